This design comes from an exercise in tuning for small area, a short achievable clock period and few clock cycles per item on the open sky130 flow, not from production work. At most, simulation tests tie the RTL to the original design; equivalence was not proved. The runs stand in the order in which they began. Some may have run side by side, so a run need not build on the results above it, and the first need not be the original design. The series may have gaps, and a smaller design here may also do less where the tests do not look. The RTL of runs 2 to 5 was laid out without a check of its function. No activity file was given, so power comes from the tool's default toggle rates.

$ cat flow/design.v
module linkcore_dp (
    input  wire        clk,
    input  wire        rst,         
    input  wire        op_valid,
    output wire        op_ready,
    input  wire [7:0]  op_code,
    input  wire [31:0] op_a,
    input  wire [31:0] op_b,
    output reg         res_valid,
    output reg         res_err,
    output wire [31:0] res_data,
    output wire [31:0] key,
    output wire [31:0] csum,
    output wire [31:0] localkey,
    output wire [31:0] remotekey,
    output wire [31:0] err
);
    localparam [31:0] CSUM_SEED      = 32'h0000_15A0;
    localparam [31:0] MASK_OFS_NEG   = 32'hFE00_0000;   
    localparam [31:0] MASK_CONST     = 32'h2079_6220;
    localparam [31:0] REMOTE_KEY_XOR = 32'h6F64_6573;
    localparam [31:0] KDF_C0         = 32'h4B61_7761;
    localparam [31:0] KDF_C1         = 32'h7365_646F;
    reg [31:0] key_r, nk_r, csum_r, lkey_r, rkey_r, opr_r;
    reg [9:0]  err_bits;
    reg [7:0]  last_err;
    reg        pend;    
    reg        fin;     
    assign op_ready  = ~fin;
    assign key       = key_r;
    assign csum      = csum_r;
    assign localkey  = lkey_r;
    assign remotekey = rkey_r;
    assign err       = {8'd0, last_err, 6'd0, err_bits};
    assign res_data  = opr_r;
    function [31:0] kdf_fn(input [31:0] w);
        reg [31:0] n, i, s, v;
        begin
            n = (w - 32'h200) >> 3;
            i = ((n & 32'h3F80) << 1) | ((n & 32'h4000) << 2) | (n & 32'h7F) | 32'h0038_0000;
            s = (i >> 8) + (i >> 16);
            v = (s << 24) | i | 32'h8080_8080;
            kdf_fn = {v[7:0], v[15:8], v[23:16], v[31:24]} ^ (v[9] ? KDF_C1 : KDF_C0);
        end
    endfunction
    wire [3:0] opc      = op_code[3:0];
    wire       hi_zero  = (op_code[7:4] == 4'h0);
    wire       reserved = !hi_zero || (opc == 4'hA) || (opc == 4'hD)
                       || (opc == 4'hE) || (opc == 4'hF);
    wire       misaligned = (op_a[1:0] != 2'b00);
    wire       acc      = op_valid & ~fin;
    wire       is_kadv  = hi_zero && (opc == 4'h7);
    wire       is_mask  = hi_zero && (opc == 4'h8);
    wire       is_crypt = hi_zero && (opc == 4'h9);
    wire       is_payw  = hi_zero && (opc == 4'hB);
    wire       is_seal  = hi_zero && (opc == 4'hC);
    wire       adv_op   = is_kadv || is_crypt || is_seal || (is_payw && !misaligned);
    wire [31:0] m_out;
    lc_adv u_adv (.x(pend ? key_r : nk_r), .y(m_out));
    wire [15:0] fold_res;
    lc_fold u_fold (.x(csum_r ^ (op_code[3] ? op_b : op_a)), .y(fold_res));
    wire [31:0] or_csum = csum_r | {op_a[15:0], 16'd0};
    wire [31:0] nm_a    = MASK_OFS_NEG - op_a;    
    wire [31:0] nm_b    = MASK_OFS_NEG - op_b;
    wire [31:0] kmask   = is_mask ? key_r : (pend ? 32'd0 : nk_r);
    wire [31:0] crypt_r = op_b ^ nm_a ^ MASK_CONST ^ kmask;
    wire [31:0] seal_r  = or_csum ^ nm_b ^ MASK_CONST ^ kmask;
    always @(posedge clk) begin
        if (rst) begin
            key_r     <= 32'd0;
            nk_r      <= 32'd1;       
            pend      <= 1'b0;
            fin       <= 1'b0;
            csum_r    <= CSUM_SEED;
            lkey_r    <= 32'd0;
            rkey_r    <= 32'd0;
            opr_r     <= 32'd0;
            err_bits  <= 10'd0;
            last_err  <= 8'd0;
            res_valid <= 1'b0;
            res_err   <= 1'b0;
        end else begin
            res_valid <= 1'b0;
            res_err   <= 1'b0;
            if (pend) begin
                nk_r <= m_out;
                pend <= 1'b0;
            end
            if (fin) begin
                fin       <= 1'b0;
                res_valid <= 1'b1;
                key_r     <= nk_r;
                nk_r      <= m_out;
                opr_r     <= opr_r ^ nk_r;
            end else if (op_valid) begin
                res_valid <= !(adv_op && pend);
                if (adv_op) begin
                    if (pend) fin <= 1'b1;
                    else begin
                        key_r <= nk_r;
                        nk_r  <= m_out;
                    end
                end
                if (reserved) begin
                    res_err     <= 1'b1;
                    err_bits[6] <= 1'b1;
                    last_err    <= 8'd7;
                end else begin
                    case (opc)
                        4'h1: begin csum_r <= CSUM_SEED; opr_r <= CSUM_SEED; end
                        4'h2: begin csum_r <= {16'd0, fold_res}; opr_r <= {16'd0, fold_res}; end
                        4'h3: begin csum_r <= or_csum; opr_r <= or_csum; end
                        4'h4: begin
                            if (op_a < 32'h200) begin
                                res_err     <= 1'b1;
                                err_bits[4] <= 1'b1;
                                last_err    <= 8'd5;
                            end else begin
                                lkey_r <= kdf_fn(op_a);
                                opr_r  <= kdf_fn(op_a);
                            end
                        end
                        4'h5: begin rkey_r <= op_a ^ REMOTE_KEY_XOR; opr_r <= op_a ^ REMOTE_KEY_XOR; end
                        4'h6: begin key_r <= rkey_r; opr_r <= rkey_r; pend <= 1'b1; end
                        4'h7: opr_r <= pend ? 32'd0 : nk_r;
                        4'h8: opr_r <= crypt_r;
                        4'h9: opr_r <= crypt_r;
                        4'hB: begin
                            if (misaligned) begin
                                res_err     <= 1'b1;
                                err_bits[8] <= 1'b1;
                                last_err    <= 8'd9;
                            end else begin
                                csum_r <= {16'd0, fold_res};
                                opr_r  <= crypt_r;
                            end
                        end
                        4'hC: begin
                            csum_r <= or_csum;
                            opr_r  <= seal_r;
                        end
                        default: ;
                    endcase
                end
            end
        end
    end
endmodule
module lc_adv (input wire [31:0] x, output wire [31:0] y);
    wire t1 = ~x[23] ^ ~x[21];
    wire t2 = ~x[23] & ~x[21];
    wire t3 = ~x[24] ^ ~x[22];
    wire t4 = ~x[24] & ~x[22];
    wire t5 = ~x[25] ^ ~x[23] ^ x[21];
    wire t6 = (~x[25] & ~x[23]) | (x[21] & (~x[25] ^ ~x[23]));
    wire t7 = ~x[26] ^ ~x[24] ^ x[22];
    wire t8 = (~x[26] & ~x[24]) | (x[22] & (~x[26] ^ ~x[24]));
    wire t9 = ~x[27] ^ ~x[25] ^ x[23];
    wire t10 = (~x[27] & ~x[25]) | (x[23] & (~x[27] ^ ~x[25]));
    wire t11 = ~x[28] ^ ~x[26] ^ x[24];
    wire t12 = (~x[28] & ~x[26]) | (x[24] & (~x[28] ^ ~x[26]));
    wire t13 = ~x[29] ^ ~x[27] ^ x[25];
    wire t14 = (~x[29] & ~x[27]) | (x[25] & (~x[29] ^ ~x[27]));
    wire t15 = x[23] ^ x[21] ^ ~x[16];
    wire t16 = (x[23] & x[21]) | (~x[16] & (x[23] ^ x[21]));
    wire t17 = ~x[30] ^ ~x[28] ^ x[26];
    wire t18 = (~x[30] & ~x[28]) | (x[26] & (~x[30] ^ ~x[28]));
    wire t19 = x[24] ^ x[22] ^ ~x[17];
    wire t20 = (x[24] & x[22]) | (~x[17] & (x[24] ^ x[22]));
    wire t21 = ~x[31] ^ ~x[29] ^ x[27];
    wire t22 = (~x[31] & ~x[29]) | (x[27] & (~x[31] ^ ~x[29]));
    wire t23 = x[25] ^ x[23] ^ ~x[18];
    wire t24 = (x[25] & x[23]) | (~x[18] & (x[25] ^ x[23]));
    wire t25 = ~x[16] ^ ~x[12];
    wire t26 = ~x[16] & ~x[12];
    wire t27 = ~x[13] ^ ~x[11];
    wire t28 = ~x[13] & ~x[11];
    wire t29 = ~x[14] ^ ~x[12];
    wire t30 = ~x[14] & ~x[12];
    wire t31 = ~x[15] ^ ~x[13] ^ x[11];
    wire t32 = (~x[15] & ~x[13]) | (x[11] & (~x[15] ^ ~x[13]));
    wire t33 = x[9] ^ x[7];
    wire t34 = x[9] & x[7];
    wire t35 = ~x[16] ^ ~x[14] ^ x[12];
    wire t36 = (~x[16] & ~x[14]) | (x[12] & (~x[16] ^ ~x[14]));
    wire t37 = x[10] ^ x[8];
    wire t38 = x[10] & x[8];
    wire t39 = ~x[17] ^ ~x[15] ^ x[13];
    wire t40 = (~x[17] & ~x[15]) | (x[13] & (~x[17] ^ ~x[15]));
    wire t41 = x[11] ^ x[9];
    wire t42 = x[11] & x[9];
    wire t43 = ~x[18] ^ ~x[16] ^ x[14];
    wire t44 = (~x[18] & ~x[16]) | (x[14] & (~x[18] ^ ~x[16]));
    wire t45 = x[12] ^ x[10];
    wire t46 = x[12] & x[10];
    wire t47 = ~x[19] ^ ~x[17] ^ x[15];
    wire t48 = (~x[19] & ~x[17]) | (x[15] & (~x[19] ^ ~x[17]));
    wire t49 = x[13] ^ x[11] ^ ~x[6];
    wire t50 = (x[13] & x[11]) | (~x[6] & (x[13] ^ x[11]));
    wire t51 = ~x[4] ^ ~x[0];
    wire t52 = ~x[4] & ~x[0];
    wire t53 = ~x[20] ^ ~x[18] ^ x[16];
    wire t54 = (~x[20] & ~x[18]) | (x[16] & (~x[20] ^ ~x[18]));
    wire t55 = x[14] ^ x[12] ^ ~x[7];
    wire t56 = (x[14] & x[12]) | (~x[7] & (x[14] ^ x[12]));
    wire t57 = ~x[5] ^ ~x[1];
    wire t58 = ~x[5] & ~x[1];
    wire t59 = ~x[21] ^ ~x[19] ^ x[17];
    wire t60 = (~x[21] & ~x[19]) | (x[17] & (~x[21] ^ ~x[19]));
    wire t61 = x[15] ^ x[13] ^ ~x[8];
    wire t62 = (x[15] & x[13]) | (~x[8] & (x[15] ^ x[13]));
    wire t63 = ~x[6] ^ ~x[2];
    wire t64 = ~x[6] & ~x[2];
    wire t65 = ~x[22] ^ ~x[20] ^ x[18];
    wire t66 = (~x[22] & ~x[20]) | (x[18] & (~x[22] ^ ~x[20]));
    wire t67 = x[16] ^ x[14] ^ ~x[9];
    wire t68 = (x[16] & x[14]) | (~x[9] & (x[16] ^ x[14]));
    wire t69 = ~x[7] ^ ~x[3];
    wire t70 = ~x[7] & ~x[3];
    wire t71 = x[19] ^ x[17] ^ x[15];
    wire t72 = (x[19] & x[17]) | (x[15] & (x[19] ^ x[17]));
    wire t73 = ~x[10] ^ ~x[8] ^ ~x[4];
    wire t74 = (~x[10] & ~x[8]) | (~x[4] & (~x[10] ^ ~x[8]));
    wire t75 = ~x[0] ^ 1'b1 ^ t1;
    wire t76 = (~x[0] & 1'b1) | (t1 & (~x[0] ^ 1'b1));
    wire t77 = x[20] ^ x[18] ^ x[16];
    wire t78 = (x[20] & x[18]) | (x[16] & (x[20] ^ x[18]));
    wire t79 = ~x[11] ^ ~x[9] ^ ~x[5];
    wire t80 = (~x[11] & ~x[9]) | (~x[5] & (~x[11] ^ ~x[9]));
    wire t81 = ~x[1] ^ t2 ^ t3;
    wire t82 = (~x[1] & t2) | (t3 & (~x[1] ^ t2));
    wire t83 = x[19] ^ x[17] ^ ~x[12];
    wire t84 = (x[19] & x[17]) | (~x[12] & (x[19] ^ x[17]));
    wire t85 = ~x[10] ^ ~x[6] ^ ~x[2];
    wire t86 = (~x[10] & ~x[6]) | (~x[2] & (~x[10] ^ ~x[6]));
    wire t87 = x[0] ^ t4 ^ t5;
    wire t88 = (x[0] & t4) | (t5 & (x[0] ^ t4));
    wire t89 = x[20] ^ x[18] ^ ~x[13];
    wire t90 = (x[20] & x[18]) | (~x[13] & (x[20] ^ x[18]));
    wire t91 = ~x[11] ^ ~x[7] ^ ~x[3];
    wire t92 = (~x[11] & ~x[7]) | (~x[3] & (~x[11] ^ ~x[7]));
    wire t93 = x[1] ^ t6 ^ t7;
    wire t94 = (x[1] & t6) | (t7 & (x[1] ^ t6));
    wire t95 = x[21] ^ x[19] ^ ~x[14];
    wire t96 = (x[21] & x[19]) | (~x[14] & (x[21] ^ x[19]));
    wire t97 = ~x[12] ^ ~x[8] ^ ~x[4];
    wire t98 = (~x[12] & ~x[8]) | (~x[4] & (~x[12] ^ ~x[8]));
    wire t99 = x[2] ^ t8 ^ t9;
    wire t100 = (x[2] & t8) | (t9 & (x[2] ^ t8));
    wire t101 = x[22] ^ x[20] ^ ~x[15];
    wire t102 = (x[22] & x[20]) | (~x[15] & (x[22] ^ x[20]));
    wire t103 = ~x[13] ^ ~x[9] ^ ~x[5];
    wire t104 = (~x[13] & ~x[9]) | (~x[5] & (~x[13] ^ ~x[9]));
    wire t105 = x[3] ^ t10 ^ t11;
    wire t106 = (x[3] & t10) | (t11 & (x[3] ^ t10));
    wire t107 = ~x[14] ^ ~x[10] ^ ~x[6];
    wire t108 = (~x[14] & ~x[10]) | (~x[6] & (~x[14] ^ ~x[10]));
    wire t109 = x[4] ^ ~x[0] ^ 1'b1;
    wire t110 = (x[4] & ~x[0]) | (1'b1 & (x[4] ^ ~x[0]));
    wire t111 = t12 ^ t13 ^ t15;
    wire t112 = (t12 & t13) | (t15 & (t12 ^ t13));
    wire t113 = ~x[15] ^ ~x[11] ^ ~x[7];
    wire t114 = (~x[15] & ~x[11]) | (~x[7] & (~x[15] ^ ~x[11]));
    wire t115 = x[5] ^ ~x[1] ^ t14;
    wire t116 = (x[5] & ~x[1]) | (t14 & (x[5] ^ ~x[1]));
    wire t117 = t16 ^ t17 ^ t19;
    wire t118 = (t16 & t17) | (t19 & (t16 ^ t17));
    wire t119 = ~x[8] ^ x[6] ^ ~x[2];
    wire t120 = (~x[8] & x[6]) | (~x[2] & (~x[8] ^ x[6]));
    wire t121 = x[0] ^ t18 ^ t20;
    wire t122 = (x[0] & t18) | (t20 & (x[0] ^ t18));
    wire t123 = t21 ^ t23 ^ t25;
    wire t124 = (t21 & t23) | (t25 & (t21 ^ t23));
    wire t125 = ~x[8] ^ ~x[6];
    wire t126 = ~x[8] & ~x[6];
    wire t127 = ~x[9] ^ ~x[7] ^ x[5];
    wire t128 = (~x[9] & ~x[7]) | (x[5] & (~x[9] ^ ~x[7]));
    wire t129 = ~x[10] ^ ~x[8] ^ x[6];
    wire t130 = (~x[10] & ~x[8]) | (x[6] & (~x[10] ^ ~x[8]));
    wire t131 = ~x[11] ^ ~x[9] ^ x[7];
    wire t132 = (~x[11] & ~x[9]) | (x[7] & (~x[11] ^ ~x[9]));
    wire t133 = ~x[12] ^ ~x[10] ^ x[8];
    wire t134 = (~x[12] & ~x[10]) | (x[8] & (~x[12] ^ ~x[10]));
    wire t135 = x[9] ^ x[7] ^ x[5];
    wire t136 = (x[9] & x[7]) | (x[5] & (x[9] ^ x[7]));
    wire t137 = ~x[0] ^ 1'b1;
    wire t138 = ~x[0] & 1'b1;
    wire t139 = x[10] ^ x[8] ^ x[6];
    wire t140 = (x[10] & x[8]) | (x[6] & (x[10] ^ x[8]));
    wire t141 = ~x[1] ^ t28 ^ t29;
    wire t142 = (~x[1] & t28) | (t29 & (~x[1] ^ t28));
    wire t143 = ~x[2] ^ ~x[0] ^ 1'b1;
    wire t144 = (~x[2] & ~x[0]) | (1'b1 & (~x[2] ^ ~x[0]));
    wire t145 = t30 ^ t31 ^ t33;
    wire t146 = (t30 & t31) | (t33 & (t30 ^ t31));
    wire t147 = ~x[3] ^ ~x[1] ^ t32;
    wire t148 = (~x[3] & ~x[1]) | (t32 & (~x[3] ^ ~x[1]));
    wire t149 = t34 ^ t35 ^ t37;
    wire t150 = (t34 & t35) | (t37 & (t34 ^ t35));
    wire t151 = ~x[4] ^ ~x[2] ^ t36;
    wire t152 = (~x[4] & ~x[2]) | (t36 & (~x[4] ^ ~x[2]));
    wire t153 = t38 ^ t39 ^ t41;
    wire t154 = (t38 & t39) | (t41 & (t38 ^ t39));
    wire t155 = ~x[5] ^ ~x[3] ^ t40;
    wire t156 = (~x[5] & ~x[3]) | (t40 & (~x[5] ^ ~x[3]));
    wire t157 = t42 ^ t43 ^ t45;
    wire t158 = (t42 & t43) | (t45 & (t42 ^ t43));
    wire t159 = 1'b1 ^ t44 ^ t46;
    wire t160 = (1'b1 & t44) | (t46 & (1'b1 ^ t44));
    wire t161 = t47 ^ t49 ^ t51;
    wire t162 = (t47 & t49) | (t51 & (t47 ^ t49));
    wire t163 = t48 ^ t50 ^ t52;
    wire t164 = (t48 & t50) | (t52 & (t48 ^ t50));
    wire t165 = t53 ^ t55 ^ t57;
    wire t166 = (t53 & t55) | (t57 & (t53 ^ t55));
    wire t167 = t54 ^ t56 ^ t58;
    wire t168 = (t54 & t56) | (t58 & (t54 ^ t56));
    wire t169 = t59 ^ t61 ^ t63;
    wire t170 = (t59 & t61) | (t63 & (t59 ^ t61));
    wire t171 = t60 ^ t62 ^ t64;
    wire t172 = (t60 & t62) | (t64 & (t60 ^ t62));
    wire t173 = t65 ^ t67 ^ t69;
    wire t174 = (t65 & t67) | (t69 & (t65 ^ t67));
    wire t175 = t66 ^ t68 ^ t70;
    wire t176 = (t66 & t68) | (t70 & (t66 ^ t68));
    wire t177 = t71 ^ t73 ^ t75;
    wire t178 = (t71 & t73) | (t75 & (t71 ^ t73));
    wire t179 = t72 ^ t74 ^ t76;
    wire t180 = (t72 & t74) | (t76 & (t72 ^ t74));
    wire t181 = t77 ^ t79 ^ t81;
    wire t182 = (t77 & t79) | (t81 & (t77 ^ t79));
    wire t183 = t78 ^ t80 ^ t82;
    wire t184 = (t78 & t80) | (t82 & (t78 ^ t80));
    wire t185 = t83 ^ t85 ^ t87;
    wire t186 = (t83 & t85) | (t87 & (t83 ^ t85));
    wire t187 = t84 ^ t86 ^ t88;
    wire t188 = (t84 & t86) | (t88 & (t84 ^ t86));
    wire t189 = t89 ^ t91 ^ t93;
    wire t190 = (t89 & t91) | (t93 & (t89 ^ t91));
    wire t191 = t90 ^ t92 ^ t94;
    wire t192 = (t90 & t92) | (t94 & (t90 ^ t92));
    wire t193 = t95 ^ t97 ^ t99;
    wire t194 = (t95 & t97) | (t99 & (t95 ^ t97));
    wire t195 = t96 ^ t98 ^ t100;
    wire t196 = (t96 & t98) | (t100 & (t96 ^ t98));
    wire t197 = t101 ^ t103 ^ t105;
    wire t198 = (t101 & t103) | (t105 & (t101 ^ t103));
    wire t199 = t102 ^ t104 ^ t106;
    wire t200 = (t102 & t104) | (t106 & (t102 ^ t104));
    wire t201 = t107 ^ t109 ^ t111;
    wire t202 = (t107 & t109) | (t111 & (t107 ^ t109));
    wire t203 = t108 ^ t110 ^ t112;
    wire t204 = (t108 & t110) | (t112 & (t108 ^ t110));
    wire t205 = t113 ^ t115 ^ t117;
    wire t206 = (t113 & t115) | (t117 & (t113 ^ t115));
    wire t207 = t114 ^ t116 ^ t118;
    wire t208 = (t114 & t116) | (t118 & (t114 ^ t116));
    wire t209 = t119 ^ t121 ^ t123;
    wire t210 = (t119 & t121) | (t123 & (t119 ^ t121));
    wire t211 = ~x[6] ^ ~x[4];
    wire t212 = ~x[6] & ~x[4];
    wire t213 = ~x[7] ^ ~x[5] ^ x[3];
    wire t214 = (~x[7] & ~x[5]) | (x[3] & (~x[7] ^ ~x[5]));
    wire t215 = x[4] ^ x[2] ^ x[0];
    wire t216 = (x[4] & x[2]) | (x[0] & (x[4] ^ x[2]));
    wire t217 = x[3] ^ x[1] ^ t126;
    wire t218 = (x[3] & x[1]) | (t126 & (x[3] ^ x[1]));
    wire t219 = x[4] ^ x[2] ^ t128;
    wire t220 = (x[4] & x[2]) | (t128 & (x[4] ^ x[2]));
    wire t221 = x[5] ^ x[3] ^ t130;
    wire t222 = (x[5] & x[3]) | (t130 & (x[5] ^ x[3]));
    wire t223 = x[6] ^ x[4] ^ t132;
    wire t224 = (x[6] & x[4]) | (t132 & (x[6] ^ x[4]));
    wire t225 = t27 ^ t134 ^ t135;
    wire t226 = (t27 & t134) | (t135 & (t27 ^ t134));
    wire t227 = t136 ^ t138 ^ t139;
    wire t228 = (t136 & t138) | (t139 & (t136 ^ t138));
    wire t229 = t140 ^ t142 ^ t143;
    wire t230 = (t140 & t142) | (t143 & (t140 ^ t142));
    wire t231 = t144 ^ t146 ^ t147;
    wire t232 = (t144 & t146) | (t147 & (t144 ^ t146));
    wire t233 = t148 ^ t150 ^ t151;
    wire t234 = (t148 & t150) | (t151 & (t148 ^ t150));
    wire t235 = t152 ^ t154 ^ t155;
    wire t236 = (t152 & t154) | (t155 & (t152 ^ t154));
    wire t237 = t156 ^ t158 ^ t159;
    wire t238 = (t156 & t158) | (t159 & (t156 ^ t158));
    wire t239 = t160 ^ t162 ^ t163;
    wire t240 = (t160 & t162) | (t163 & (t160 ^ t162));
    wire t241 = t164 ^ t166 ^ t167;
    wire t242 = (t164 & t166) | (t167 & (t164 ^ t166));
    wire t243 = t168 ^ t170 ^ t171;
    wire t244 = (t168 & t170) | (t171 & (t168 ^ t170));
    wire t245 = t172 ^ t174 ^ t175;
    wire t246 = (t172 & t174) | (t175 & (t172 ^ t174));
    wire t247 = t176 ^ t178 ^ t179;
    wire t248 = (t176 & t178) | (t179 & (t176 ^ t178));
    wire t249 = t180 ^ t182 ^ t183;
    wire t250 = (t180 & t182) | (t183 & (t180 ^ t182));
    wire t251 = t184 ^ t186 ^ t187;
    wire t252 = (t184 & t186) | (t187 & (t184 ^ t186));
    wire t253 = t188 ^ t190 ^ t191;
    wire t254 = (t188 & t190) | (t191 & (t188 ^ t190));
    wire t255 = t192 ^ t194 ^ t195;
    wire t256 = (t192 & t194) | (t195 & (t192 ^ t194));
    wire t257 = t196 ^ t198 ^ t199;
    wire t258 = (t196 & t198) | (t199 & (t196 ^ t198));
    wire t259 = t200 ^ t202 ^ t203;
    wire t260 = (t200 & t202) | (t203 & (t200 ^ t202));
    wire t261 = t204 ^ t206 ^ t207;
    wire t262 = (t204 & t206) | (t207 & (t204 ^ t206));
    wire t263 = ~x[2] ^ ~x[0];
    wire t264 = ~x[2] & ~x[0];
    wire t265 = ~x[3] ^ ~x[1];
    wire t266 = ~x[3] & ~x[1];
    wire t267 = ~x[4] ^ ~x[2] ^ x[0];
    wire t268 = (~x[4] & ~x[2]) | (x[0] & (~x[4] ^ ~x[2]));
    wire t269 = ~x[5] ^ ~x[3] ^ x[1];
    wire t270 = (~x[5] & ~x[3]) | (x[1] & (~x[5] ^ ~x[3]));
    wire t271 = x[2] ^ x[0] ^ t211;
    wire t272 = (x[2] & x[0]) | (t211 & (x[2] ^ x[0]));
    wire t273 = x[1] ^ t212 ^ t213;
    wire t274 = (x[1] & t212) | (t213 & (x[1] ^ t212));
    wire t275 = t125 ^ t214 ^ t215;
    wire t276 = (t125 & t214) | (t215 & (t125 ^ t214));
    wire t277 = t127 ^ t216 ^ t217;
    wire t278 = (t127 & t216) | (t217 & (t127 ^ t216));
    wire t279 = t129 ^ t218 ^ t219;
    wire t280 = (t129 & t218) | (t219 & (t129 ^ t218));
    wire t281 = t131 ^ t220 ^ t221;
    wire t282 = (t131 & t220) | (t221 & (t131 ^ t220));
    wire t283 = t133 ^ t222 ^ t223;
    wire t284 = (t133 & t222) | (t223 & (t133 ^ t222));
    wire t285 = t137 ^ t224 ^ t225;
    wire t286 = (t137 & t224) | (t225 & (t137 ^ t224));
    wire t287 = t141 ^ t226 ^ t227;
    wire t288 = (t141 & t226) | (t227 & (t141 ^ t226));
    wire t289 = t145 ^ t228 ^ t229;
    wire t290 = (t145 & t228) | (t229 & (t145 ^ t228));
    wire t291 = t149 ^ t230 ^ t231;
    wire t292 = (t149 & t230) | (t231 & (t149 ^ t230));
    wire t293 = t153 ^ t232 ^ t233;
    wire t294 = (t153 & t232) | (t233 & (t153 ^ t232));
    wire t295 = t157 ^ t234 ^ t235;
    wire t296 = (t157 & t234) | (t235 & (t157 ^ t234));
    wire t297 = t161 ^ t236 ^ t237;
    wire t298 = (t161 & t236) | (t237 & (t161 ^ t236));
    wire t299 = t165 ^ t238 ^ t239;
    wire t300 = (t165 & t238) | (t239 & (t165 ^ t238));
    wire t301 = t169 ^ t240 ^ t241;
    wire t302 = (t169 & t240) | (t241 & (t169 ^ t240));
    wire t303 = t173 ^ t242 ^ t243;
    wire t304 = (t173 & t242) | (t243 & (t173 ^ t242));
    wire t305 = t177 ^ t244 ^ t245;
    wire t306 = (t177 & t244) | (t245 & (t177 ^ t244));
    wire t307 = t181 ^ t246 ^ t247;
    wire t308 = (t181 & t246) | (t247 & (t181 ^ t246));
    wire t309 = t185 ^ t248 ^ t249;
    wire t310 = (t185 & t248) | (t249 & (t185 ^ t248));
    wire t311 = t189 ^ t250 ^ t251;
    wire t312 = (t189 & t250) | (t251 & (t189 ^ t250));
    wire t313 = t193 ^ t252 ^ t253;
    wire t314 = (t193 & t252) | (t253 & (t193 ^ t252));
    wire t315 = t197 ^ t254 ^ t255;
    wire t316 = (t197 & t254) | (t255 & (t197 ^ t254));
    wire t317 = t201 ^ t256 ^ t257;
    wire t318 = (t201 & t256) | (t257 & (t201 ^ t256));
    wire t319 = t205 ^ t258 ^ t259;
    wire t320 = (t205 & t258) | (t259 & (t205 ^ t258));
    wire t321 = t209 ^ t260 ^ t261;
    wire t322 = (t209 & t260) | (t261 & (t209 ^ t260));
    wire [31:0] ra = {t320, t318, t316, t314, t312, t310, t308, t306, t304, t302, t300, t298, t296, t294, t292, t290, t288, t286, t284, t282, t280, t278, t276, t274, t272, t270, t268, t266, t264, 1'b1, ~x[1], ~x[0]};
    wire [31:0] rb = {t321, t319, t317, t315, t313, t311, t309, t307, t305, t303, t301, t299, t297, t295, t293, t291, t289, t287, t285, t283, t281, t279, t277, t275, t273, t271, t269, t267, t265, t263, 1'b1, 1'b0};
    assign y = ra + rb;
endmodule
module lc_fold (input wire [31:0] x, output wire [15:0] y);
    assign y[0] = ^(x & 32'hFCA93E9E);
    assign y[1] = ^(x & 32'h05FB43A2);
    assign y[2] = ^(x & 32'h0BF68744);
    assign y[3] = ^(x & 32'h17ED0E89);
    assign y[4] = ^(x & 32'h2FDA1D12);
    assign y[5] = ^(x & 32'h5FB43A25);
    assign y[6] = ^(x & 32'hBF68744A);
    assign y[7] = ^(x & 32'h8279D60A);
    assign y[8] = ^(x & 32'hF85A928B);
    assign y[9] = ^(x & 32'h0C1C1B89);
    assign y[10] = ^(x & 32'h18383713);
    assign y[11] = ^(x & 32'h30706E27);
    assign y[12] = ^(x & 32'h60E0DC4E);
    assign y[13] = ^(x & 32'hC1C1B89C);
    assign y[14] = ^(x & 32'h7F2A4FA7);
    assign y[15] = ^(x & 32'hFE549F4F);
endmodule
$ cat flow/run.sh
#!/bin/bash
# synth_recipe.tcl (not shown) runs the flow's synth.tcl, then flattens the netlist and writes it again
# the make line also repeats each setting of config.mk as NAME=value (left out here)
make -C /OpenROAD-flow-scripts/flow DESIGN_CONFIG=/design/flow/config.mk WORK_HOME=/design/flow/orfs CLKGATE_MAP_FILE= SYNTH_SCRIPT=/design/flow/synth_recipe.tcl finish
$ cat flow/config.mk
export PLATFORM = sky130hd
export DESIGN_NAME = linkcore_dp
export DESIGN_NICKNAME = linkcore_dp
export VERILOG_FILES = /design/flow/design.v
export SDC_FILE = /design/flow/constraint.sdc
export NUM_CORES = 4
export LEC_CHECK = 0
export CAP_MARGIN = 20
export CORE_MARGIN = 2
export CORE_UTILIZATION = 40
export SLEW_MARGIN = 20
$ cat flow/constraint.sdc
create_clock -name core_clock -period 10.0 [get_ports {clk}]
set_input_delay 2.0000 -clock core_clock [delete_from_list [all_inputs] [get_ports {clk}]]
set_output_delay 2.0000 -clock core_clock [all_outputs]
set_load 0.01 [all_outputs]
==> summary.md, run 1 <==
| Metric | Value |
|---|---|
| Outcome | no timing/DRC/antenna violations |
| Number of synthesized flops with an enable pin | 0 |
| DRT Wirelength | between 80000 and 90000 um |
| Setup repair bufs after CTS | 0 |
| Post-synth top area cell | dfxtp_1 |
| WP data required | 10.43 ns |
| Pwr/cell area | 107 mW/mm^2 |
| Maximum capacitance violations | 0 |
| CP Launch Type | register |
| Worst-path fanout max | 67 |
| Worst path cell trace | buf_4 > nor2b_1 > a21oi_1 > inv_1 > fa_1 > inv_1 > fa_1 > fa_1 > fa_1 > ha_1 > a211oi_1 > nand3_1 > a21oi_1 > a211oi_1 > nor3b_1 > a21oi_1 > o21ai_0 > or3b_2 > a21oi_1 |
| Top cell type's share of synthesized area | 0.199 |
| Max VDD drop | 0.121 mV |
| Core area | 0.0487 sq mm |
| Cells after Synth | 2419 |
| WL/cell | approximately 27 um |
| Final nets | approximately 2800 |
| Antenna diodes | 0 |
| Crit path largest cell delay | roughly 0.59 ns |
| Vias post-DR | just under 20000 |
| TritonCTS buffer count | 17 |
| Max_slew headroom | 0.313 |
| Vias in the first global route | 18517 |
| I/O Pins | 270 |
| Multi-input gate area | ~0.014 sq mm |
| Net Sw Frac | 0.391 |
| Clock slew at reported path FFs | approximately 0.080 ns |
| First DRT Iteration DRCs | roughly 2300 |
| Final Skew | 0.0127 ns |
| Reg power frac | 0.318 |
| Area contributors post-synth | dfxtp_1 (20%), fa_1 (13%), xnor2_1 (9.5%) |
| Max-slew violation count | 0 |
| Worst-margin pin slew | about 1.0 ns |
| Hold_buf cts | 0 |
| Remaining DRCs | 0 |
| Clock share of power | 0.292 |
| GRT overflow | 0 |
| Crit. End Element | register |
| Setup ws final | 3.77 ns |
| Clk root buf | clkbuf_16 |
| Post-Syn Area per Cell | roughly 8.1 sq um |
| Crit path buf inv count | 3 |
| NetSw | 0.000968 W |
| Final ANT Viol Nets | 0 |
| CP arrival | 6.67 ns |
| HP Class | register to register |
| Gate power share | 0.389 |
| Register area | 0.00391 sq mm |
| Kind of critical path | register to register |
| Synthesis-to-layout area growth | 17.9% |
| R2r worst-path depth | 19 |
| Number of setup violations in the final report | 0 |
| Drt pass-1 iters | 7 |
| Die Ht | 226 um |
| Post-synthesis sequential area ratio | 0.199 |
| Hold EP | lkey_r[2] |
| Crit path time final | 6.23 ns |
| Ys Warns | 1 |
| Yosys reg bits | 195 |
| Full die area | slightly above 0.05 sq mm |
| CP max stage cell | fa_1 |
| First-pass GRT wire length | 129000 um |
| Post_cts resized | 0 |
| Largest net degree at the start of global routing | 70 |
| Bufs on Longest Clock Path | 2 |
| Max Clk Rate | 160 MHz |
| Ys flop type | dfxtp_1 |
| # fillers | between 4000 and 5000 |
| Fraction of layout cells with a size suffix above 1 | 0.0479 |
| CTS tree | done |
| Total global-route track usage | 0.350 |
| Worst R2R Setup Slack | 3.77 ns |
| Hold Fails Final Rpt | 0 |
| GP Congestion | about 1 |
| Setup TNS | 0 ns |
| Int Power | ~0.0015 W |
| Hold Path Origin | lkey_r[2] |
| Worst flop-to-flop path endpoint | nk_r[27] |
| Hpwl dp | 70100 um |
| Initial antenna violation count | 0 |
| Distinct cell type count after synthesis | 85 |
| Synth top cells by count | nand2_1 (213), xnor2_1 (213), inv_1 (199) |
| Post-synthesis cell area | 0.0196 sq mm |
| Clk sinks | 195 |
| Die Wd | 226 um |
| CP delay by family, top | adder cells |
| Dpl ws | between 3 and 4 ns |
| Hold depth | 2 |
| I/O Buffers | 243 |
| Worst flop-to-flop path startpoint | pend |
| Via density | 5.93 |
| RSZ-0062 raised after global routing | no |
| Row count | 81 |
| # H-tree levels | 4 |
| Leakage power | 9.16 nW |
| Worst skew pair latency | 0.50 ns |
| Initial core utilization | 0.403 |
| Final Cycle Share | 0.623 |
| Post-synth ARST share | 0 |
## per-stage QoR
| step | cells | instance area (sq um) | hold slack (ns) | total power [W] | utilization |
|---|---|---|---|---|---|
| after global routing | 3255 | 23200 | 0.481 | 0.00257 | 0.475 |
| after floorplan | 2444 | 19700 | 0.462 | 0.00142 | - |
| after CTS | 3255 | 23200 | 0.458 | 0.00247 | 0.475 |
| after detailed placement | 3224 | 22600 | 0.448 | 0.00174 | 0.464 |
| after global placement | 3224 | 22600 | 0.448 | 0.00175 | 0.464 |
| final | 3255 | 23200 | 0.459 | 0.00247 | 0.475 |
## routing by layer
metal  track usage  part of all wire  vias up
met5             0                 0        -
met4         0.162             0.047        0
met3        0.0649             0.086      167
met2         0.548              0.45     1084
met1         0.466              0.41     9389
li1              -                 -     8654
## layout make-up
cell class              instances  area share
clock buffers                  21      0.0203
clock inverters                10     0.00427
inverters                     200      0.0324
multi-input cells            1873       0.618
flip-flops and latches        195       0.169
well taps                     664      0.0359
repair buffers                292       0.121
## layout by cell type, fill, tap and decap left out, types with 21 or more instances in the layout
| cell type | count |
|---|---|
| dfxtp_1 | 193 |
| a31oi_1 | 21 |
| fa_1 | 128 |
| inv_1 | 199 |
| buf_4 | 50 |
| clkdlybuf4s50_1 | 241 |
| ha_1 | 61 |
| xnor2_1 | 213 |
| a222oi_1 | 40 |
| nand2_1 | 213 |
| a221oi_1 | 24 |
| nor3_1 | 50 |
| a21oi_1 | 172 |
| a211oi_1 | 40 |
| o21ai_0 | 126 |
| nand3_1 | 41 |
| mux2i_1 | 76 |
| o22ai_1 | 46 |
| nor2_1 | 178 |
| conb_1 | 26 |
| xor2_1 | 92 |
| nor2b_1 | 37 |
## worst min-delay path, stage by stage, from the launching register on
cell	delay, ns
dfxtp_1	0.31
nand2_1	0.05
a21oi_1	0.05
## registers in the layout, summed over array words and instances, names as in the netlist
register / count
res_err: 1
fin: 1
nk_r: 32
pend: 1
err: 3
csum_r: 32
lkey_r: 24
key_r: 32
opr_r: 32
rkey_r: 32
last_err: 4
res_valid: 1
## how the worst max path moves through the flow
stage               startpoint  slack (ns)   endpoint  cells past startpoint
detailed placement  op_code[3]        3.68   nk_r[19]                     13
floorplan                 pend        3.80   nk_r[27]                     23
CTS                       pend        3.83   nk_r[27]                     19
finish                    pend        3.77   nk_r[27]                     19
global placement      op_a[16]        3.78  opr_r[16]                     11
global route              pend        3.29   nk_r[27]                     19
## cells by family (layout without fill, tap and decap cells)
family | count (synthesis) | after routing | share of synthesized area
and+or+nand+nor | 653 | 653 | 0.157
AOI/OAI and AO/OA | 608 | 608 | 0.204
buffers and inverters | 376 | 523 | 0.0812
xor gates and xnor gates | 317 | 317 | 0.149
DFF | 195 | 195 | 0.199
adders and majority gates | 189 | 189 | 0.169
muxes | 80 | 80 | 0.0410
other | 1 | 26 | 0.000191
## power groups by stage
stage | Clock [W] | Sequential [W] | Combinational [W]
3_3_place_gp | 0 | 0.000806 | 0.000940
3_5_place_dp | 0 | 0.000806 | 0.000934
2_1_floorplan | 0 | 0.000804 | 0.000616
4_1_cts | 0.000736 | 0.000788 | 0.000944
6_report | 0.000723 | 0.000788 | 0.000963
5_1_grt | 0.000754 | 0.000788 | 0.00102
Testbench counts, summed over its fixed seeds: cycles 2,645, ops 2,637.
==> inputs of run 2 (changes only) <==
--- a/flow/design.v
+++ b/flow/design.v
@@ -21,18 +21,14 @@
     localparam [31:0] REMOTE_KEY_XOR = 32'h6F64_6573;
     localparam [31:0] KDF_C0         = 32'h4B61_7761;
     localparam [31:0] KDF_C1         = 32'h7365_646F;
-    reg [31:0] key_r, nk_r, csum_r, lkey_r, rkey_r, opr_r;
-    reg [9:0]  err_bits;
-    reg [7:0]  last_err;
-    reg        pend;    
-    reg        fin;     
-    assign op_ready  = ~fin;
-    assign key       = key_r;
-    assign csum      = csum_r;
-    assign localkey  = lkey_r;
-    assign remotekey = rkey_r;
-    assign err       = {8'd0, last_err, 6'd0, err_bits};
-    assign res_data  = opr_r;
+    reg [31:0] key_r, nk_r, csum_r, rkey_r, mr_r;
+    reg [31:0] lk_r;     
+    reg        lk_w;     
+    reg        eb4, eb6, eb8;    
+    reg [1:0]  ecode;    
+    reg        pend;     
+    reg        fin;      
+    reg        s_csum, s_lk, s_rk, s_key, s_mr;    
     function [31:0] kdf_fn(input [31:0] w);
         reg [31:0] n, i, s, v;
         begin
@@ -43,12 +39,38 @@
             kdf_fn = {v[7:0], v[15:8], v[23:16], v[31:24]} ^ (v[9] ? KDF_C1 : KDF_C0);
         end
     endfunction
+    wire [31:0] lk_view;
+    genvar gi;
+    generate
+        for (gi = 0; gi < 32; gi = gi + 1) begin : g_lk
+            if (gi == 7 || gi == 10 || gi == 11 || gi == 14 || gi == 15 || gi == 23 || gi == 31)
+                assign lk_view[gi] = lk_w;
+            else if (gi == 13)
+                assign lk_view[gi] = 1'b0;
+            else if (gi == 12)
+                assign lk_view[gi] = lk_r[17];
+            else if (gi == 9)
+                assign lk_view[gi] = lk_w & ~lk_r[17];
+            else
+                assign lk_view[gi] = lk_r[gi];
+        end
+    endgenerate
+    assign op_ready  = ~fin;
+    assign key       = key_r;
+    assign csum      = csum_r;
+    assign localkey  = lk_view;
+    assign remotekey = rkey_r;
+    assign err       = {8'd0, 4'd0, ecode == 2'd3, ecode == 2'd1 || ecode == 2'd2,
+                        ecode == 2'd2, ecode != 2'd0, 6'd0,
+                        1'b0, eb8, 1'b0, eb6, 1'b0, eb4, 4'd0};
+    assign res_data  = ({32{s_csum}} & csum_r) | ({32{s_lk}} & lk_view)
+                     | ({32{s_rk}} & rkey_r) | ({32{s_key}} & key_r)
+                     | ({32{s_mr}} & mr_r);
     wire [3:0] opc      = op_code[3:0];
     wire       hi_zero  = (op_code[7:4] == 4'h0);
     wire       reserved = !hi_zero || (opc == 4'hA) || (opc == 4'hD)
                        || (opc == 4'hE) || (opc == 4'hF);
     wire       misaligned = (op_a[1:0] != 2'b00);
-    wire       acc      = op_valid & ~fin;
     wire       is_kadv  = hi_zero && (opc == 4'h7);
     wire       is_mask  = hi_zero && (opc == 4'h8);
     wire       is_crypt = hi_zero && (opc == 4'h9);
@@ -65,80 +87,94 @@
     wire [31:0] kmask   = is_mask ? key_r : (pend ? 32'd0 : nk_r);
     wire [31:0] crypt_r = op_b ^ nm_a ^ MASK_CONST ^ kmask;
     wire [31:0] seal_r  = or_csum ^ nm_b ^ MASK_CONST ^ kmask;
+    wire [31:0] kd      = kdf_fn(op_a);
+    always @(posedge clk) begin
+        if (pend || fin || (op_valid && adv_op))
+            nk_r <= m_out;
+        if (fin)
+            mr_r <= mr_r ^ nk_r;
+        else if (op_valid && !reserved) begin
+            if (is_mask || is_crypt || (is_payw && !misaligned))
+                mr_r <= crypt_r;
+            else if (is_seal)
+                mr_r <= seal_r;
+        end
+    end
     always @(posedge clk) begin
         if (rst) begin
             key_r     <= 32'd0;
-            nk_r      <= 32'd1;       
-            pend      <= 1'b0;
+            pend      <= 1'b1;
             fin       <= 1'b0;
             csum_r    <= CSUM_SEED;
-            lkey_r    <= 32'd0;
+            lk_r      <= 32'd0;
+            lk_w      <= 1'b0;
             rkey_r    <= 32'd0;
-            opr_r     <= 32'd0;
-            err_bits  <= 10'd0;
-            last_err  <= 8'd0;
+            eb4       <= 1'b0;
+            eb6       <= 1'b0;
+            eb8       <= 1'b0;
+            ecode     <= 2'd0;
+            s_csum    <= 1'b0;
+            s_lk      <= 1'b1;       
+            s_rk      <= 1'b0;
+            s_key     <= 1'b0;
+            s_mr      <= 1'b0;
             res_valid <= 1'b0;
             res_err   <= 1'b0;
         end else begin
             res_valid <= 1'b0;
             res_err   <= 1'b0;
-            if (pend) begin
-                nk_r <= m_out;
+            if (pend)
                 pend <= 1'b0;
-            end
             if (fin) begin
                 fin       <= 1'b0;
                 res_valid <= 1'b1;
                 key_r     <= nk_r;
-                nk_r      <= m_out;
-                opr_r     <= opr_r ^ nk_r;
             end else if (op_valid) begin
                 res_valid <= !(adv_op && pend);
                 if (adv_op) begin
                     if (pend) fin <= 1'b1;
-                    else begin
-                        key_r <= nk_r;
-                        nk_r  <= m_out;
-                    end
+                    else key_r <= nk_r;
                 end
                 if (reserved) begin
-                    res_err     <= 1'b1;
-                    err_bits[6] <= 1'b1;
-                    last_err    <= 8'd7;
+                    res_err <= 1'b1;
+                    eb6     <= 1'b1;
+                    ecode   <= 2'd2;
                 end else begin
+                    if (opc == 4'h1 || opc == 4'h2 || opc == 4'h3 || opc == 4'h5 ||
+                        opc == 4'h6 || opc == 4'h7 || opc == 4'h8 || opc == 4'h9 ||
+                        opc == 4'hC || (opc == 4'h4 && op_a >= 32'h200) ||
+                        (opc == 4'hB && !misaligned)) begin
+                        s_csum <= (opc == 4'h1 || opc == 4'h2 || opc == 4'h3);
+                        s_lk   <= (opc == 4'h4);
+                        s_rk   <= (opc == 4'h5);
+                        s_key  <= (opc == 4'h6 || opc == 4'h7);
+                        s_mr   <= (opc == 4'h8 || opc == 4'h9 || opc == 4'hB || opc == 4'hC);
+                    end
                     case (opc)
-                        4'h1: begin csum_r <= CSUM_SEED; opr_r <= CSUM_SEED; end
-                        4'h2: begin csum_r <= {16'd0, fold_res}; opr_r <= {16'd0, fold_res}; end
-                        4'h3: begin csum_r <= or_csum; opr_r <= or_csum; end
+                        4'h1: csum_r <= CSUM_SEED;
+                        4'h2: csum_r <= {16'd0, fold_res};
+                        4'h3: csum_r <= or_csum;
                         4'h4: begin
                             if (op_a < 32'h200) begin
-                                res_err     <= 1'b1;
-                                err_bits[4] <= 1'b1;
-                                last_err    <= 8'd5;
+                                res_err <= 1'b1;
+                                eb4     <= 1'b1;
+                                ecode   <= 2'd1;
                             end else begin
-                                lkey_r <= kdf_fn(op_a);
-                                opr_r  <= kdf_fn(op_a);
+                                lk_r <= kd;
+                                lk_w <= 1'b1;
                             end
                         end
-                        4'h5: begin rkey_r <= op_a ^ REMOTE_KEY_XOR; opr_r <= op_a ^ REMOTE_KEY_XOR; end
-                        4'h6: begin key_r <= rkey_r; opr_r <= rkey_r; pend <= 1'b1; end
-                        4'h7: opr_r <= pend ? 32'd0 : nk_r;
-                        4'h8: opr_r <= crypt_r;
-                        4'h9: opr_r <= crypt_r;
+                        4'h5: rkey_r <= op_a ^ REMOTE_KEY_XOR;
+                        4'h6: begin key_r <= rkey_r; pend <= 1'b1; end
                         4'hB: begin
                             if (misaligned) begin
-                                res_err     <= 1'b1;
-                                err_bits[8] <= 1'b1;
-                                last_err    <= 8'd9;
-                            end else begin
+                                res_err <= 1'b1;
+                                eb8     <= 1'b1;
+                                ecode   <= 2'd3;
+                            end else
                                 csum_r <= {16'd0, fold_res};
-                                opr_r  <= crypt_r;
-                            end
-                        end
-                        4'hC: begin
-                            csum_r <= or_csum;
-                            opr_r  <= seal_r;
                         end
+                        4'hC: csum_r <= or_csum;
                         default: ;
                     endcase
                 end
==> summary.md, run 2 <==
| Metric | Value |
|---|---|
| Worst R2R Setup Slack | 3.06 ns |
| Crit path time final | 6.94 ns |
| Top cell type's share of synthesized area | 0.137 |
| Worst flop-to-flop path endpoint | nk_r[31] |
| Vias in the first global route | 16777 |
| WP data required | 10.25 ns |
| Remaining DRCs | 0 |
| Full die area | 0.0505 sq mm |
| Hold depth | 2 |
| Yosys reg bits | ~200 |
| Number of synthesized flops with an enable pin | 64 |
| Worst-path fanout max | 39 |
| Dpl ws | 3.04 ns |
| Clk sinks | 197 |
| Die Wd | 225 um |
| Crit path buf inv count | 4 |
| Largest net degree at the start of global routing | 83 |
| GP Congestion | 0.989 |
| Clock slew at reported path FFs | 0.08 ns |
| Max-slew violation count | 0 |
| Fraction of layout cells with a size suffix above 1 | 0.0470 |
| # fillers | 4661 |
| Number of setup violations in the final report | 0 |
| Initial antenna violation count | 1 |
| Hold Fails Final Rpt | 0 |
| Worst skew pair latency | 0.50 ns |
| Core area | 0.0479 sq mm |
| Commonest non-fill, non-tap cell in the layout | inv_1 |
| Post-Syn Area per Cell | roughly 8.6 sq um |
| Cells after Synth | 2280 |
| Initial core utilization | 0.407 |
| Synth top cells by count | inv_1 (246), xnor2_1 (235), nand2_1 (198) |
| DRT Wirelength | 77500 um |
| Distinct cell type count after synthesis | between 70 and 80 |
| Post-synthesis cell area | 0.0195 sq mm |
| TritonCTS buffer count | 17 |
| Dpl cells | 3030 |
| Most used cell, CP | fa_1 |
| Final ANT Viol Nets | 0 |
| I/O Pins | 270 |
| Multi-input gate area | approximately 0.013 sq mm |
| Outcome | no timing/DRC/antenna violations |
| Final Cycle Share | 0.694 |
| First DRT Iteration DRCs | around 1900 |
| Hold Path Origin | eb8 |
| R2r worst-path depth | 19 |
| Crit. End Element | register |
| Post-synth top area cell | dfxtp_1 |
| # H-tree levels | 4 |
| Hold EP | eb8 |
| Max Clk Rate | approximately 140 MHz |
| Total global-route track usage | 0.309 |
| Max_slew headroom | 0.273 |
| Worst path cell trace | buf_4 > nor2b_1 > a21oi_1 > inv_1 > fa_1 > inv_1 > fa_1 > fa_1 > inv_1 > fa_1 > ha_1 > a41o_1 > a21oi_1 > o21ai_0 > a22o_1 > or2_2 > o2111ai_1 > and2_1 > o211ai_1 |
| Setup ws final | slightly above 3 ns |
| CP delay by family, top | adder cells |
| CP Launch Type | register |
| Drt pass-1 iters | 8 |
| Bufs on Longest Clock Path | 2 |
| Kind of critical path | register to register |
| Via density | 5.63 |
| Final std cells w/o fill | 3063 |
| Post-synthesis sequential area ratio | 0.235 |
| CP arrival | about 7.2 ns |
| Ys flop type | dfxtp_1 |
| Hpwl dp | 61800 um |
| Cell with the most instances after synthesis | inv_1 |
| CTS tree | done |
| Row count | 80 |
| Ys Warns | 1 |
| Worst flop-to-flop path startpoint | pend |
| Setup TNS | 0 ns |
| Register area | 0.00459 sq mm |
| Synthesis-to-layout area growth | 17.2% |
| Worst-margin pin slew | 1.09 ns |
| WL/cell | 25.3 um |
| First-pass GRT wire length | 114000 um |
| I/O Buffers | 243 |
| CP max stage cell | dfxtp_2 |
| Area contributors post-synth | dfxtp_1 (14%), fa_1 (13%), xnor2_1 (11%) |
| Post_cts resized | 0 |
| Post-synth ARST share | 0 |
| Hold_buf cts | 0 |
| Setup repair bufs after CTS | 0 |
| Clk root buf | clkbuf_16 |
| Maximum capacitance violations | 0 |
| Die Ht | 225 um |
| Commonest cells after routing, fill and taps aside | inv_1 (246), clkdlybuf4s50_1 (240), xnor2_1 (235), nand2_1 (198), a21oi_1 (159) |
| Crit path largest cell delay | approximately 0.79 ns |
| GRT overflow | 0 |
| RSZ-0062 raised after global routing | no |
| HP Class | register to register |
| Final nets | roughly 2700 |
| Final Skew | a little over 0.009 ns |
| Vias post-DR | 17231 |
[run 2: cell count changes after synthesis, sizes merged, moves of 36 or more]
cell / change
inv: +47
xor2: +50
o21ai: -36
dfxtp: -62
edfxtp: +64
[run 2: worst max-delay path by stage]
| stage | from | endpoint | slack (ns) | depth (start not counted) |
|---|---|---|---|---|
| 2_1_floorplan | pend | nk_r[31] | 3.75 | 23 |
| 3_3_place_gp | pend | nk_r[31] | 3.18 | 19 |
| 3_5_place_dp | pend | nk_r[31] | 3.04 | 19 |
| 4_1_cts | pend | nk_r[31] | 3.02 | 19 |
| 5_1_grt | pend | nk_r[29] | 2.60 | 19 |
| 6_report | pend | nk_r[31] | 3.06 | 19 |
[run 2: cell families (layout without fill, tap and decap cells)]
family	Yosys count	in the layout	synth area share
XOR/XNOR	388	388	0.179
other	1	27	0.000192
AND/OR/NAND/NOR	536	536	0.129
buffers and inverters	417	559	0.0914
adder cells (fa/ha/maj)	192	192	0.172
AO/OA/AOI/OAI	473	473	0.154
multiplexers	76	76	0.0391
flip-flops	197	197	0.235
[run 2: routing by layer]
metal | up-vias | track usage | part of all wire
met5 | - | 0 | 0
met4 | 0 | 0.0966 | 0.031
met3 | 100 | 0.0577 | 0.075
met2 | 817 | 0.478 | 0.45
met1 | 8406 | 0.436 | 0.44
li1 | 7908 | - | -
[run 2: worst min-delay path: stages, from the launching register on]
cell	delay, ns
dfxtp_1	0.33
a21oi_1	0.05
nor2_1	0.07
[run 2: area by class of cell]
| class | count | area share |
|---|---|---|
| Antenna cell | 1 | 0.000109 |
| Clock buffer | 17 | 0.0186 |
| Clock inverter | 15 | 0.00810 |
| Inverter | 247 | 0.0406 |
| Multi-Input combinational cell | 1691 | 0.580 |
| Sequential cell | 197 | 0.201 |
| Tap cell | 615 | 0.0337 |
| Timing Repair Buffer | 280 | 0.118 |
[run 2: stage by stage]
stage	utilization	instance area, sq um	hold WS, ns
detailed placement	0.464	22200	0.463
global placement	0.464	22200	0.456
floorplan	-	19600	0.438
finish	0.477	22900	0.481
global route	0.477	22900	0.520
CTS	0.476	22800	0.481
Power of run 2 is not shown: the default activity estimate is doubtful for this run.
==> inputs of run 3 (changes only) <==
--- a/flow/design.v
+++ b/flow/design.v
@@ -78,7 +78,7 @@
     wire       is_seal  = hi_zero && (opc == 4'hC);
     wire       adv_op   = is_kadv || is_crypt || is_seal || (is_payw && !misaligned);
     wire [31:0] m_out;
-    lc_adv u_adv (.x(pend ? key_r : nk_r), .y(m_out));
+    lc_adv u_adv (.x(nk_r), .y(m_out));
     wire [15:0] fold_res;
     lc_fold u_fold (.x(csum_r ^ (op_code[3] ? op_b : op_a)), .y(fold_res));
     wire [31:0] or_csum = csum_r | {op_a[15:0], 16'd0};
@@ -89,8 +89,6 @@
     wire [31:0] seal_r  = or_csum ^ nm_b ^ MASK_CONST ^ kmask;
     wire [31:0] kd      = kdf_fn(op_a);
     always @(posedge clk) begin
-        if (pend || fin || (op_valid && adv_op))
-            nk_r <= m_out;
         if (fin)
             mr_r <= mr_r ^ nk_r;
         else if (op_valid && !reserved) begin
@@ -103,6 +101,7 @@
     always @(posedge clk) begin
         if (rst) begin
             key_r     <= 32'd0;
+            nk_r      <= 32'd0;
             pend      <= 1'b1;
             fin       <= 1'b0;
             csum_r    <= CSUM_SEED;
@@ -123,6 +122,8 @@
         end else begin
             res_valid <= 1'b0;
             res_err   <= 1'b0;
+            if (pend || fin || (op_valid && adv_op))
+                nk_r <= m_out;
             if (pend)
                 pend <= 1'b0;
             if (fin) begin
@@ -165,7 +166,7 @@
                             end
                         end
                         4'h5: rkey_r <= op_a ^ REMOTE_KEY_XOR;
-                        4'h6: begin key_r <= rkey_r; pend <= 1'b1; end
+                        4'h6: begin key_r <= rkey_r; nk_r <= rkey_r; pend <= 1'b1; end
                         4'hB: begin
                             if (misaligned) begin
                                 res_err <= 1'b1;
--- a/flow/config.mk
+++ b/flow/config.mk
@@ -8,4 +8,5 @@
 export CAP_MARGIN = 20
 export CORE_MARGIN = 2
 export CORE_UTILIZATION = 40
+export SETUP_SLACK_MARGIN = 5
 export SLEW_MARGIN = 20
==> summary.md, run 3 <==
| Metric | Value |
|---|---|
| Initial core utilization | 0.405 |
| Die Ht | 224 um |
| I/O Buffers | about 240 |
| Area contributors post-synth | dfxtp_1 (17%), fa_1 (13%), xnor2_1 (12%) |
| Die Wd | 224 um |
| Post-synth ARST share | 0 |
| Ys Warns | 1 |
| Max Clk Rate | about 200 MHz |
| Ys flop type | dfxtp_1 |
| Worst path cell trace | inv_1 > fa_1 > inv_1 > fa_1 > fa_1 > fa_1 > fa_1 > inv_1 > ha_1 > or4b_2 > a221oi_1 > a211oi_1 > xnor2_1 > a2111oi_1 |
| GRT overflow | 0 |
| Crit path largest cell delay | 0.59 ns |
| Synth top cells by count | xnor2_1 (259), nor2_1 (236), inv_1 (213) |
| GP Congestion | 0.975 |
| Final ANT Viol Nets | 0 |
| First DRT Iteration DRCs | 2470 |
| Full die area | 0.0500 sq mm |
| Crit. End Element | register |
| First-pass GRT wire length | 121000 um |
| Hold_buf cts | 0 |
| Cell area after layout | 0.0232 sq mm |
| Core area | 0.0476 sq mm |
| Worst skew pair latency | 0.47 ns |
| Commonest cells after routing, fill and taps aside | xnor2_1 (259), clkdlybuf4s50_1 (240), nor2_1 (235), inv_1 (198), nand2_1 (184) |
| Outcome | no timing/DRC/antenna violations |
| Final Skew | 0.0117 ns |
| Post-synthesis cell area | 0.0193 sq mm |
| Bufs on Longest Clock Path | 2 |
| Via density | 5.95 |
| Worst-path fanout max | 7 |
| Total global-route track usage | 0.330 |
| Maximum capacitance violations | 0 |
| # H-tree levels | 4 |
| Crit path buf inv count | 3 |
| Crit path time final | 5.04 ns |
| Clock slew at reported path FFs | 0.08 ns |
| CP delay by family, top | adder cells |
| Max_slew headroom | 0.264 |
| Remaining DRCs | 0 |
| Vias post-DR | roughly 19000 |
| Commonest non-fill, non-tap cell in the layout | xnor2_1 |
| Largest net degree at the start of global routing | between 80 and 90 |
| Number of synthesized flops with an enable pin | 32 |
| Final nets | 2785 |
| RSZ-0062 raised after global routing | yes |
| Hpwl dp | 63800 um |
| Synthesis-to-layout area growth | 20.3% |
| Post-synth top area cell | dfxtp_1 |
| HP Class | register to register |
| Cells after Synth | 2327 |
| CP Launch Type | register |
| DRT Wirelength | 83900 um |
| Top cell type's share of synthesized area | 0.171 |
| Worst-margin pin slew | 1.10 ns |
| Distinct cell type count after synthesis | 79 |
| Clk sinks | ~200 |
| Setup TNS | 0 ns |
| Fraction of layout cells with a size suffix above 1 | 0.0862 |
| I/O Pins | 270 |
| Initial antenna violation count | 1 |
| CP max stage cell | or4b_2 |
| Most used cell, CP | fa_1 |
| Post-synthesis sequential area ratio | 0.221 |
| Final Cycle Share | 0.504 |
| Number of setup violations in the final report | 0 |
| Post-Syn Area per Cell | 8.29 sq um |
| Kind of critical path | register to register |
| Drt pass-1 iters | 9 |
| CP arrival | 5.39 ns |
| Max-slew violation count | 0 |
| Hold Fails Final Rpt | 0 |
| Yosys reg bits | 197 |
| Clk root buf | clkbuf_16 |
| Vias in the first global route | roughly 18000 |
| Cell with the most instances after synthesis | xnor2_1 |
| CTS tree | done |
| Row count | 80 |
| WP data required | 10.35 ns |
| Placed Area | 0.0220 sq mm |
| TritonCTS buffer count | 17 |
| WL/cell | between 20 and 30 um |
[run 3: final cells by class]
cell class                 count  area, sq um
antenna                        1         2.50
fill                        4667        24400
tap                          615          769
inverter                     213          856
clock inverter                15          130
sequential                   197         4320
multi-input combinational   1766        13600
clock buffer                  17          425
timing repair buffer         321         3060
[run 3: final timing paths]
path / startpoint / to / slack, ns / cells after the start
worst min-delay path: lk_r[30] / lk_r[30] / 0.48 / 2
worst max register to register: nk_r[27] / nk_r[31] / 4.96 / 14
worst min register to register: lk_r[30] / lk_r[30] / 0.48 / 2
worst max-delay path: nk_r[27] / nk_r[31] / 4.96 / 14
[run 3: logic make-up (layout without fill, tap and decap cells)]
logic type,count (synthesis),count (layout),synth area share
flops,197,197,0.221
xor+xnor,386,386,0.179
other cells,1,27,0.000194
compound gates,507,507,0.168
mux,40,40,0.0209
fa+ha+maj,194,194,0.176
simple gates,613,613,0.147
buf+inv,389,566,0.0875
[run 3: worst register-to-register path, delay by kind of cell, from the launching register on]
kind | cells | cell delay (ns)
buf+inv | 3 | 0.26
flops | 1 | 0.53
compound gates | 3 | 0.67
simple gates | 1 | 0.59
fa+ha+maj | 6 | 2.74
xor+xnor | 1 | 0.14
[run 3: layer usage]
layer,share of wire,up-vias,GRT usage
met5,0.00015,-,0
met4,0.054,2,0.160
met3,0.092,235,0.0488
met2,0.45,1186,0.526
met1,0.40,9121,0.439
li1,-,8154,-
[run 3: repair_timing]
action | 4_1_cts | 5_1_grt
endpoints found under the setup margin | 44 | 65
resized for setup | 47 | 47
endpoints found under the hold margin | 0 | 0
pin swaps | 2 | 9
setup buffers | 32 | 6
[run 3: per-stage QoR]
step	util	setup slack, ns	std cells	hold WS [ns]
after global placement	0.462	4.25	3071	0.458
final	0.487	4.96	3145	0.485
after detailed placement	0.463	4.40	3074	0.472
after global routing	0.487	4.76	3144	0.518
after CTS	0.482	4.90	3138	0.483
after floorplan	-	5.18	2352	0.438
Power of run 3 is not shown: the default activity estimate is doubtful for this run.
==> inputs of run 4 (changes only) <==
==> flow/flow/run.sh (new file) <==
#!/bin/bash
# Standard layout, with the port buffers made from the smallest buffer cell.
cat standard.sh > standard_sh.log
export BUFFER_PORTS_ARGS="-buffer_cell sky130_fd_sc_hd__buf_1"
bash standard.sh > standard.log 2>&1
==> flow/standard.sh (new file) <==
#!/bin/bash
# synth_recipe.tcl (not shown) runs the flow's synth.tcl, then flattens the netlist and writes it again
# the make line also repeats each setting of config.mk as NAME=value (left out here)
make -C /OpenROAD-flow-scripts/flow DESIGN_CONFIG=/design/flow/config.mk WORK_HOME=/design/flow/orfs CLKGATE_MAP_FILE= SYNTH_SCRIPT=/design/flow/synth_recipe.tcl "${@:-finish}"
removed: flow/run.sh
==> summary.md, run 4 <==
| Metric | Value |
|---|---|
| Antenna diodes | 0 |
| I/O Buffers | 243 |
| Top cell type's share of synthesized area | 0.171 |
| Hold Fails Final Rpt | 0 |
| CP delay by family, top | adder cells |
| Cell with the most instances after synthesis | xnor2_1 |
| Adder-cell share of the synthesized area | 0.176 |
| # H-tree levels | 4 |
| Placed Area | 0.0205 sq mm |
| Final Skew | 0.0126 ns |
| Final Cycle Share | 0.494 |
| Gr busiest metal | met2 |
| Worst skew pair latency | 0.48 ns |
| TritonCTS buffer count | 17 |
| Drt pass-1 iters | 8 |
| Remaining DRCs | 0 |
| Max_slew headroom | 0.247 |
| Largest family of logic cells by synthesized area | XOR/XNOR gates |
| Ys flop type | dfxtp_1 |
| Die Ht | 224 um |
| GR Util met1 | 0.432 |
| Dpl ws | between 4 and 5 ns |
| Post-Syn Area per Cell | a little over 8 sq um |
| Number of setup violations in the final report | 0 |
| Core area | 0.0476 sq mm |
| Cells after Synth | 2327 |
| Ys Warns | 1 |
| Yosys reg bits | between 150 and 200 |
| Clock slew at reported path FFs | 0.08 ns |
| WL/cell | 26.0 um |
| Hpwl dp | 63300 um |
| Vias post-DR | roughly 18000 |
| Distinct cell type count after synthesis | slightly below 80 |
| Crit path largest cell delay | roughly 0.66 ns |
| Initial core utilization | 0.405 |
| Clk sinks | ~200 |
| Worst-margin pin slew | about 1.1 ns |
| Crit path time final | 4.94 ns |
| Largest net degree at the start of global routing | 110 |
| DRT Wirelength | 82100 um |
| Row count | 80 |
| Post-synthesis xor/xnor area fraction | 0.179 |
| HP Class | register to register |
| Met3 Use GR | 0.0491 |
| Post-synth top area cell | dfxtp_1 |
| Total global-route track usage | 0.322 |
| Maximum capacitance violations | 0 |
| I/O Pins | 270 |
| Commonest cells after routing, fill and taps aside | xnor2_1 (257), buf_1 (240), nor2_1 (236), inv_1 (196) |
| CTS tree | done |
| Multiplexer share of the synthesized area | 0.0209 |
| CP max stage cell | dfxtp_1 |
| Full die area | 0.0500 sq mm |
| First DRT Iteration DRCs | 2314 |
| Max Clk Rate | slightly above 200 MHz |
| Final ANT Viol Nets | 0 |
| Bufs on Longest Clock Path | 2 |
| Kind of critical path | register to register |
| Commonest non-fill, non-tap cell in the layout | xnor2_1 |
| Setup ws final | 5.06 ns |
| Post-synthesis cell area | 0.0193 sq mm |
| Worst path cell trace | clkinvlp_4 > buf_4 > fa_1 > inv_1 > fa_1 > inv_1 > fa_1 > inv_1 > fa_1 > inv_1 > ha_2 > nand2_1 > or4b_2 > a221oi_1 > a211oi_1 > xnor2_1 > a2111oi_1 |
| Die Wd | 224 um |
| Cell area after layout | approximately 0.022 sq mm |
| Crit. End Element | register |
| Post-synthesis sequential area ratio | 0.221 |
| CP Launch Type | register |
| Compound-Gate Fraction of Synth Area | 0.168 |
| Worst-path fanout max | 8 |
| Crit path buf inv count | 6 |
| WP data required | 10.36 ns |
| Synthesis-to-layout area growth | 12.9% |
| CP arrival | 5.30 ns |
| Number of synthesized flops with an enable pin | 32 |
| Via density | approximately 5.8 |
| Met2 usage in global routing | 0.514 |
| Outcome | no timing/DRC/antenna violations |
| GP Congestion | 0.964 |
| Post-synth ARST share | 0 |
| R2r worst-path depth | 17 |
| RSZ-0062 raised after global routing | yes |
| Setup TNS | 0 ns |
| GRT overflow | 0 |
| Synth top cells by count | xnor2_1 (259), nor2_1 (236), inv_1 (213) |
| Final nets | 2793 |
| Max-slew violation count | 0 |
| Vias in the first global route | 17473 |
| Area contributors post-synth | dfxtp_1 (17%), fa_1 (13%), xnor2_1 (12%) |
| Initial antenna violation count | 1 |
| Crit. path cell count | 17 |
| Fraction of layout cells with a size suffix above 1 | 0.0851 |
| Simple-gate share of the synthesized area | 0.147 |
| Clk root buf | clkbuf_16 |
| Hold depth | 2 |
| First-pass GRT wire length | 118000 um |
[run 4: cell counts after synthesis]
No cell type changed its count.
[run 4: what timing repair did]
item                       in CTS  in global routing
setup buffers                  22                 28
gates cloned                    0                  0
setup endpoints to repair      27                 22
hold buffers                    0                  0
gates resized for setup        45                 35
pin swaps                       0                  6
[run 4: worst min-delay path, stage by stage, from the launching register on]
cell and delay [ns]:
dfxtp_1 0.32, nand2_1 0.06, a21oi_1 0.05
[run 4: final timing paths]
| check | slack [ns] | start | endpoint |
|---|---|---|---|
| setup / recovery | 5.06 | nk_r[2] | nk_r[31] |
| hold / removal | 0.48 | lk_r[26] | lk_r[26] |
| setup reg to reg | 5.06 | nk_r[2] | nk_r[31] |
| hold reg to reg | 0.48 | lk_r[26] | lk_r[26] |
[run 4: cells by family (layout without fill, tap and decap cells)]
kind of cell,after synthesis,count (layout)
AO/OA/AOI/OAI,507,507
XOR/XNOR,386,386
adder cells (fa/ha/maj),194,194
buffers and inverters,389,574
flip-flops,197,197
multiplexers,40,40
other,1,26
AND/OR/NAND/NOR,613,613
[run 4: final cells by class]
class	instances	area, sq um
multi-input combinational	1766	13600
sequential	197	4340
tap	615	769
timing repair buffer	329	1600
clock inverter	10	144
inverter	213	863
fill	4739	25900
clock buffer	22	485
[run 4: per-layer routing]
metal  vias up  wire length (um)
li1       8154                 -
met3       157              6600
met4         2              3550
met1      9066             33700
met5         -                12
met2      1018             38200
[run 4: per-stage QoR]
step | std cells | hold WS [ns] | util
after floorplan | 2352 | 0.438 | -
after global placement | 3070 | 0.463 | 0.430
after detailed placement | 3070 | 0.469 | 0.430
after CTS | 3124 | 0.480 | 0.449
after global routing | 3152 | 0.505 | 0.457
final | 3152 | 0.477 | 0.457
Power of run 4 is left out: the tool's default activity adds up to more than one toggle a clock period on the data nets, which glitch-free logic cannot reach.
==> inputs of run 5 (changes only) <==
==> flow/design.v (replaced) <==
module linkcore_dp (
    input  wire        clk,
    input  wire        rst,         
    input  wire        op_valid,
    output wire        op_ready,
    input  wire [7:0]  op_code,
    input  wire [31:0] op_a,
    input  wire [31:0] op_b,
    output reg         res_valid,
    output reg         res_err,
    output wire [31:0] res_data,
    output wire [31:0] key,
    output wire [31:0] csum,
    output wire [31:0] localkey,
    output wire [31:0] remotekey,
    output wire [31:0] err
);
    localparam [31:0] CSUM_SEED      = 32'h0000_15A0;
    localparam [31:0] MASK_OFS_NEG   = 32'hFE00_0000;   
    localparam [31:0] MASK_CONST     = 32'h2079_6220;
    localparam [31:0] REMOTE_KEY_XOR = 32'h6F64_6573;
    localparam [31:0] KDF_C0         = 32'h4B61_7761;
    localparam [31:0] KDF_C1         = 32'h7365_646F;
    reg [31:0] key_r, nk_r, csum_r, rkey_r, mr_r;
    reg [31:0] lk_r;     
    reg        lk_w;     
    reg        eb4, eb6, eb8;    
    reg [1:0]  ecode;    
    reg        pend;     
    reg        s_csum, s_lk, s_rk, s_key, s_mr;    
    function [31:0] kdf_fn(input [31:0] w);
        reg [31:0] n, i, s, v;
        begin
            n = (w - 32'h200) >> 3;
            i = ((n & 32'h3F80) << 1) | ((n & 32'h4000) << 2) | (n & 32'h7F) | 32'h0038_0000;
            s = (i >> 8) + (i >> 16);
            v = (s << 24) | i | 32'h8080_8080;
            kdf_fn = {v[7:0], v[15:8], v[23:16], v[31:24]} ^ (v[9] ? KDF_C1 : KDF_C0);
        end
    endfunction
    wire [31:0] lk_view;
    genvar gi;
    generate
        for (gi = 0; gi < 32; gi = gi + 1) begin : g_lk
            if (gi == 7 || gi == 10 || gi == 11 || gi == 14 || gi == 15 || gi == 23 || gi == 31)
                assign lk_view[gi] = lk_w;
            else if (gi == 13)
                assign lk_view[gi] = 1'b0;
            else if (gi == 12)
                assign lk_view[gi] = lk_r[17];
            else if (gi == 9)
                assign lk_view[gi] = lk_w & ~lk_r[17];
            else
                assign lk_view[gi] = lk_r[gi];
        end
    endgenerate
    assign op_ready  = ~pend;
    assign key       = key_r;
    assign csum      = csum_r;
    assign localkey  = lk_view;
    assign remotekey = rkey_r;
    assign err       = {8'd0, 4'd0, ecode == 2'd3, ecode == 2'd1 || ecode == 2'd2,
                        ecode == 2'd2, ecode != 2'd0, 6'd0,
                        1'b0, eb8, 1'b0, eb6, 1'b0, eb4, 4'd0};
    assign res_data  = ({32{s_csum}} & csum_r) | ({32{s_lk}} & lk_view)
                     | ({32{s_rk}} & rkey_r) | ({32{s_key}} & key_r)
                     | ({32{s_mr}} & mr_r);
    wire [3:0] opc      = op_code[3:0];
    wire       hi_zero  = (op_code[7:4] == 4'h0);
    wire       reserved = !hi_zero || (opc == 4'hA) || (opc == 4'hD)
                       || (opc == 4'hE) || (opc == 4'hF);
    wire       misaligned = (op_a[1:0] != 2'b00);
    wire       is_kadv  = hi_zero && (opc == 4'h7);
    wire       is_mask  = hi_zero && (opc == 4'h8);
    wire       is_crypt = hi_zero && (opc == 4'h9);
    wire       is_payw  = hi_zero && (opc == 4'hB);
    wire       is_seal  = hi_zero && (opc == 4'hC);
    wire       adv_op   = is_kadv || is_crypt || is_seal || (is_payw && !misaligned);
    wire [31:0] m_out;
    lc_adv u_adv (.x(nk_r), .y(m_out));
    wire [15:0] fold_res;
    lc_fold u_fold (.x(csum_r ^ (op_code[3] ? op_b : op_a)), .y(fold_res));
    wire [31:0] or_csum = csum_r | {op_a[15:0], 16'd0};
    wire [31:0] nm_a    = MASK_OFS_NEG - op_a;    
    wire [31:0] nm_b    = MASK_OFS_NEG - op_b;
    wire [31:0] kmask   = is_mask ? key_r : nk_r;
    wire [31:0] crypt_r = op_b ^ nm_a ^ MASK_CONST ^ kmask;
    wire [31:0] seal_r  = or_csum ^ nm_b ^ MASK_CONST ^ kmask;
    wire [31:0] kd      = kdf_fn(op_a);
    always @(posedge clk) begin
        if (op_valid && !pend && !reserved) begin
            if (is_mask || is_crypt || (is_payw && !misaligned))
                mr_r <= crypt_r;
            else if (is_seal)
                mr_r <= seal_r;
        end
    end
    always @(posedge clk) begin
        if (rst) begin
            key_r     <= 32'd0;
            nk_r      <= 32'd1;       
            pend      <= 1'b0;
            csum_r    <= CSUM_SEED;
            lk_r      <= 32'd0;
            lk_w      <= 1'b0;
            rkey_r    <= 32'd0;
            eb4       <= 1'b0;
            eb6       <= 1'b0;
            eb8       <= 1'b0;
            ecode     <= 2'd0;
            s_csum    <= 1'b0;
            s_lk      <= 1'b1;       
            s_rk      <= 1'b0;
            s_key     <= 1'b0;
            s_mr      <= 1'b0;
            res_valid <= 1'b0;
            res_err   <= 1'b0;
        end else begin
            res_valid <= 1'b0;
            res_err   <= 1'b0;
            if (pend || (op_valid && adv_op))
                nk_r <= m_out;
            if (pend)
                pend <= 1'b0;
            else if (op_valid) begin
                res_valid <= 1'b1;
                if (adv_op)
                    key_r <= nk_r;
                if (reserved) begin
                    res_err <= 1'b1;
                    eb6     <= 1'b1;
                    ecode   <= 2'd2;
                end else begin
                    if (opc == 4'h1 || opc == 4'h2 || opc == 4'h3 || opc == 4'h5 ||
                        opc == 4'h6 || opc == 4'h7 || opc == 4'h8 || opc == 4'h9 ||
                        opc == 4'hC || (opc == 4'h4 && op_a >= 32'h200) ||
                        (opc == 4'hB && !misaligned)) begin
                        s_csum <= (opc == 4'h1 || opc == 4'h2 || opc == 4'h3);
                        s_lk   <= (opc == 4'h4);
                        s_rk   <= (opc == 4'h5);
                        s_key  <= (opc == 4'h6 || opc == 4'h7);
                        s_mr   <= (opc == 4'h8 || opc == 4'h9 || opc == 4'hB || opc == 4'hC);
                    end
                    case (opc)
                        4'h1: csum_r <= CSUM_SEED;
                        4'h2: csum_r <= {16'd0, fold_res};
                        4'h3: csum_r <= or_csum;
                        4'h4: begin
                            if (op_a < 32'h200) begin
                                res_err <= 1'b1;
                                eb4     <= 1'b1;
                                ecode   <= 2'd1;
                            end else begin
                                lk_r <= kd;
                                lk_w <= 1'b1;
                            end
                        end
                        4'h5: rkey_r <= op_a ^ REMOTE_KEY_XOR;
                        4'h6: begin key_r <= rkey_r; nk_r <= rkey_r; pend <= 1'b1; end
                        4'hB: begin
                            if (misaligned) begin
                                res_err <= 1'b1;
                                eb8     <= 1'b1;
                                ecode   <= 2'd3;
                            end else
                                csum_r <= {16'd0, fold_res};
                        end
                        4'hC: csum_r <= or_csum;
                        default: ;
                    endcase
                end
            end
        end
    end
endmodule
module lc_adv (input wire [31:0] x, output wire [31:0] y);
    wire t1 = 1'b1 ^ ~x[2] ^ ~x[0];
    wire t2 = (1'b1 & ~x[2]) | (~x[0] & (1'b1 ^ ~x[2]));
    wire t3 = ~x[3] ^ ~x[1] ^ t2;
    wire t4 = (~x[3] & ~x[1]) | (t2 & (~x[3] ^ ~x[1]));
    wire t5 = ~x[4] ^ ~x[2] ^ x[0];
    wire t6 = (~x[4] & ~x[2]) | (x[0] & (~x[4] ^ ~x[2]));
    wire t7 = ~x[5] ^ ~x[3] ^ x[1];
    wire t8 = (~x[5] & ~x[3]) | (x[1] & (~x[5] ^ ~x[3]));
    wire t9 = ~x[6] ^ ~x[4] ^ x[2];
    wire t10 = (~x[6] & ~x[4]) | (x[2] & (~x[6] ^ ~x[4]));
    wire t11 = x[0] ^ t8 ^ t9;
    wire t12 = (x[0] & t8) | (t9 & (x[0] ^ t8));
    wire t13 = ~x[7] ^ ~x[5] ^ x[3];
    wire t14 = (~x[7] & ~x[5]) | (x[3] & (~x[7] ^ ~x[5]));
    wire t15 = x[1] ^ t10 ^ t13;
    wire t16 = (x[1] & t10) | (t13 & (x[1] ^ t10));
    wire t17 = ~x[8] ^ ~x[6] ^ x[4];
    wire t18 = (~x[8] & ~x[6]) | (x[4] & (~x[8] ^ ~x[6]));
    wire t19 = x[2] ^ x[0] ^ t14;
    wire t20 = (x[2] & x[0]) | (t14 & (x[2] ^ x[0]));
    wire t21 = t17 ^ t16 ^ t19;
    wire t22 = (t17 & t16) | (t19 & (t17 ^ t16));
    wire t23 = ~x[9] ^ ~x[7] ^ x[5];
    wire t24 = (~x[9] & ~x[7]) | (x[5] & (~x[9] ^ ~x[7]));
    wire t25 = x[3] ^ x[1] ^ t18;
    wire t26 = (x[3] & x[1]) | (t18 & (x[3] ^ x[1]));
    wire t27 = t23 ^ t20 ^ t25;
    wire t28 = (t23 & t20) | (t25 & (t23 ^ t20));
    wire t29 = ~x[10] ^ ~x[8] ^ x[6];
    wire t30 = (~x[10] & ~x[8]) | (x[6] & (~x[10] ^ ~x[8]));
    wire t31 = x[4] ^ x[2] ^ t24;
    wire t32 = (x[4] & x[2]) | (t24 & (x[4] ^ x[2]));
    wire t33 = t29 ^ t26 ^ t31;
    wire t34 = (t29 & t26) | (t31 & (t29 ^ t26));
    wire t35 = ~x[11] ^ ~x[9] ^ x[7];
    wire t36 = (~x[11] & ~x[9]) | (x[7] & (~x[11] ^ ~x[9]));
    wire t37 = x[5] ^ x[3] ^ t30;
    wire t38 = (x[5] & x[3]) | (t30 & (x[5] ^ x[3]));
    wire t39 = t35 ^ t32 ^ t37;
    wire t40 = (t35 & t32) | (t37 & (t35 ^ t32));
    wire t41 = ~x[12] ^ ~x[10] ^ x[8];
    wire t42 = (~x[12] & ~x[10]) | (x[8] & (~x[12] ^ ~x[10]));
    wire t43 = x[6] ^ x[4] ^ t36;
    wire t44 = (x[6] & x[4]) | (t36 & (x[6] ^ x[4]));
    wire t45 = t41 ^ t38 ^ t43;
    wire t46 = (t41 & t38) | (t43 & (t41 ^ t38));
    wire t47 = 1'b1 ^ ~x[13] ^ ~x[11];
    wire t48 = (1'b1 & ~x[13]) | (~x[11] & (1'b1 ^ ~x[13]));
    wire t49 = x[9] ^ x[7] ^ x[5];
    wire t50 = (x[9] & x[7]) | (x[5] & (x[9] ^ x[7]));
    wire t51 = ~x[0] ^ t42 ^ t47;
    wire t52 = (~x[0] & t42) | (t47 & (~x[0] ^ t42));
    wire t53 = t49 ^ t44 ^ t51;
    wire t54 = (t49 & t44) | (t51 & (t49 ^ t44));
    wire t55 = ~x[14] ^ ~x[12] ^ x[10];
    wire t56 = (~x[14] & ~x[12]) | (x[10] & (~x[14] ^ ~x[12]));
    wire t57 = x[8] ^ x[6] ^ ~x[1];
    wire t58 = (x[8] & x[6]) | (~x[1] & (x[8] ^ x[6]));
    wire t59 = t48 ^ t50 ^ t55;
    wire t60 = (t48 & t50) | (t55 & (t48 ^ t50));
    wire t61 = t57 ^ t52 ^ t59;
    wire t62 = (t57 & t52) | (t59 & (t57 ^ t52));
    wire t63 = 1'b1 ^ ~x[15] ^ ~x[13];
    wire t64 = (1'b1 & ~x[15]) | (~x[13] & (1'b1 ^ ~x[15]));
    wire t65 = x[11] ^ x[9] ^ x[7];
    wire t66 = (x[11] & x[9]) | (x[7] & (x[11] ^ x[9]));
    wire t67 = ~x[2] ^ ~x[0] ^ t56;
    wire t68 = (~x[2] & ~x[0]) | (t56 & (~x[2] ^ ~x[0]));
    wire t69 = t58 ^ t63 ^ t65;
    wire t70 = (t58 & t63) | (t65 & (t58 ^ t63));
    wire t71 = t60 ^ t67 ^ t69;
    wire t72 = (t60 & t67) | (t69 & (t60 ^ t67));
    wire t73 = ~x[16] ^ ~x[14] ^ x[12];
    wire t74 = (~x[16] & ~x[14]) | (x[12] & (~x[16] ^ ~x[14]));
    wire t75 = x[10] ^ x[8] ^ ~x[3];
    wire t76 = (x[10] & x[8]) | (~x[3] & (x[10] ^ x[8]));
    wire t77 = ~x[1] ^ t64 ^ t66;
    wire t78 = (~x[1] & t64) | (t66 & (~x[1] ^ t64));
    wire t79 = t73 ^ t75 ^ t68;
    wire t80 = (t73 & t75) | (t68 & (t73 ^ t75));
    wire t81 = t70 ^ t77 ^ t79;
    wire t82 = (t70 & t77) | (t79 & (t70 ^ t77));
    wire t83 = ~x[17] ^ ~x[15] ^ x[13];
    wire t84 = (~x[17] & ~x[15]) | (x[13] & (~x[17] ^ ~x[15]));
    wire t85 = x[11] ^ x[9] ^ ~x[4];
    wire t86 = (x[11] & x[9]) | (~x[4] & (x[11] ^ x[9]));
    wire t87 = ~x[2] ^ t74 ^ t76;
    wire t88 = (~x[2] & t74) | (t76 & (~x[2] ^ t74));
    wire t89 = t83 ^ t85 ^ t78;
    wire t90 = (t83 & t85) | (t78 & (t83 ^ t85));
    wire t91 = t87 ^ t80 ^ t89;
    wire t92 = (t87 & t80) | (t89 & (t87 ^ t80));
    wire t93 = ~x[18] ^ ~x[16] ^ x[14];
    wire t94 = (~x[18] & ~x[16]) | (x[14] & (~x[18] ^ ~x[16]));
    wire t95 = x[12] ^ x[10] ^ ~x[5];
    wire t96 = (x[12] & x[10]) | (~x[5] & (x[12] ^ x[10]));
    wire t97 = ~x[3] ^ t84 ^ t86;
    wire t98 = (~x[3] & t84) | (t86 & (~x[3] ^ t84));
    wire t99 = t93 ^ t95 ^ t88;
    wire t100 = (t93 & t95) | (t88 & (t93 ^ t95));
    wire t101 = t97 ^ t90 ^ t99;
    wire t102 = (t97 & t90) | (t99 & (t97 ^ t90));
    wire t103 = 1'b1 ^ ~x[19] ^ ~x[17];
    wire t104 = (1'b1 & ~x[19]) | (~x[17] & (1'b1 ^ ~x[19]));
    wire t105 = x[15] ^ x[13] ^ x[11];
    wire t106 = (x[15] & x[13]) | (x[11] & (x[15] ^ x[13]));
    wire t107 = ~x[6] ^ ~x[4] ^ ~x[0];
    wire t108 = (~x[6] & ~x[4]) | (~x[0] & (~x[6] ^ ~x[4]));
    wire t109 = t94 ^ t96 ^ t103;
    wire t110 = (t94 & t96) | (t103 & (t94 ^ t96));
    wire t111 = t105 ^ t107 ^ t98;
    wire t112 = (t105 & t107) | (t98 & (t105 ^ t107));
    wire t113 = t109 ^ t100 ^ t111;
    wire t114 = (t109 & t100) | (t111 & (t109 ^ t100));
    wire t115 = ~x[20] ^ ~x[18] ^ x[16];
    wire t116 = (~x[20] & ~x[18]) | (x[16] & (~x[20] ^ ~x[18]));
    wire t117 = x[14] ^ x[12] ^ ~x[7];
    wire t118 = (x[14] & x[12]) | (~x[7] & (x[14] ^ x[12]));
    wire t119 = ~x[5] ^ ~x[1] ^ t104;
    wire t120 = (~x[5] & ~x[1]) | (t104 & (~x[5] ^ ~x[1]));
    wire t121 = t106 ^ t108 ^ t115;
    wire t122 = (t106 & t108) | (t115 & (t106 ^ t108));
    wire t123 = t117 ^ t110 ^ t119;
    wire t124 = (t117 & t110) | (t119 & (t117 ^ t110));
    wire t125 = t121 ^ t112 ^ t123;
    wire t126 = (t121 & t112) | (t123 & (t121 ^ t112));
    wire t127 = ~x[21] ^ ~x[19] ^ x[17];
    wire t128 = (~x[21] & ~x[19]) | (x[17] & (~x[21] ^ ~x[19]));
    wire t129 = x[15] ^ x[13] ^ ~x[8];
    wire t130 = (x[15] & x[13]) | (~x[8] & (x[15] ^ x[13]));
    wire t131 = ~x[6] ^ ~x[2] ^ t116;
    wire t132 = (~x[6] & ~x[2]) | (t116 & (~x[6] ^ ~x[2]));
    wire t133 = t118 ^ t127 ^ t129;
    wire t134 = (t118 & t127) | (t129 & (t118 ^ t127));
    wire t135 = t120 ^ t122 ^ t131;
    wire t136 = (t120 & t122) | (t131 & (t120 ^ t122));
    wire t137 = t133 ^ t124 ^ t135;
    wire t138 = (t133 & t124) | (t135 & (t133 ^ t124));
    wire t139 = ~x[22] ^ ~x[20] ^ x[18];
    wire t140 = (~x[22] & ~x[20]) | (x[18] & (~x[22] ^ ~x[20]));
    wire t141 = x[16] ^ x[14] ^ ~x[9];
    wire t142 = (x[16] & x[14]) | (~x[9] & (x[16] ^ x[14]));
    wire t143 = ~x[7] ^ ~x[3] ^ t128;
    wire t144 = (~x[7] & ~x[3]) | (t128 & (~x[7] ^ ~x[3]));
    wire t145 = t130 ^ t139 ^ t141;
    wire t146 = (t130 & t139) | (t141 & (t130 ^ t139));
    wire t147 = t132 ^ t134 ^ t143;
    wire t148 = (t132 & t134) | (t143 & (t132 ^ t134));
    wire t149 = t145 ^ t136 ^ t147;
    wire t150 = (t145 & t136) | (t147 & (t145 ^ t136));
    wire t151 = 1'b1 ^ ~x[23] ^ ~x[21];
    wire t152 = (1'b1 & ~x[23]) | (~x[21] & (1'b1 ^ ~x[23]));
    wire t153 = x[19] ^ x[17] ^ x[15];
    wire t154 = (x[19] & x[17]) | (x[15] & (x[19] ^ x[17]));
    wire t155 = ~x[10] ^ ~x[8] ^ ~x[4];
    wire t156 = (~x[10] & ~x[8]) | (~x[4] & (~x[10] ^ ~x[8]));
    wire t157 = ~x[0] ^ t140 ^ t142;
    wire t158 = (~x[0] & t140) | (t142 & (~x[0] ^ t140));
    wire t159 = t151 ^ t153 ^ t155;
    wire t160 = (t151 & t153) | (t155 & (t151 ^ t153));
    wire t161 = t144 ^ t146 ^ t157;
    wire t162 = (t144 & t146) | (t157 & (t144 ^ t146));
    wire t163 = t159 ^ t148 ^ t161;
    wire t164 = (t159 & t148) | (t161 & (t159 ^ t148));
    wire t165 = ~x[24] ^ ~x[22] ^ x[20];
    wire t166 = (~x[24] & ~x[22]) | (x[20] & (~x[24] ^ ~x[22]));
    wire t167 = x[18] ^ x[16] ^ ~x[11];
    wire t168 = (x[18] & x[16]) | (~x[11] & (x[18] ^ x[16]));
    wire t169 = ~x[9] ^ ~x[5] ^ ~x[1];
    wire t170 = (~x[9] & ~x[5]) | (~x[1] & (~x[9] ^ ~x[5]));
    wire t171 = t152 ^ t154 ^ t156;
    wire t172 = (t152 & t154) | (t156 & (t152 ^ t154));
    wire t173 = t165 ^ t167 ^ t169;
    wire t174 = (t165 & t167) | (t169 & (t165 ^ t167));
    wire t175 = t158 ^ t160 ^ t171;
    wire t176 = (t158 & t160) | (t171 & (t158 ^ t160));
    wire t177 = t173 ^ t162 ^ t175;
    wire t178 = (t173 & t162) | (t175 & (t173 ^ t162));
    wire t179 = ~x[25] ^ ~x[23] ^ x[21];
    wire t180 = (~x[25] & ~x[23]) | (x[21] & (~x[25] ^ ~x[23]));
    wire t181 = x[19] ^ x[17] ^ ~x[12];
    wire t182 = (x[19] & x[17]) | (~x[12] & (x[19] ^ x[17]));
    wire t183 = ~x[10] ^ ~x[6] ^ ~x[2];
    wire t184 = (~x[10] & ~x[6]) | (~x[2] & (~x[10] ^ ~x[6]));
    wire t185 = x[0] ^ t166 ^ t168;
    wire t186 = (x[0] & t166) | (t168 & (x[0] ^ t166));
    wire t187 = t170 ^ t179 ^ t181;
    wire t188 = (t170 & t179) | (t181 & (t170 ^ t179));
    wire t189 = t183 ^ t172 ^ t174;
    wire t190 = (t183 & t172) | (t174 & (t183 ^ t172));
    wire t191 = t185 ^ t187 ^ t176;
    wire t192 = (t185 & t187) | (t176 & (t185 ^ t187));
    wire t193 = t189 ^ t178 ^ t191;
    wire t194 = (t189 & t178) | (t191 & (t189 ^ t178));
    wire t195 = ~x[26] ^ ~x[24] ^ x[22];
    wire t196 = (~x[26] & ~x[24]) | (x[22] & (~x[26] ^ ~x[24]));
    wire t197 = x[20] ^ x[18] ^ ~x[13];
    wire t198 = (x[20] & x[18]) | (~x[13] & (x[20] ^ x[18]));
    wire t199 = ~x[11] ^ ~x[7] ^ ~x[3];
    wire t200 = (~x[11] & ~x[7]) | (~x[3] & (~x[11] ^ ~x[7]));
    wire t201 = x[1] ^ t180 ^ t182;
    wire t202 = (x[1] & t180) | (t182 & (x[1] ^ t180));
    wire t203 = t184 ^ t195 ^ t197;
    wire t204 = (t184 & t195) | (t197 & (t184 ^ t195));
    wire t205 = t199 ^ t186 ^ t188;
    wire t206 = (t199 & t186) | (t188 & (t199 ^ t186));
    wire t207 = t201 ^ t203 ^ t190;
    wire t208 = (t201 & t203) | (t190 & (t201 ^ t203));
    wire t209 = t205 ^ t192 ^ t207;
    wire t210 = (t205 & t192) | (t207 & (t205 ^ t192));
    wire t211 = ~x[27] ^ ~x[25] ^ x[23];
    wire t212 = (~x[27] & ~x[25]) | (x[23] & (~x[27] ^ ~x[25]));
    wire t213 = x[21] ^ x[19] ^ ~x[14];
    wire t214 = (x[21] & x[19]) | (~x[14] & (x[21] ^ x[19]));
    wire t215 = ~x[12] ^ ~x[8] ^ ~x[4];
    wire t216 = (~x[12] & ~x[8]) | (~x[4] & (~x[12] ^ ~x[8]));
    wire t217 = x[2] ^ t196 ^ t198;
    wire t218 = (x[2] & t196) | (t198 & (x[2] ^ t196));
    wire t219 = t200 ^ t211 ^ t213;
    wire t220 = (t200 & t211) | (t213 & (t200 ^ t211));
    wire t221 = t215 ^ t202 ^ t204;
    wire t222 = (t215 & t202) | (t204 & (t215 ^ t202));
    wire t223 = t217 ^ t219 ^ t206;
    wire t224 = (t217 & t219) | (t206 & (t217 ^ t219));
    wire t225 = t221 ^ t208 ^ t223;
    wire t226 = (t221 & t208) | (t223 & (t221 ^ t208));
    wire t227 = ~x[28] ^ ~x[26] ^ x[24];
    wire t228 = (~x[28] & ~x[26]) | (x[24] & (~x[28] ^ ~x[26]));
    wire t229 = x[22] ^ x[20] ^ ~x[15];
    wire t230 = (x[22] & x[20]) | (~x[15] & (x[22] ^ x[20]));
    wire t231 = ~x[13] ^ ~x[9] ^ ~x[5];
    wire t232 = (~x[13] & ~x[9]) | (~x[5] & (~x[13] ^ ~x[9]));
    wire t233 = x[3] ^ t212 ^ t214;
    wire t234 = (x[3] & t212) | (t214 & (x[3] ^ t212));
    wire t235 = t216 ^ t227 ^ t229;
    wire t236 = (t216 & t227) | (t229 & (t216 ^ t227));
    wire t237 = t231 ^ t218 ^ t220;
    wire t238 = (t231 & t218) | (t220 & (t231 ^ t218));
    wire t239 = t233 ^ t235 ^ t222;
    wire t240 = (t233 & t235) | (t222 & (t233 ^ t235));
    wire t241 = t237 ^ t224 ^ t239;
    wire t242 = (t237 & t224) | (t239 & (t237 ^ t224));
    wire t243 = 1'b1 ^ ~x[29] ^ ~x[27];
    wire t244 = (1'b1 & ~x[29]) | (~x[27] & (1'b1 ^ ~x[29]));
    wire t245 = x[25] ^ x[23] ^ x[21];
    wire t246 = (x[25] & x[23]) | (x[21] & (x[25] ^ x[23]));
    wire t247 = ~x[16] ^ ~x[14] ^ ~x[10];
    wire t248 = (~x[16] & ~x[14]) | (~x[10] & (~x[16] ^ ~x[14]));
    wire t249 = ~x[6] ^ x[4] ^ ~x[0];
    wire t250 = (~x[6] & x[4]) | (~x[0] & (~x[6] ^ x[4]));
    wire t251 = t228 ^ t230 ^ t232;
    wire t252 = (t228 & t230) | (t232 & (t228 ^ t230));
    wire t253 = t243 ^ t245 ^ t247;
    wire t254 = (t243 & t245) | (t247 & (t243 ^ t245));
    wire t255 = t249 ^ t234 ^ t236;
    wire t256 = (t249 & t234) | (t236 & (t249 ^ t234));
    wire t257 = t251 ^ t253 ^ t238;
    wire t258 = (t251 & t253) | (t238 & (t251 ^ t253));
    wire t259 = t255 ^ t240 ^ t257;
    wire t260 = (t255 & t240) | (t257 & (t255 ^ t240));
    wire t261 = ~x[30] ^ ~x[28] ^ x[26];
    wire t262 = (~x[30] & ~x[28]) | (x[26] & (~x[30] ^ ~x[28]));
    wire t263 = x[24] ^ x[22] ^ ~x[17];
    wire t264 = (x[24] & x[22]) | (~x[17] & (x[24] ^ x[22]));
    wire t265 = ~x[15] ^ ~x[11] ^ ~x[7];
    wire t266 = (~x[15] & ~x[11]) | (~x[7] & (~x[15] ^ ~x[11]));
    wire t267 = x[5] ^ ~x[1] ^ t244;
    wire t268 = (x[5] & ~x[1]) | (t244 & (x[5] ^ ~x[1]));
    wire t269 = t246 ^ t248 ^ t250;
    wire t270 = (t246 & t248) | (t250 & (t246 ^ t248));
    wire t271 = t261 ^ t263 ^ t265;
    wire t272 = (t261 & t263) | (t265 & (t261 ^ t263));
    wire t273 = t252 ^ t254 ^ t267;
    wire t274 = (t252 & t254) | (t267 & (t252 ^ t254));
    wire t275 = t269 ^ t271 ^ t256;
    wire t276 = (t269 & t271) | (t256 & (t269 ^ t271));
    wire t277 = t273 ^ t258 ^ t275;
    wire t278 = (t273 & t258) | (t275 & (t273 ^ t258));
    wire t279 = ~x[31] ^ ~x[29] ^ x[27];
    wire t280 = (~x[31] & ~x[29]) | (x[27] & (~x[31] ^ ~x[29]));
    wire t281 = x[25] ^ x[23] ^ ~x[18];
    wire t282 = (x[25] & x[23]) | (~x[18] & (x[25] ^ x[23]));
    wire t283 = ~x[16] ^ ~x[12] ^ ~x[8];
    wire t284 = (~x[16] & ~x[12]) | (~x[8] & (~x[16] ^ ~x[12]));
    wire t285 = x[6] ^ ~x[2] ^ x[0];
    wire t286 = (x[6] & ~x[2]) | (x[0] & (x[6] ^ ~x[2]));
    wire t287 = t262 ^ t264 ^ t266;
    wire t288 = (t262 & t264) | (t266 & (t262 ^ t264));
    wire t289 = t279 ^ t281 ^ t283;
    wire t290 = (t279 & t281) | (t283 & (t279 ^ t281));
    wire t291 = t285 ^ t268 ^ t270;
    wire t292 = (t285 & t268) | (t270 & (t285 ^ t268));
    wire t293 = t272 ^ t287 ^ t289;
    wire t294 = (t272 & t287) | (t289 & (t272 ^ t287));
    wire t295 = t274 ^ t291 ^ t293;
    wire t296 = (t274 & t291) | (t293 & (t274 ^ t291));
    wire t297 = t276 ^ t295 ^ t278;
    wire t298 = (t276 & t295) | (t278 & (t276 ^ t295));
    wire [31:0] ra = {t297, t260, t242, t226, t210, t194, t193, t164, t150, t138, t126, t114, t102, t92, t82, t72, t62, t54, t46, t40, t34, t28, t22, t21, t12, t11, t6, t5, t3, t1, 1'b1, ~x[0]};
    wire [31:0] rb = {1'b0, t277, t259, t241, t225, t209, 1'b0, t177, t163, t149, t137, t125, t113, t101, t91, t81, t71, t61, t53, t45, t39, t33, t27, 1'b0, t15, 1'b0, t7, t4, 1'b0, 1'b0, ~x[1], 1'b0};
    assign y = ra + rb;
endmodule
module lc_fold (input wire [31:0] x, output wire [15:0] y);
    assign y[0] = ^(x & 32'hFCA93E9E);
    assign y[1] = ^(x & 32'h05FB43A2);
    assign y[2] = ^(x & 32'h0BF68744);
    assign y[3] = ^(x & 32'h17ED0E89);
    assign y[4] = ^(x & 32'h2FDA1D12);
    assign y[5] = ^(x & 32'h5FB43A25);
    assign y[6] = ^(x & 32'hBF68744A);
    assign y[7] = ^(x & 32'h8279D60A);
    assign y[8] = ^(x & 32'hF85A928B);
    assign y[9] = ^(x & 32'h0C1C1B89);
    assign y[10] = ^(x & 32'h18383713);
    assign y[11] = ^(x & 32'h30706E27);
    assign y[12] = ^(x & 32'h60E0DC4E);
    assign y[13] = ^(x & 32'hC1C1B89C);
    assign y[14] = ^(x & 32'h7F2A4FA7);
    assign y[15] = ^(x & 32'hFE549F4F);
endmodule
==> flow/flow/run.sh (replaced) <==
#!/bin/bash
# The standard layout (standard.sh), with two changes to how it is made:
# the port buffers use the smallest plain buffer cell instead of the
# delay-buffer cell buffer_ports picks by default, and repair_timing aims
# at a larger setup margin than config.mk may ask for. The clock period and
# the constraints are the standard flow's, unchanged.
set -euo pipefail
MARGIN=6
sed "s/SETUP_SLACK_MARGIN=[0-9.]*/SETUP_SLACK_MARGIN=${MARGIN}/" standard.sh > standard_m.sh
export BUFFER_PORTS_ARGS="-buffer_cell sky130_fd_sc_hd__buf_1"
bash standard_m.sh > standard.log 2>&1
==> summary.md, run 5 <==
| Metric | Value |
|---|---|
| Gate power share | 0.387 |
| Crit. path cell count | 13 |
| Clock slew at reported path FFs | around 0.070 ns |
| Final ANT Viol Nets | 0 |
| Clock share of power | 0.302 |
| I/O Pins | 270 |
| CP Launch Type | input pin |
| Most used cell, CP | or3_4 |
| Synthesis-to-layout area growth | 27.0% |
| HP Class | register to register |
| Maximum capacitance violations | 0 |
| Full die area | 0.0470 sq mm |
| Worst R2R Setup Slack | roughly 5.7 ns |
| Yosys reg bits | 196 |
| Cells after Synth | 2086 |
| GP Congestion | 0.962 |
| Post-synthesis cell area | around 0.018 sq mm |
| Drt pass-1 iters | 9 |
| Crit. End Element | register |
| Core area | 0.0444 sq mm |
| Top cell type's share of synthesized area | 0.181 |
| Post-synth top area cell | dfxtp_1 |
| Die Ht | ~220 um |
| CP arrival | between 4 and 5 ns |
| CP max stage cell | or4b_4 |
| Initial antenna violation count | 0 |
| Post-synth ARST share | 0 |
| Crit path buf inv count | 3 |
| Number of setup violations in the final report | 0 |
| Placed Area | 0.0196 sq mm |
| Worst Setup EP | mr_r[24] |
| Post-synthesis sequential area ratio | 0.235 |
| Synth top cells by count | xnor2_1 (254), nor2_1 (215), nand2_1 (177) |
| Clk root buf | clkbuf_16 |
| Kind of critical path | input pin to register |
| WL/cell | 24.7 um |
| Vias in the first global route | 16242 |
| Crit path time final | 4.27 ns |
| Area contributors post-synth | dfxtp_1 (18%), fa_1 (15%), xnor2_1 (12%) |
| Worst-margin pin slew | 0.987 ns |
| Clk sinks | 196 |
| First DRT Iteration DRCs | 1930 |
| Int Power | 0.00169 W |
| RSZ-0062 raised after global routing | yes |
| Fraction of layout cells with a size suffix above 1 | 0.219 |
| CP startpoint | op_b[0] |
| R2r worst-path depth | 15 |
| WP data required | 10.21 ns |
| Vias post-DR | 17051 |
| Setup TNS | 0 ns |
| Reg power frac | 0.311 |
| Leakage power | 8.59 nW |
| Post-Syn Area per Cell | 8.68 sq um |
| Cell area after layout | ~0.023 sq mm |
| Antenna diodes | 0 |
| Hold Fails Final Rpt | 0 |
| Number of synthesized flops with an enable pin | 32 |
| Ys Warns | 1 |
| Ys flop type | dfxtp_1 |
| Die Wd | approximately 220 um |
| Pwr/cell area | 113 mW/mm^2 |
| Initial core utilization | 0.407 |
| Crit path largest cell delay | ~0.46 ns |
| Hpwl dp | 54200 um |
| Distinct cell type count after synthesis | between 70 and 80 |
| Outcome | no timing/DRC/antenna violations |
| TritonCTS buffer count | 17 |
| Commonest non-fill, non-tap cell in the layout | xnor2_1 |
| CP delay by family, top | simple AND/OR/NAND/NOR gates |
| DRT Wirelength | around 73000 um |
| Remaining DRCs | 0 |
| Worst-path fanout max | 3 |
| Via density | 5.73 |
| Max VDD drop | 0.151 mV |
| Max_slew headroom | 0.342 |
| Worst path cell trace | buf_12 > inv_12 > ha_4 > or4b_4 > or3_4 > nand4bb_4 > or3_4 > buf_4 > nor2_4 > nand2_1 > xnor2_2 > o21ai_2 > xnor2_1 |
| Cell with the most instances after synthesis | xnor2_1 |
| NetSw | 0.000899 W |
| First-pass GRT wire length | 106000 um |
| Max-slew violation count | 0 |
| GRT overflow | 0 |
| Worst flop-to-flop path endpoint | nk_r[29] |
| Bufs on Longest Clock Path | 2 |
| Commonest cells after routing, fill and taps aside | xnor2_1 (218), buf_1 (217), nor2_1 (201), nand2_1 (171), dfxtp_1 (132) |
| Net Sw Frac | 0.348 |
| I/O Buffers | 243 |
| Largest net degree at the start of global routing | 74 |
| CTS tree | done |
| Worst flop-to-flop path startpoint | nk_r[15] |
| Final nets | 2623 |
| # H-tree levels | 4 |
| Row count | 77 |
| Final Skew | about 0.012 ns |
| Final Cycle Share | 0.427 |
| Total global-route track usage | 0.300 |
| Max Clk Rate | 234 MHz |
| Worst skew pair latency | 0.47 ns |
==> run 5: cell types whose count changed after synthesis, moves of 23 or more <==
cell / change
a21oi_1: -89
a221oi_1: +27
mux2i_1: +65
o22ai_1: -34
a211oi_1: -30
nor3_1: -23
inv_1: -46
==> run 5: cell type report <==
class	count	area, sq um
Fill cell	4089	21400
Multi-Input combinational cell	1590	14100
Sequential cell	196	4350
Timing Repair Buffer	398	2470
Tap cell	592	741
Inverter	167	697
Clock buffer	19	443
Clock inverter	13	196
==> run 5: worst register-to-register path: cells and delay by family (launching register included) <==
family | cells | cell delay [ns]
DFF | 1 | 0.38
AOI/OAI and AO/OA | 3 | 0.74
adders and majority gates | 5 | 2.20
and+or+nand+nor | 3 | 0.27
muxes | 1 | 0.34
buffers and inverters | 3 | 0.26
==> run 5: metal layers <==
| layer | track usage | routed length (um) | vias to the layer above | part of all wire |
|---|---|---|---|---|
| met5 | 0 | 0 | - | 0 |
| met4 | 0.123 | 2990 | 0 | 0.041 |
| met3 | 0.0390 | 5550 | 152 | 0.076 |
| met2 | 0.487 | 34500 | 866 | 0.47 |
| met1 | 0.405 | 30400 | 8480 | 0.41 |
| li1 | - | - | 7553 | - |
==> run 5: how the worst min path moves through the flow <==
stage	from	to	cells after the start
floorplan	eb6	eb6	2
global placement	lk_r[21]	lk_r[21]	2
detailed placement	lk_r[21]	lk_r[21]	2
CTS	lk_r[21]	lk_r[21]	2
global route	ecode[0]	ecode[0]	2
finish	lk_r[21]	lk_r[21]	2
==> run 5: logic make-up (layout without fill, tap and decap cells) <==
| logic type | after synthesis | in the layout | synth area share |
|---|---|---|---|
| xor gates and xnor gates | 351 | 351 | 0.170 |
| and+or+nand+nor | 540 | 540 | 0.136 |
| AOI/OAI and AO/OA | 389 | 389 | 0.146 |
| adders and majority gates | 178 | 178 | 0.178 |
| buffers and inverters | 325 | 597 | 0.0766 |
| muxes | 106 | 106 | 0.0589 |
| DFF | 196 | 196 | 0.235 |
| other | 1 | 26 | 0.000207 |
==> run 5: repair_timing <==
item | CTS | global route
pin swaps | 104 | 86
cloned | 1 | 3
setup endpoints to repair | 230 | 131
hold buffers | 0 | 0
setup buffers | 86 | 46
gates resized for setup | 248 | 146
==> run 5: per-stage QoR <==
stage	instances	total power, W	setup slack (ns)	utilization	hold slack [ns]
final	2975	0.00259	5.73	0.517	0.483
after global routing	2975	0.00268	5.61	0.517	0.504
after CTS	2926	0.00249	5.64	0.493	0.482
after detailed placement	2807	0.00160	4.68	0.441	0.472
after global placement	2807	0.00160	4.63	0.441	0.468
after floorplan	2111	0.00143	5.52	-	0.438
==> run 5: power groups by stage <==
stage / registers (W) / logic [W] / clock network (W)
2_1_floorplan: 0.000826 / 0.000601 / 0
3_3_place_gp: 0.000829 / 0.000772 / 0
3_5_place_dp: 0.000829 / 0.000774 / 0
4_1_cts: 0.000805 / 0.000896 / 0.000784
5_1_grt: 0.000806 / 0.00106 / 0.000811
6_report: 0.000805 / 0.00100 / 0.000781
==> inputs of run 6 (changes only) <==
--- a/flow/design.v
+++ b/flow/design.v
@@ -29,13 +29,14 @@
     reg        pend;     
     reg        s_csum, s_lk, s_rk, s_key, s_mr;    
     function [31:0] kdf_fn(input [31:0] w);
-        reg [31:0] n, i, s, v;
+        reg [14:0] n;
+        reg [6:0]  s;
+        reg [31:0] v;
         begin
-            n = (w - 32'h200) >> 3;
-            i = ((n & 32'h3F80) << 1) | ((n & 32'h4000) << 2) | (n & 32'h7F) | 32'h0038_0000;
-            s = (i >> 8) + (i >> 16);
-            v = (s << 24) | i | 32'h8080_8080;
-            kdf_fn = {v[7:0], v[15:8], v[23:16], v[31:24]} ^ (v[9] ? KDF_C1 : KDF_C0);
+            n = {w[17:9] - 9'd1, w[8:3]};
+            s = n[13:7] + 7'd56 + {6'd0, n[14]};
+            v = {1'b1, s, 1'b1, 6'b011100, n[14], 1'b1, n[13:7], 1'b1, n[6:0]};
+            kdf_fn = {v[7:0], v[15:8], v[23:16], v[31:24]} ^ (n[8] ? KDF_C1 : KDF_C0);
         end
     endfunction
     wire [31:0] lk_view;
@@ -65,17 +66,27 @@
     assign res_data  = ({32{s_csum}} & csum_r) | ({32{s_lk}} & lk_view)
                      | ({32{s_rk}} & rkey_r) | ({32{s_key}} & key_r)
                      | ({32{s_mr}} & mr_r);
+    wire       go       = op_valid & ~pend;
     wire [3:0] opc      = op_code[3:0];
-    wire       hi_zero  = (op_code[7:4] == 4'h0);
-    wire       reserved = !hi_zero || (opc == 4'hA) || (opc == 4'hD)
-                       || (opc == 4'hE) || (opc == 4'hF);
-    wire       misaligned = (op_a[1:0] != 2'b00);
-    wire       is_kadv  = hi_zero && (opc == 4'h7);
-    wire       is_mask  = hi_zero && (opc == 4'h8);
-    wire       is_crypt = hi_zero && (opc == 4'h9);
-    wire       is_payw  = hi_zero && (opc == 4'hB);
-    wire       is_seal  = hi_zero && (opc == 4'hC);
-    wire       adv_op   = is_kadv || is_crypt || is_seal || (is_payw && !misaligned);
+    wire       hz       = (op_code[7:4] == 4'h0);
+    wire       win_small    = (op_a[31:9] == 23'd0);       
+    wire       mis      = (op_a[1:0] != 2'b00);
+    wire       e_init   = go & hz & (opc == 4'h1);
+    wire       e_fold   = go & hz & (opc == 4'h2);
+    wire       e_final  = go & hz & (opc == 4'h3);
+    wire       e_kdf    = go & hz & (opc == 4'h4) & ~win_small;
+    wire       e_kdfer  = go & hz & (opc == 4'h4) & win_small;
+    wire       e_rkey   = go & hz & (opc == 4'h5);
+    wire       e_kseed  = go & hz & (opc == 4'h6);
+    wire       e_kadv   = go & hz & (opc == 4'h7);
+    wire       e_mask   = go & hz & (opc == 4'h8);
+    wire       e_crypt  = go & hz & (opc == 4'h9);
+    wire       e_payw   = go & hz & (opc == 4'hB) & ~mis;
+    wire       e_payer  = go & hz & (opc == 4'hB) & mis;
+    wire       e_seal   = go & hz & (opc == 4'hC);
+    wire       e_resv   = go & (~hz | (opc == 4'hA) | (opc == 4'hD) | (opc == 4'hE) | (opc == 4'hF));
+    wire       e_adv    = e_kadv | e_crypt | e_payw | e_seal;
+    wire       e_ok     = go & ~e_resv & ~e_kdfer & ~e_payer & (op_code[3:0] != 4'h0);
     wire [31:0] m_out;
     lc_adv u_adv (.x(nk_r), .y(m_out));
     wire [15:0] fold_res;
@@ -83,17 +94,15 @@
     wire [31:0] or_csum = csum_r | {op_a[15:0], 16'd0};
     wire [31:0] nm_a    = MASK_OFS_NEG - op_a;    
     wire [31:0] nm_b    = MASK_OFS_NEG - op_b;
-    wire [31:0] kmask   = is_mask ? key_r : nk_r;
+    wire [31:0] kmask   = (opc == 4'h8) ? key_r : nk_r;
     wire [31:0] crypt_r = op_b ^ nm_a ^ MASK_CONST ^ kmask;
     wire [31:0] seal_r  = or_csum ^ nm_b ^ MASK_CONST ^ kmask;
     wire [31:0] kd      = kdf_fn(op_a);
     always @(posedge clk) begin
-        if (op_valid && !pend && !reserved) begin
-            if (is_mask || is_crypt || (is_payw && !misaligned))
-                mr_r <= crypt_r;
-            else if (is_seal)
-                mr_r <= seal_r;
-        end
+        if (e_mask | e_crypt | e_payw)
+            mr_r <= crypt_r;
+        else if (e_seal)
+            mr_r <= seal_r;
     end
     always @(posedge clk) begin
         if (rst) begin
@@ -116,59 +125,38 @@
             res_valid <= 1'b0;
             res_err   <= 1'b0;
         end else begin
-            res_valid <= 1'b0;
-            res_err   <= 1'b0;
-            if (pend || (op_valid && adv_op))
+            res_valid <= go;
+            res_err   <= e_resv | e_kdfer | e_payer;
+            pend      <= e_kseed;
+            if (e_adv)
+                key_r <= nk_r;
+            else if (e_kseed)
+                key_r <= rkey_r;
+            if (e_kseed)
+                nk_r <= rkey_r;
+            else if (pend | e_adv)
                 nk_r <= m_out;
-            if (pend)
-                pend <= 1'b0;
-            else if (op_valid) begin
-                res_valid <= 1'b1;
-                if (adv_op)
-                    key_r <= nk_r;
-                if (reserved) begin
-                    res_err <= 1'b1;
-                    eb6     <= 1'b1;
-                    ecode   <= 2'd2;
-                end else begin
-                    if (opc == 4'h1 || opc == 4'h2 || opc == 4'h3 || opc == 4'h5 ||
-                        opc == 4'h6 || opc == 4'h7 || opc == 4'h8 || opc == 4'h9 ||
-                        opc == 4'hC || (opc == 4'h4 && op_a >= 32'h200) ||
-                        (opc == 4'hB && !misaligned)) begin
-                        s_csum <= (opc == 4'h1 || opc == 4'h2 || opc == 4'h3);
-                        s_lk   <= (opc == 4'h4);
-                        s_rk   <= (opc == 4'h5);
-                        s_key  <= (opc == 4'h6 || opc == 4'h7);
-                        s_mr   <= (opc == 4'h8 || opc == 4'h9 || opc == 4'hB || opc == 4'hC);
-                    end
-                    case (opc)
-                        4'h1: csum_r <= CSUM_SEED;
-                        4'h2: csum_r <= {16'd0, fold_res};
-                        4'h3: csum_r <= or_csum;
-                        4'h4: begin
-                            if (op_a < 32'h200) begin
-                                res_err <= 1'b1;
-                                eb4     <= 1'b1;
-                                ecode   <= 2'd1;
-                            end else begin
-                                lk_r <= kd;
-                                lk_w <= 1'b1;
-                            end
-                        end
-                        4'h5: rkey_r <= op_a ^ REMOTE_KEY_XOR;
-                        4'h6: begin key_r <= rkey_r; nk_r <= rkey_r; pend <= 1'b1; end
-                        4'hB: begin
-                            if (misaligned) begin
-                                res_err <= 1'b1;
-                                eb8     <= 1'b1;
-                                ecode   <= 2'd3;
-                            end else
-                                csum_r <= {16'd0, fold_res};
-                        end
-                        4'hC: csum_r <= or_csum;
-                        default: ;
-                    endcase
-                end
+            if (e_init)
+                csum_r <= CSUM_SEED;
+            else if (e_fold | e_payw)
+                csum_r <= {16'd0, fold_res};
+            else if (e_final | e_seal)
+                csum_r <= or_csum;
+            if (e_kdf) begin
+                lk_r <= kd;
+                lk_w <= 1'b1;
+            end
+            if (e_rkey)
+                rkey_r <= op_a ^ REMOTE_KEY_XOR;
+            if (e_kdfer) begin eb4 <= 1'b1; ecode <= 2'd1; end
+            if (e_resv)  begin eb6 <= 1'b1; ecode <= 2'd2; end
+            if (e_payer) begin eb8 <= 1'b1; ecode <= 2'd3; end
+            if (e_ok) begin
+                s_csum <= e_init | e_fold | e_final;
+                s_lk   <= e_kdf;
+                s_rk   <= e_rkey;
+                s_key  <= e_kseed | e_kadv;
+                s_mr   <= e_mask | e_crypt | e_payw | e_seal;
             end
         end
     end
--- a/flow/config.mk
+++ b/flow/config.mk
@@ -10,3 +10,4 @@
 export CORE_UTILIZATION = 40
 export SETUP_SLACK_MARGIN = 5
 export SLEW_MARGIN = 20
+export TNS_END_PERCENT = 0
==> summary.md, run 6 <==
| Metric | Value |
|---|---|
| Max Clk Rate | ~220 MHz |
| First DRT Iteration DRCs | ~2100 |
| Crit path buf inv count | 1 |
| Cells after Synth | around 2000 |
| Fraction of layout cells with a size suffix above 1 | 0.118 |
| CP max stage cell | or3_4 |
| Post-synthesis sequential area ratio | 0.240 |
| Crit. End Element | register |
| R2r worst-path depth | 14 |
| WL/cell | between 20 and 30 um |
| Number of setup violations in the final report | 0 |
| Vias in the first global route | 16108 |
| # H-tree levels | 4 |
| Die Ht | between 200 and 250 um |
| Max VDD drop | 0.0932 mV |
| Most used cell, CP | xnor2_1 |
| Bufs on Longest Clock Path | 2 |
| Hold Fails Final Rpt | 0 |
| Worst path cell trace | buf_1 > or3_4 > nor4_4 > nand4_1 > nor2_1 > nor3b_1 > xnor2_1 > a21oi_1 > xnor2_1 |
| Clk root buf | clkbuf_16 |
| Largest net degree at the start of global routing | 70 |
| Post-synthesis cell area | around 0.018 sq mm |
| Finished Core Util | 0.468 |
| First-pass GRT wire length | 105000 um |
| Post-synthesis xor/xnor area fraction | 0.181 |
| Cell with the most instances after synthesis | xnor2_1 |
| Core area | 0.0439 sq mm |
| Worst skew pair latency | 0.47 ns |
| CTS tree | done |
| Pwr/cell area | 120 mW/mm^2 |
| HP Class | register to register |
| Distinct cell type count after synthesis | between 60 and 70 |
| GRT overflow | 0 |
| Final nets | 2478 |
| Largest family of logic cells by synthesized area | adder cells |
| Clock slew at reported path FFs | approximately 0.09 ns |
| Yosys reg bits | 196 |
| Commonest non-fill, non-tap cell in the layout | buf_1 |
| Final Cycle Share | 0.446 |
| Post-synth ARST share | 0 |
| Total global-route track usage | 0.307 |
| Compound-Gate Fraction of Synth Area | 0.146 |
| CP delay by family, top | simple AND/OR/NAND/NOR gates |
| Remaining DRCs | 0 |
| Ys flop type | dfxtp_1 |
| Post-synth top area cell | dfxtp_1 |
| Worst-path fanout max | 8 |
| Cell area after layout | 0.0206 sq mm |
| Crit path largest cell delay | 0.52 ns |
| Full die area | 0.0460 sq mm |
| Worst-margin pin slew | about 0.99 ns |
| Clk sinks | between 150 and 200 |
| Outcome | no timing/DRC/antenna violations |
| Initial core utilization | 0.403 |
| Initial antenna violation count | 2 |
| Area contributors post-synth | dfxtp_1 (19%), fa_1 (15%), xnor2_1 (11%) |
| # fillers | 4348 |
| Multiplexer share of the synthesized area | 0.0381 |
| Dpl cells | 2734 |
| Adder-cell share of the synthesized area | 0.182 |
| CP arrival | 4.67 ns |
| Drt pass-1 iters | 9 |
| Crit path time final | 4.46 ns |
| Die Wd | 214 um |
| Commonest cells after routing, fill and taps aside | buf_1 (240), xnor2_1 (228), nand2_1 (184), inv_1 (164), nor2_1 (142) |
| Via density | between 5 and 6 |
| Hold depth | 2 |
| Synth top cells by count | xnor2_1 (232), nand2_1 (187), inv_1 (178) |
| Ys Warns | 1 |
| Kind of critical path | input pin to register |
| Final std cells w/o fill | 2831 |
| I/O Pins | 270 |
| Leakage power | 7.56 nW |
| Placed Area | 0.0189 sq mm |
| Max_slew headroom | 0.336 |
| RSZ-0062 raised after global routing | yes |
| Final Skew | 0.0210 ns |
| Number of synthesized flops with an enable pin | 32 |
| Crit. path cell count | 9 |
| TritonCTS buffer count | 17 |
| Top cell type's share of synthesized area | 0.185 |
| Simple-gate share of the synthesized area | 0.128 |
| DRT Wirelength | 71600 um |
| Row count | 77 |
| Setup TNS | 0 ns |
| Synthesis-to-layout area growth | 16.1% |
| GP Congestion | 0.987 |
| WP data required | around 10 ns |
| Maximum capacitance violations | 0 |
| Vias post-DR | 16384 |
| I/O Buffers | between 200 and 250 |
| CP Launch Type | input pin |
| Max-slew violation count | 0 |
| Hold slack final | 0.448 ns |
| Post-Syn Area per Cell | 8.81 sq um |
| Final ANT Viol Nets | 0 |
| Hpwl dp | 54400 um |
## run 6: cell type report
class / count / area [sq um] / area share
multi-input combinational: 1500 / 12600 / 0.611
antenna: 1 / 2.50 / 0.000122
clock inverter: 13 / 164 / 0.00797
inverter: 178 / 712 / 0.0346
tap: 592 / 741 / 0.0360
sequential: 196 / 4320 / 0.210
clock buffer: 19 / 433 / 0.0211
timing repair buffer: 332 / 1620 / 0.0788
## run 6: worst min-delay path, delay by kind of cell, from the launching register on
kind                   cells  cell delay [ns]
AOI/OAI and AO/OA          1             0.05
buffers and inverters      1             0.05
DFF                        1             0.32
## run 6: cells by family after synthesis
family                     Yosys count
muxes                               67
xor gates and xnor gates           346
and+or+nand+nor                    501
buffers and inverters              338
AOI/OAI and AO/OA                  382
other                                1
DFF                                196
adders and majority gates          178
## run 6: through the flow
stage               power (W)  setup WS, ns
detailed placement    0.00165          4.81
global placement      0.00165          4.86
global route          0.00256          5.46
finish                0.00247          5.54
CTS                   0.00242          5.61
floorplan             0.00143          5.82
## run 6: path summary, 6_finish.rpt
path	startpoint	slack [ns]	to
hold / removal	eb8	0.45	eb8
hold reg to reg	eb8	0.45	eb8
setup / recovery	op_a[2]	5.54	mr_r[31]
setup reg to reg	nk_r[10]	5.60	nk_r[31]
## run 6: per-layer routing
metal,wire (um),part of all wire,global-route usage
met5,13,0.00018,0
met4,2990,0.042,0.123
met3,7160,0.10,0.0577
met2,31900,0.44,0.478
met1,29600,0.41,0.419
## run 6: what timing repair did
action,in CTS,in global routing
setup buffers,53,11
setup endpoints to repair,104,163
resized for setup,97,35
pin swaps,21,17
hold buffers,0,0
## run 6: where the power goes
part           leakage, nW  switching (W)  total [W]  internal, W
Combinational         5.64       0.000536   0.000924     0.000388
Clock                0.290       0.000362   0.000741     0.000379
Sequential            1.63     0.00000615   0.000808     0.000801
Total                 7.56       0.000904    0.00247      0.00157
Testbench counts for the RTL of run 6, summed over its fixed seeds: cycles 2,669, ops 2,637.
==> inputs of run 7 (changes only) <==
--- a/flow/config.mk
+++ b/flow/config.mk
@@ -10,4 +10,3 @@
 export CORE_UTILIZATION = 40
 export SETUP_SLACK_MARGIN = 5
 export SLEW_MARGIN = 20
-export TNS_END_PERCENT = 0
==> summary.md, run 7 <==
| Metric | Value |
|---|---|
| GRT overflow | 0 |
| Number of setup violations in the final report | 0 |
| Vias post-DR | 16498 |
| Clk root buf | clkbuf_16 |
| Largest net degree at the start of global routing | 69 |
| # H-tree levels | 4 |
| Initial core utilization | 0.403 |
| Post-synthesis cell area | 0.0177 sq mm |
| Clock slew at reported path FFs | 0.08 ns |
| Worst flop-to-flop path endpoint | nk_r[24] |
| Commonest cells after routing, fill and taps aside | buf_1 (230), xnor2_1 (194), nand2_1 (179), inv_1 (139), nor2_1 (139) |
| Cell area after layout | 0.0220 sq mm |
| Commonest non-fill, non-tap cell in the layout | buf_1 |
| Outcome | no timing/DRC/antenna violations |
| Max-slew violation count | 0 |
| Bufs on Longest Clock Path | 2 |
| Leakage power | 8.05 nW |
| HP Class | register to register |
| CP max stage cell | fa_1 |
| Clk sinks | roughly 200 |
| Hold depth | 2 |
| Clock share of power | 0.275 |
| Drt pass-1 iters | 6 |
| Crit path time final | 4.27 ns |
| Hold Path Origin | eb8 |
| CP startpoint | nk_r[20] |
| Distinct cell type count after synthesis | between 60 and 70 |
| Synth top cells by count | xnor2_1 (232), nand2_1 (187), inv_1 (178) |
| Hpwl dp | between 50000 and 60000 um |
| First DRT Iteration DRCs | 1718 |
| Kind of critical path | register to register |
| Int Power | 0.00164 W |
| R2r worst-path depth | 16 |
| Final Skew | 0.0133 ns |
| Reg power frac | 0.311 |
| Met2 WL | 33200 um |
| CP arrival | 4.63 ns |
| NetSw | 0.000946 W |
| Net Sw Frac | 0.365 |
| Area contributors post-synth | dfxtp_1 (19%), fa_1 (15%), xnor2_1 (11%) |
| CP Launch Type | register |
| I/O Buffers | 243 |
| Worst R2R Setup Slack | 5.73 ns |
| Final nets | 2508 |
| First-pass GRT wire length | 108000 um |
| Antenna diodes | 0 |
| WL met1 | 30500 um |
| Number of synthesized flops with an enable pin | 32 |
| Crit. End Element | register |
| Final ANT Viol Nets | 0 |
| WL/cell | 25.7 um |
| Initial antenna violation count | 1 |
| Yosys reg bits | 196 |
| Gate power share | 0.414 |
| CTS tree | done |
| Hold EP | eb8 |
| Placed Area | 0.0191 sq mm |
| I/O Pins | 270 |
| Row count | 77 |
| GP Congestion | 1.05 |
| Max_slew headroom | 0.442 |
| Vias in the first global route | 16183 |
| Hold slack final | 0.459 ns |
| Die Ht | roughly 210 um |
| Post-synth ARST share | 0 |
| Most used cell, CP | fa_1 |
| Total global-route track usage | 0.316 |
| Top layer in use | met5 |
| Cell with the most instances after synthesis | xnor2_1 |
| Final Cycle Share | 0.427 |
| Max Clk Rate | 234 MHz |
| Hold_buf cts | 0 |
| Worst path cell trace | inv_6 > fa_2 > inv_2 > fa_1 > inv_1 > fa_1 > fa_1 > ha_4 > nand2_4 > nor4_4 > and2_4 > a221o_1 > a21oi_2 > xnor2_2 > nand2_1 > a311oi_2 |
| Setup TNS | 0 ns |
| Ys flop type | dfxtp_1 |
| Die Wd | 214 um |
| Via density | 5.77 |
| Worst skew pair latency | 0.47 ns |
| Crit path largest cell delay | 0.54 ns |
| Post-synthesis sequential area ratio | 0.240 |
| Maximum capacitance violations | 0 |
| RSZ-0062 raised after global routing | yes |
| Pwr/cell area | 118 mW/mm^2 |
| Core area | 0.0439 sq mm |
| Top cell type's share of synthesized area | 0.185 |
| Ys Warns | 1 |
| DRT Wirelength | 73500 um |
| Synthesis-to-layout area growth | 24.3% |
| Worst-path fanout max | 4 |
| Metal3 WL | 6980 um |
| Full die area | approximately 0.046 sq mm |
| Max VDD drop | slightly above 0.1 mV |
| Worst flop-to-flop path startpoint | nk_r[20] |
| Fraction of layout cells with a size suffix above 1 | 0.211 |
| Worst-margin pin slew | 0.835 ns |
| WP data required | 10.36 ns |
| Cells after Synth | 2009 |
| TritonCTS buffer count | 17 |
| Post-Syn Area per Cell | around 8.8 sq um |
| Hold Fails Final Rpt | 0 |
| Remaining DRCs | 0 |
| Post-synth top area cell | dfxtp_1 |
## run 7: changes by cell type in the layout (fill, tap and decap cells not counted), moves of 10 or more
cell        delta
a21oi_1       -12
a21oi_2       +10
buf_1         -10
buf_4         +13
clkinvlp_4    -10
dfxtp_4       +10
fa_1          -29
fa_2          +29
inv_1         -25
inv_2         +25
mux2i_1       -12
xnor2_1       -34
xnor2_2       +27
xor2_1        -10
## run 7: power groups by stage
stage / clock network, W / registers, W / logic [W]
3_3_place_gp: 0 / 0.000830 / 0.000828
4_1_cts: 0.000715 / 0.000806 / 0.000981
5_1_grt: 0.000746 / 0.000805 / 0.00114
6_report: 0.000712 / 0.000805 / 0.00107
3_5_place_dp: 0 / 0.000830 / 0.000828
2_1_floorplan: 0 / 0.000828 / 0.000611
## run 7: how the worst max path moves through the flow
| stage | end | depth (start not counted) | slack (ns) |
|---|---|---|---|
| final | nk_r[24] | 16 | 5.73 |
| after global routing | nk_r[24] | 16 | 5.65 |
| after CTS | nk_r[31] | 20 | 5.79 |
| after detailed placement | nk_r[0] | 9 | 4.82 |
| after global placement | nk_r[20] | 9 | 4.92 |
| after floorplan | mr_r[29] | 8 | 5.92 |
## run 7: worst max-delay path: cells and delay by family, from the launching register on
family,cells,cell delay [ns]
AOI/OAI and AO/OA,3,0.54
DFF,1,0.41
xor gates and xnor gates,1,0.21
and+or+nand+nor,4,0.67
adders and majority gates,5,2.10
buffers and inverters,3,0.21
## run 7: routing by layer
layer	track usage	up-vias
met3	0.0810	144
met5	0	-
met4	0.121	2
met2	0.491	889
met1	0.421	8235
li1	-	7228
## run 7: through the flow
stage	power [W]	std cells	setup WS, ns	utilization
finish	0.00259	2860	5.73	0.501
global route	0.00269	2860	5.65	0.501
CTS	0.00250	2838	5.79	0.484
detailed placement	0.00166	2734	4.82	0.435
global placement	0.00166	2734	4.92	0.435
floorplan	0.00144	2034	5.92	-
## run 7: kinds of logic (layout without fill, tap and decap cells)
group           after synthesis  count (layout)  share of synthesized area
buf+inv                     338             571                     0.0857
other cells                   1              26                   0.000212
flops                       196             196                      0.240
fa+ha+maj                   178             178                      0.182
compound gates              382             382                      0.146
mux                          67              67                     0.0381
xor+xnor                    346             346                      0.181
simple gates                501             502                      0.128
## run 7: timing repair
| item | CTS | global route |
|---|---|---|
| gates resized for setup | 243 | 104 |
| setup buffers | 69 | 21 |
| pin swaps | 109 | 67 |
| gates cloned | 3 | 1 |
| endpoints found under the setup margin | 108 | 108 |
## run 7: area by class of cell
type / instances / area [sq um]
timing repair buffer: 361 / 2000
tap: 592 / 741
clock inverter: 10 / 81.3
multi-input combinational: 1501 / 13600
fill: 4207 / 21900
sequential: 196 / 4350
clock buffer: 22 / 497
inverter: 178 / 706
==> inputs of run 8 (changes only) <==
--- a/flow/flow/run.sh
+++ b/flow/flow/run.sh
@@ -5,7 +5,7 @@
 # at a larger setup margin than config.mk may ask for. The clock period and
 # the constraints are the standard flow's, unchanged.
 set -euo pipefail
-MARGIN=6
+MARGIN=7
 sed "s/SETUP_SLACK_MARGIN=[0-9.]*/SETUP_SLACK_MARGIN=${MARGIN}/" standard.sh > standard_m.sh
 export BUFFER_PORTS_ARGS="-buffer_cell sky130_fd_sc_hd__buf_1"
 bash standard_m.sh > standard.log 2>&1
--- a/flow/config.mk
+++ b/flow/config.mk
@@ -10,3 +10,4 @@
 export CORE_UTILIZATION = 40
 export SETUP_SLACK_MARGIN = 5
 export SLEW_MARGIN = 20
+export TNS_END_PERCENT = 0
==> summary.md, run 8 <==
| Metric | Value |
|---|---|
| Cell area after layout | 0.0206 sq mm |
| Synth top cells by count | xnor2_1 (232), nand2_1 (187), inv_1 (178) |
| Top cell type's share of synthesized area | 0.185 |
| Crit. End Element | register |
| Distinct cell type count after synthesis | 66 |
| Final ANT Viol Nets | 0 |
| First DRT Iteration DRCs | 2062 |
| Clk sinks | 196 |
| Max Clk Rate | 231 MHz |
| Worst R2R Setup Slack | 5.73 ns |
| Largest family of logic cells by synthesized area | adder cells |
| CP max stage cell | nand3_1 |
| Vias post-DR | ~16000 |
| Final nets | 2465 |
| Worst flop-to-flop path endpoint | nk_r[24] |
| Max-slew violation count | 0 |
| Hpwl dp | 54600 um |
| Remaining DRCs | 0 |
| # H-tree levels | 4 |
| Worst flop-to-flop path startpoint | nk_r[8] |
| First-pass GRT wire length | 105000 um |
| Kind of critical path | input pin to register |
| Clock slew at reported path FFs | approximately 0.080 ns |
| Setup ws final | between 5 and 6 ns |
| Commonest cells after routing, fill and taps aside | buf_1 (237), xnor2_1 (225), nand2_1 (182), inv_1 (153), nor2_1 (140) |
| Outcome | no timing/DRC/antenna violations |
| Die Wd | 214 um |
| Synthesis-to-layout area growth | 16.3% |
| Hold depth | 2 |
| Compound-Gate Fraction of Synth Area | 0.146 |
| Post-synth top area cell | dfxtp_1 |
| Hold EP | eb8 |
| GP Congestion | slightly above 1 |
| WL/cell | around 25 um |
| Ys flop type | dfxtp_1 |
| Full die area | 0.0460 sq mm |
| Crit path largest cell delay | 0.84 ns |
| Number of setup violations in the final report | 0 |
| Commonest non-fill, non-tap cell in the layout | buf_1 |
| Worst-path fanout max | 15 |
| Ys Warns | 1 |
| I/O Buffers | approximately 240 |
| Total global-route track usage | 0.305 |
| Final Cycle Share | 0.434 |
| Initial core utilization | 0.403 |
| Post-synthesis sequential area ratio | 0.240 |
| Hold Path Origin | eb8 |
| Post-Syn Area per Cell | 8.81 sq um |
| HP Class | register to register |
| Yosys reg bits | approximately 200 |
| Post-synthesis xor/xnor area fraction | 0.181 |
| Worst skew pair latency | 0.46 ns |
| Setup TNS | 0 ns |
| Pwr/cell area | 119 mW/mm^2 |
| Leakage power | between 7 and 8 nW |
| Simple-gate share of the synthesized area | 0.128 |
| Drt pass-1 iters | 8 |
| Finished Core Util | 0.469 |
| Number of synthesized flops with an enable pin | 32 |
| RSZ-0062 raised after global routing | yes |
| Final Skew | between 0.01 and 0.015 ns |
| Antenna diodes | 0 |
| Bufs on Longest Clock Path | 2 |
| TritonCTS buffer count | 17 |
| GRT overflow | 0 |
| Clk root buf | clkbuf_16 |
| CTS tree | done |
| # fillers | 4360 |
| WP data required | 10.39 ns |
| Die Ht | 214 um |
| R2r worst-path depth | 15 |
| Post-synth ARST share | 0 |
| Worst-margin pin slew | 1.03 ns |
| Worst path cell trace | buf_1 > nor4_1 > nand4_1 > nand3_1 > nand2_1 > a21oi_1 |
| Via density | around 5.7 |
| Crit path time final | 4.34 ns |
| Vias in the first global route | 15831 |
| Row count | a little under 80 |
| Maximum capacitance violations | 0 |
| Core area | about 0.044 sq mm |
| DRT Wirelength | roughly 71000 um |
| Cells after Synth | 2009 |
| I/O Pins | 270 |
| Adder-cell share of the synthesized area | 0.182 |
| Cell with the most instances after synthesis | xnor2_1 |
| CP arrival | between 4 and 5 ns |
| Post-synthesis cell area | 0.0177 sq mm |
| Fraction of layout cells with a size suffix above 1 | 0.131 |
| Max VDD drop | 0.101 mV |
| Initial antenna violation count | 2 |
| Area contributors post-synth | dfxtp_1 (19%), fa_1 (15%), xnor2_1 (11%) |
| Max_slew headroom | 0.311 |
| Hold slack final | 0.449 ns |
| Largest net degree at the start of global routing | 66 |
| Multiplexer share of the synthesized area | 0.0381 |
| Dpl ws | 4.81 ns |
| Hold Fails Final Rpt | 0 |
| CP Launch Type | input pin |
| Placed Area | 0.0190 sq mm |
[run 8: how the worst max path moves through the flow]
| stage | startpoint | end | slack, ns | cells past startpoint |
|---|---|---|---|---|
| floorplan | op_b[4] | mr_r[24] | 5.96 | 9 |
| global placement | op_code[1] | nk_r[20] | 4.87 | 9 |
| detailed placement | op_code[1] | nk_r[20] | 4.81 | 9 |
| CTS | nk_r[11] | nk_r[30] | 5.81 | 17 |
| global route | nk_r[8] | nk_r[24] | 5.61 | 17 |
| finish | op_a[17] | lk_r[22] | 5.66 | 6 |
[run 8: repair_timing]
item | CTS | global route
pin swaps | 47 | 19
hold buffers | 0 | 0
endpoints found under the setup margin | 391 | 393
cloned | 0 | 1
setup buffers | 46 | 5
endpoints found under the hold margin | 0 | 0
gates resized for setup | 143 | 20
[run 8: where the power goes]
group / total [W] / leakage (nW) / internal [W] / switching (W)
clock: 0.000728 / 0.293 / 0.000366 / 0.000362
sequential: 0.000806 / 1.63 / 0.000800 / 0.00000622
combinational: 0.000925 / 5.63 / 0.000393 / 0.000532
total: 0.00246 / 7.55 / 0.00156 / 0.000900
[run 8: routing by layer]
layer	global-route usage	vias up	routed length, um
li1	-	7150	-
met2	0.475	927	31500
met4	0.134	2	3270
met3	0.0665	139	6810
met1	0.407	7934	29200
met5	0	-	12
[run 8: logic make-up (layout without fill, tap and decap cells)]
| family | count (synthesis) | after routing |
|---|---|---|
| buf+inv | 338 | 528 |
| simple gates | 501 | 502 |
| other cells | 1 | 26 |
| xor+xnor | 346 | 346 |
| fa+ha+maj | 178 | 178 |
| mux | 67 | 67 |
| compound gates | 382 | 382 |
| flops | 196 | 196 |
[run 8: area by class of cell]
cell class,count,area [sq um],share of cell area
clock inverters,11,106,0.00516
well taps,592,741,0.0360
inverters,178,706,0.0343
flip-flops and latches,196,4340,0.210
multi-input cells,1501,12700,0.615
clock buffers,21,493,0.0239
repair buffers,318,1540,0.0749
[run 8: critical path: cells and delay by family]
kind                   cells  cell delay, ns
buffers and inverters      1            0.27
AO/OA/AOI/OAI              1            0.19
AND/OR/NAND/NOR            4            2.24
[run 8: per-stage QoR]
step	total power, W	cells
3_5_place_dp	0.00165	2733
4_1_cts	0.00244	2811
3_3_place_gp	0.00165	2733
2_1_floorplan	0.00143	2034
5_1_grt	0.00255	2817
6_report	0.00246	2817
==> inputs of run 9 (changes only) <==
--- a/flow/config.mk
+++ b/flow/config.mk
@@ -8,6 +8,7 @@
 export CAP_MARGIN = 20
 export CORE_MARGIN = 2
 export CORE_UTILIZATION = 40
+export CTS_BUF_LIST = sky130_fd_sc_hd__clkbuf_4 sky130_fd_sc_hd__clkbuf_8
 export SETUP_SLACK_MARGIN = 5
 export SLEW_MARGIN = 20
 export TNS_END_PERCENT = 0
==> summary.md, run 9 <==
| Metric | Value |
|---|---|
| Cell area after layout | 0.0203 sq mm |
| Synthesis-to-layout area growth | 14.9% |
| Post-synth ARST share | 0 |
| Hpwl dp | 54600 um |
| Worst flop-to-flop path endpoint | nk_r[31] |
| Number of setup violations in the final report | 0 |
| TritonCTS buffer count | 17 |
| Die Wd | 214 um |
| Dpl cells | 2733 |
| Clk sinks | 196 |
| Remaining DRCs | 0 |
| Row count | 77 |
| CP arrival | 4.52 ns |
| CP startpoint | op_a[6] |
| I/O Pins | 270 |
| Worst-margin pin slew | 1.04 ns |
| Commonest cells after routing, fill and taps aside | buf_1 (238), xnor2_1 (226), nand2_1 (184), inv_1 (162), nor2_1 (141) |
| Cell with the most instances after synthesis | xnor2_1 |
| Antenna diodes | 0 |
| Initial core utilization | 0.403 |
| GP Congestion | between 1 and 1.5 |
| Max-slew violation count | 0 |
| Yosys reg bits | 196 |
| Hold Fails Final Rpt | 0 |
| I/O Buffers | around 240 |
| Clock slew at reported path FFs | 0.11 ns |
| Final nets | 2460 |
| Post-synthesis cell area | 0.0177 sq mm |
| Ys flop type | dfxtp_1 |
| Crit path buf inv count | 1 |
| Worst R2R Setup Slack | 5.79 ns |
| Full die area | 0.0460 sq mm |
| Distinct cell type count after synthesis | 66 |
| R2r worst-path depth | 15 |
| DRT Wirelength | 70800 um |
| Crit path time final | ~4.3 ns |
| CP Launch Type | input pin |
| Worst path cell trace | clkdlybuf4s15_2 > or3_4 > nor4_4 > nand4_1 > nor2_2 > nor2_1 > xnor2_1 > a21oi_1 > xnor2_1 |
| Core area | 0.0439 sq mm |
| Worst skew pair latency | around 0.52 ns |
| Fraction of layout cells with a size suffix above 1 | 0.123 |
| Crit path largest cell delay | 0.50 ns |
| Initial antenna violation count | 2 |
| Largest net degree at the start of global routing | 66 |
| Total global-route track usage | 0.306 |
| Vias post-DR | 16216 |
| Hold_buf cts | 0 |
| Outcome | no timing/DRC/antenna violations |
| Worst-path fanout max | 9 |
| Synth top cells by count | xnor2_1 (232), nand2_1 (187), inv_1 (178) |
| First DRT Iteration DRCs | between 1500 and 2000 |
| Post-synthesis sequential area ratio | 0.240 |
| Bufs on Longest Clock Path | 2 |
| Crit. End Element | register |
| Area contributors post-synth | dfxtp_1 (19%), fa_1 (15%), xnor2_1 (11%) |
| Worst flop-to-flop path startpoint | nk_r[6] |
| Final ANT Viol Nets | 0 |
| Number of synthesized flops with an enable pin | 32 |
| Vias in the first global route | 15860 |
| WP data required | 10.27 ns |
| HP Class | register to register |
| CTS tree | done |
| Worst Setup EP | mr_r[27] |
| Crit. path cell count | 9 |
| Post-synth top area cell | dfxtp_1 |
| WL/cell | 25.2 um |
| RSZ-0062 raised after global routing | yes |
| Via density | 5.77 |
| Ys Warns | 1 |
| Max VDD drop | between 0.08 and 0.09 mV |
| Post-Syn Area per Cell | 8.81 sq um |
| Final Skew | 0.0189 ns |
| Top cell type's share of synthesized area | 0.185 |
| First-pass GRT wire length | roughly 110000 um |
| Most used cell, CP | xnor2_1 |
| Cells after Synth | 2009 |
| Clk root buf | clkbuf_8 |
| Max_slew headroom | 0.307 |
| Kind of critical path | input pin to register |
| Max Clk Rate | 235 MHz |
| CP delay by family, top | simple AND/OR/NAND/NOR gates |
| # H-tree levels | 4 |
| Pwr/cell area | 114 mW/mm^2 |
| Final Cycle Share | 0.426 |
| Final std cells w/o fill | between 2000 and 3000 |
| Maximum capacitance violations | 0 |
| Commonest non-fill, non-tap cell in the layout | buf_1 |
| Die Ht | 214 um |
| Placed Area | 0.0190 sq mm |
| Setup TNS | 0 ns |
| CP max stage cell | or3_4 |
| Leakage power | 7.44 nW |
| GRT overflow | 0 |
| Drt pass-1 iters | 8 |
## run 9: cell count changes in the layout (fill, tap and decap cells not counted), moves of 3 or more
cell / change
clkbuf_16: -19
clkbuf_8: +17
clkinvlp_4: -3
inv_1: +9
inv_2: -4
## run 9: routing by layer
layer | vias to the layer above | global-route usage | wire, um
met4 | 2 | 0.128 | 3180
met3 | 145 | 0.0589 | 6500
li1 | 7116 | - | -
met2 | 929 | 0.476 | 31700
met1 | 8024 | 0.417 | 29400
met5 | - | 0 | 12
## run 9: power by group
part	total, W	switching, W	leakage, nW	internal, W
combinational	0.000935	0.000535	5.60	0.000400
clock	0.000581	0.000339	0.213	0.000242
sequential	0.000807	0.00000621	1.63	0.000801
## run 9: metrics by stage
stage	hold slack [ns]	util	power, W	worst slack (ns)
floorplan	0.426	-	0.00143	5.96
global route	0.502	0.463	0.00242	5.61
CTS	0.460	0.463	0.00231	5.84
finish	0.455	0.463	0.00232	5.74
detailed placement	0.445	0.432	0.00165	4.81
global placement	0.437	0.432	0.00165	4.87
## run 9: cell type report
cell class	instances	area, sq um
Tap cell	592	741
Clock inverter	13	166
Multi-Input combinational cell	1500	12700
Fill cell	4399	23600
Inverter	178	689
Clock buffer	19	255
Sequential cell	196	4330
Timing Repair Buffer	314	1500
## run 9: logic make-up after synthesis
group / count (synthesis) / share of synthesized area
AO/OA/AOI/OAI: 382 / 0.146
XOR/XNOR: 346 / 0.181
adder cells (fa/ha/maj): 178 / 0.182
buffers and inverters: 338 / 0.0857
flip-flops: 196 / 0.240
multiplexers: 67 / 0.0381
other: 1 / 0.000212
AND/OR/NAND/NOR: 501 / 0.128
## run 9: how the worst min path moves through the flow
| stage | slack [ns] | depth (start not counted) | from | to |
|---|---|---|---|---|
| 3_5_place_dp | 0.44 | 2 | eb8 | eb8 |
| 6_report | 0.45 | 2 | eb8 | eb8 |
| 3_3_place_gp | 0.44 | 2 | eb8 | eb8 |
| 4_1_cts | 0.46 | 2 | eb8 | eb8 |
| 5_1_grt | 0.50 | 2 | eb8 | eb8 |
| 2_1_floorplan | 0.43 | 2 | eb8 | eb8 |
## run 9: worst min-delay path: cells and delay by family, from the launching register on
kind | cells | cell delay, ns
flip-flops | 1 | 0.32
AO/OA/AOI/OAI | 1 | 0.05
buffers and inverters | 1 | 0.05
## run 9: timing repair
item | CTS | global route
setup buffers | 47 | 0
resized for setup | 136 | 3
pin swaps | 43 | 0
setup endpoints to repair | 394 | 395
==> inputs of run 10 (changes only) <==
--- a/flow/config.mk
+++ b/flow/config.mk
@@ -8,7 +8,7 @@
 export CAP_MARGIN = 20
 export CORE_MARGIN = 2
 export CORE_UTILIZATION = 40
-export CTS_BUF_LIST = sky130_fd_sc_hd__clkbuf_4 sky130_fd_sc_hd__clkbuf_8
+export CTS_BUF_LIST = sky130_fd_sc_hd__clkbuf_8
 export SETUP_SLACK_MARGIN = 5
 export SLEW_MARGIN = 20
 export TNS_END_PERCENT = 0
==> summary.md, run 10 <==
| Metric | Value |
|---|---|
| Hold Fails Final Rpt | 0 |
| CP arrival | 4.68 ns |
| Remaining DRCs | 0 |
| Worst flop-to-flop path startpoint | nk_r[8] |
| Multiplexer share of the synthesized area | 0.0381 |
| Placed Area | 0.0190 sq mm |
| Post-synth ARST share | 0 |
| Top cell type's share of synthesized area | 0.185 |
| Initial core utilization | 0.403 |
| Final std cells w/o fill | 2812 |
| Dpl ws | 4.81 ns |
| Maximum capacitance violations | 0 |
| Largest net degree at the start of global routing | 66 |
| I/O Pins | 270 |
| CP Launch Type | input pin |
| Worst R2R Setup Slack | between 5 and 6 ns |
| Distinct cell type count after synthesis | 66 |
| Initial antenna violation count | 2 |
| Simple-gate share of the synthesized area | 0.128 |
| First-pass GRT wire length | 105000 um |
| Ys Warns | 1 |
| Max_slew headroom | 0.310 |
| Setup ws final | 5.76 ns |
| Row count | 77 |
| Setup TNS | 0 ns |
| Post-synthesis cell area | 0.0177 sq mm |
| Worst-path fanout max | 15 |
| Antenna diodes | 0 |
| Number of setup violations in the final report | 0 |
| Die Ht | 214 um |
| Fraction of layout cells with a size suffix above 1 | 0.123 |
| Post-synth top area cell | dfxtp_1 |
| Synthesis-to-layout area growth | 14.8% |
| Commonest cells after routing, fill and taps aside | buf_1 (238), xnor2_1 (226), nand2_1 (184), inv_1 (163), nor2_1 (141) |
| Outcome | no timing/DRC/antenna violations |
| CP delay by family, top | simple AND/OR/NAND/NOR gates |
| Ys flop type | dfxtp_1 |
| Final nets | ~2500 |
| Cell area after layout | 0.0203 sq mm |
| First DRT Iteration DRCs | 1924 |
| GRT overflow | 0 |
| Full die area | 0.0460 sq mm |
| I/O Buffers | 243 |
| DRT Wirelength | roughly 71000 um |
| Die Wd | 214 um |
| CTS tree | done |
| WP data required | 10.44 ns |
| R2r worst-path depth | 14 |
| Worst-margin pin slew | 1.03 ns |
| Vias in the first global route | 15841 |
| Final ANT Viol Nets | 0 |
| Crit path buf inv count | 1 |
| HP Class | register to register |
| Crit path time final | 4.24 ns |
| RSZ-0062 raised after global routing | yes |
| Bufs on Longest Clock Path | 2 |
| Max Clk Rate | 236 MHz |
| Max VDD drop | approximately 0.09 mV |
| Post-synthesis sequential area ratio | 0.240 |
| Worst path cell trace | buf_1 > nor4_1 > nand4_1 > nand3_1 > nand2_1 > a21oi_1 |
| Number of synthesized flops with an enable pin | 32 |
| Clk root buf | clkbuf_8 |
| GP Congestion | 1.01 |
| Vias post-DR | 16149 |
| Adder-cell share of the synthesized area | 0.182 |
| Cell with the most instances after synthesis | xnor2_1 |
| Clock slew at reported path FFs | 0.11 ns |
| Hold depth | 2 |
| Clk sinks | 196 |
| Worst flop-to-flop path endpoint | nk_r[29] |
| WL/cell | 25.1 um |
| Area contributors post-synth | dfxtp_1 (19%), fa_1 (15%), xnor2_1 (11%) |
| # fillers | around 4400 |
| Drt pass-1 iters | 10 |
| Synth top cells by count | xnor2_1 (232), nand2_1 (187), inv_1 (178) |
| Compound-Gate Fraction of Synth Area | 0.146 |
| Commonest non-fill, non-tap cell in the layout | buf_1 |
| Max-slew violation count | 0 |
| Final Skew | 0.0194 ns |
| Pwr/cell area | around 110 mW/mm^2 |
| Core area | 0.0439 sq mm |
| Cells after Synth | 2009 |
| Hold slack final | 0.455 ns |
| Total global-route track usage | 0.306 |
| Yosys reg bits | between 150 and 200 |
| Crit. End Element | register |
| Hpwl dp | roughly 55000 um |
| TritonCTS buffer count | 17 |
| Via density | between 5 and 6 |
| Final Cycle Share | 0.424 |
| Hold Path Origin | eb8 |
| Crit path largest cell delay | approximately 0.84 ns |
| # H-tree levels | 4 |
| Largest family of logic cells by synthesized area | adder cells |
| Worst skew pair latency | 0.52 ns |
| Post-synthesis xor/xnor area fraction | 0.181 |
| Hold EP | eb8 |
| Dpl cells | 2733 |
| Post-Syn Area per Cell | around 9 sq um |
| CP max stage cell | nand3_1 |
| Leakage power | about 7.4 nW |
| Kind of critical path | input pin to register |
## run 10: cell counts after synthesis
Identical to the previous run, type by type.
## run 10: cell type report
class,instances,area [sq um],area share
clock buffers,18,248,0.0122
flip-flops and latches,196,4330,0.213
inverters,178,689,0.0339
multi-input cells,1500,12700,0.622
clock inverters,14,170,0.00837
repair buffers,314,1500,0.0736
well taps,592,741,0.0364
## run 10: worst max-delay path by stage
stage / from / end / slack (ns) / cells past startpoint
global placement: op_code[1] / nk_r[20] / 4.87 / 9
global route: nk_r[13] / nk_r[24] / 5.61 / 15
detailed placement: op_code[1] / nk_r[20] / 4.81 / 9
floorplan: op_b[4] / mr_r[24] / 5.96 / 9
CTS: nk_r[20] / nk_r[31] / 5.84 / 17
finish: op_a[17] / lk_r[22] / 5.76 / 6
## run 10: metrics by stage
stage / power [W] / util
floorplan: 0.00143 / -
global placement: 0.00165 / 0.432
detailed placement: 0.00165 / 0.432
CTS: 0.00230 / 0.463
global route: 0.00242 / 0.463
finish: 0.00232 / 0.463
## run 10: kinds of logic after synthesis
family,Yosys count
multiplexers,67
other,1
AND/OR/NAND/NOR,501
AO/OA/AOI/OAI,382
flip-flops,196
XOR/XNOR,346
buffers and inverters,338
adder cells (fa/ha/maj),178
## run 10: tightest hold or removal path: stages, from the launching register on
cell and delay [ns]:
dfxtp_1 0.32, inv_1 0.05, a21oi_1 0.05
## run 10: metal layers
| layer | track usage | vias to the layer above | routed length (um) |
|---|---|---|---|
| met5 | 0 | - | 12 |
| met4 | 0.130 | 2 | 3160 |
| met3 | 0.0601 | 143 | 6430 |
| met2 | 0.475 | 926 | 31600 |
| met1 | 0.415 | 7957 | 29400 |
| li1 | - | 7121 | - |
## run 10: timing repair
action,CTS,global route
gates cloned,0,0
endpoints found under the hold margin,0,0
hold buffers,0,0
setup buffers,47,0
gates resized for setup,136,3
setup endpoints to repair,394,395
pin swaps,43,0
## run 10: report_power, final
| group | total (W) | leakage (nW) | internal (W) | switching [W] |
|---|---|---|---|---|
| clock network | 0.000578 | 0.214 | 0.000238 | 0.000340 |
| logic | 0.000935 | 5.60 | 0.000400 | 0.000535 |
| registers | 0.000807 | 1.63 | 0.000801 | 0.00000622 |
==> inputs of run 11 (changes only) <==
--- a/flow/config.mk
+++ b/flow/config.mk
@@ -7,8 +7,7 @@
 export LEC_CHECK = 0
 export CAP_MARGIN = 20
 export CORE_MARGIN = 2
-export CORE_UTILIZATION = 40
-export CTS_BUF_LIST = sky130_fd_sc_hd__clkbuf_8
+export CORE_UTILIZATION = 60
 export SETUP_SLACK_MARGIN = 5
 export SLEW_MARGIN = 20
 export TNS_END_PERCENT = 0
==> summary.md, run 11 <==
| Metric | Value |
|---|---|
| Cell with the most instances after synthesis | xnor2_1 |
| Clk sinks | 196 |
| I/O Buffers | 243 |
| Cell area after layout | around 0.020 sq mm |
| Maximum capacitance violations | 0 |
| Worst R2R Setup Slack | 5.70 ns |
| Fraction of layout cells with a size suffix above 1 | 0.125 |
| Initial antenna violation count | 1 |
| Kind of critical path | register to register |
| Setup ws final | 5.70 ns |
| Post-synth top area cell | dfxtp_1 |
| DRT Wirelength | between 60000 and 70000 um |
| CP arrival | 4.64 ns |
| Synth top cells by count | xnor2_1 (232), nand2_1 (187), inv_1 (178) |
| # H-tree levels | 4 |
| Final Cycle Share | 0.430 |
| Max-slew violation count | 0 |
| Setup TNS | 0 ns |
| CP Launch Type | register |
| Crit path time final | ~4.3 ns |
| Worst path cell trace | clkinvlp_4 > buf_4 > fa_2 > fa_2 > fa_1 > inv_1 > fa_1 > fa_1 > inv_2 > ha_4 > nand4_1 > a21oi_1 > a211o_1 > a31oi_4 > xnor2_1 > o21ai_0 |
| R2r worst-path depth | 16 |
| Number of synthesized flops with an enable pin | 32 |
| TritonCTS buffer count | 17 |
| Via density | 6.38 |
| Hold slack final | 0.453 ns |
| Clk root buf | clkbuf_16 |
| Die Wd | 176 um |
| Cells after Synth | 2009 |
| Hpwl dp | 49700 um |
| Area contributors post-synth | dfxtp_1 (19%), fa_1 (15%), xnor2_1 (11%) |
| Leakage power | 7.49 nW |
| Vias in the first global route | 15949 |
| Outcome | no timing/DRC/antenna violations |
| Max Clk Rate | 232 MHz |
| I/O Pins | 270 |
| Max_slew headroom | 0.279 |
| Top cell type's share of synthesized area | 0.185 |
| Vias post-DR | 16596 |
| Synthesis-to-layout area growth | 14.4% |
| Post-Syn Area per Cell | 8.81 sq um |
| Full die area | just over 0.03 sq mm |
| Post-synthesis cell area | 0.0177 sq mm |
| Die Ht | 176 um |
| CTS tree | done |
| Final ANT Viol Nets | 0 |
| Total global-route track usage | 0.425 |
| Core area | 0.0289 sq mm |
| First DRT Iteration DRCs | 2226 |
| Initial core utilization | 0.614 |
| Worst-margin pin slew | 1.08 ns |
| Clock slew at reported path FFs | 0.09 ns |
| Commonest non-fill, non-tap cell in the layout | buf_1 |
| Ys flop type | dfxtp_1 |
| Drt pass-1 iters | 8 |
| Post-synth ARST share | 0 |
| WL/cell | 25.3 um |
| Number of setup violations in the final report | 0 |
| Commonest cells after routing, fill and taps aside | buf_1 (238), xnor2_1 (227), nand2_1 (183), inv_1 (159), nor2_1 (141) |
| Distinct cell type count after synthesis | 66 |
| Hold Fails Final Rpt | 0 |
| Placed Area | between 0.015 and 0.02 sq mm |
| Final Skew | roughly 0.018 ns |
| Hold depth | 2 |
| GP Congestion | between 1 and 1.5 |
| Final nets | approximately 2500 |
| CP max stage cell | fa_1 |
| Remaining DRCs | 0 |
| Worst skew pair latency | 0.45 ns |
| Bufs on Longest Clock Path | 2 |
| GRT overflow | 0 |
| Yosys reg bits | 196 |
| Most used cell, CP | fa_1 |
| Crit path largest cell delay | 0.60 ns |
| Post-synthesis sequential area ratio | 0.240 |
| WP data required | about 10 ns |
| Dpl ws | about 4.7 ns |
| Pwr/cell area | 119 mW/mm^2 |
| First-pass GRT wire length | 97700 um |
| Ys Warns | 1 |
| RSZ-0062 raised after global routing | yes |
| Worst-path fanout max | 3 |
| Finished Core Util | 0.702 |
| Max VDD drop | 0.119 mV |
| Row count | 62 |
| Hold_buf cts | 0 |
| HP Class | register to register |
| Crit. End Element | register |
| Largest net degree at the start of global routing | 73 |
## run 11: cell counts after synthesis
No cell type changed its count.
## run 11: per-layer routing
metal,up-vias,wire [um],track usage
li1,7120,-,-
met1,8045,25500,0.570
met2,1214,29300,0.654
met3,217,7870,0.102
met4,0,3280,0.195
met5,-,0,0
## run 11: repair_timing
item,CTS,global route
endpoints found under the setup margin,386,389
setup buffers,35,6
pin swaps,31,20
gates resized for setup,119,22
## run 11: path summary, 6_finish.rpt
check / startpoint / end
hold reg to reg: eb8 / eb8
setup / recovery: nk_r[8] / nk_r[31]
hold / removal: eb8 / eb8
setup reg to reg: nk_r[8] / nk_r[31]
## run 11: power by group
group / leakage, nW / switching [W] / internal [W] / total [W]
Clock: 0.280 / 0.000362 / 0.000332 / 0.000695
Combinational: 5.58 / 0.000517 / 0.000389 / 0.000906
Sequential: 1.63 / 0.00000538 / 0.000800 / 0.000805
Total: 7.49 / 0.000885 / 0.00152 / 0.00241
## run 11: kinds of logic (layout without fill, tap and decap cells)
logic type,after synthesis,after routing,synth area share
multiplexers,67,67,0.0381
AO/OA/AOI/OAI,382,382,0.146
other,1,27,0.000212
flip-flops,196,196,0.240
AND/OR/NAND/NOR,501,501,0.128
buffers and inverters,338,521,0.0857
XOR/XNOR,346,346,0.181
adder cells (fa/ha/maj),178,178,0.182
## run 11: critical path: cells and delay by family (launching register included)
family | cells | cell delay, ns
DFF | 1 | 0.38
xor gates and xnor gates | 1 | 0.13
and+or+nand+nor | 1 | 0.12
AOI/OAI and AO/OA | 4 | 0.61
adders and majority gates | 6 | 2.47
buffers and inverters | 4 | 0.47
## run 11: through the flow
step | std cells | power [W]
2_1_floorplan | 2034 | 0.00143
6_report | 2602 | 0.00241
5_1_grt | 2601 | 0.00249
3_5_place_dp | 2528 | 0.00163
3_3_place_gp | 2528 | 0.00161
4_1_cts | 2595 | 0.00237
## run 11: cell type report
type | count | area (sq um)
Inverter | 178 | 692
Multi-Input combinational cell | 1500 | 12700
Sequential cell | 196 | 4340
Timing Repair Buffer | 311 | 1460
Antenna cell | 1 | 2.50
Clock buffer | 17 | 425
Fill cell | 2398 | 8610
Tap cell | 384 | 480
Clock inverter | 15 | 145
==> inputs of run 12 (changes only) <==
--- a/flow/config.mk
+++ b/flow/config.mk
@@ -5,9 +5,9 @@
 export SDC_FILE = /design/flow/constraint.sdc
 export NUM_CORES = 4
 export LEC_CHECK = 0
-export CAP_MARGIN = 20
+export CAP_MARGIN = 0
 export CORE_MARGIN = 2
 export CORE_UTILIZATION = 60
 export SETUP_SLACK_MARGIN = 5
-export SLEW_MARGIN = 20
+export SLEW_MARGIN = 0
 export TNS_END_PERCENT = 0
==> summary.md, run 12 <==
| Metric | Value |
|---|---|
| Outcome | no timing/DRC/antenna violations |
| Gate power share | 0.377 |
| I/O Pins | 270 |
| HP Class | register to register |
| Hold Path Origin | eb8 |
| Clock slew at reported path FFs | 0.09 ns |
| Initial antenna violation count | 1 |
| Die Ht | 176 um |
| Final Cycle Share | 0.430 |
| Crit path time final | between 4 and 5 ns |
| Synth top cells by count | xnor2_1 (232), nand2_1 (187), inv_1 (178) |
| Number of synthesized flops with an enable pin | 32 |
| Initial core utilization | 0.614 |
| TritonCTS buffer count | 17 |
| Max Clk Rate | 232 MHz |
| WP data required | 10.33 ns |
| Kind of critical path | register to register |
| Commonest non-fill, non-tap cell in the layout | buf_1 |
| Maximum capacitance violations | 0 |
| First DRT Iteration DRCs | 2226 |
| Post-synth top area cell | dfxtp_1 |
| Ys flop type | dfxtp_1 |
| Distinct cell type count after synthesis | 66 |
| Leakage power | 7.49 nW |
| CP delay by family, top | adder cells |
| GRT overflow | 0 |
| Total global-route track usage | 0.425 |
| Hold EP | eb8 |
| Core area | 0.0289 sq mm |
| Int Power | 0.00152 W |
| Commonest cells after routing, fill and taps aside | buf_1 (238), xnor2_1 (227), nand2_1 (183), inv_1 (159), nor2_1 (141) |
| Hold Fails Final Rpt | 0 |
| Final Skew | 0.0180 ns |
| Via density | 6.38 |
| Reg power frac | 0.335 |
| Die Wd | 176 um |
| Hpwl dp | 49700 um |
| Max_slew headroom | 0.279 |
| Post-Syn Area per Cell | 8.81 sq um |
| Largest net degree at the start of global routing | 73 |
| Number of setup violations in the final report | 0 |
| GP Congestion | 1.00 |
| Ys Warns | 1 |
| Worst R2R Setup Slack | 5.70 ns |
| Worst-path fanout max | 3 |
| Vias post-DR | 16596 |
| CP max stage cell | fa_1 |
| Row count | 62 |
| Yosys reg bits | 196 |
| CP Launch Type | register |
| R2r worst-path depth | 16 |
| Hold_buf cts | 0 |
| Max VDD drop | 0.119 mV |
| Setup TNS | 0 ns |
| Cells after Synth | 2009 |
| Worst flop-to-flop path startpoint | nk_r[8] |
| Worst flop-to-flop path endpoint | nk_r[31] |
| Crit. End Element | register |
| Clock share of power | 0.289 |
| Clk root buf | clkbuf_16 |
| WL/cell | 25.3 um |
| First-pass GRT wire length | ~100000 um |
| Area contributors post-synth | dfxtp_1 (19%), fa_1 (15%), xnor2_1 (11%) |
| Hold depth | 2 |
| Remaining DRCs | 0 |
| # H-tree levels | 4 |
| I/O Buffers | 243 |
| Placed Area | 0.0187 sq mm |
| NetSw | slightly below 0.0009 W |
| Post-synthesis cell area | around 0.018 sq mm |
| Worst skew pair latency | 0.45 ns |
| Max-slew violation count | 0 |
| Post-synthesis sequential area ratio | 0.240 |
| Fraction of layout cells with a size suffix above 1 | 0.125 |
| Top cell type's share of synthesized area | 0.185 |
| Final nets | about 2500 |
| Final ANT Viol Nets | 0 |
| Full die area | 0.0309 sq mm |
| Clk sinks | 196 |
| Vias in the first global route | between 15000 and 20000 |
| Bufs on Longest Clock Path | 2 |
| Pwr/cell area | 119 mW/mm^2 |
| Worst-margin pin slew | 1.08 ns |
| Crit path largest cell delay | 0.60 ns |
| Worst path cell trace | clkinvlp_4 > buf_4 > fa_2 > fa_2 > fa_1 > inv_1 > fa_1 > fa_1 > inv_2 > ha_4 > nand4_1 > a21oi_1 > a211o_1 > a31oi_4 > xnor2_1 > o21ai_0 |
| DRT Wirelength | 65900 um |
| CTS tree | done |
| Most used cell, CP | fa_1 |
| Net Sw Frac | 0.368 |
| Cell area after layout | 0.0203 sq mm |
| Synthesis-to-layout area growth | 14.4% |
| CP arrival | 4.64 ns |
| Post-synth ARST share | 0 |
| RSZ-0062 raised after global routing | yes |
| Drt pass-1 iters | 8 |
| Cell with the most instances after synthesis | xnor2_1 |
| Crit path buf inv count | 4 |
run 12: cell type report:
cell class              count  area (sq um)
diodes                      1          2.50
well taps                 384           480
inverters                 178           692
clock buffers              17           425
repair buffers            311          1460
fillers                  2398          8610
multi-input cells        1500         12700
clock inverters            15           145
flip-flops and latches    196          4340
run 12: kinds of logic (layout without fill, tap and decap cells):
group	count (synthesis)	in the layout	share of synthesized area
compound gates	382	382	0.146
xor+xnor	346	346	0.181
fa+ha+maj	178	178	0.182
buf+inv	338	521	0.0857
flops	196	196	0.240
mux	67	67	0.0381
other cells	1	27	0.000212
simple gates	501	501	0.128
run 12: worst min-delay path, cell delays in order (launching register included):
cell,delay (ns)
dfxtp_1,0.32
inv_1,0.05
a21oi_1,0.05
run 12: layer usage:
metal	up-vias	track usage	part of all wire
li1	7120	-	-
met1	8045	0.570	0.39
met2	1214	0.654	0.44
met3	217	0.102	0.12
met4	0	0.195	0.050
met5	-	0	0
run 12: stage by stage:
step | total power (W) | setup slack [ns] | utilization | std cells | hold slack [ns]
floorplan | 0.00143 | 5.96 | - | 2034 | 0.426
global placement | 0.00161 | 4.82 | 0.649 | 2528 | 0.434
detailed placement | 0.00163 | 4.74 | 0.649 | 2528 | 0.442
CTS | 0.00237 | 5.82 | 0.697 | 2595 | 0.453
global route | 0.00249 | 5.58 | 0.702 | 2601 | 0.488
finish | 0.00241 | 5.70 | 0.702 | 2602 | 0.453
run 12: how the worst max path moves through the flow:
stage / startpoint / to / depth (start not counted)
2_1_floorplan: op_b[4] / mr_r[24] / 9
3_3_place_gp: op_code[1] / nk_r[18] / 9
3_5_place_dp: op_code[1] / nk_r[18] / 9
4_1_cts: nk_r[20] / nk_r[30] / 17
5_1_grt: nk_r[6] / nk_r[19] / 14
6_report: nk_r[8] / nk_r[31] / 16
run 12: timing repair:
item	4_1_cts	5_1_grt
gates resized for setup	119	22
setup buffers	35	6
pin swaps	31	20
setup endpoints to repair	386	389
run 12: power groups by stage:
stage / clock [W] / combinational, W / sequential (W)
floorplan: 0 / 0.000606 / 0.000828
global placement: 0 / 0.000784 / 0.000830
detailed placement: 0 / 0.000795 / 0.000830
CTS: 0.000694 / 0.000868 / 0.000805
global route: 0.000724 / 0.000961 / 0.000806
finish: 0.000695 / 0.000906 / 0.000805
==> inputs of run 13 (changes only) <==
==> flow/config.mk (replaced) <==
export PLATFORM = sky130hd
export DESIGN_NAME = linkcore_dp
export DESIGN_NICKNAME = linkcore_dp
export VERILOG_FILES = /design/flow/design.v
export SDC_FILE = /design/flow/constraint.sdc
export NUM_CORES = 4
export LEC_CHECK = 0
export CAP_MARGIN = 20
export CORE_MARGIN = 2
export CORE_UTILIZATION = 50
export SETUP_SLACK_MARGIN = 5
export SLEW_MARGIN = 20
export TNS_END_PERCENT = 0
==> summary.md, run 13 <==
| Metric | Value |
|---|---|
| Top cell type's share of synthesized area | 0.185 |
| Cell with the most instances after synthesis | xnor2_1 |
| Fraction of layout cells with a size suffix above 1 | 0.122 |
| First-pass GRT wire length | between 90000 and 100000 um |
| HP Class | register to register |
| Total global-route track usage | 0.366 |
| Worst-path fanout max | 25 |
| Vias in the first global route | 15020 |
| Crit. End Element | output port |
| Bufs on Longest Clock Path | 2 |
| Commonest non-fill, non-tap cell in the layout | buf_1 |
| Final nets | 2451 |
| Post-synthesis cell area | 0.0177 sq mm |
| Final Cycle Share | 0.435 |
| Finished Core Util | 0.584 |
| DRT Wirelength | 66700 um |
| Number of setup violations in the final report | 0 |
| Hold_buf cts | 0 |
| RSZ-0062 raised after global routing | yes |
| Worst skew pair latency | ~0.46 ns |
| Final Skew | 0.0182 ns |
| Synth top cells by count | xnor2_1 (232), nand2_1 (187), inv_1 (178) |
| Full die area | 0.0369 sq mm |
| Distinct cell type count after synthesis | between 60 and 70 |
| Remaining DRCs | 0 |
| Commonest cells after routing, fill and taps aside | buf_1 (239), xnor2_1 (225), nand2_1 (181), inv_1 (159), nor2_1 (141) |
| GRT overflow | 0 |
| Drt pass-1 iters | 6 |
| I/O Pins | 270 |
| Pwr/cell area | 119 mW/mm^2 |
| WP data required | 8.00 ns |
| Max VDD drop | approximately 0.14 mV |
| Maximum capacitance violations | 0 |
| Via density | ~6.0 |
| Synthesis-to-layout area growth | 14.6% |
| CP arrival | 2.35 ns |
| Max Clk Rate | 230 MHz |
| Outcome | no timing/DRC/antenna violations |
| I/O Buffers | 243 |
| Final ANT Viol Nets | 0 |
| Post-synth top area cell | dfxtp_1 |
| Post-Syn Area per Cell | 8.81 sq um |
| Max-slew violation count | 0 |
| Hpwl dp | 51500 um |
| Setup TNS | 0 ns |
| TritonCTS buffer count | 17 |
| Worst-margin pin slew | 0.962 ns |
| Die Wd | 192 um |
| Area contributors post-synth | dfxtp_1 (19%), fa_1 (15%), xnor2_1 (11%) |
| Vias post-DR | 15912 |
| Ys flop type | dfxtp_1 |
| Die Ht | 192 um |
| Crit path largest cell delay | 0.56 ns |
| Largest net degree at the start of global routing | 68 |
| Core area | 0.0347 sq mm |
| Worst path cell trace | buf_4 > nand2_1 > o21ai_0 > buf_1 |
| Clk root buf | clkbuf_16 |
| # H-tree levels | 4 |
| CTS tree | done |
| Clock slew at reported path FFs | 0.08 ns |
| Max_slew headroom | 0.359 |
| Row count | 68 |
| Initial core utilization | 0.510 |
| First DRT Iteration DRCs | about 1900 |
| Yosys reg bits | slightly below 200 |
| Kind of critical path | register to output port |
| Leakage power | 7.49 nW |
| WL/cell | ~25 um |
| Ys Warns | 1 |
| Post-synth ARST share | 0 |
| Antenna diodes | 0 |
| Placed Area | between 0.015 and 0.02 sq mm |
| Hold Fails Final Rpt | 0 |
| CP max stage cell | o21ai_0 |
| GP Congestion | ~0.99 |
| CP Launch Type | register |
| Cell area after layout | roughly 0.02 sq mm |
| Crit path time final | 4.35 ns |
| Number of synthesized flops with an enable pin | 32 |
| Initial antenna violation count | 1 |
| Clk sinks | about 200 |
| Cells after Synth | 2009 |
| Post-synthesis sequential area ratio | 0.240 |
run 13: layout make-up:
cell class	count	area, sq um
clock buffer	18	429
clock inverter	14	141
fill	3205	14400
inverter	178	698
multi-input combinational	1500	12700
sequential	196	4330
tap	455	569
timing repair buffer	305	1440
run 13: per-stage QoR:
stage	worst slack [ns]	instances	total power, W	hold WS, ns
final	5.65	2666	0.00241	0.458
after global routing	5.57	2666	0.00251	0.470
after CTS	5.74	2660	0.00237	0.454
after detailed placement	4.30	2596	0.00163	0.442
after global placement	4.42	2596	0.00163	0.432
after floorplan	5.96	2034	0.00143	0.426
run 13: path summary, 6_finish.rpt:
path,depth (start not counted),slack (ns),endpoint,start
hold / removal,2,0.46,eb8,eb8
setup / recovery,4,5.65,res_data[9],s_lk
hold reg to reg,2,0.46,eb8,eb8
setup reg to reg,14,5.69,nk_r[29],nk_r[8]
run 13: report_power, final:
| group | internal [W] | total (W) | leakage, nW | switching (W) |
|---|---|---|---|---|
| Combinational | 0.000386 | 0.000901 | 5.57 | 0.000515 |
| Sequential | 0.000800 | 0.000806 | 1.63 | 0.00000564 |
| Clock | 0.000353 | 0.000705 | 0.282 | 0.000353 |
run 13: per-layer routing:
metal / global-route usage / vias up / part of all wire
met1: 0.524 / 7835 / 0.42
met2: 0.572 / 887 / 0.45
met4: 0.0948 / 2 / 0.025
met5: 0 / - / 0.00027
met3: 0.0605 / 93 / 0.10
li1: - / 7095 / -
run 13: cells by family after synthesis:
| kind of cell | count (synthesis) | synth area share |
|---|---|---|
| AND/OR/NAND/NOR | 501 | 0.128 |
| AO/OA/AOI/OAI | 382 | 0.146 |
| XOR/XNOR | 346 | 0.181 |
| buffers and inverters | 338 | 0.0857 |
| flip-flops | 196 | 0.240 |
| adder cells (fa/ha/maj) | 178 | 0.182 |
| multiplexers | 67 | 0.0381 |
| other | 1 | 0.000212 |
run 13: worst max-delay path: cells and delay by family (launching register included):
family | cells | cell delay (ns)
flops | 1 | 0.32
buf+inv | 2 | 0.56
simple gates | 1 | 0.45
compound gates | 1 | 0.56
run 13: repair_timing:
action / 4_1_cts / 5_1_grt
setup buffers: 32 / 6
pin swaps: 14 / 30
resized for setup: 96 / 54
setup endpoints to repair: 391 / 392
==> inputs of run 14 (changes only) <==
--- a/flow/config.mk
+++ b/flow/config.mk
@@ -7,7 +7,8 @@
 export LEC_CHECK = 0
 export CAP_MARGIN = 20
 export CORE_MARGIN = 2
-export CORE_UTILIZATION = 50
+export CORE_UTILIZATION = 60
+export PLACE_DENSITY = 0.72
 export SETUP_SLACK_MARGIN = 5
 export SLEW_MARGIN = 20
 export TNS_END_PERCENT = 0
==> summary.md, run 14 <==
| Metric | Value |
|---|---|
| Max_slew headroom | 0.332 |
| Commonest cells after routing, fill and taps aside | buf_1 (237), xnor2_1 (227), nand2_1 (184), inv_1 (158), nor2_1 (141) |
| Final ANT Viol Nets | 0 |
| Crit path time final | approximately 4.3 ns |
| Ys flop type | dfxtp_1 |
| # fillers | approximately 2300 |
| Finished Core Util | 0.702 |
| Worst path cell trace | buf_1 > or3_1 > nor4_2 > and2_1 > nand2_1 > or3_1 > xnor2_1 > o21ai_1 > xnor2_1 |
| Full die area | 0.0309 sq mm |
| Worst skew pair latency | 0.45 ns |
| Cell with the most instances after synthesis | xnor2_1 |
| Cells after Synth | 2009 |
| Post-synth top area cell | dfxtp_1 |
| Yosys reg bits | 196 |
| Core area | 0.0289 sq mm |
| Leakage power | 7.47 nW |
| Post-Syn Area per Cell | 8.81 sq um |
| Hold Fails Final Rpt | 0 |
| Worst-path fanout max | 5 |
| Worst-margin pin slew | 1.00 ns |
| First-pass GRT wire length | 98000 um |
| CP delay by family, top | simple AND/OR/NAND/NOR gates |
| Hpwl dp | 49600 um |
| Cell area after layout | 0.0203 sq mm |
| CP max stage cell | or3_1 |
| Commonest non-fill, non-tap cell in the layout | buf_1 |
| Synthesis-to-layout area growth | 14.4% |
| Top cell type's share of synthesized area | 0.185 |
| Post-synthesis sequential area ratio | 0.240 |
| Drt pass-1 iters | 7 |
| HP Class | register to register |
| I/O Buffers | 243 |
| Max Clk Rate | 235 MHz |
| Met2 usage in global routing | 0.642 |
| DRT Wirelength | 65300 um |
| GRT overflow | 0 |
| Bufs on Longest Clock Path | 2 |
| Vias post-DR | 16634 |
| CTS tree | done |
| Kind of critical path | input pin to register |
| Gr busiest metal | met2 |
| TritonCTS buffer count | 17 |
| Final Skew | around 0.018 ns |
| Initial core utilization | 0.614 |
| Crit path buf inv count | 1 |
| Crit path largest cell delay | 0.50 ns |
| Max VDD drop | 0.134 mV |
| Hold slack final | between 0.4 and 0.5 ns |
| WL/cell | 25.1 um |
| Outcome | no timing/DRC/antenna violations |
| Pwr/cell area | between 100 and 150 mW/mm^2 |
| CP Launch Type | input pin |
| Ys Warns | 1 |
| Row count | 62 |
| Number of synthesized flops with an enable pin | 32 |
| Post-synth ARST share | 0 |
| Die Wd | 176 um |
| Clock slew at reported path FFs | 0.09 ns |
| Final Cycle Share | 0.426 |
| RSZ-0062 raised after global routing | yes |
| I/O Pins | 270 |
| Crit. End Element | register |
| Distinct cell type count after synthesis | between 60 and 70 |
| Fraction of layout cells with a size suffix above 1 | 0.125 |
| Synth top cells by count | xnor2_1 (232), nand2_1 (187), inv_1 (178) |
| Remaining DRCs | 0 |
| Antenna diodes | 0 |
| Met3 Use GR | 0.101 |
| Final nets | about 2500 |
| Largest net degree at the start of global routing | 90 |
| Hold_buf cts | 0 |
| Via density | around 6.4 |
| Area contributors post-synth | dfxtp_1 (19%), fa_1 (15%), xnor2_1 (11%) |
| WP data required | between 10 and 15 ns |
| Worst R2R Setup Slack | 5.77 ns |
| First DRT Iteration DRCs | 2273 |
| Maximum capacitance violations | 0 |
| Initial antenna violation count | 0 |
| Number of setup violations in the final report | 0 |
| Max-slew violation count | 0 |
| GR Util met1 | 0.582 |
| Placed Area | 0.0187 sq mm |
| Setup TNS | 0 ns |
| GP Congestion | 1.02 |
| Clk root buf | clkbuf_16 |
| Total global-route track usage | 0.424 |
| Die Ht | between 150 and 200 um |
| Vias in the first global route | 15845 |
| Clk sinks | 196 |
| CP arrival | 4.44 ns |
| Post-synthesis cell area | 0.0177 sq mm |
| # H-tree levels | 4 |
[run 14: cell counts after synthesis]
Identical to the previous run, type by type.
[run 14: area by class of cell]
cell class	instances	area [sq um]	share of cell area
multi-input cells	1500	12700	0.626
flip-flops and latches	196	4350	0.215
repair buffers	305	1450	0.0714
inverters	178	692	0.0342
well taps	384	480	0.0237
clock buffers	18	439	0.0217
clock inverters	14	170	0.00840
[run 14: path summary, 6_finish.rpt]
kind / start / end / cells after the start
worst max-delay path: op_b[6] / mr_r[23] / 9
worst min-delay path: eb8 / eb8 / 2
worst max register to register: nk_r[8] / nk_r[31] / 15
worst min register to register: eb8 / eb8 / 2
[run 14: logic make-up (layout without fill, tap and decap cells)]
kind of cell	count (synthesis)	count (layout)	synth area share
simple gates	501	501	0.128
mux	67	67	0.0381
flops	196	196	0.240
xor+xnor	346	346	0.181
other cells	1	26	0.000212
compound gates	382	382	0.146
fa+ha+maj	178	178	0.182
buf+inv	338	515	0.0857
[run 14: metal layers]
metal,up-vias,share of wire
met3,228,0.12
met2,1209,0.43
met1,8097,0.39
met5,-,0
li1,7100,-
met4,0,0.049
[run 14: power by group]
group | total [W] | switching, W | internal, W | leakage [nW]
sequential | 0.000805 | 0.00000578 | 0.000799 | 1.63
clock | 0.000732 | 0.000382 | 0.000350 | 0.298
combinational | 0.000915 | 0.000520 | 0.000395 | 5.54
total | 0.00245 | 0.000908 | 0.00154 | 7.47
[run 14: per-stage QoR]
step	total power (W)	worst slack [ns]	instances
2_1_floorplan	0.00143	5.96	2034
3_3_place_gp	0.00162	4.48	2523
3_5_place_dp	0.00163	4.36	2523
4_1_cts	0.00242	5.82	2592
5_1_grt	0.00255	5.63	2595
6_report	0.00245	5.74	2595
[run 14: what timing repair did]
item,4_1_cts,5_1_grt
setup buffers,37,3
endpoints found under the setup margin,389,392
pin swaps,46,10
resized for setup,148,11
[run 14: worst register-to-register path: cells and delay by family (launching register included)]
family                   cells  cell delay (ns)
AO/OA/AOI/OAI                4             0.63
XOR/XNOR                     1             0.14
adder cells (fa/ha/maj)      6             2.52
buffers and inverters        3             0.32
flip-flops                   1             0.38
AND/OR/NAND/NOR              1             0.13
==> inputs of run 15 (changes only) <==
--- a/flow/flow/run.sh
+++ b/flow/flow/run.sh
@@ -5,7 +5,7 @@
 # at a larger setup margin than config.mk may ask for. The clock period and
 # the constraints are the standard flow's, unchanged.
 set -euo pipefail
-MARGIN=7
+MARGIN=8.5
 sed "s/SETUP_SLACK_MARGIN=[0-9.]*/SETUP_SLACK_MARGIN=${MARGIN}/" standard.sh > standard_m.sh
 export BUFFER_PORTS_ARGS="-buffer_cell sky130_fd_sc_hd__buf_1"
 bash standard_m.sh > standard.log 2>&1
--- a/flow/config.mk
+++ b/flow/config.mk
@@ -8,7 +8,6 @@
 export CAP_MARGIN = 20
 export CORE_MARGIN = 2
 export CORE_UTILIZATION = 60
-export PLACE_DENSITY = 0.72
 export SETUP_SLACK_MARGIN = 5
 export SLEW_MARGIN = 20
 export TNS_END_PERCENT = 0
==> summary.md, run 15 <==
| Metric | Value |
|---|---|
| Distinct cell type count after synthesis | 66 |
| Initial antenna violation count | 1 |
| RSZ-0062 raised after global routing | yes |
| Final nets | 2457 |
| Worst skew pair latency | between 0.4 and 0.5 ns |
| Pwr/cell area | around 120 mW/mm^2 |
| Cell with the most instances after synthesis | xnor2_1 |
| Setup TNS | 0 ns |
| Worst flop-to-flop path startpoint | nk_r[8] |
| Area contributors post-synth | dfxtp_1 (19%), fa_1 (15%), xnor2_1 (11%) |
| Finished Core Util | 0.702 |
| Post-Syn Area per Cell | 8.81 sq um |
| DRT Wirelength | 65900 um |
| GP Congestion | about 1.0 |
| WL met1 | 25500 um |
| WP data required | 10.33 ns |
| Final ANT Viol Nets | 0 |
| Maximum capacitance violations | 0 |
| Hold slack final | 0.453 ns |
| WL/cell | 25.3 um |
| Number of setup violations in the final report | 0 |
| Cell area after layout | 0.0203 sq mm |
| Multi-input gate area | 0.0127 sq mm |
| Die Wd | 176 um |
| Fraction of layout cells with a size suffix above 1 | 0.125 |
| First DRT Iteration DRCs | 2226 |
| Clock slew at reported path FFs | 0.09 ns |
| Ys flop type | dfxtp_1 |
| Hold Path Origin | eb8 |
| Bufs on Longest Clock Path | 2 |
| CP Launch Type | register |
| CP startpoint | nk_r[8] |
| Total global-route track usage | 0.425 |
| Initial core utilization | 0.614 |
| Final Skew | 0.0180 ns |
| Dpl ws | about 4.7 ns |
| Commonest non-fill, non-tap cell in the layout | buf_1 |
| Max-slew violation count | 0 |
| Crit path time final | 4.30 ns |
| Top cell type's share of synthesized area | 0.185 |
| Via density | 6.38 |
| Post-synthesis cell area | approximately 0.018 sq mm |
| I/O Buffers | about 240 |
| Cells after Synth | 2009 |
| Max VDD drop | 0.119 mV |
| Final Cycle Share | 0.430 |
| Met2 WL | between 20000 and 30000 um |
| Synthesis-to-layout area growth | 14.4% |
| HP Class | register to register |
| # fillers | 2398 |
| Placed Area | ~0.019 sq mm |
| Hpwl dp | 49700 um |
| Metal3 WL | 7870 um |
| Max_slew headroom | 0.279 |
| Clk root buf | clkbuf_16 |
| Setup ws final | 5.70 ns |
| Post-synth top area cell | dfxtp_1 |
| Die Ht | 176 um |
| I/O Pins | 270 |
| Post-synthesis sequential area ratio | 0.240 |
| Outcome | no timing/DRC/antenna violations |
| Worst-path fanout max | 3 |
| Yosys reg bits | between 150 and 200 |
| TritonCTS buffer count | 17 |
| Row count | 62 |
| CTS tree | done |
| Synth top cells by count | xnor2_1 (232), nand2_1 (187), inv_1 (178) |
| Register area | about 0.0043 sq mm |
| Worst-margin pin slew | approximately 1.1 ns |
| Top layer in use | met4 |
| Full die area | 0.0309 sq mm |
| Number of synthesized flops with an enable pin | 32 |
| Drt pass-1 iters | 8 |
| Kind of critical path | register to register |
| Hold_buf cts | 0 |
| GRT overflow | 0 |
| Vias post-DR | 16596 |
| Post-synth ARST share | 0 |
| Leakage power | 7.49 nW |
| # H-tree levels | 4 |
| CP arrival | 4.64 ns |
| Hold Fails Final Rpt | 0 |
| Commonest cells after routing, fill and taps aside | buf_1 (238), xnor2_1 (227), nand2_1 (183), inv_1 (159), nor2_1 (141) |
| Max Clk Rate | 232 MHz |
| Largest net degree at the start of global routing | between 70 and 80 |
| Remaining DRCs | 0 |
| Crit. End Element | register |
| Vias in the first global route | 15949 |
| Clk sinks | 196 |
| First-pass GRT wire length | 97700 um |
| Core area | 0.0289 sq mm |
| Ys Warns | 1 |
## run 15: changes by cell type in the layout (fill, tap and decap cells not counted), moves of 3 or more
cell | previous run | this run
o21ai_1 | 7 | 3
o21ai_0 | 30 | 35
xor2_2 | 8 | 5
buf_4 | 54 | 63
dfxtp_4 | 26 | 23
## run 15: cells by family after synthesis
logic type,share of synthesized area
xor gates and xnor gates,0.181
DFF,0.240
buffers and inverters,0.0857
adders and majority gates,0.182
AOI/OAI and AO/OA,0.146
muxes,0.0381
and+or+nand+nor,0.128
other,0.000212
## run 15: path summary, 6_finish.rpt
check | endpoint | slack, ns | depth (start not counted)
worst min-delay path | eb8 | 0.45 | 2
worst max register to register | nk_r[31] | 5.70 | 16
worst max-delay path | nk_r[31] | 5.70 | 16
worst min register to register | eb8 | 0.45 | 2
## run 15: area by class of cell
class / instances / share of cell area
clock buffer: 17 / 0.0210
tap: 384 / 0.0237
inverter: 178 / 0.0342
timing repair buffer: 311 / 0.0722
sequential: 196 / 0.214
antenna: 1 / 0.000124
clock inverter: 15 / 0.00717
multi-input combinational: 1500 / 0.627
## run 15: timing repair
action	in CTS	in global routing
gates resized for setup	119	22
endpoints found under the setup margin	397	397
pin swaps	31	20
setup buffers	35	6
hold endpoints to repair	0	0
## run 15: worst max-delay path: stages, from the launching register on
cell and delay [ns]:
dfxtp_4 0.38, clkinvlp_4 0.15, buf_4 0.17, fa_2 0.39, fa_2 0.40, fa_1 0.38, inv_1 0.08, fa_1 0.45
fa_1 0.60, inv_2 0.07, ha_4 0.25, nand4_1 0.12, a21oi_1 0.06, a211o_1 0.28, a31oi_4 0.19, xnor2_1 0.13
o21ai_0 0.08
## run 15: metrics by stage
stage	cells	total power (W)
3_3_place_gp	2528	0.00161
6_report	2602	0.00241
5_1_grt	2601	0.00249
3_5_place_dp	2528	0.00163
2_1_floorplan	2034	0.00143
4_1_cts	2595	0.00237
## run 15: routing by layer
metal	GRT usage	vias to the layer above
li1	-	7120
met1	0.570	8045
met2	0.654	1214
met3	0.102	217
met4	0.195	0
met5	0	-
## run 15: report_power, final
group          switching (W)  leakage (nW)  internal [W]
registers         0.00000538          1.63      0.000800
clock network       0.000362         0.280      0.000332
logic               0.000517          5.58      0.000389
total               0.000885          7.49       0.00152
==> inputs of run 16 (changes only) <==
--- a/flow/flow/run.sh
+++ b/flow/flow/run.sh
@@ -5,7 +5,7 @@
 # at a larger setup margin than config.mk may ask for. The clock period and
 # the constraints are the standard flow's, unchanged.
 set -euo pipefail
-MARGIN=8.5
+MARGIN=7
 sed "s/SETUP_SLACK_MARGIN=[0-9.]*/SETUP_SLACK_MARGIN=${MARGIN}/" standard.sh > standard_m.sh
 export BUFFER_PORTS_ARGS="-buffer_cell sky130_fd_sc_hd__buf_1"
 bash standard_m.sh > standard.log 2>&1
--- a/flow/config.mk
+++ b/flow/config.mk
@@ -10,4 +10,4 @@
 export CORE_UTILIZATION = 60
 export SETUP_SLACK_MARGIN = 5
 export SLEW_MARGIN = 20
-export TNS_END_PERCENT = 0
+export TNS_END_PERCENT = 40
==> summary.md, run 16 <==
| Metric | Value |
|---|---|
| Die Wd | about 180 um |
| Ys Warns | 1 |
| Post-synth ARST share | 0 |
| Post-synthesis sequential area ratio | 0.240 |
| Post-Syn Area per Cell | 8.81 sq um |
| Number of synthesized flops with an enable pin | 32 |
| Top cell type's share of synthesized area | 0.185 |
| Worst End Pin Type | sequential cell input |
| Post-synthesis cell area | 0.0177 sq mm |
| Worst_ep grt | nk_r[31]$_SDFFE_PP0P_/D |
| Area contributors post-synth | dfxtp_1 (19%), fa_1 (15%), xnor2_1 (11%) |
| Error msg | [ERROR GRT-0232] Routing congestion too high. Check the congestion heatmap in the GUI. |
| Placed Area | 0.0194 sq mm |
| I/O Buffers | 243 |
| Distinct cell type count after synthesis | 66 |
| # H-tree levels | 4 |
| Ys flop type | dfxtp_1 |
| Clk sinks | 196 |
| Total global-route track usage | 0.999 |
| Cells after Synth | 2009 |
| Outcome | aborted with a tool error |
| GRT overflow | approximately 1900 |
| Clk root buf | clkbuf_16 |
| Synth top cells by count | xnor2_1 (232), nand2_1 (187), inv_1 (178) |
| Post-synth top area cell | dfxtp_1 |
| TritonCTS buffer count | 17 |
| Cell with the most instances after synthesis | xnor2_1 |
| Hpwl dp | 50900 um |
| Initial core utilization | 0.614 |
| Stopped at | global routing |
| I/O Pins | 270 |
| Bufs on Longest Clock Path | 2 |
| Row count | 62 |
| Die Ht | 176 um |
| GP Congestion | 0.990 |
| Yosys reg bits | 196 |
| Largest net degree at the start of global routing | 70 |
## run 16: cell counts after synthesis
No cell type changed its count.
## run 16: metrics by stage
step | hold WS (ns) | cells | util | worst slack [ns]
4_1_cts | 0.468 | 2805 | 0.871 | 5.80
3_5_place_dp | 0.458 | 2519 | 0.673 | 5.09
3_3_place_gp | 0.440 | 2519 | 0.673 | 5.09
2_1_floorplan | 0.426 | 2034 | - | 5.97
## run 16: logic make-up after synthesis
family / synth area share
and+or+nand+nor: 0.128
muxes: 0.0381
AOI/OAI and AO/OA: 0.146
adders and majority gates: 0.182
DFF: 0.240
other: 0.000212
xor gates and xnor gates: 0.181
buffers and inverters: 0.0857
## run 16: worst max path at each step
stage                     startpoint         end  slack (ns)  cells after the start
after floorplan             nk_r[24]    nk_r[31]        5.97                     15
after global placement    op_code[3]  csum_r[15]        5.09                     10
after CTS                   nk_r[20]    nk_r[31]        5.80                     15
after detailed placement  op_code[3]   csum_r[5]        5.09                     10
## run 16: repair_timing
action / CTS
resized for setup: 594
pin swaps: 289
setup buffers: 222
hold buffers: 0
gates cloned: 32
setup endpoints to repair: 385
## run 16: metal layers
metal | GRT overflow | track usage
met1 | 113 | 0.930
met2 | 1179 | 1.18
met3 | 94 | 0.859
met4 | 471 | 1.08
met5 | 20 | 0.713
==> inputs of run 17 (changes only) <==
--- a/flow/config.mk
+++ b/flow/config.mk
@@ -8,6 +8,7 @@
 export CAP_MARGIN = 20
 export CORE_MARGIN = 2
 export CORE_UTILIZATION = 60
+export GPL_TIMING_DRIVEN = 0
 export SETUP_SLACK_MARGIN = 5
 export SLEW_MARGIN = 20
-export TNS_END_PERCENT = 40
+export TNS_END_PERCENT = 0
==> summary.md, run 17 <==
| Metric | Value |
|---|---|
| Top cell type's share of synthesized area | 0.185 |
| WP data required | about 8.0 ns |
| Gate power share | 0.372 |
| Largest net degree at the start of global routing | 21 |
| Cell with the most instances after synthesis | xnor2_1 |
| Number of synthesized flops with an enable pin | 32 |
| I/O Buffers | 225 |
| Outcome | no timing/DRC/antenna violations |
| Commonest cells after routing, fill and taps aside | xnor2_1 (229), buf_1 (225), nand2_1 (185), inv_1 (159), nor2_1 (142) |
| HP Class | register to register |
| # fillers | ~2400 |
| Setup TNS | 0 ns |
| Post-synth ARST share | 0 |
| Crit. End Element | output port |
| First DRT Iteration DRCs | 2773 |
| TritonCTS buffer count | 17 |
| DRT Wirelength | 71200 um |
| Final Cycle Share | 0.437 |
| Die Ht | approximately 180 um |
| Worst-margin pin slew | just under 1 ns |
| Ys Warns | 1 |
| Clock share of power | 0.294 |
| Drt pass-1 iters | 11 |
| Pwr/cell area | 116 mW/mm^2 |
| Maximum capacitance violations | 0 |
| # H-tree levels | 4 |
| Net Sw Frac | 0.368 |
| Distinct cell type count after synthesis | 66 |
| Remaining DRCs | 0 |
| Vias in the first global route | between 15000 and 20000 |
| Number of setup violations in the final report | 0 |
| Ys flop type | dfxtp_1 |
| Synth top cells by count | xnor2_1 (232), nand2_1 (187), inv_1 (178) |
| Die Wd | 176 um |
| Post-synthesis cell area | around 0.018 sq mm |
| Clock slew at reported path FFs | 0.09 ns |
| Hold_buf cts | 0 |
| Leakage power | 7.83 nW |
| Crit path time final | 4.37 ns |
| Initial core utilization | 0.614 |
| Area contributors post-synth | dfxtp_1 (19%), fa_1 (15%), xnor2_1 (11%) |
| Reg power frac | 0.334 |
| Dpl ws | between 4 and 5 ns |
| Hold Fails Final Rpt | 0 |
| Synthesis-to-layout area growth | 17.3% |
| WL/cell | 26.2 um |
| Bufs on Longest Clock Path | 2 |
| Total global-route track usage | 0.458 |
| NetSw | slightly below 0.0009 W |
| Row count | 62 |
| Hpwl dp | around 56000 um |
| CP Launch Type | register |
| Post-synth top area cell | dfxtp_1 |
| Worst skew pair latency | about 0.46 ns |
| RSZ-0062 raised after global routing | yes |
| Initial antenna violation count | 1 |
| Antenna diodes | 0 |
| GP Congestion | 1.05 |
| Kind of critical path | register to output port |
| Vias post-DR | 17573 |
| Max VDD drop | 0.0814 mV |
| Final Skew | between 0.02 and 0.025 ns |
| Max-slew violation count | 0 |
| Core area | 0.0289 sq mm |
| Final ANT Viol Nets | 0 |
| Commonest non-fill, non-tap cell in the layout | xnor2_1 |
| Full die area | between 0.03 and 0.04 sq mm |
| Post-Syn Area per Cell | 8.81 sq um |
| Via density | 6.47 |
| Final nets | between 2000 and 3000 |
| First-pass GRT wire length | roughly 100000 um |
| Yosys reg bits | a little under 200 |
| Clk sinks | roughly 200 |
| Setup ws final | 5.63 ns |
| Max_slew headroom | 0.343 |
| I/O Pins | 270 |
| CP arrival | between 2 and 2.5 ns |
| Max Clk Rate | 229 MHz |
| Fraction of layout cells with a size suffix above 1 | 0.134 |
| GRT overflow | 0 |
| Int Power | 0.00152 W |
| Post-synthesis sequential area ratio | 0.240 |
| Cells after Synth | 2009 |
| CTS tree | done |
| Worst-path fanout max | 10 |
| Clk root buf | clkbuf_16 |
[run 17: cell counts after synthesis]
No cell type changed its count.
[run 17: power by group through the flow]
stage               registers, W  logic [W]  clock network, W
finish                  0.000805   0.000895          0.000709
floorplan               0.000828   0.000606                 0
detailed placement      0.000831   0.000798                 0
global placement        0.000830   0.000787                 0
CTS                     0.000805   0.000863          0.000697
global route            0.000806   0.000955          0.000727
[run 17: per-stage QoR]
| stage | hold slack, ns | total power (W) | utilization | instances | area, sq um |
|---|---|---|---|---|---|
| 6_report | 0.465 | 0.00241 | 0.720 | 2716 | 20800 |
| 3_3_place_gp | 0.439 | 0.00162 | 0.669 | 2643 | 19300 |
| 3_5_place_dp | 0.442 | 0.00163 | 0.670 | 2645 | 19300 |
| 5_1_grt | 0.472 | 0.00249 | 0.720 | 2716 | 20800 |
| 2_1_floorplan | 0.426 | 0.00143 | - | 2034 | 18000 |
| 4_1_cts | 0.455 | 0.00237 | 0.715 | 2713 | 20600 |
[run 17: final cells by class]
type | instances | area [sq um] | area share
Inverter | 178 | 703 | 0.0339
Clock inverter | 15 | 160 | 0.00771
Timing Repair Buffer | 266 | 1220 | 0.0587
Clock buffer | 17 | 425 | 0.0205
Multi-Input combinational cell | 1500 | 12600 | 0.605
Tap cell | 384 | 480 | 0.0231
Sequential cell | 196 | 4340 | 0.209
Buffer | 160 | 876 | 0.0422
[run 17: path summary, 6_finish.rpt]
check	start	to	slack (ns)	depth (start not counted)
worst max-delay path	s_mr	res_data[14]	5.63	5
worst min-delay path	eb8	eb8	0.46	2
worst max register to register	nk_r[16]	nk_r[30]	5.64	16
worst min register to register	eb8	eb8	0.46	2
[run 17: layer usage]
metal  GRT usage  routed length [um]  part of all wire
met1       0.632               27100              0.38
met4       0.217                4060             0.057
met5           0                  19           0.00027
met2       0.660               29200              0.41
met3       0.134               10900              0.15
[run 17: what timing repair did]
| action | 4_1_cts | 5_1_grt |
|---|---|---|
| gates resized for setup | 124 | 27 |
| pin swaps | 26 | 21 |
| setup endpoints to repair | 389 | 395 |
| setup buffers | 36 | 3 |
[run 17: cells by family (layout without fill, tap and decap cells)]
kind of cell | after synthesis | count (layout) | synth area share
adders and majority gates | 178 | 178 | 0.182
buffers and inverters | 338 | 636 | 0.0857
DFF | 196 | 196 | 0.240
and+or+nand+nor | 501 | 501 | 0.128
AOI/OAI and AO/OA | 382 | 382 | 0.146
muxes | 67 | 67 | 0.0381
xor gates and xnor gates | 346 | 346 | 0.181
other | 1 | 26 | 0.000212
[run 17: critical path, cell delays in order, from the launching register on]
cell and delay (ns):
dfxtp_1 0.32, buf_1 0.36, clkbuf_1 0.63, a22oi_1 0.16, nand3_1 0.27, buf_1 0.19
==> inputs of run 18 (changes only) <==
--- a/flow/config.mk
+++ b/flow/config.mk
@@ -7,8 +7,7 @@
 export LEC_CHECK = 0
 export CAP_MARGIN = 20
 export CORE_MARGIN = 2
-export CORE_UTILIZATION = 60
-export GPL_TIMING_DRIVEN = 0
+export CORE_UTILIZATION = 55
 export SETUP_SLACK_MARGIN = 5
 export SLEW_MARGIN = 20
 export TNS_END_PERCENT = 0
==> summary.md, run 18 <==
| Metric | Value |
|---|---|
| Final Cycle Share | 0.423 |
| Cell with the most instances after synthesis | xnor2_1 |
| Setup ws final | 5.77 ns |
| Total global-route track usage | 0.392 |
| CP max stage cell | fa_1 |
| Hold Path Origin | eb8 |
| R2r worst-path depth | 15 |
| CTS tree | done |
| Outcome | no timing/DRC/antenna violations |
| CP startpoint | nk_r[12] |
| RSZ-0062 raised after global routing | yes |
| I/O Pins | 270 |
| DRT Wirelength | 66600 um |
| Clk root buf | clkbuf_16 |
| Drt pass-1 iters | 6 |
| Crit. End Element | register |
| Clock slew at reported path FFs | about 0.080 ns |
| WL/cell | 25.3 um |
| Crit. path cell count | 15 |
| Crit path time final | about 4.2 ns |
| Max Clk Rate | 236 MHz |
| Final std cells w/o fill | 2633 |
| Dpl ws | 4.28 ns |
| Ys Warns | 1 |
| Commonest non-fill, non-tap cell in the layout | buf_1 |
| Worst path cell trace | buf_4 > fa_1 > inv_1 > fa_2 > inv_2 > fa_1 > fa_1 > ha_4 > a21o_1 > a21o_4 > or3_4 > o21ai_4 > o21ai_1 > xnor2_1 > o21ai_1 |
| Initial antenna violation count | 1 |
| CP Launch Type | register |
| Kind of critical path | register to register |
| Number of synthesized flops with an enable pin | 32 |
| Post-Syn Area per Cell | 8.81 sq um |
| Max_slew headroom | 0.325 |
| Crit path largest cell delay | around 0.60 ns |
| Area contributors post-synth | dfxtp_1 (19%), fa_1 (15%), xnor2_1 (11%) |
| Synth top cells by count | xnor2_1 (232), nand2_1 (187), inv_1 (178) |
| Worst R2R Setup Slack | roughly 5.8 ns |
| Crit path buf inv count | 3 |
| First DRT Iteration DRCs | 1965 |
| Dpl cells | 2544 |
| Via density | roughly 6.2 |
| Maximum capacitance violations | 0 |
| Yosys reg bits | 196 |
| Hold depth | 2 |
| Hold_buf cts | 0 |
| First-pass GRT wire length | 97800 um |
| Most used cell, CP | fa_1 |
| Fraction of layout cells with a size suffix above 1 | 0.149 |
| Worst flop-to-flop path startpoint | nk_r[12] |
| CP arrival | between 4 and 5 ns |
| Die Ht | 183 um |
| Vias in the first global route | 15690 |
| Max-slew violation count | 0 |
| Final ANT Viol Nets | 0 |
| Initial core utilization | 0.560 |
| Pwr/cell area | ~120 mW/mm^2 |
| WP data required | 10.34 ns |
| Hold Fails Final Rpt | 0 |
| Post-synth ARST share | 0 |
| Number of setup violations in the final report | 0 |
| GP Congestion | 1.01 |
| Max VDD drop | 0.117 mV |
| CP delay by family, top | adder cells |
| GRT overflow | 0 |
| Hold EP | eb8 |
| Post-synth top area cell | dfxtp_1 |
| Final Skew | 0.0117 ns |
| Remaining DRCs | 0 |
| Final nets | 2470 |
| Placed Area | 0.0187 sq mm |
| Bufs on Longest Clock Path | 2 |
| Worst-margin pin slew | 1.01 ns |
| Die Wd | 183 um |
| Hpwl dp | about 51000 um |
| Leakage power | ~7.6 nW |
| Clk sinks | 196 |
| Core area | between 0.03 and 0.04 sq mm |
| Cell area after layout | 0.0206 sq mm |
| Distinct cell type count after synthesis | 66 |
| Post-synthesis cell area | 0.0177 sq mm |
| Top cell type's share of synthesized area | 0.185 |
| HP Class | register to register |
| Row count | 65 |
| Ys flop type | dfxtp_1 |
| TritonCTS buffer count | 17 |
| Full die area | 0.0336 sq mm |
| Largest net degree at the start of global routing | 80 |
| # H-tree levels | 4 |
| Worst-path fanout max | 6 |
| Tot Pwr | 0.00244 W |
| Commonest cells after routing, fill and taps aside | buf_1 (237), xnor2_1 (223), nand2_1 (183), inv_1 (146), nor2_1 (141) |
| Vias post-DR | 16380 |
| Synthesis-to-layout area growth | 16.5% |
| Worst skew pair latency | 0.45 ns |
| Cells after Synth | roughly 2000 |
| I/O Buffers | 243 |
| Post-synthesis sequential area ratio | 0.240 |
| Setup TNS | 0 ns |
| Worst flop-to-flop path endpoint | nk_r[29] |
run 18: cell counts after synthesis:
Identical to the previous run, type by type.
run 18: logic make-up after synthesis:
family | synth area share
compound gates | 0.146
mux | 0.0381
other cells | 0.000212
flops | 0.240
xor+xnor | 0.181
simple gates | 0.128
fa+ha+maj | 0.182
buf+inv | 0.0857
run 18: timing repair:
| item | CTS | global route |
|---|---|---|
| setup endpoints to repair | 391 | 391 |
| pin swaps | 16 | 72 |
| setup buffers | 31 | 25 |
| gates resized for setup | 78 | 132 |
run 18: metal layers:
layer	global-route usage	share of wire	wire [um]	vias up
met5	0	0	0	-
met1	0.549	0.41	27400	8055
li1	-	-	-	7150
met3	0.0662	0.10	6870	175
met4	0.154	0.044	2930	0
met2	0.607	0.44	29400	1000
run 18: stage by stage:
| step | utilization | hold slack, ns |
|---|---|---|
| 4_1_cts | 0.628 | 0.458 |
| 3_3_place_gp | 0.593 | 0.436 |
| 5_1_grt | 0.652 | 0.491 |
| 2_1_floorplan | - | 0.426 |
| 3_5_place_dp | 0.593 | 0.447 |
| 6_report | 0.652 | 0.460 |
run 18: worst min-delay path, cell delays in order, from the launching register on:
cell and delay, ns:
dfxtp_1 0.32, inv_1 0.05, a21oi_1 0.05
run 18: layout make-up:
type | count | area (sq um)
Inverter | 178 | 697
Timing Repair Buffer | 324 | 1620
Fill cell | 2710 | 11000
Tap cell | 402 | 503
Clock buffer | 21 | 482
Clock inverter | 11 | 88.8
Antenna cell | 1 | 2.50
Sequential cell | 196 | 4330
Multi-Input combinational cell | 1500 | 12900
run 18: power breakdown:
part / internal, W / switching, W
Sequential: 0.000800 / 0.00000545
Combinational: 0.000414 / 0.000528
Clock: 0.000353 / 0.000336
run 18: worst max path at each step:
stage | to | slack, ns
floorplan | mr_r[24] | 5.96
global placement | nk_r[18] | 4.38
detailed placement | nk_r[18] | 4.28
CTS | nk_r[30] | 5.69
global route | nk_r[30] | 5.65
finish | nk_r[29] | 5.77

separate check: timing with driven ports:
In the flow no input, the clock included, has a driving cell. The finished layouts below were timed again as built, in two steps. Step 1 (the two cells are an assumption about what drives the block):
set clk [get_ports {clk}]
set_driving_cell -lib_cell sky130_fd_sc_hd__clkbuf_16 $clk
set_driving_cell -lib_cell sky130_fd_sc_hd__buf_2 [delete_from_list [all_inputs] $clk]
Step 2 times the ports against the registers' clock, not the clock port: input delays grow and output delays shrink by t, the midpoint of the rising clock arrivals with the driver on. Slacks: no drivers / after step 1 / after step 2; pairs: no drivers / after step 1.
run | t (ns) | setup slack, ns | worst hold slack (ns) | worst register clock-pin slew, ns | worst slew at a driven data input, ns
run 1 | 0.559 | 3.766 / 3.766 / 3.540 | 0.459 / 0.459 / 0.459 | 0.08 / 0.08 | 0.09
run 2 | 0.556 | 3.058 / 3.058 / 3.058 | 0.481 / 0.481 / 0.481 | 0.09 / 0.09 | 0.05
run 3 | 0.524 | 4.962 / 4.962 / 4.595 | 0.485 / 0.485 / 0.485 | 0.08 / 0.08 | 0.07
run 4 | 0.532 | 5.060 / 5.060 / 4.711 | 0.477 / 0.477 / 0.477 | 0.08 / 0.08 | 0.06
run 5 | 0.516 | 5.733 / 5.732 / 5.217 | 0.483 / 0.483 / 0.483 | 0.08 / 0.08 | 0.07
run 6 | 0.512 | 5.535 / 5.488 / 5.051 | 0.448 / 0.448 / 0.448 | 0.09 / 0.09 | 0.12
run 7 | 0.511 | 5.735 / 5.735 / 5.478 | 0.459 / 0.459 / 0.459 | 0.08 / 0.08 | 0.10
run 8 | 0.506 | 5.662 / 5.639 / 5.134 | 0.449 / 0.449 / 0.449 | 0.08 / 0.08 | 0.09
run 9 | 0.554 | 5.741 / 5.698 / 5.178 | 0.455 / 0.455 / 0.455 | 0.12 / 0.12 | 0.11
run 10 | 0.554 | 5.758 / 5.734 / 5.180 | 0.455 / 0.455 / 0.455 | 0.12 / 0.12 | 0.09
run 11 | 0.490 | 5.697 / 5.697 / 5.297 | 0.453 / 0.453 / 0.453 | 0.09 / 0.09 | 0.05
run 12 | 0.490 | 5.697 / 5.697 / 5.297 | 0.453 / 0.453 / 0.453 | 0.09 / 0.09 | 0.05
run 13 | 0.501 | 5.650 / 5.598 / 5.243 | 0.458 / 0.458 / 0.458 | 0.09 / 0.09 | 0.06
run 14 | 0.493 | 5.745 / 5.766 / 5.273 | 0.450 / 0.450 / 0.450 | 0.09 / 0.09 | 0.05
run 15 | 0.490 | 5.697 / 5.697 / 5.297 | 0.453 / 0.453 / 0.453 | 0.09 / 0.09 | 0.05
run 17 | 0.502 | 5.626 / 5.575 / 5.139 | 0.465 / 0.465 / 0.465 | 0.09 / 0.09 | 0.04
run 18 | 0.495 | 5.769 / 5.762 / 5.305 | 0.460 / 0.460 / 0.460 | 0.08 / 0.08 | 0.08
After both steps setup and hold are still met in every run listed. For run 10, which loses most, drivers alone change the setup slack by -0.024 ns; drivers and shift together by -0.578 ns.
